Source: an optimization exercise on an open RTL-to-GDS flow (aim: small area). Production flows keep margins and buffers that such runs may drop.
Where RTL was checked, it was by simulation tests only, not by an equivalence proof against the original.
Order is by start time. A run may have started before the one above it ended, and the first run may already hold edits.
Some runs may be left out. An edit can pass the tests and still lose a function that they never use.
The RTL of runs 1 to 4 was laid out without a check of its function.
The clock cells of runs 14 to 19 come from the design's own scripts or RTL, not from TritonCTS.
The clock port is modelled as an ideal driver, which makes a skipped or thinned clock tree look cheaper than it is; a real chip needs a root buffer or a tree.
Power figures rest on the tool's default switching activity, not on a simulated workload.

### flow/config.mk
export PLATFORM = sky130hd
export DESIGN_NAME = scc
export DESIGN_NICKNAME = scc
export VERILOG_FILES = /design/flow/design.v
export SDC_FILE = /design/flow/constraint.sdc
export NUM_CORES = 4
export LEC_CHECK = 0
export CAP_MARGIN = 20
export CORE_MARGIN = 2
export CORE_UTILIZATION = 40
export PLACE_DENSITY = 0.6
export SLEW_MARGIN = 20
### flow/constraint.sdc
create_clock -name core_clock -period 27.0 [get_ports {clk}]
set_input_delay 5.4000 -clock core_clock [delete_from_list [all_inputs] [get_ports {clk}]]
set_output_delay 5.4000 -clock core_clock [all_outputs]
set_load 0.01 [all_outputs]
### flow/design.v
module scc (
    input  wire        clk,
    input  wire        rst,           
    input  wire        cmd_valid,
    input  wire [7:0]  cmd,
    output wire        ready,
    input  wire        ofs_we,
    input  wire [31:0] ofs_wdata,
    output reg  [31:0] ofs,
    output wire [31:0] msf,           
    output reg  [31:0] edc,
    output wire [31:0] status,
    output reg         mem_en,
    output reg         mem_we,
    output reg  [11:0] mem_addr,
    output reg  [7:0]  mem_wdata,
    input  wire [7:0]  mem_rdata
);
    localparam [7:0] C_MSFENC = 8'h01, C_EDCGEN = 8'h02, C_ECCP   = 8'h03,
                     C_ECCQ   = 8'h04, C_CHKSYNC= 8'h08, C_CHKF2  = 8'h09,
                     C_CHKBLANK=8'h0A, C_CHKADDR= 8'h0B, C_CLR    = 8'h10,
                     C_WRSYNC = 8'h11, C_WRADDR = 8'h12, C_SYNTH  = 8'h20,
                     C_RST    = 8'hFF;
    localparam [31:0] OFS_LIMIT = 32'd449850;
    function [7:0] gf_mul2;             
        input [7:0] x;
        gf_mul2 = {x[6:0], 1'b0} ^ (x[7] ? 8'h1D : 8'h00);
    endfunction
    function [7:0] gf_mul;              
        input [7:0] a;
        input [7:0] b;
        integer i;
        reg [7:0] p, t;
        begin
            p = 8'h00;
            t = a;
            for (i = 0; i < 8; i = i + 1) begin
                if (b[i]) p = p ^ t;
                t = gf_mul2(t);
            end
            gf_mul = p;
        end
    endfunction
    function [7:0] ecc_b;               
        input [7:0] y;
        ecc_b = gf_mul(y, 8'hF4);
    endfunction
    function [31:0] edc_lut;            
        input [7:0] idx;
        integer i;
        reg [31:0] r;
        begin
            r = {24'd0, idx};
            for (i = 0; i < 8; i = i + 1)
                r = r[0] ? ((r >> 1) ^ 32'hD8018001) : (r >> 1);
            edc_lut = r;
        end
    endfunction
    function [7:0] bcd;
        input [6:0] n;
        reg [6:0] tens, units;
        begin
            tens  = n / 7'd10;
            units = n % 7'd10;
            bcd   = {tens[3:0], units[3:0]};
        end
    endfunction
    wire        ofs_bad = (ofs >= OFS_LIMIT);
    wire [19:0] abs_frames = {1'b0, ofs[18:0]} + 20'd150;
    wire [19:0] minute = abs_frames / 20'd4500;
    wire [19:0] in_min = abs_frames % 20'd4500;
    wire [19:0] second = in_min / 20'd75;
    wire [19:0] frame  = in_min % 20'd75;
    wire [31:0] msf_of_ofs = {8'h02, bcd(frame[6:0]), bcd(second[6:0]), bcd(minute[6:0])};
    reg [31:0] msf_r;
    reg        sync_ok, form2, blank, addr_ok;
    reg        err;
    reg [1:0]  cause;
    reg [7:0]  fcmd;
    assign msf    = msf_r;
    assign status = {8'd0, fcmd, 5'd0, cause, err, 4'd0, addr_ok, blank, form2, sync_ok};
    localparam [3:0] S_IDLE    = 4'd0,
                     S_CLR     = 4'd1,
                     S_WRSYNC  = 4'd2,
                     S_WRADDR  = 4'd3,
                     S_CHK     = 4'd4,
                     S_EDC_RD  = 4'd5,
                     S_EDC_WR  = 4'd6,
                     S_ECC_RD  = 4'd7,
                     S_ECC_LAST= 4'd8,
                     S_ECC_WR0 = 4'd9,
                     S_ECC_WR1 = 4'd10;
    reg [3:0]  state;
    reg [7:0]  op;           
    reg        synth;        
    reg        layer_q;      
    reg [11:0] cnt;          
    reg        rd_valid;     
    reg [11:0] rd_idx;       
    reg        match;        
    reg [31:0] crc;          
    reg [6:0]  major;
    reg [5:0]  minor;
    reg [11:0] index;
    reg [7:0]  acc_a, acc_b;
    assign ready = (state == S_IDLE);
    reg [11:0] chk_base, chk_len;
    always @(*) begin
        case (op)
            C_CHKSYNC:  begin chk_base = 12'd0;  chk_len = 12'd12;   end
            C_CHKF2:    begin chk_base = 12'd16; chk_len = 12'd8;    end
            C_CHKBLANK: begin chk_base = 12'd16; chk_len = 12'd2336; end
            default:    begin chk_base = 12'd12; chk_len = 12'd4;    end  
        endcase
    end
    reg [7:0] chk_expect;
    always @(*) begin
        case (op)
            C_CHKSYNC:  chk_expect = (rd_idx == 12'd0 || rd_idx == 12'd11) ? 8'h00 : 8'hFF;
            C_CHKF2:    chk_expect = (rd_idx == 12'd2 || rd_idx == 12'd6) ? 8'h20 : 8'h00;
            C_CHKBLANK: chk_expect = 8'h00;
            default:    chk_expect = msf_of_ofs[rd_idx[1:0]*8 +: 8];
        endcase
    end
    wire [7:0] sync_byte = (cnt == 12'd0 || cnt == 12'd11) ? 8'h00 : 8'hFF;
    wire [6:0]  ecc_count = layer_q ? 7'd52   : 7'd86;
    wire [5:0]  ecc_minor = layer_q ? 6'd43   : 6'd24;
    wire [11:0] ecc_mult  = layer_q ? 12'd86  : 12'd2;
    wire [11:0] ecc_inc   = layer_q ? 12'd88  : 12'd86;
    wire [11:0] ecc_size  = layer_q ? 12'd2236: 12'd2064;
    wire [11:0] ecc_dest  = layer_q ? 12'd2248: 12'd2076;
    wire [11:0] index_step = index + ecc_inc;
    wire [11:0] index_next = (index_step >= ecc_size) ? index_step - ecc_size : index_step;
    wire [6:0]  major_next = major + 7'd1;
    wire [11:0] index_start_next = {6'd0, major_next[6:1]} * ecc_mult + {11'd0, major_next[0]};
    wire [7:0]  ecc_p0 = ecc_b(gf_mul2(acc_a) ^ acc_b);
    wire [7:0]  ecc_p1 = ecc_p0 ^ acc_b;
    wire [31:0] crc_next = (crc >> 8) ^ edc_lut(crc[7:0] ^ mem_rdata);
    always @(*) begin
        mem_en    = 1'b0;
        mem_we    = 1'b0;
        mem_addr  = 12'd0;
        mem_wdata = 8'h00;
        case (state)
            S_CLR: begin
                mem_en = 1'b1; mem_we = 1'b1; mem_addr = cnt; mem_wdata = 8'h00;
            end
            S_WRSYNC: begin
                mem_en = 1'b1; mem_we = 1'b1; mem_addr = cnt; mem_wdata = sync_byte;
            end
            S_WRADDR: begin
                mem_en = 1'b1; mem_we = 1'b1; mem_addr = 12'd12 + cnt;
                mem_wdata = msf_of_ofs[cnt[1:0]*8 +: 8];
            end
            S_CHK: begin
                mem_en = (cnt != chk_len); mem_addr = chk_base + cnt;
            end
            S_EDC_RD: begin
                mem_en = (cnt != 12'd2056); mem_addr = 12'd16 + cnt;
            end
            S_EDC_WR: begin
                mem_en = 1'b1; mem_we = 1'b1; mem_addr = 12'd2072 + cnt;
                mem_wdata = crc[cnt[1:0]*8 +: 8];
            end
            S_ECC_RD: begin
                mem_en = 1'b1; mem_addr = 12'd12 + index;
            end
            S_ECC_WR0: begin
                mem_en = 1'b1; mem_we = 1'b1; mem_addr = ecc_dest + {5'd0, major};
                mem_wdata = ecc_p0;
            end
            S_ECC_WR1: begin
                mem_en = 1'b1; mem_we = 1'b1;
                mem_addr = ecc_dest + {5'd0, major} + {5'd0, ecc_count};
                mem_wdata = ecc_p1;
            end
            default: ;
        endcase
    end
    always @(posedge clk) begin
        if (rst) begin
            state    <= S_IDLE;
            op       <= 8'h00;
            synth    <= 1'b0;
            layer_q  <= 1'b0;
            ofs      <= 32'd0;
            msf_r    <= 32'd0;
            edc      <= 32'd0;
            sync_ok  <= 1'b0;
            form2    <= 1'b0;
            blank    <= 1'b0;
            addr_ok  <= 1'b0;
            err      <= 1'b0;
            cause    <= 2'd0;
            fcmd     <= 8'd0;
            rd_valid <= 1'b0;
            rd_idx   <= 12'd0;
            cnt      <= 12'd0;
            match    <= 1'b0;
            crc      <= 32'd0;
            major    <= 7'd0;
            minor    <= 6'd0;
            index    <= 12'd0;
            acc_a    <= 8'd0;
            acc_b    <= 8'd0;
        end else begin
            rd_valid <= 1'b0;
            case (state)
            S_IDLE: begin
                if (ofs_we)
                    ofs <= ofs_wdata;
                if (cmd_valid) begin
                    op  <= cmd;
                    cnt <= 12'd0;
                    if (cmd == C_RST) begin
                        ofs     <= 32'd0;
                        msf_r   <= 32'd0;
                        edc     <= 32'd0;
                        sync_ok <= 1'b0;
                        form2   <= 1'b0;
                        blank   <= 1'b0;
                        addr_ok <= 1'b0;
                        err     <= 1'b0;
                        cause   <= 2'd0;
                        fcmd    <= 8'd0;
                    end else if (!err) begin
                        case (cmd)
                            C_MSFENC, C_CHKADDR, C_WRADDR, C_SYNTH: begin
                                if (ofs_bad) begin
                                    err   <= 1'b1;
                                    cause <= 2'd1;
                                    fcmd  <= cmd;
                                end else if (cmd == C_MSFENC) begin
                                    msf_r <= msf_of_ofs;
                                end else if (cmd == C_CHKADDR) begin
                                    state <= S_CHK;
                                    match <= 1'b1;
                                end else if (cmd == C_WRADDR) begin
                                    state <= S_WRADDR;
                                end else begin
                                    synth <= 1'b1;
                                    state <= S_CLR;
                                end
                            end
                            C_EDCGEN: begin
                                state <= S_EDC_RD;
                                crc   <= 32'd0;
                            end
                            C_ECCP, C_ECCQ: begin
                                state   <= S_ECC_RD;
                                layer_q <= (cmd == C_ECCQ);
                                major   <= 7'd0;
                                minor   <= 6'd0;
                                index   <= 12'd0;
                                acc_a   <= 8'd0;
                                acc_b   <= 8'd0;
                            end
                            C_CHKSYNC, C_CHKF2, C_CHKBLANK: begin
                                state <= S_CHK;
                                match <= 1'b1;
                            end
                            C_CLR:    state <= S_CLR;
                            C_WRSYNC: state <= S_WRSYNC;
                            default: begin
                                err   <= 1'b1;
                                cause <= 2'd2;
                                fcmd  <= cmd;
                            end
                        endcase
                    end
                end
            end
            S_CLR: begin
                cnt <= cnt + 12'd1;
                if (cnt == 12'd2351) begin
                    cnt   <= 12'd0;
                    state <= synth ? S_WRSYNC : S_IDLE;
                end
            end
            S_WRSYNC: begin
                cnt <= cnt + 12'd1;
                if (cnt == 12'd11) begin
                    cnt   <= 12'd0;
                    state <= synth ? S_WRADDR : S_IDLE;
                end
            end
            S_WRADDR: begin
                cnt <= cnt + 12'd1;
                if (cnt == 12'd3) begin
                    cnt   <= 12'd0;
                    crc   <= 32'd0;
                    state <= synth ? S_EDC_RD : S_IDLE;
                end
            end
            S_CHK: begin
                if (cnt != chk_len) begin
                    rd_valid <= 1'b1;
                    rd_idx   <= cnt;
                    cnt      <= cnt + 12'd1;
                end
                if (rd_valid && mem_rdata != chk_expect)
                    match <= 1'b0;
                if (rd_valid && rd_idx == chk_len - 12'd1) begin
                    case (op)
                        C_CHKSYNC:  sync_ok <= match && (mem_rdata == chk_expect);
                        C_CHKF2:    form2   <= match && (mem_rdata == chk_expect);
                        C_CHKBLANK: blank   <= match && (mem_rdata == chk_expect);
                        default:    addr_ok <= match && (mem_rdata == chk_expect);
                    endcase
                    state <= S_IDLE;
                end
            end
            S_EDC_RD: begin
                if (cnt != 12'd2056) begin
                    rd_valid <= 1'b1;
                    rd_idx   <= cnt;
                    cnt      <= cnt + 12'd1;
                end
                if (rd_valid) begin
                    crc <= crc_next;
                    if (rd_idx == 12'd2055) begin
                        cnt   <= 12'd0;
                        state <= S_EDC_WR;
                    end
                end
            end
            S_EDC_WR: begin
                cnt <= cnt + 12'd1;
                if (cnt == 12'd3) begin
                    edc <= crc;
                    cnt <= 12'd0;
                    if (synth) begin
                        state   <= S_ECC_RD;
                        layer_q <= 1'b0;
                        major   <= 7'd0;
                        minor   <= 6'd0;
                        index   <= 12'd0;
                        acc_a   <= 8'd0;
                        acc_b   <= 8'd0;
                    end else begin
                        state <= S_IDLE;
                    end
                end
            end
            S_ECC_RD: begin
                rd_valid <= 1'b1;
                index    <= index_next;
                minor    <= minor + 6'd1;
                if (rd_valid) begin
                    acc_a <= gf_mul2(acc_a ^ mem_rdata);
                    acc_b <= acc_b ^ mem_rdata;
                end
                if (minor == ecc_minor - 6'd1)
                    state <= S_ECC_LAST;
            end
            S_ECC_LAST: begin
                acc_a <= gf_mul2(acc_a ^ mem_rdata);
                acc_b <= acc_b ^ mem_rdata;
                state <= S_ECC_WR0;
            end
            S_ECC_WR0: begin
                state <= S_ECC_WR1;
            end
            S_ECC_WR1: begin
                acc_a <= 8'd0;
                acc_b <= 8'd0;
                minor <= 6'd0;
                major <= major_next;
                index <= index_start_next;
                if (major_next == ecc_count) begin
                    if (synth && !layer_q) begin
                        layer_q <= 1'b1;
                        major   <= 7'd0;
                        index   <= 12'd0;
                        state   <= S_ECC_RD;
                    end else begin
                        synth <= 1'b0;
                        state <= S_IDLE;
                    end
                end else begin
                    state <= S_ECC_RD;
                end
            end
            default: state <= S_IDLE;
            endcase
        end
    end
endmodule
### flow/run.sh
#!/bin/bash
# synth_recipe.tcl (not shown) runs the flow's synth.tcl, then flattens the netlist and writes it again
# the make line also repeats each setting of config.mk as NAME=value (left out here)
make -C /OpenROAD-flow-scripts/flow DESIGN_CONFIG=/design/flow/config.mk WORK_HOME=/design/flow/orfs CLKGATE_MAP_FILE= SYNTH_SCRIPT=/design/flow/synth_recipe.tcl finish
==> results of run 1 <==
final timing paths:
check | from | to | slack [ns] | cells past startpoint
min | edc[29]$_SDFFE_PP0P_ | edc[29]$_SDFFE_PP0P_ | 0.45 | 2
max | ofs[2]$_SDFFE_PP0P_ | mem_wdata[2] | 0.81 | 84
min reg2reg | edc[29]$_SDFFE_PP0P_ | edc[29]$_SDFFE_PP0P_ | 0.45 | 2
max reg2reg | ofs[2]$_SDFFE_PP0P_ | blank$_SDFFE_PP0P_ | 6.77 | 86
critical path, delay by kind of cell (launching register included):
| kind | cells | cell delay, ns |
|---|---|---|
| adders and majority gates | 5 | 1.19 |
| buffers and inverters | 11 | 1.83 |
| muxes | 6 | 1.42 |
| DFF | 1 | 0.43 |
| AOI/OAI and AO/OA | 38 | 10.21 |
| xor gates and xnor gates | 5 | 0.87 |
| and+or+nand+nor | 19 | 4.24 |
metrics by stage:
| stage | setup WS (ns) | utilization (%) | hold slack [ns] | setup TNS (ns) |
|---|---|---|---|---|
| after detailed placement | -0.631 | 44.8 | 0.445 | -1.45 |
| after global routing | -0.233 | 48.0 | 0.474 | -0.741 |
| after floorplan | 2.63 | - | 0.431 | 0 |
| after global placement | 0.208 | 44.8 | 0.443 | 0 |
| after CTS | 0.0238 | 46.5 | 0.453 | 0 |
| final | 0.807 | 48.0 | 0.454 | 0 |
logic make-up after synthesis:
| group | after synthesis |
|---|---|
| buffers and inverters | 310 |
| adders and majority gates | 86 |
| and+or+nand+nor | 1260 |
| AOI/OAI and AO/OA | 1014 |
| DFF | 217 |
| muxes | 71 |
| xor gates and xnor gates | 309 |
| other | 1 |
layout by cell type (no fill, tap or decap), drive strengths merged, types with 45 or more instances in the layout:
cell           count
nand3            150
a21oi            279
o21ai            175
clkdlybuf4s50    177
mux2i             50
dfxtp            217
xnor2            198
xor2             110
a211oi            48
a31oi             58
inv               95
a22oi             55
ha                75
nor2             365
buf              100
nand2            341
o211ai            45
nor3             111
routing by layer:
| metal | GRT usage, % | part of all wire [%] |
|---|---|---|
| met1 | 36.3 | 44 |
| met2 | 44.3 | 46 |
| met3 | 3.31 | 6.4 |
| met4 | 7.97 | 3.1 |
| met5 | 0 | 0 |
repair_timing:
action | in CTS | in global routing
gates resized for setup | 22 | 124
setup buffers | 3 | 28
endpoints found under the hold margin | 0 | 0
pin swaps | 3 | 20
hold buffers | 0 | 0
gates cloned | 0 | 2
setup endpoints to repair | 4 | 6
sequential cells by signal (all words and copies together) (netlist names), 6 cells and up:
name    count
index      12
fcmd        8
ofs        32
msf_r      25
op          8
cnt        12
rd_idx     12
acc_a       8
major       7
acc_b       8
crc        32
edc        32
minor       6
final cells by class:
class                   count  area [µm²]  area share [%]
well taps                 765         957            3.45
diodes                      1        2.50         0.00901
flip-flops and latches    217        4350            15.7
clock buffers              29         638            2.30
multi-input cells        2766       18700            67.5
inverters                  97         377            1.36
repair buffers            277        2530            9.12
clock inverters            12         179           0.644
==> notes.md, run 1 <==
* Status: no timing/DRC/antenna violations
* Layout area overhead at 18.0%
* Crit Path Category: flop to output pin
* Most common cell in the netlist: nor2_1
* Dominant synthesized flop cell: dfxtp_1
* Final-report hold violation count at 0
* Clock latency (worst-skew pair) at 0.55 ns
* Tmin final at 26.19 ns
* Max Clk Rate at 0.0382 GHz
* Placement Cell Area at 0.0259 mm²
* Share of the synthesized area in the top cell type at 18.5%
* Core area at 0.0579 mm²
* Top post-synthesis cells by count: 363 x nor2_1, 337 x nand2_1, 268 x a21oi_1, 217 x dfxtp_1, 193 x xnor2_1
* All-layer global routing usage at 26.8%
* Hold Crit Class: flop to flop
* Num rows at 88
* Mapped Cells at 3,268
* Synth warn at 1
* Number of synthesized register bits at 217
* Max-cap check violation count at 0
* Async S/R FF share, synth at 0%
* Starting density of the core at 40.6%
* Mean Syn Cell Area at 7.20 µm²
* Dpl hpwl at 64.9 mm
* CTS tree: built
* Largest net degree at the start of global routing at 102
* Die ar. at 0.0608 mm²
* Slew @ Worst Pin at 1.05 ns
* Die H at 247 µm
* CP arrival at 20.79 ns
* First-pass GRT wire length at 134 mm
* Mux cell area share after synthesis at 3.31%
* Share of cells above drive strength 1 at 11.4%
* DR vias/cell at 6.17
* Startpoint types: flop
* Htree depth at 1
* Critical path required time at 21.60 ns
* EDFF count, synth at 0
* Post-synthesis simple-gate area fraction at 25.5%
* Design Area, Final at 0.0278 mm²
* Drc violations at 0
* Clock-pin slew on the worst setup and hold paths at 0.06 ns
* Total CTS buffers at 23
* Max incr delay on CP at 0.52 ns
* Synthesized-area fraction occupied by adder cells at 4.84%
* Post-synthesis xor/xnor area fraction at 11.8%
* Mean routed wirelength per cell at 20.6 µm
* Yosys top cell by area: dfxtp_1
* Largest cells by area after synthesis: dfxtp_1 18%, xnor2_1 7.2%, nor2_1 5.8%
* Setup Skew at 0.0303 ns
* Synth unique cells at 139
* Clk buf depth at 3
* Vias in the first global route at 23,800
* Horiz. Die Dim at 247 µm
* Rel. slew slack at 30.1%
* Compound-Gate Fraction of Synth Area at 30.4%
* Sequential area share after synthesis at 18.5%
* Slew Viols, Final at 0
* Iter 0 DRT Violations at 2,391
* Largest family of logic cells by synthesized area: compound AO/OA/AOI/OAI gates
* DR vias at 25,700
* Critical path's slowest cell: clkdlybuf4s50_1
* Crit end category: output pin
* Final Non-Filler Cells at 4,164
* Dpl cells at 4,089
* IO Pins at 203
* Final GP Congestion at 0.948
* Port Buffers at 178
* Antenna viol nets, final at 0
* Nets at 3,518
* Crit path max fanout at 16
* Clock Sinks at 217
* Initial antenna violation count at 1
* Root Driver: clkbuf_16
* Final Setup Violations at 0
* Total grt overflow at 0
* Drt first pass iters at 6
* Filler Cell Count at 5,860
* Post-Route WL at 85.8 mm
* Netlist Area Pre-Place at 0.0235 mm²
* Post-route clock period utilization at 97.0%
Power of run 1 is not shown: default switching activity piles up to over one toggle a cycle in this logic, so the estimate is an artifact.
==> inputs of run 2 (changes only) <==
==> flow/design.v (replaced) <==
module scc (
    input  wire        clk,
    input  wire        rst,           
    input  wire        cmd_valid,
    input  wire [7:0]  cmd,
    output wire        ready,
    input  wire        ofs_we,
    input  wire [31:0] ofs_wdata,
    output reg  [31:0] ofs,
    output wire [31:0] msf,           
    output reg  [31:0] edc,
    output wire [31:0] status,
    output reg         mem_en,
    output reg         mem_we,
    output reg  [11:0] mem_addr,
    output reg  [7:0]  mem_wdata,
    input  wire [7:0]  mem_rdata
);
    reg        msf_v;                 
    reg [6:0]  msf_f, msf_s;          
    reg [7:0]  msf_m;                 
    reg        sync_ok, form2, blank, addr_ok;
    reg        err;
    reg [1:0]  cause;
    reg [7:0]  fcmd;                  
    assign msf    = {6'd0, msf_v, 2'd0, msf_f, 1'b0, msf_s, msf_m};
    assign status = {8'd0, fcmd, 5'd0, cause, err, 4'd0, addr_ok, blank, form2, sync_ok};
    localparam [3:0] S_IDLE  = 4'd0,
                     S_DEC   = 4'd1,
                     S_MSF   = 4'd2,
                     S_WR    = 4'd3,
                     S_CHK   = 4'd4,
                     S_EDC   = 4'd5,
                     S_EDCW  = 4'd6,
                     S_ERD   = 4'd7,
                     S_ELAST = 4'd8,
                     S_EW0   = 4'd9,
                     S_EW1   = 4'd10;
    reg [3:0]  st;
    reg [11:0] a;           
    reg [2:0]  sub;         
    reg [2:0]  mh;          
    reg [7:0]  acc_a;       
    reg [7:0]  acc_b;       
    reg [6:0]  maj;         
    assign ready = (st == S_IDLE);
    wire clr = rst | (ready & cmd_valid & (cmd == 8'hFF));
    wire op_msfenc = ~fcmd[3] & ~fcmd[4] & ~fcmd[5];    
    wire op_clr    = fcmd[4] & ~fcmd[1] & ~fcmd[0];     
    wire op_synth  = fcmd[5];
    wire layer_q   = fcmd[2];                           
    wire [6:0] f_v = acc_a[6:0];
    wire [5:0] s_v = acc_b[5:0];
    wire [6:0] m_v = maj;
    wire [4:0]  msf_i   = {a[1:0], sub};                
    wire [4:0]  bit_sel = 5'd18 - msf_i;
    wire        ofs_bit = ofs[bit_sel];
    wire [7:0]  f2  = {f_v, ofs_bit};
    wire        cf  = (f2 >= 8'd75);
    wire [6:0]  fn  = cf ? f2 - 8'd75 : f2[6:0];
    wire [6:0]  s2  = {s_v, cf};
    wire        cs  = (s2 >= 7'd60);
    wire [5:0]  sn  = cs ? s2 - 7'd60 : s2[5:0];
    wire [6:0]  mn  = {m_v[5:0], cs};
    wire        cs2 = (s_v >= 6'd58);
    wire [5:0]  sc  = cs2 ? s_v - 6'd58 : s_v + 6'd2;
    wire [6:0]  mc  = m_v + {6'd0, cs2};
    wire        ofs_bad = (|ofs[31:19]) | (m_v >= 7'd100);
    function [7:0] bcd;
        input [6:0] n;
        reg [6:0] t;
        begin
            t   = n / 7'd10;
            bcd = {t[3:0], 4'd0} | {1'b0, n - t * 7'd10};
        end
    endfunction
    wire [6:0] hsel   = (a[1:0] == 2'd0) ? m_v : (a[1:0] == 2'd1) ? {1'b0, s_v} : f_v;
    wire [7:0] hdr_b  = (a[1:0] == 2'd3) ? 8'h02 : bcd(hsel);
    wire       a_lo16 = (a[11:4] == 8'd0);
    wire [7:0] sync_b = (a[3:0] == 4'd0 || a[3:0] == 4'd11) ? 8'h00 : 8'hFF;
    wire [7:0] pat    = ~a_lo16 ? 8'h00 : (a[3:2] == 2'b11) ? hdr_b : sync_b;
    wire [2:0]  bsel   = sub - 3'd1;
    wire        crc_in = (st == S_EDC) & mem_rdata[bsel];
    wire        fb     = edc[0] ^ crc_in;
    wire [31:0] edc_sh = {fb, edc[31:1]} ^ ((fb & (st == S_EDC)) ? 32'h58018001 : 32'd0);
    function [7:0] gf_mul2;
        input [7:0] x;
        gf_mul2 = {x[6:0], 1'b0} ^ (x[7] ? 8'h1D : 8'h00);
    endfunction
    function [7:0] div3;
        input [7:0] x;
        reg [7:0] q;
        reg p7;
        begin
            q[0] = x[0];
            q[1] = q[0] ^ x[1];
            q[2] = q[1] ^ x[2];
            q[3] = q[2] ^ x[3];
            q[4] = q[3] ^ x[4];
            q[5] = q[4] ^ x[5];
            q[6] = q[5] ^ x[6];
            q[7] = q[6] ^ x[7];
            p7 = q[7];
            div3 = {q[7], q[6], q[5], q[4], q[3] ^ p7, q[2], q[1] ^ p7, q[0] ^ p7};
        end
    endfunction
    wire [5:0]  minor   = {mh, sub};
    wire [5:0]  n_last  = layer_q ? 6'd42 : 6'd23;
    wire [6:0]  m_last  = layer_q ? 7'd51 : 7'd85;
    wire        q_wrap  = (a >= 12'd2160);
    wire        q_high  = (a >= 12'd1388);
    reg  [11:0] k_ecc;
    always @(*) begin
        if (st == S_ERD)
            k_ecc = layer_q ? (q_wrap ? 12'd1948 : 12'd88) : 12'd86;
        else if (!layer_q)
            k_ecc = 12'd2119;
        else if (!maj[0])
            k_ecc = q_high ? 12'd2637 : 12'd777;
        else
            k_ecc = q_high ? 12'd2721 : 12'd861;
    end
    wire [7:0]  p0 = div3(gf_mul2(acc_a) ^ acc_b);
    wire [7:0]  p1 = p0 ^ acc_b;
    wire [11:0] wbase = layer_q ? (st == S_EW1 ? 12'd2300 : 12'd2248)
                                : (st == S_EW1 ? 12'd2162 : 12'd2076);
    wire [11:0] waddr = wbase + {5'd0, maj};
    reg [11:0] a_end;
    always @(*) begin
        if (st == S_CHK) begin
            case (fcmd[1:0])
                2'd0:    a_end = 12'd11;
                2'd1:    a_end = 12'd23;
                2'd2:    a_end = 12'd2351;
                default: a_end = 12'd15;
            endcase
        end else begin
            if (op_msfenc || fcmd[1])      a_end = 12'd15;     
            else if (fcmd[0])              a_end = 12'd11;     
            else                           a_end = 12'd2351;   
        end
    end
    wire pass_end = (a == a_end) && (sub == 3'd7);
    wire [7:0] chk_exp = pat | {2'b00, (fcmd[1:0] == 2'd1) & a[1] & ~a[0], 5'd0};
    always @(*) begin
        mem_en    = 1'b0;
        mem_we    = 1'b0;
        mem_addr  = a;
        mem_wdata = 8'h00;
        case (st)
            S_WR: begin
                mem_en    = ~op_msfenc;
                mem_we    = 1'b1;
                mem_wdata = op_clr ? 8'h00 : pat;
            end
            S_CHK, S_EDC, S_ERD: mem_en = 1'b1;
            S_EDCW: begin
                mem_en    = (sub == 3'd1);
                mem_we    = 1'b1;
                mem_wdata = edc[7:0];
            end
            S_EW0, S_EW1: begin
                mem_en    = 1'b1;
                mem_we    = 1'b1;
                mem_addr  = waddr;
                mem_wdata = (st == S_EW1) ? p1 : p0;
            end
            default: ;
        endcase
    end
    wire [14:0] c_inc = {a, sub} + 15'd1;
    always @(posedge clk) begin
        if (clr) begin
            ofs     <= 32'd0;
            msf_v   <= 1'b0;
            msf_f   <= 7'd0;
            msf_s   <= 7'd0;
            msf_m   <= 8'd0;
            edc     <= 32'd0;
            sync_ok <= 1'b0;
            form2   <= 1'b0;
            blank   <= 1'b0;
            addr_ok <= 1'b0;
            err     <= 1'b0;
            cause   <= 2'd0;
            fcmd    <= 8'd0;
        end
        if (rst) begin
            st <= S_IDLE;
        end else begin
            case (st)
            S_IDLE: begin
                if (ofs_we)
                    ofs <= ofs_wdata;
                if (cmd_valid && cmd != 8'hFF && !err) begin
                    fcmd <= cmd;
                    st   <= S_DEC;
                end
            end
            S_DEC: begin
                {a, sub} <= 15'd0;
                acc_a    <= 8'd0;
                acc_b    <= 8'd0;
                maj      <= 7'd0;
                mh       <= 3'd0;
                case (fcmd)
                    8'h01, 8'h0B, 8'h12, 8'h20: st <= S_MSF;
                    8'h02: begin
                        a  <= 12'd16;
                        st <= S_EDC;
                    end
                    8'h03, 8'h04: begin
                        a  <= 12'd12;
                        st <= S_ERD;
                    end
                    8'h08: begin sync_ok <= 1'b1; st <= S_CHK; end
                    8'h09: begin form2 <= 1'b1; a <= 12'd16; st <= S_CHK; end
                    8'h0A: begin blank <= 1'b1; a <= 12'd16; st <= S_CHK; end
                    8'h10, 8'h11: st <= S_WR;
                    default: begin
                        err   <= 1'b1;
                        cause <= 2'd2;
                        st    <= S_IDLE;
                    end
                endcase
            end
            S_MSF: begin
                {a, sub} <= c_inc;
                if (msf_i < 5'd19) begin
                    acc_a[6:0] <= fn;
                    acc_b[5:0] <= sn;
                    maj        <= mn;
                end else if (msf_i == 5'd19) begin
                    acc_b[5:0] <= sc;
                    maj        <= mc;
                end else begin
                    {a, sub} <= {12'd12, 3'd0};
                    if (ofs_bad) begin
                        err   <= 1'b1;
                        cause <= 2'd1;
                        st    <= S_IDLE;
                    end else if (fcmd[3]) begin       
                        addr_ok <= 1'b1;
                        st      <= S_CHK;
                    end else begin
                        st <= S_WR;
                        if (op_synth) begin
                            edc      <= 32'd0;
                            {a, sub} <= 15'd0;
                        end
                    end
                end
            end
            S_WR: begin
                {a, sub} <= c_inc;
                if (op_msfenc) begin
                    case (a[1:0])
                        2'd0: msf_m <= hdr_b;
                        2'd1: msf_s <= hdr_b[6:0];
                        2'd2: msf_f <= hdr_b[6:0];
                        default: msf_v <= 1'b1;
                    endcase
                end
                if (pass_end) begin
                    if (op_synth) begin
                        {a, sub} <= {12'd12, 3'd0};
                        acc_a    <= 8'd0;
                        acc_b    <= 8'd0;
                        maj      <= 7'd0;
                        mh       <= 3'd0;
                        st       <= S_ERD;
                    end else begin
                        fcmd <= 8'd0;
                        st   <= S_IDLE;
                    end
                end
            end
            S_CHK: begin
                {a, sub} <= c_inc;
                if (sub != 3'd0 && mem_rdata != chk_exp) begin
                    case (fcmd[1:0])
                        2'd0: sync_ok <= 1'b0;
                        2'd1: form2   <= 1'b0;
                        2'd2: blank   <= 1'b0;
                        default: addr_ok <= 1'b0;
                    endcase
                end
                if (pass_end) begin
                    fcmd <= 8'd0;
                    st   <= S_IDLE;
                end
            end
            S_EDC: begin
                {a, sub} <= c_inc;
                if (a == 12'd16 && sub == 3'd0)
                    edc <= 32'd0;
                else
                    edc <= edc_sh;
                if (a == 12'd2072)
                    st <= S_EDCW;
            end
            S_EDCW: begin
                {a, sub} <= c_inc;
                edc <= edc_sh;
                if (a == 12'd2076) begin
                    fcmd <= 8'd0;
                    st   <= S_IDLE;
                end
            end
            S_ERD: begin
                {mh, sub} <= minor + 6'd1;
                if (minor != 6'd0) begin
                    acc_a <= gf_mul2(acc_a ^ mem_rdata);
                    acc_b <= acc_b ^ mem_rdata;
                end
                if (minor == n_last)
                    st <= S_ELAST;
                else
                    a <= a + k_ecc;
            end
            S_ELAST: begin
                acc_a <= gf_mul2(acc_a ^ mem_rdata);
                acc_b <= acc_b ^ mem_rdata;
                st    <= S_EW0;
            end
            S_EW0: st <= S_EW1;
            S_EW1: begin
                acc_a     <= 8'd0;
                acc_b     <= 8'd0;
                {mh, sub} <= 6'd0;
                maj       <= maj + 7'd1;
                a         <= a + k_ecc;
                st        <= S_ERD;
                if (maj == m_last) begin
                    maj <= 7'd0;
                    a   <= 12'd12;
                    if (op_synth) begin
                        fcmd <= 8'h04;
                    end else begin
                        fcmd <= 8'd0;
                        st   <= S_IDLE;
                    end
                end
            end
            default: st <= S_IDLE;
            endcase
        end
    end
endmodule
==> notes.md, run 2 <==
* CTS Hold Bufs at 0 (unchanged)
* Commonest non-fill, non-tap cells in the layout: 175 x clkdlybuf4s50_1, 153 x nor2_1, 106 x dfxtp_1, 98 x nand2_1, 81 x a21oi_1
* HP Start: ofs[2]$_DFF_P_
* Mean Syn Cell Area at 8.27 µm² (+15%)
* Netlist Area Pre-Place at 0.0108 mm² (-54%)
* Reg-to-reg startpoint: a[0]$_DFFE_PP_
* Setup Buffers After CTS at 0 (-3)
* Drt first pass iters at 9 (+3)
* Clk buf depth at 2 (-1)
* Critical path required time at 21.60 ns (about the same)
* Crit end category: output pin
* Largest net degree at the start of global routing at 81 (-21%)
* Pleak at 4.89 nW
* Num rows at 60 (-32%)
* Clock Sinks at 147 (-32%)
* Antenna viol nets, final at 0 (unchanged)
* Cell count of the worst hold path at 2 (unchanged)
* Largest cells by area after synthesis: dfxtp_1 20%, edfxtp_1 11%, ha_1 5.7%
* IO Pins at 203 (unchanged)
* Mean routed wirelength per cell at 21.1 µm (+2.5%)
* Slew @ Worst Pin at 1.03 ns (-0.0133 ns)
* Placement Cell Area at 0.0126 mm² (-52%)
* Largest registers: edc (32), ofs (32), a (12)
* Drc violations at 0 (unchanged)
* Dominant synthesized flop cell: dfxtp_1
* DR vias at 10,500 (-59%)
* Pwr dens at 94.7 mW/mm²
* Post-CTS sizing at 0 (-100%)
* Core area at 0.0267 mm² (-54%)
* Port Buffers at 176 (-1.1%)
* Synth warn at 1 (unchanged)
* Horiz. Die Dim at 168 µm (-32%)
* Crit path max fanout at 24 (+8)
* Sequential area share after synthesis at 31.2% (+13 points)
* CP arrival at 6.69 ns (-14.10 ns)
* Final TNS setup at 0 ns (unchanged)
* Root Driver: clkbuf_16
* Iter 0 DRT Violations at 1,133 (-53%)
* Setup repair after global routing missed its margin: false
* Tmin final at 12.09 ns (-14.10 ns)
* Number of synthesized register bits at 147 (-32%)
* Final GP Congestion at 0.928 (-2.2%)
* Dpl hpwl at 27.4 mm (-58%)
* Peak supply drop at 47.5 µV
* All-layer global routing usage at 26.1% (-0.70 points)
* Crit Path Category: flop to output pin
* Reg2Reg Capture Point: sync_ok$_DFF_P_
* Post-Route WL at 37.4 mm (-56%)
* Top post-synthesis cells by count: 154 x nor2_1, 106 x dfxtp_1, 98 x nand2_1, 82 x a21oi_1, 66 x clkbuf_1
* Multi-input logic area at 0.00675 mm² (-64%)
* Yosys top cell by area: dfxtp_1
* Layout area overhead at 22.7%
* Most common cell in the netlist: nor2_1
* First-pass GRT wire length at 57.5 mm (-57%)
* Clock latency (worst-skew pair) at 0.44 ns (-0.11 ns)
* Initial antenna violation count at 0 (-1)
* Commonest non-fill, non-tap cell in the layout: clkdlybuf4s50_1
* Seq. cell area at 0.00335 mm² (-23%)
* Share of the synthesized area in the top cell type at 19.7% (+1.3 points)
* Vias in the first global route at 9,753 (-59%)
* Mapped Cells at 1,301 (-60%)
* Synth unique cells at 84 (-40%)
* Total CTS buffers at 17 (-26%)
* Endpoint of the worst hold path: ofs[2]$_DFF_P_
* EDFF count, synth at 41 (+41)
* Starting density of the core at 40.3% (-0.30 points)
* R2R depth at 24 (-72%)
* Share of cells above drive strength 1 at 6.45% (-5.0 points)
* Status: no timing/DRC/antenna violations
* Post-route clock period utilization at 44.8% (-52 points)
* Die ar. at 0.0282 mm² (-54%)
* Final-report hold violation count at 0 (unchanged)
* Slew Viols, Final at 0 (unchanged)
* Setup Skew at 0.0123 ns (-0.0180 ns)
* Async S/R FF share, synth at 0% (unchanged)
* Filler Cell Count at 2,574 (-56%)
* Max Clk Rate at 0.0827 GHz (+120%)
* Total grt overflow at 0 (unchanged)
* Final Setup Violations at 0 (unchanged)
* Hold Crit Class: flop to flop
* Htree depth at 4 (+3)
* Max-cap check violation count at 0 (unchanged)
* Clock-pin slew on the worst setup and hold paths at 0.08 ns (+0.02 ns)
* DR vias/cell at 5.93 (-3.9%)
* Startpoint types: flop
* R2R setup slack at 20.27 ns (+13.50 ns)
* Nets at 1,519 (-57%)
* Die H at 168 µm (-32%)
* CTS tree: built
* Design Area, Final at 0.0132 mm² (-53%)
* Rel. slew slack at 31.1% (+1.1 points)
## run 2: changes by cell type in the layout (fill, tap and decap cells not counted), sizes merged, moves of 111 or more
cell and change:
xnor2 -139, o21ai -111, nor2 -211, nand2 -243, dfxtp -111, a21oi -197
## run 2: metrics by stage
| stage | power, mW | setup slack, ns | hold slack, ns | cells | utilization, % |
|---|---|---|---|---|---|
| global route | 1.33 | 14.50 | 0.510 | 1768 | 49.5 |
| CTS | 1.24 | 14.91 | 0.487 | 1767 | 49.5 |
| finish | 1.25 | 14.91 | 0.486 | 1769 | 49.5 |
| global placement | 0.978 | 15.44 | 0.467 | 1734 | 47.1 |
| detailed placement | 0.980 | 15.41 | 0.473 | 1735 | 47.1 |
| floorplan | 0.782 | 16.38 | 0.481 | 1326 | - |
## run 2: cells by family after synthesis
logic type | share of synthesized area, %
simple gates | 18.8
compound gates | 24.3
buf+inv | 7.10
flops | 31.2
xor+xnor | 7.98
fa+ha+maj | 6.54
mux | 4.06
other cells | 0.0349
## run 2: routing by layer
layer | routed length [µm] | part of all wire, % | track usage (%)
met2 | 17100 | 46 | 41.1
met4 | 695 | 1.9 | 6.73
met1 | 17100 | 46 | 37.3
met3 | 2470 | 6.6 | 4.02
met5 | 0 | 0 | 0
## run 2: how the worst max path moves through the flow
| stage | startpoint | end | slack, ns | cells after the start |
|---|---|---|---|---|
| 3_3_place_gp | a[0]$_DFFE_PP_ | mem_wdata[5] | 15.44 | 23 |
| 3_5_place_dp | a[0]$_DFFE_PP_ | mem_wdata[6] | 15.41 | 24 |
| 6_report | a[0]$_DFFE_PP_ | mem_wdata[6] | 14.91 | 24 |
| 4_1_cts | a[0]$_DFFE_PP_ | mem_wdata[6] | 14.91 | 24 |
| 2_1_floorplan | a[1]$_DFFE_PP_ | mem_wdata[6] | 16.38 | 26 |
| 5_1_grt | a[0]$_DFFE_PP_ | mem_wdata[6] | 14.50 | 24 |
## run 2: power breakdown
part | switching (mW) | internal, mW | total, mW
clock network | 0.122 | 0.136 | 0.258
logic | 0.386 | 0.267 | 0.652
registers | 0.0711 | 0.268 | 0.339
total | 0.579 | 0.670 | 1.25
## run 2: cell type report
type / count / share of cell area (%)
inverter: 41 / 1.17
sequential: 147 / 25.4
clock buffer: 17 / 3.22
antenna: 1 / 0.0190
multi-input combinational: 1016 / 51.2
timing repair buffer: 191 / 14.2
clock inverter: 15 / 1.57
tap: 341 / 3.23
## run 2: worst max-delay path, stage by stage (launching register included)
cell and delay (ns):
edfxtp_1 0.62, buf_4 0.32, or3b_2 0.50, a22oi_1 0.27, nor3_1 0.10, a21oi_1 0.24, nor2_1 0.14, inv_1 0.08
ha_1 0.15, o211a_1 0.20, nor3_1 0.06, a21oi_1 0.13, o32ai_1 0.11, a221o_1 0.46, ha_1 0.22, ha_1 0.19
fa_1 0.47, inv_1 0.04, ha_1 0.29, o21a_1 0.12, o21ai_0 0.14, or3b_2 0.60, a21oi_1 0.19, o21ai_0 0.10
clkdlybuf4s50_1 0.49
==> inputs of run 3 (changes only) <==
--- a/flow/config.mk
+++ b/flow/config.mk
@@ -5,6 +5,7 @@
 export SDC_FILE = /design/flow/constraint.sdc
 export NUM_CORES = 4
 export LEC_CHECK = 0
+export ABC_AREA = 1
 export CAP_MARGIN = 20
 export CORE_MARGIN = 2
 export CORE_UTILIZATION = 40
==> notes.md, run 3 <==
* Endpoint of the worst hold path: msf_s[0]$_DFF_P_
* Final-report hold violation count at 0 (unchanged)
* Share of cells above drive strength 1 at 3.82% (-2.6 points)
* First-pass GRT wire length at 59.4 mm (+3.3%)
* Hold Crit Class: flop to flop
* Tmin final at 11.55 ns (-0.538 ns)
* Final GP Congestion at 0.925 (-0.38%)
* Root Driver: clkbuf_16
* Setup Skew at 0.0114 ns (-0.000903 ns)
* Rel. slew slack at 32.6% (+1.5 points)
* Clock latency (worst-skew pair) at 0.43 ns (about the same)
* Crit end category: output pin
* Sequential area share after synthesis at 31.0% (-0.22 points)
* Crit path max fanout at 12 (-50%)
* Core area at 0.0268 mm² (+0.56%)
* IO Pins at 203 (unchanged)
* R2R depth at 23 (-4.2%)
* Synth warn at 1 (unchanged)
* Antenna viol nets, final at 0 (unchanged)
* Dpl hpwl at 28.6 mm (+4.3%)
* Vias in the first global route at 10,500 (+7.9%)
* Commonest non-fill, non-tap cells in the layout: 335 x nand2_1, 206 x inv_1, 175 x clkdlybuf4s50_1, 152 x nor2_1, 130 x o21ai_0
* Starting density of the core at 40.4% (+0.063 points)
* Largest cells by area after synthesis: dfxtp_1 20%, nand2_1 12%, edfxtp_1 11%
* Total grt overflow at 0 (unchanged)
* Post-Route WL at 37.8 mm (+1.2%)
* Post-place setup slack at 16.00 ns (+0.587 ns)
* EDFF count, synth at 41 (unchanged)
* Largest registers: edc (32), ofs (32), a (12)
* Mean Syn Cell Area at 6.78 µm² (-18%)
* Die ar. at 0.0284 mm² (+0.70%)
* Reg2Reg Capture Point: acc_b[2]$_DFFE_PP_
* Netlist Area Pre-Place at 0.0108 mm² (+0.72%)
* CTS tree: built
* Pwr dens at 104 mW/mm² (+10%)
* Max Clk Rate at 0.0866 GHz (+4.7%)
* Commonest non-fill, non-tap cell in the layout: nand2_1
* Final Non-Filler Cells at 2,093 (+18%)
* Die H at 169 µm (+0.35%)
* Nets at 1,844 (+21%)
* Startpoint types: flop
* Number of synthesized register bits at 147 (unchanged)
* Yosys top cell by area: dfxtp_1
* Initial antenna violation count at 0 (unchanged)
* Post-CTS sizing at 0 (unchanged)
* Critical path's slowest cell: edfxtp_1
* Drc violations at 0 (unchanged)
* Layout area overhead at 23.0%
* Largest net degree at the start of global routing at 65 (-20%)
* CP arrival at 6.15 ns (-0.54 ns)
* Share of the synthesized area in the top cell type at 19.6% (-0.14 points)
* Drt first pass iters at 6 (-3)
* Peak supply drop at 58.3 µV (+23%)
* Most frequent CP cell: nand2_1
* Top post-synthesis cells by count: 335 x nand2_1, 206 x inv_1, 153 x nor2_1, 131 x o21ai_0, 112 x nand3_1
* Max-cap check violation count at 0 (unchanged)
* Utilization after layout at 49.7% (+0.18 points)
* CTS Hold Bufs at 0 (unchanged)
* DR vias/cell at 5.39 (-9.0%)
* Port Buffers at 176 (unchanged)
* Dpl cells at 2,061 (+19%)
* Final Setup Violations at 0 (unchanged)
* Antenna cell count at 0 (-1)
* Iter 0 DRT Violations at 995 (-12%)
* Status: no timing/DRC/antenna violations
* Worst Slack Setup Final at 15.45 ns (+0.538 ns)
* Post-route clock period utilization at 42.8% (-2.0 points)
* Placement Cell Area at 0.0127 mm² (+1.5%)
* Hold Worst Slack at 0.467 ns (-0.0193 ns)
* HP Start: msf_s[0]$_DFF_P_
* Most common cell in the netlist: nand2_1
* Critical path required time at 21.60 ns (about the same)
* Cell count of the worst hold path at 2 (unchanged)
* Setup repair after global routing missed its margin: false
* Final Power at 1.39 mW (+11%)
* Clock Sinks at 147 (unchanged)
* Clock-pin slew on the worst setup and hold paths at 0.07 ns (about the same)
* Num rows at 60 (unchanged)
* Final TNS setup at 0 ns (unchanged)
* Pleak at 5.59 nW (+14%)
* Crit Path Category: flop to output pin
* Htree depth at 4 (unchanged)
* DR vias at 11,300 (+7.6%)
* R2R setup slack at 20.54 ns (+0.27 ns)
* Max incr delay on CP at 0.66 ns (+0.04 ns)
* Async S/R FF share, synth at 0% (unchanged)
* Mapped Cells at 1,598 (+23%)
* Design Area, Final at 0.0133 mm² (+0.94%)
* Synth unique cells at 56 (-33%)
* Reg-to-reg startpoint: sub[0]$_DFFE_PP_
* Mean routed wirelength per cell at 18.1 µm (-14%)
* Total CTS buffers at 17 (unchanged)
* Horiz. Die Dim at 169 µm (+0.35%)
* Clk buf depth at 2 (unchanged)
* All-layer global routing usage at 26.5% (+0.38 points)
* Dominant synthesized flop cell: dfxtp_1
* Setup Buffers After CTS at 0 (unchanged)
* Slew @ Worst Pin at 1.00 ns (-0.0295 ns)
* Slew Viols, Final at 0 (unchanged)
* Critical path launch point: a[0]$_DFFE_PP_
run 3: critical path: cells and delay by family (launching register included):
kind | cells | cell delay (ns)
flip-flops | 1 | 0.66
AO/OA/AOI/OAI | 1 | 0.23
adder cells (fa/ha/maj) | 5 | 1.46
AND/OR/NAND/NOR | 19 | 2.43
buffers and inverters | 5 | 0.97
run 3: logic make-up (layout without fill, tap and decap cells):
family                   Yosys count  count (layout)  share of synthesized area [%]
AO/OA/AOI/OAI                    350             350                           18.8
flip-flops                       147             147                           31.0
other                              1              26                         0.0346
XOR/XNOR                          73              73                           6.18
buffers and inverters            308             437                           11.9
adder cells (fa/ha/maj)           53              53                           6.40
AND/OR/NAND/NOR                  666             666                           25.7
run 3: routing by layer:
metal | share of wire, % | track usage, % | vias up
met3 | 6.8 | 4.12 | 57
li1 | - | - | 5545
met4 | 2.3 | 7.46 | 0
met2 | 43 | 40.2 | 481
met1 | 48 | 38.8 | 5200
met5 | 0 | 0 | -
run 3: layout make-up:
| type | count | area, µm² |
|---|---|---|
| flip-flops and latches | 147 | 3350 |
| clock inverters | 14 | 139 |
| well taps | 341 | 427 |
| inverters | 214 | 803 |
| fillers | 2665 | 13500 |
| clock buffers | 18 | 429 |
| multi-input cells | 1168 | 6300 |
| repair buffers | 191 | 1870 |
run 3: report_power, final:
| group | internal [mW] | switching [mW] | total (mW) |
|---|---|---|---|
| clock network | 0.123 | 0.115 | 0.238 |
| logic | 0.292 | 0.523 | 0.815 |
| registers | 0.276 | 0.0573 | 0.334 |
run 3: worst max-delay path by stage:
stage	end	slack, ns	cells past startpoint
finish	mem_wdata[6]	15.45	30
global route	mem_wdata[6]	14.93	30
CTS	mem_wdata[6]	15.51	30
detailed placement	mem_wdata[6]	16.00	30
global placement	mem_wdata[6]	16.11	30
floorplan	mem_wdata[6]	17.41	29
==> inputs of run 4 (changes only) <==
--- a/flow/design.v
+++ b/flow/design.v
@@ -168,7 +168,22 @@
             default: ;
         endcase
     end
-    wire [14:0] c_inc = {a, sub} + 15'd1;
+    wire        sub_wrap = &sub;
+    wire [2:0]  sub_inc  = {sub[2] ^ (sub[1] & sub[0]), sub[1] ^ sub[0], ~sub[0]};
+    wire        is_ecc   = (st == S_ERD) | (st == S_EW1);
+    wire [11:0] k_add    = is_ecc ? k_ecc : 12'd0;
+    wire        cin_a    = ~is_ecc & sub_wrap;
+    reg  [11:0] a_sum;
+    reg         cy;
+    integer     ii;
+    always @(*) begin
+        cy = cin_a;
+        for (ii = 0; ii < 12; ii = ii + 1) begin
+            a_sum[ii] = a[ii] ^ k_add[ii] ^ cy;
+            cy        = (a[ii] & k_add[ii]) | (cy & (a[ii] ^ k_add[ii]));
+        end
+    end
+    wire [14:0] c_inc = {a_sum, sub_inc};
     always @(posedge clk) begin
         if (clr) begin
             ofs     <= 32'd0;
@@ -308,7 +323,8 @@
                 end
             end
             S_ERD: begin
-                {mh, sub} <= minor + 6'd1;
+                sub <= sub_inc;
+                mh  <= mh + {2'd0, sub_wrap};
                 if (minor != 6'd0) begin
                     acc_a <= gf_mul2(acc_a ^ mem_rdata);
                     acc_b <= acc_b ^ mem_rdata;
@@ -316,7 +332,7 @@
                 if (minor == n_last)
                     st <= S_ELAST;
                 else
-                    a <= a + k_ecc;
+                    a <= a_sum;
             end
             S_ELAST: begin
                 acc_a <= gf_mul2(acc_a ^ mem_rdata);
@@ -329,7 +345,7 @@
                 acc_b     <= 8'd0;
                 {mh, sub} <= 6'd0;
                 maj       <= maj + 7'd1;
-                a         <= a + k_ecc;
+                a         <= a_sum;
                 st        <= S_ERD;
                 if (maj == m_last) begin
                     maj <= 7'd0;
==> flow/flow/run.sh (new file) <==
#!/bin/bash
# Own layout flow: the standard ORFS flow with
#  - an area-oriented ABC mapping script (registers are mapped exactly as in
#    the standard synthesis; only the combinational mapping differs),
#  - no full-adder extraction before ABC,
#  - minimum-size port buffers and small clock-tree buffers.
# Each tool's full output is kept in a log file in this folder.
set -uo pipefail
W=$(pwd)
rm -rf "$W/scripts_local"
cp -r "$FLOW_HOME/scripts" "$W/scripts_local"
cp "$W/flow/abc_area.script" "$W/scripts_local/abc_area.script"
bash "$W/standard.sh" \
    "SCRIPTS_DIR=$W/scripts_local" \
    ABC_AREA=1 \
    ADDER_MAP_FILE= \
    "BUFFER_PORTS_ARGS=-buffer_cell sky130_fd_sc_hd__buf_1" \
    "CTS_ARGS=-sink_clustering_enable -repair_clock_nets -dont_use_dummy_load -buf_list sky130_fd_sc_hd__clkbuf_8 -root_buf sky130_fd_sc_hd__clkbuf_8" \
    finish > "$W/orfs_make.log" 2>&1
rc=$?
tail -40 "$W/orfs_make.log"
exit $rc
==> flow/flow/abc_area.script (new file) <==
strash
&get -n
&st
&synch2
&dch -f
&nf -a -R 1000
&put
mfs2 -a
strash
&get -n
&st
&syn2
&dch -f
&nf -a -R 1000
&put
topo
==> flow/standard.sh (new file) <==
#!/bin/bash
# synth_recipe.tcl (not shown) runs the flow's synth.tcl, then flattens the netlist and writes it again
# the make line also repeats each setting of config.mk as NAME=value (left out here)
make -C /OpenROAD-flow-scripts/flow DESIGN_CONFIG=/design/flow/config.mk WORK_HOME=/design/flow/orfs CLKGATE_MAP_FILE= SYNTH_SCRIPT=/design/flow/synth_recipe.tcl "${@:-finish}"
--- a/flow/config.mk
+++ b/flow/config.mk
@@ -5,7 +5,6 @@
 export SDC_FILE = /design/flow/constraint.sdc
 export NUM_CORES = 4
 export LEC_CHECK = 0
-export ABC_AREA = 1
 export CAP_MARGIN = 20
 export CORE_MARGIN = 2
 export CORE_UTILIZATION = 40
removed: flow/run.sh
==> notes.md, run 4 <==
* Top post-synthesis cells by count: 121 x nor2_1, 115 x o21ai_0, 110 x nand2_1, 106 x dfxtp_1, 78 x a21oi_1
* Largest registers: edc (32), ofs (32), a (12)
* Largest family of logic cells by synthesized area: compound AO/OA/AOI/OAI gates
* Tmin final at 10.20 ns (-1.35 ns)
* Commonest non-fill, non-tap cell in the layout: buf_1
* Number of synthesized register bits at 147 (unchanged)
* Post-Route WL at 29.6 mm (-22%)
* Final GP Congestion at 0.949 (+2.6%)
* Critical path required time at 21.60 ns (about the same)
* Crit Path Category: flop to output pin
* Horiz. Die Dim at 153 µm (-9.4%)
* CP arrival at 4.80 ns (-1.35 ns)
* Post-route clock period utilization at 37.8% (-5.0 points)
* Antenna viol nets, final at 0 (unchanged)
* Synth warn at 1 (unchanged)
* Post-synthesis xor/xnor area fraction at 8.81% (+2.6 points)
* Post-CTS sizing at 0 (unchanged)
* Core area at 0.0218 mm² (-19%)
* Mean routed wirelength per cell at 19.0 µm (+5.4%)
* Pleak at 3.44 nW (-38%)
* EDFF count, synth at 41 (unchanged)
* Final-report hold violation count at 0 (unchanged)
* Htree depth at 4 (unchanged)
* Nets at 1,328 (-28%)
* CTS Hold Bufs at 0 (unchanged)
* Status: no timing/DRC/antenna violations
* Starting density of the core at 40.6% (+0.24 points)
* Sequential area share after synthesis at 37.9% (+7.0 points)
* Initial antenna violation count at 0 (unchanged)
* Clock Sinks at 147 (unchanged)
* IO Pins at 203 (unchanged)
* Peak supply drop at 39.1 µV (-33%)
* Crit path max fanout at 22 (+10)
* Post-synthesis simple-gate area fraction at 21.1% (-4.6 points)
* Die ar. at 0.0233 mm² (-18%)
* Max-cap check violation count at 0 (unchanged)
* Die H at 153 µm (-9.4%)
* Clock latency (worst-skew pair) at 0.46 ns (+0.03 ns)
* DR vias at 9,162 (-19%)
* Num rows at 54 (-10%)
* Startpoint types: flop
* Mapped Cells at 1,078 (-33%)
* Slew Viols, Final at 0 (unchanged)
* Hold Crit Class: flop to flop
* Async S/R FF share, synth at 0% (unchanged)
* Root Driver: clkbuf_8
* Crit end category: output pin
* Setup Skew at 0.0414 ns (+0.0299 ns)
* Largest net degree at the start of global routing at 33 (-49%)
* Synthesized-area fraction occupied by adder cells at 0.453% (-5.9 points)
* Share of cells above drive strength 1 at 2.90% (-0.92 points)
* Compound-Gate Fraction of Synth Area at 28.4% (+9.5 points)
* Dominant synthesized flop cell: dfxtp_1
* Total CTS buffers at 17 (unchanged)
* Largest cells by area after synthesis: dfxtp_1 24%, edfxtp_1 14%, a22o_1 6.5%
* Final Power at 0.919 mW (-34%)
* Rel. slew slack at 25.7% (-6.8 points)
* All-layer global routing usage at 24.5% (-1.9 points)
* Netlist Area Pre-Place at 0.00884 mm² (-18%)
* Vias in the first global route at 8,242 (-22%)
* Most common cell in the netlist: nor2_1
* Final Setup Violations at 0 (unchanged)
* Final TNS setup at 0 ns (unchanged)
* Dpl hpwl at 21.6 mm (-24%)
* Layout area overhead at 13.6%
* Mean Syn Cell Area at 8.20 µm² (+21%)
* Mux cell area share after synthesis at 0% (unchanged)
* Drc violations at 0 (unchanged)
* DR vias/cell at 5.90 (+9.4%)
* Synth unique cells at 53 (-5.4%)
* Clock-pin slew on the worst setup and hold paths at 0.08 ns (about the same)
* Max Clk Rate at 0.0980 GHz (+13%)
* Slew @ Worst Pin at 1.10 ns (+0.0988 ns)
* Setup repair after global routing missed its margin: false
* Setup Buffers After CTS at 0 (unchanged)
* Antenna cell count at 0 (unchanged)
* Pwr dens at 91.5 mW/mm² (-12%)
* Yosys top cell by area: dfxtp_1
* Commonest non-fill, non-tap cells in the layout: 176 x buf_1, 118 x nor2_1, 115 x o21ai_0, 110 x nand2_1, 106 x dfxtp_1
* Total grt overflow at 0 (unchanged)
* CTS tree: built
* Drt first pass iters at 5 (-1)
* First-pass GRT wire length at 46.0 mm (-23%)
* Iter 0 DRT Violations at 1,016 (+2.1%)
* Share of the synthesized area in the top cell type at 24.0% (+4.4 points)
* Clk buf depth at 2 (unchanged)
* Port Buffers at 176 (unchanged)
-- run 4: changes by cell type in the layout (fill, tap and decap cells not counted), moves of 49 or more --
cell	before	now
clkdlybuf4s50_1	175	0
nand3_1	112	50
a22o_1	1	66
inv_1	206	0
ha_1	49	0
buf_1	0	176
nand2_1	335	110
-- run 4: report_power, final --
group	switching (mW)	internal [mW]
clock	0.0771	0.0556
sequential	0.0712	0.269
combinational	0.281	0.166
-- run 4: cells by family (layout without fill, tap and decap cells) --
group,Yosys count,count (layout)
fa+ha+maj,4,4
simple gates,404,404
buf+inv,44,215
flops,147,147
other cells,1,26
compound gates,389,389
xor+xnor,89,89
-- run 4: area by class of cell --
| type | count | area, µm² |
|---|---|---|
| Timing Repair Buffer | 188 | 748 |
| Inverter | 10 | 37.5 |
| Multi-Input combinational cell | 912 | 5330 |
| Fill cell | 2260 | 11700 |
| Sequential cell | 147 | 3350 |
| Clock buffer | 17 | 234 |
| Tap cell | 280 | 350 |
-- run 4: worst paths after layout --
kind	startpoint	endpoint	slack, ns	cells past startpoint
max	a[0]$_DFFE_PP_	mem_wdata[2]	16.80	14
min reg2reg	msf_s[6]$_DFF_P_	msf_s[6]$_DFF_P_	0.47	2
min	msf_s[6]$_DFF_P_	msf_s[6]$_DFF_P_	0.47	2
max reg2reg	st[1]$_SDFFE_PP0P_	a[11]$_DFFE_PP_	20.73	21
-- run 4: metrics by stage --
stage / hold slack [ns] / utilization (%) / cells / instance area, µm² / setup WS (ns)
CTS: 0.478 / 46.1 / 1553 / 10000 / 16.98
floorplan: 0.451 / - / 1103 / 8940 / 18.36
finish: 0.475 / 46.2 / 1554 / 10000 / 16.80
detailed placement: 0.459 / 45.1 / 1536 / 9800 / 17.48
global placement: 0.452 / 45.1 / 1536 / 9800 / 17.60
global route: 0.496 / 46.2 / 1554 / 10000 / 16.47
-- run 4: critical path, stage by stage (launching register included) --
cell	delay (ns)
edfxtp_1	0.88
nand2_1	0.35
o221ai_1	0.69
and2_0	0.24
o21ai_0	0.09
nand2_1	0.08
a31oi_1	0.08
a211oi_1	0.73
clkinv_1	0.22
a21oi_1	0.19
a21oi_1	0.09
nor2_1	0.17
o21bai_1	0.10
o21ai_0	0.26
buf_1	0.19
-- run 4: per-layer routing --
metal  global-route usage (%)  routed length (µm)  vias to the layer above
li1                         -                   -                     4405
met1                     34.7               13300                     4272
met2                     36.8               12800                      428
met3                     5.03                2490                       57
met4                     9.61                 925                        0
met5                        0                   0                        -
==> inputs of run 5 (changes only) <==
--- a/flow/design.v
+++ b/flow/design.v
@@ -20,8 +20,8 @@
     reg [6:0]  msf_f, msf_s;          
     reg [7:0]  msf_m;                 
     reg        sync_ok, form2, blank, addr_ok;
-    reg        err;
     reg [1:0]  cause;
+    wire       err = cause[0] | cause[1];
     reg [7:0]  fcmd;                  
     assign msf    = {6'd0, msf_v, 2'd0, msf_f, 1'b0, msf_s, msf_m};
     assign status = {8'd0, fcmd, 5'd0, cause, err, 4'd0, addr_ok, blank, form2, sync_ok};
@@ -196,7 +196,6 @@
             form2   <= 1'b0;
             blank   <= 1'b0;
             addr_ok <= 1'b0;
-            err     <= 1'b0;
             cause   <= 2'd0;
             fcmd    <= 8'd0;
         end
@@ -233,7 +232,6 @@
                     8'h0A: begin blank <= 1'b1; a <= 12'd16; st <= S_CHK; end
                     8'h10, 8'h11: st <= S_WR;
                     default: begin
-                        err   <= 1'b1;
                         cause <= 2'd2;
                         st    <= S_IDLE;
                     end
@@ -251,7 +249,6 @@
                 end else begin
                     {a, sub} <= {12'd12, 3'd0};
                     if (ofs_bad) begin
-                        err   <= 1'b1;
                         cause <= 2'd1;
                         st    <= S_IDLE;
                     end else if (fcmd[3]) begin       
@@ -350,8 +347,8 @@
                 if (maj == m_last) begin
                     maj <= 7'd0;
                     a   <= 12'd12;
-                    if (op_synth) begin
-                        fcmd <= 8'h04;
+                    if (op_synth && !layer_q) begin
+                        fcmd[2] <= 1'b1;
                     end else begin
                         fcmd <= 8'd0;
                         st   <= S_IDLE;
==> notes.md, run 5 <==
* Status: no timing/DRC/antenna violations
* Initial antenna violation count at 0 (unchanged)
* Slew Viols, Final at 0 (unchanged)
* Die H at 153 µm (+0.33%)
* DR vias/cell at 5.90 (about the same)
* Final-report hold violation count at 0 (unchanged)
* Port Buffers at 176 (unchanged)
* Starting density of the core at 40.8% (+0.15 points)
* Most frequent CP cell: o21ai_0
* Core area at 0.0218 mm² (+0.31%)
* Largest registers: edc (32), ofs (32), a (12)
* Multi-input logic area at 0.00540 mm² (+1.3%)
* CTS tree: built
* Hold Crit Class: flop to flop
* Reg2Reg Capture Point: a[11]$_DFFE_PP_
* Post-place setup slack at 17.45 ns (-0.0285 ns)
* Total CTS buffers at 17 (unchanged)
* Buffer and inverter count on the worst path at 2 (unchanged)
* Share of cells above drive strength 1 at 2.97% (+0.065 points)
* Post-synthesis xor/xnor area fraction at 8.07% (-0.75 points)
* Crit path max fanout at 19 (-14%)
* Rel. slew slack at 28.3% (+2.6 points)
* CP arrival at 4.75 ns (-0.05 ns)
* Clock-pin slew on the worst setup and hold paths at 0.06 ns (-0.02 ns)
* Reg-to-reg startpoint: st[2]$_SDFFE_PP0P_
* Seq. cell area at 0.00333 mm² (-0.60%)
* Largest cells by area after synthesis: dfxtp_1 24%, edfxtp_1 14%, a22o_1 6.2%
* Crit Path Category: flop to output pin
* Critical path's slowest cell: edfxtp_1
* Critical path required time at 21.60 ns (about the same)
* Mux cell area share after synthesis at 0.365% (+0.37 points)
* CTS Hold Bufs at 0 (unchanged)
* Largest family of logic cells by synthesized area: compound AO/OA/AOI/OAI gates
* Worst Slack Setup Final at 16.85 ns (+0.0550 ns)
* Crit-path cells: clkinv_1 -> nand2_1 -> o221a_1 -> nor2_1 -> o21ai_0 -> o21ai_0 -> nand3_1 -> a31oi_1 -> a211oi_1 -> xnor2_1 -> o2111ai_1 -> nor2b_1 -> o21ai_0 -> buf_1
* Max incr delay on CP at 0.77 ns (-0.11 ns)
* Crit end category: output pin
* Pleak at 3.44 nW (about the same)
* Setup Buffers After CTS at 0 (unchanged)
* Synth unique cells at 56 (+5.7%)
* Slew @ Worst Pin at 1.07 ns (-0.0350 ns)
* Clock Sinks at 146 (-0.68%)
* Clock latency (worst-skew pair) at 0.46 ns (about the same)
* Setup repair after global routing missed its margin: false
* R2R depth at 19 (-9.5%)
* Utilization after layout at 46.4% (+0.22 points)
* Largest delay share family, worst path: compound AO/OA/AOI/OAI gates
* Antenna viol nets, final at 0 (unchanged)
* First-pass GRT wire length at 46.3 mm (+0.62%)
* Num rows at 54 (unchanged)
* Setup Skew at 0.0354 ns (-0.00601 ns)
* Most common cell in the netlist: nor2_1
* Total grt overflow at 0 (unchanged)
* Tmin final at 10.15 ns (-0.0550 ns)
* Peak supply drop at 38.4 µV (-1.8%)
* Design Area, Final at 0.0101 mm² (+0.80%)
* IO Pins at 203 (unchanged)
* Post-synthesis simple-gate area fraction at 21.4% (+0.31 points)
* Compound-Gate Fraction of Synth Area at 28.6% (+0.23 points)
* R2R setup slack at 21.38 ns (+0.65 ns)
* Dominant synthesized flop cell: dfxtp_1
* Commonest non-fill, non-tap cells in the layout: 176 x buf_1, 127 x nor2_1, 108 x nand2_1, 105 x dfxtp_1, 99 x o21ai_0
* Htree depth at 4 (unchanged)
* Startpoint types: flop
* Root Driver: clkbuf_8
* Mean routed wirelength per cell at 19.0 µm (about the same)
* Endpoint of the worst hold path: msf_m[5]$_DFF_P_
* Final Setup Violations at 0 (unchanged)
* Horiz. Die Dim at 153 µm (+0.33%)
* Nets at 1,334 (+0.45%)
* All-layer global routing usage at 24.6% (+0.045 points)
* Pwr dens at 85.7 mW/mm² (-6.3%)
* Top post-synthesis cells by count: 129 x nor2_1, 108 x nand2_1, 105 x dfxtp_1, 99 x o21ai_0, 78 x a21oi_1
* Antenna cell count at 0 (unchanged)
* Mapped Cells at 1,082 (+0.37%)
* Dpl hpwl at 21.9 mm (+1.5%)
* Async S/R FF share, synth at 0% (unchanged)
* Hold Worst Slack at 0.469 ns (-0.00545 ns)
* Largest net degree at the start of global routing at 33 (unchanged)
* Post-Route WL at 29.7 mm (+0.35%)
* Post-CTS sizing at 0 (unchanged)
* Post-route clock period utilization at 37.6% (-0.20 points)
* Max Clk Rate at 0.0986 GHz (+0.54%)
* Mean Syn Cell Area at 8.23 µm² (+0.31%)
* Synthesized-area fraction occupied by adder cells at 0.675% (+0.22 points)
* Vias in the first global route at 8,395 (+1.9%)
* HP Start: msf_m[5]$_DFF_P_
* Commonest non-fill, non-tap cell in the layout: buf_1
* Die ar. at 0.0235 mm² (+0.66%)
* Synth warn at 1 (unchanged)
* Iter 0 DRT Violations at 905 (-11%)
* Drt first pass iters at 8 (+3)
* Share of the synthesized area in the top cell type at 23.6% (-0.39 points)
* Layout area overhead at 13.8%
* Final GP Congestion at 0.948 (about the same)
* Placement Cell Area at 0.00989 mm² (+0.84%)
* Final TNS setup at 0 ns (unchanged)
* Cell count of the worst hold path at 2 (unchanged)
* Drc violations at 0 (unchanged)
* Sequential area share after synthesis at 37.4% (-0.48 points)
* Clk buf depth at 2 (unchanged)
* Filler Cell Count at 2,241 (-0.84%)
* Number of synthesized register bits at 146 (-0.68%)
* DR vias at 9,199 (+0.40%)
* EDFF count, synth at 41 (unchanged)
* Netlist Area Pre-Place at 0.00890 mm² (+0.68%)
* Max-cap check violation count at 0 (unchanged)
* Yosys top cell by area: dfxtp_1
## run 5: cell count changes in the layout (fill, tap and decap cells not counted), sizes merged, moves of 6 or more
cell / previous run / this run
nor2: 121 / 129
nand2b: 22 / 14
o21ai: 115 / 99
a32o: 0 / 6
a21o: 2 / 9
o22ai: 27 / 36
xor2: 29 / 19
## run 5: worst max path at each step
stage	depth (start not counted)	start	to
after floorplan	6	cmd[7]	ofs[0]$_DFF_P_
after detailed placement	14	a[1]$_DFFE_PP_	mem_wdata[3]
after CTS	14	a[1]$_DFFE_PP_	mem_wdata[3]
after global routing	14	a[1]$_DFFE_PP_	mem_wdata[3]
final	14	a[1]$_DFFE_PP_	mem_wdata[3]
after global placement	14	a[1]$_DFFE_PP_	mem_wdata[3]
## run 5: area by class of cell
| class | count | share of cell area (%) |
|---|---|---|
| Inverter | 13 | 0.482 |
| Sequential cell | 146 | 32.9 |
| Tap cell | 280 | 3.46 |
| Clock buffer | 17 | 2.31 |
| Multi-Input combinational cell | 914 | 53.3 |
| Timing Repair Buffer | 190 | 7.56 |
## run 5: layer usage
metal  wire length, µm  GRT usage [%]  vias to the layer above
li1                  -              -                     4448
met1             13200           32.7                     4286
met2             13300           39.5                      405
met3              2190           4.82                       60
met4               955           9.52                        0
met5                 0              0                        -
## run 5: worst min-delay path: cells and delay by family (launching register included)
| kind | cells | cell delay [ns] |
|---|---|---|
| AOI/OAI and AO/OA | 1 | 0.06 |
| DFF | 1 | 0.32 |
| and+or+nand+nor | 1 | 0.06 |
## run 5: cells by family after synthesis
logic type	Yosys count
AND/OR/NAND/NOR	412
AO/OA/AOI/OAI	386
other	1
adder cells (fa/ha/maj)	6
multiplexers	2
flip-flops	146
buffers and inverters	47
XOR/XNOR	82
## run 5: metrics by stage
step | cells | power, mW
2_1_floorplan | 1107 | 0.614
3_3_place_gp | 1543 | 0.731
3_5_place_dp | 1543 | 0.733
4_1_cts | 1560 | 0.866
5_1_grt | 1560 | 0.925
6_report | 1560 | 0.868
## run 5: power by group
part | total, mW | internal (mW) | switching [mW]
logic | 0.413 | 0.156 | 0.257
clock network | 0.132 | 0.0556 | 0.0760
registers | 0.324 | 0.264 | 0.0597
total | 0.868 | 0.476 | 0.392
==> inputs of run 6 (changes only) <==
--- a/flow/design.v
+++ b/flow/design.v
@@ -49,33 +49,61 @@
     wire op_clr    = fcmd[4] & ~fcmd[1] & ~fcmd[0];     
     wire op_synth  = fcmd[5];
     wire layer_q   = fcmd[2];                           
-    wire [6:0] f_v = acc_a[6:0];
-    wire [5:0] s_v = acc_b[5:0];
-    wire [6:0] m_v = maj;
-    wire [4:0]  msf_i   = {a[1:0], sub};                
-    wire [4:0]  bit_sel = 5'd18 - msf_i;
-    wire        ofs_bit = ofs[bit_sel];
-    wire [7:0]  f2  = {f_v, ofs_bit};
-    wire        cf  = (f2 >= 8'd75);
-    wire [6:0]  fn  = cf ? f2 - 8'd75 : f2[6:0];
-    wire [6:0]  s2  = {s_v, cf};
-    wire        cs  = (s2 >= 7'd60);
-    wire [5:0]  sn  = cs ? s2 - 7'd60 : s2[5:0];
-    wire [6:0]  mn  = {m_v[5:0], cs};
-    wire        cs2 = (s_v >= 6'd58);
-    wire [5:0]  sc  = cs2 ? s_v - 6'd58 : s_v + 6'd2;
-    wire [6:0]  mc  = m_v + {6'd0, cs2};
-    wire        ofs_bad = (|ofs[31:19]) | (m_v >= 7'd100);
-    function [7:0] bcd;
-        input [6:0] n;
-        reg [6:0] t;
+    wire [3:0] fq = acc_a[6:3];
+    wire [2:0] fr = acc_a[2:0];
+    wire [3:0] sq = acc_b[6:3];
+    wire [2:0] sr = acc_b[2:0];
+    wire [4:0] mq = {acc_b[7], maj[6:3]};
+    wire [2:0] mr = maj[2:0];
+    wire       bad = acc_a[7];
+    function [3:0] dbl5;
+        input [2:0] r;
+        input       c;
         begin
-            t   = n / 7'd10;
-            bcd = {t[3:0], 4'd0} | {1'b0, n - t * 7'd10};
+            case ({r, c})
+                4'b000_0: dbl5 = 4'b0_000;
+                4'b000_1: dbl5 = 4'b0_001;
+                4'b001_0: dbl5 = 4'b0_010;
+                4'b001_1: dbl5 = 4'b0_011;
+                4'b010_0: dbl5 = 4'b0_100;
+                4'b010_1: dbl5 = 4'b1_000;
+                4'b011_0: dbl5 = 4'b1_001;
+                4'b011_1: dbl5 = 4'b1_010;
+                4'b100_0: dbl5 = 4'b1_011;
+                default:  dbl5 = 4'b1_100;
+            endcase
         end
     endfunction
-    wire [6:0] hsel   = (a[1:0] == 2'd0) ? m_v : (a[1:0] == 2'd1) ? {1'b0, s_v} : f_v;
-    wire [7:0] hdr_b  = (a[1:0] == 2'd3) ? 8'h02 : bcd(hsel);
+    wire [4:0]  msf_i = {a[1:0], sub};                
+    reg  [18:0] ofs_rev;
+    integer     jj;
+    always @(*)
+        for (jj = 0; jj < 19; jj = jj + 1)
+            ofs_rev[jj] = ofs[18 - jj];
+    wire        ofs_bit = ofs_rev[msf_i];
+    wire [3:0]  fd  = dbl5(fr, ofs_bit);
+    wire        cf  = fq[3] | ((fq == 4'd7) & fd[3]);
+    wire [3:0]  fqn = {fq[2:0], fd[3]} + {3'd0, cf};
+    wire [3:0]  sd  = dbl5(sr, cf);
+    wire        cs  = (sq > 4'd5);
+    wire [2:0]  sq6 = sq[2:0] - 3'd6;
+    wire [3:0]  sqn = {cs ? sq6 : sq[2:0], sd[3]};
+    wire [3:0]  md  = dbl5(mr, cs);
+    wire [4:0]  mqn = {mq[3:0], md[3]};
+    wire        badn = bad | (mq > 5'd9);
+    wire        k1  = (sr > 3'd2);
+    wire [2:0]  src = k1 ? sr - 3'd3 : sr + 3'd2;
+    wire        k2  = k1 & (sq == 4'd11);
+    wire [3:0]  sqc = k2 ? 4'd0 : sq + {3'd0, k1};
+    wire        k3  = k2 & (mr == 3'd4);
+    wire [2:0]  mrc = k3 ? 3'd0 : mr + {2'd0, k2};
+    wire [4:0]  mqc = mq + {4'd0, k3};
+    wire        badc = bad | (k3 & (mq == 5'd19));
+    wire        ofs_bad = bad | (|ofs[31:19]);
+    wire [4:0] hq = (a[1:0] == 2'd0) ? mq : (a[1:0] == 2'd1) ? {1'b0, sq} : {1'b0, fq};
+    wire [2:0] hr = (a[1:0] == 2'd0) ? mr : (a[1:0] == 2'd1) ? sr : fr;
+    wire [3:0] hu = hq[0] ? {1'b0, hr} + 4'd5 : {1'b0, hr};
+    wire [7:0] hdr_b = (a[1:0] == 2'd3) ? 8'h02 : {hq[4:1], hu};
     wire       a_lo16 = (a[11:4] == 8'd0);
     wire [7:0] sync_b = (a[3:0] == 4'd0 || a[3:0] == 4'd11) ? 8'h00 : 8'hFF;
     wire [7:0] pat    = ~a_lo16 ? 8'h00 : (a[3:2] == 2'b11) ? hdr_b : sync_b;
@@ -106,7 +134,7 @@
     endfunction
     wire [5:0]  minor   = {mh, sub};
     wire [5:0]  n_last  = layer_q ? 6'd42 : 6'd23;
-    wire [6:0]  m_last  = layer_q ? 7'd51 : 7'd85;
+    wire [6:0]  m_last  = layer_q ? 7'd123 : 7'd113;    
     wire        q_wrap  = (a >= 12'd2160);
     wire        q_high  = (a >= 12'd1388);
     reg  [11:0] k_ecc;
@@ -122,9 +150,8 @@
     end
     wire [7:0]  p0 = div3(gf_mul2(acc_a) ^ acc_b);
     wire [7:0]  p1 = p0 ^ acc_b;
-    wire [11:0] wbase = layer_q ? (st == S_EW1 ? 12'd2300 : 12'd2248)
-                                : (st == S_EW1 ? 12'd2162 : 12'd2076);
-    wire [11:0] waddr = wbase + {5'd0, maj};
+    wire [8:0]  w1lo  = {1'b0, layer_q, maj} + (layer_q ? 9'd52 : 9'd86);
+    wire [11:0] waddr = (st == S_EW1) ? {3'b100, w1lo} : {4'b1000, layer_q, maj};
     reg [11:0] a_end;
     always @(*) begin
         if (st == S_CHK) begin
@@ -224,7 +251,8 @@
                         st <= S_EDC;
                     end
                     8'h03, 8'h04: begin
-                        a  <= 12'd12;
+                        a   <= 12'd12;
+                        maj <= fcmd[2] ? 7'd72 : 7'd28;
                         st <= S_ERD;
                     end
                     8'h08: begin sync_ok <= 1'b1; st <= S_CHK; end
@@ -240,12 +268,13 @@
             S_MSF: begin
                 {a, sub} <= c_inc;
                 if (msf_i < 5'd19) begin
-                    acc_a[6:0] <= fn;
-                    acc_b[5:0] <= sn;
-                    maj        <= mn;
+                    acc_a <= {badn, fqn, fd[2:0]};
+                    acc_b <= {mqn[4], sqn, sd[2:0]};
+                    maj   <= {mqn[3:0], md[2:0]};
                 end else if (msf_i == 5'd19) begin
-                    acc_b[5:0] <= sc;
-                    maj        <= mc;
+                    acc_a[7] <= badc;
+                    acc_b    <= {mqc[4], sqc, src};
+                    maj      <= {mqc[3:0], mrc};
                 end else begin
                     {a, sub} <= {12'd12, 3'd0};
                     if (ofs_bad) begin
@@ -278,7 +307,7 @@
                         {a, sub} <= {12'd12, 3'd0};
                         acc_a    <= 8'd0;
                         acc_b    <= 8'd0;
-                        maj      <= 7'd0;
+                        maj      <= 7'd28;
                         mh       <= 3'd0;
                         st       <= S_ERD;
                     end else begin
@@ -345,7 +374,7 @@
                 a         <= a_sum;
                 st        <= S_ERD;
                 if (maj == m_last) begin
-                    maj <= 7'd0;
+                    maj <= 7'd72;
                     a   <= 12'd12;
                     if (op_synth && !layer_q) begin
                         fcmd[2] <= 1'b1;
--- a/flow/flow/run.sh
+++ b/flow/flow/run.sh
@@ -15,7 +15,7 @@
     ABC_AREA=1 \
     ADDER_MAP_FILE= \
     "BUFFER_PORTS_ARGS=-buffer_cell sky130_fd_sc_hd__buf_1" \
-    "CTS_ARGS=-sink_clustering_enable -repair_clock_nets -dont_use_dummy_load -buf_list sky130_fd_sc_hd__clkbuf_8 -root_buf sky130_fd_sc_hd__clkbuf_8" \
+    "CTS_ARGS=-sink_clustering_enable -repair_clock_nets -dont_use_dummy_load -buf_list sky130_fd_sc_hd__clkbuf_4 sky130_fd_sc_hd__clkbuf_8 -root_buf sky130_fd_sc_hd__clkbuf_8" \
     finish > "$W/orfs_make.log" 2>&1
 rc=$?
 tail -40 "$W/orfs_make.log"
==> notes.md, run 6 <==
* Netlist Area Pre-Place at 0.00871 mm² (-2.2%)
* Synth warn at 1 (unchanged)
* Status: did not finish
* Dominant synthesized flop cell: dfxtp_1
* Largest cells by area after synthesis: dfxtp_1 24%, edfxtp_1 14%, a21oi_1 7.6%
* Error: [ERROR STA-0564] clock_tree_synthesis positional arguments not supported.
* Failed at: clock tree synthesis
* Die H at 152 µm (-1.1%)
* IO Pins at 203 (unchanged)
* EDFF count, synth at 41 (unchanged)
* Top post-synthesis cells by count: 133 x a21oi_1, 111 x nor2_1, 105 x dfxtp_1, 97 x nand2_1, 68 x a22o_1
* Starting density of the core at 41.0% (+0.23 points)
* Synth unique cells at 55 (-1.8%)
* Horiz. Die Dim at 152 µm (-1.1%)
* Async S/R FF share, synth at 0% (unchanged)
* Number of synthesized register bits at 146 (unchanged)
* Most common cell in the netlist: a21oi_1
* Sequential area share after synthesis at 38.3% (+0.84 points)
* Port Buffers at 176 (unchanged)
* Num rows at 53 (-1.9%)
* Yosys top cell by area: dfxtp_1
* Mean Syn Cell Area at 8.48 µm² (+3.0%)
* Final GP Congestion at 0.965 (+1.7%)
* Dpl hpwl at 21.8 mm (-0.70%)
* Share of the synthesized area in the top cell type at 24.1% (+0.53 points)
* Mapped Cells at 1,027 (-5.1%)
run 6: cell types whose count changed after synthesis, sizes merged, moves of 11 or more:
cell,before,now
o21ai,99,60
nand2,108,97
o22ai,36,20
nand3,52,26
a21oi,78,133
nor2,129,111
run 6: stage by stage:
stage	hold WS, ns	setup slack [ns]	area [µm²]	std cells	util, %
after floorplan	0.426	14.79	8800	1052	-
after global placement	0.440	14.22	9710	1486	45.7
after detailed placement	0.445	14.15	9710	1486	45.8
run 6: cells by family after synthesis:
group / share of synthesized area (%)
flops: 38.3
fa+ha+maj: 0.460
simple gates: 20.0
xor+xnor: 8.65
other cells: 0.0431
mux: 1.52
compound gates: 27.6
buf+inv: 3.45
run 6: how the worst min path moves through the flow:
stage,startpoint,to,cells past startpoint
floorplan,msf_v$_DFF_P_,msf_v$_DFF_P_,2
global placement,msf_v$_DFF_P_,msf_v$_DFF_P_,2
detailed placement,msf_v$_DFF_P_,msf_v$_DFF_P_,2
==> inputs of run 7 (changes only) <==
--- a/flow/flow/run.sh
+++ b/flow/flow/run.sh
@@ -13,9 +13,11 @@
 bash "$W/standard.sh" \
     "SCRIPTS_DIR=$W/scripts_local" \
     ABC_AREA=1 \
+    SLEW_MARGIN=0 \
+    CAP_MARGIN=0 \
     ADDER_MAP_FILE= \
     "BUFFER_PORTS_ARGS=-buffer_cell sky130_fd_sc_hd__buf_1" \
-    "CTS_ARGS=-sink_clustering_enable -repair_clock_nets -dont_use_dummy_load -buf_list sky130_fd_sc_hd__clkbuf_4 sky130_fd_sc_hd__clkbuf_8 -root_buf sky130_fd_sc_hd__clkbuf_8" \
+    "CTS_ARGS=-sink_clustering_enable -repair_clock_nets -dont_use_dummy_load -buf_list sky130_fd_sc_hd__clkbuf_8 -root_buf sky130_fd_sc_hd__clkbuf_8" \
     finish > "$W/orfs_make.log" 2>&1
 rc=$?
 tail -40 "$W/orfs_make.log"
==> notes.md, run 7 <==
* Crit Path Category: primary input to output pin
* Reg-to-reg startpoint: a[2]$_DFFE_PP_
* Critical path required time at 21.60 ns
* DR vias at 8,887
* Number of synthesized register bits at 146 (unchanged)
* Setup Skew at 0.0455 ns
* Crit path max fanout at 6
* CP arrival at 7.47 ns
* Slew Viols, Final at 0
* Total CTS buffers at 17
* Initial antenna violation count at 0
* CTS tree: built
* Final Setup Violations at 0
* Commonest non-fill, non-tap cell in the layout: buf_1
* Startpoint types: primary input
* Core area at 0.0212 mm²
* Horiz. Die Dim at 152 µm (unchanged)
* Mean routed wirelength per cell at 19.5 µm
* Placement Cell Area at 0.00971 mm² (about the same)
* Max incr delay on CP at 0.32 ns
* Worst Slack Setup Final at 14.13 ns
* Pleak at 3.43 nW
* Critical path's slowest cell: xnor2_1
* R2R setup slack at 21.84 ns
* Post-place setup slack at 14.14 ns (-0.0117 ns)
* Largest delay share family, worst path: XOR/XNOR gates
* Sequential area share after synthesis at 38.3% (unchanged)
* Largest cells by area after synthesis: dfxtp_1 24%, edfxtp_1 14%, a21oi_1 7.6%
* Antenna viol nets, final at 0
* Hold Crit Class: flop to flop
* Tmin final at 12.87 ns
* Root Driver: clkbuf_8
* Share of the synthesized area in the top cell type at 24.1% (unchanged)
* Utilization after layout at 46.8%
* Clk buf depth at 2
* Yosys top cell by area: dfxtp_1
* Commonest non-fill, non-tap cells in the layout: 176 x buf_1, 133 x a21oi_1, 110 x nor2_1, 105 x dfxtp_1, 97 x nand2_1
* Max-cap check violation count at 0
* Nets at 1,282
* Htree depth at 4
* Iter 0 DRT Violations at 849
* Max Clk Rate at 0.0777 GHz
* Share of cells above drive strength 1 at 3.58%
* Async S/R FF share, synth at 0% (unchanged)
* Setup Buffers After CTS at 0
* Die H at 152 µm (unchanged)
* Top post-synthesis cells by count: 133 x a21oi_1, 111 x nor2_1, 105 x dfxtp_1, 97 x nand2_1, 68 x a22o_1
* Pwr dens at 80.1 mW/mm²
* Synth unique cells at 55 (unchanged)
* Port Buffers at 176 (unchanged)
* Synth warn at 1 (unchanged)
* Buffer and inverter count on the worst path at 3
* Final GP Congestion at 0.965 (unchanged)
* Setup repair after global routing missed its margin: false
* Clock Sinks at 146
* All-layer global routing usage at 25.4%
* R2R depth at 19
* Reg2Reg Capture Point: a[11]$_DFFE_PP_
* Total grt overflow at 0
* Final TNS setup at 0 ns
* Crit end category: output pin
* Clock-pin slew on the worst setup and hold paths at 0.05 ns
* Crit-path cells: buf_1 -> mux4_2 -> clkinv_1 -> a21oi_1 -> nand3_1 -> xnor2_1 -> nand2_1 -> xnor2_1 -> nand2_1 -> o221ai_1 -> buf_1
* Largest registers: edc (32), ofs (32), a (12)
* Starting density of the core at 41.0% (unchanged)
* First-pass GRT wire length at 44.8 mm
* Netlist Area Pre-Place at 0.00871 mm² (unchanged)
* Design Area, Final at 0.00994 mm²
* Most common cell in the netlist: a21oi_1
* Post-CTS sizing at 0
* Post-route clock period utilization at 47.7%
* Die ar. at 0.0230 mm²
* Status: no timing/DRC/antenna violations
* Post-Route WL at 29.3 mm
* Drc violations at 0
* Rel. slew slack at 18.6%
* Antenna cell count at 0
* Layout area overhead at 14.2%
* Critical path launch point: mem_rdata[1]
* Slew @ Worst Pin at 1.21 ns
* Clock latency (worst-skew pair) at 0.47 ns
* Last element of the critical path: mem_wdata[1]
* Dpl hpwl at 21.8 mm (about the same)
* Num rows at 53 (unchanged)
* Final-report hold violation count at 0
* IO Pins at 203 (unchanged)
* HP Start: msf_v$_DFF_P_
* Hold Worst Slack at 0.451 ns
* DR vias/cell at 5.91
* Dominant synthesized flop cell: dfxtp_1
* Mean Syn Cell Area at 8.48 µm² (unchanged)
* Vias in the first global route at 7,900
* Mapped Cells at 1,027 (unchanged)
* EDFF count, synth at 41 (unchanged)
* CTS Hold Bufs at 0
* CP Depth at 11
* Largest net degree at the start of global routing at 36
* Peak supply drop at 39.2 µV
* Drt first pass iters at 5
==> run 7: cell counts after synthesis <==
No cell type changed its count.
==> run 7: stage by stage <==
stage | cells | power [mW]
3_3_place_gp | 1486 | 0.663
4_1_cts | 1503 | 0.794
6_report | 1503 | 0.796
3_5_place_dp | 1486 | 0.664
2_1_floorplan | 1052 | 0.556
5_1_grt | 1503 | 0.847
==> run 7: power by group <==
group / total [mW] / switching [mW] / internal, mW
Combinational: 0.346 / 0.215 / 0.131
Clock: 0.129 / 0.0739 / 0.0555
Sequential: 0.320 / 0.0574 / 0.263
==> run 7: cell type report <==
cell class / instances / area (µm²)
sequential: 146 / 3330
tap: 275 / 344
fill: 2189 / 11300
multi-input combinational: 860 / 5200
clock buffer: 17 / 234
inverter: 12 / 45.0
timing repair buffer: 193 / 788
==> run 7: cells by family after synthesis <==
group	share of synthesized area, %
XOR/XNOR	8.65
buffers and inverters	3.45
adder cells (fa/ha/maj)	0.460
multiplexers	1.52
AND/OR/NAND/NOR	20.0
other	0.0431
AO/OA/AOI/OAI	27.6
flip-flops	38.3
==> run 7: worst min-delay path by stage <==
stage,to,cells after the start
after floorplan,msf_v$_DFF_P_,2
after global placement,msf_v$_DFF_P_,2
after detailed placement,msf_v$_DFF_P_,2
after CTS,msf_v$_DFF_P_,2
after global routing,ofs[4]$_DFF_P_,1
final,msf_v$_DFF_P_,2
==> run 7: worst min-delay path, delay by kind of cell (launching register included) <==
kind / cells / cell delay (ns)
and+or+nand+nor: 1 / 0.05
DFF: 1 / 0.32
AOI/OAI and AO/OA: 1 / 0.05
==> run 7: per-layer routing <==
| layer | vias up | global-route usage, % | routed length [µm] |
|---|---|---|---|
| li1 | 4213 | - | - |
| met1 | 4159 | 36.1 | 13100 |
| met2 | 451 | 37.6 | 12600 |
| met3 | 64 | 5.60 | 2550 |
| met4 | 0 | 9.86 | 1010 |
| met5 | - | 0 | 0 |
==> inputs of run 8 (changes only) <==
--- a/flow/flow/run.sh
+++ b/flow/flow/run.sh
@@ -13,11 +13,9 @@
 bash "$W/standard.sh" \
     "SCRIPTS_DIR=$W/scripts_local" \
     ABC_AREA=1 \
-    SLEW_MARGIN=0 \
-    CAP_MARGIN=0 \
     ADDER_MAP_FILE= \
     "BUFFER_PORTS_ARGS=-buffer_cell sky130_fd_sc_hd__buf_1" \
-    "CTS_ARGS=-sink_clustering_enable -repair_clock_nets -dont_use_dummy_load -buf_list sky130_fd_sc_hd__clkbuf_8 -root_buf sky130_fd_sc_hd__clkbuf_8" \
+    "CTS_ARGS=-sink_clustering_enable -repair_clock_nets -dont_use_dummy_load -buf_list {sky130_fd_sc_hd__clkbuf_4 sky130_fd_sc_hd__clkbuf_8} -root_buf sky130_fd_sc_hd__clkbuf_8" \
     finish > "$W/orfs_make.log" 2>&1
 rc=$?
 tail -40 "$W/orfs_make.log"
==> notes.md, run 8 <==
* R2R setup slack at 21.84 ns (about the same)
* Dpl hpwl at 21.8 mm (about the same)
* Core area at 0.0212 mm² (unchanged)
* Synth unique cells at 55 (unchanged)
* Antenna viol nets, final at 0 (unchanged)
* Crit end category: output pin
* Hold Crit Class: flop to flop
* Max incr delay on CP at 0.34 ns (+0.02 ns)
* Multi-input logic area at 0.00521 mm² (+0.31%)
* Layout area overhead at 14.4%
* Initial antenna violation count at 0 (unchanged)
* Status: no timing/DRC/antenna violations
* EDFF count, synth at 41 (unchanged)
* CP arrival at 7.47 ns (about the same)
* Filler Cell Count at 2,184 (-0.23%)
* Mean routed wirelength per cell at 19.5 µm (about the same)
* Pwr dens at 80.1 mW/mm² (about the same)
* Critical path launch point: mem_rdata[1]
* Slew @ Worst Pin at 1.06 ns (-0.154 ns)
* Final GP Congestion at 0.965 (unchanged)
* Final Setup Violations at 0 (unchanged)
* Crit-path cells: buf_1 -> mux4_2 -> clkinv_1 -> a21oi_1 -> nand3_1 -> xnor2_1 -> nand2_1 -> xnor2_1 -> nand2_1 -> o221ai_1 -> buf_1
* Root Driver: clkbuf_8
* Share of the synthesized area in the top cell type at 24.1% (unchanged)
* Crit path max fanout at 6 (unchanged)
* Last element of the critical path: mem_wdata[1]
* Starting density of the core at 41.0% (unchanged)
* IO Pins at 203 (unchanged)
* Sequential area share after synthesis at 38.3% (unchanged)
* Top post-synthesis cells by count: 133 x a21oi_1, 111 x nor2_1, 105 x dfxtp_1, 97 x nand2_1, 68 x a22o_1
* First-pass GRT wire length at 44.6 mm (-0.52%)
* Clock power share at 16.3% (about the same)
* Antenna cell count at 0 (unchanged)
* Slew Viols, Final at 0 (unchanged)
* Largest cells by area after synthesis: dfxtp_1 24%, edfxtp_1 14%, a21oi_1 7.6%
* CTS tree: built
* Design internal power at 0.450 mW (about the same)
* Clk buf depth at 2 (unchanged)
* Largest net degree at the start of global routing at 36 (unchanged)
* Drc violations at 0 (unchanged)
* Synth warn at 1 (unchanged)
* Die ar. at 0.0230 mm² (unchanged)
* Switching power at 0.347 mW (+0.29%)
* Final TNS setup at 0 ns (unchanged)
* Post-route clock period utilization at 47.7% (about the same)
* Most common cell in the netlist: a21oi_1
* Placement Cell Area at 0.00971 mm² (about the same)
* Design Area, Final at 0.00996 mm² (+0.16%)
* Nets at 1,282 (unchanged)
* Drt first pass iters at 6 (+1)
* Htree depth at 4 (unchanged)
* R2R depth at 19 (unchanged)
* Seq. cell area at 0.00333 mm² (unchanged)
* Clock-pin slew on the worst setup and hold paths at 0.06 ns (about the same)
* Max-cap check violation count at 0 (unchanged)
* Mapped Cells at 1,027 (unchanged)
* Final-report hold violation count at 0 (unchanged)
* Reg-to-reg startpoint: a[2]$_DFFE_PP_
* All-layer global routing usage at 25.3% (-0.13 points)
* Commonest non-fill, non-tap cell in the layout: buf_1
* CTS Hold Bufs at 0 (unchanged)
* Setup Skew at 0.0417 ns (-0.00378 ns)
* Commonest non-fill, non-tap cells in the layout: 176 x buf_1, 133 x a21oi_1, 110 x nor2_1, 105 x dfxtp_1, 97 x nand2_1
* Num rows at 53 (unchanged)
* Clock latency (worst-skew pair) at 0.47 ns (about the same)
* Total CTS buffers at 17 (unchanged)
* Critical path required time at 21.60 ns (about the same)
* Tmin final at 12.87 ns (-0.00290 ns)
* Dominant synthesized flop cell: dfxtp_1
* Mean Syn Cell Area at 8.48 µm² (unchanged)
* Dpl cells at 1,486 (unchanged)
* Hold Worst Slack at 0.450 ns (-0.000888 ns)
* Setup repair after global routing missed its margin: false
* Reg2Reg Capture Point: a[11]$_DFFE_PP_
* Crit Path Category: primary input to output pin
* Async S/R FF share, synth at 0% (unchanged)
* Iter 0 DRT Violations at 768 (-9.5%)
* Vias in the first global route at 7,836 (-0.81%)
* Port Buffers at 176 (unchanged)
* Largest registers: edc (32), ofs (32), a (12)
* Post-Route WL at 29.3 mm (about the same)
* Pleak at 3.43 nW (+0.12%)
* Final Power at 0.797 mW (+0.16%)
* Die H at 152 µm (unchanged)
* Rel. slew slack at 29.6% (+11 points)
* Yosys top cell by area: dfxtp_1
* Post-CTS sizing at 0 (unchanged)
* Number of synthesized register bits at 146 (unchanged)
* Horiz. Die Dim at 152 µm (unchanged)
* DR vias at 8,865 (-0.25%)
* Combinational power share at 43.5% (about the same)
* Clock Sinks at 146 (unchanged)
* Share of cells above drive strength 1 at 3.75% (+0.16 points)
* Total grt overflow at 0 (unchanged)
* Netlist Area Pre-Place at 0.00871 mm² (unchanged)
* Setup Buffers After CTS at 0 (unchanged)
* Critical path's slowest cell: xnor2_1
* DR vias/cell at 5.90 (-0.25%)
* Peak supply drop at 38.2 µV (-2.5%)
* Max Clk Rate at 0.0777 GHz (about the same)
* Net Sw Frac at 43.6% (+0.059 points)
* Startpoint types: primary input
* Final Non-Filler Cells at 1,503 (unchanged)
* Flop pwr share at 40.2% (about the same)
==> run 8: layout make-up <==
cell class	count	area share, %
Tap cell	275	3.46
Sequential cell	146	33.5
Multi-Input combinational cell	860	52.3
Clock buffer	17	2.35
Timing Repair Buffer	193	7.92
Inverter	12	0.452
==> run 8: layer usage <==
layer / routed length (µm) / track usage, % / part of all wire (%) / vias to the layer above
li1: - / - / - / 4214
met1: 13300 / 36.1 / 45 / 4163
met2: 12700 / 37.9 / 43 / 438
met3: 2480 / 5.42 / 8.5 / 50
met4: 839 / 8.75 / 2.9 / 0
met5: 0 / 0 / 0 / -
==> run 8: stage by stage <==
stage	worst slack (ns)	util (%)
CTS	14.14	46.9
global route	13.87	46.9
global placement	14.22	45.7
finish	14.13	46.9
floorplan	14.79	-
detailed placement	14.15	45.8
==> run 8: power by group through the flow <==
stage | Sequential (mW) | Clock [mW] | Combinational (mW)
after detailed placement | 0.324 | 0 | 0.340
after CTS | 0.319 | 0.133 | 0.342
after floorplan | 0.312 | 0 | 0.244
after global routing | 0.326 | 0.142 | 0.379
final | 0.320 | 0.130 | 0.347
after global placement | 0.323 | 0 | 0.340
==> run 8: how the worst min path moves through the flow <==
| stage | from | to | slack [ns] | cells after the start |
|---|---|---|---|---|
| 3_5_place_dp | msf_v$_DFF_P_ | msf_v$_DFF_P_ | 0.44 | 2 |
| 4_1_cts | msf_v$_DFF_P_ | msf_v$_DFF_P_ | 0.46 | 2 |
| 2_1_floorplan | msf_v$_DFF_P_ | msf_v$_DFF_P_ | 0.43 | 2 |
| 5_1_grt | edc[8]$_DFF_P_ | edc[7]$_DFF_P_ | 0.53 | 1 |
| 6_report | msf_v$_DFF_P_ | msf_v$_DFF_P_ | 0.45 | 2 |
| 3_3_place_gp | msf_v$_DFF_P_ | msf_v$_DFF_P_ | 0.44 | 2 |
==> run 8: cell families after synthesis <==
logic type | after synthesis | synth area share, %
adders and majority gates | 4 | 0.460
and+or+nand+nor | 367 | 20.0
AOI/OAI and AO/OA | 370 | 27.6
muxes | 7 | 1.52
xor gates and xnor gates | 86 | 8.65
buffers and inverters | 46 | 3.45
DFF | 146 | 38.3
other | 1 | 0.0431
==> run 8: critical path, delay by kind of cell <==
kind / cells / cell delay, ns
multiplexers: 1 / 0.29
AO/OA/AOI/OAI: 2 / 0.26
XOR/XNOR: 2 / 0.58
AND/OR/NAND/NOR: 3 / 0.45
buffers and inverters: 3 / 0.48
==> inputs of run 9 (changes only) <==
--- a/flow/flow/run.sh
+++ b/flow/flow/run.sh
@@ -13,9 +13,11 @@
 bash "$W/standard.sh" \
     "SCRIPTS_DIR=$W/scripts_local" \
     ABC_AREA=1 \
+    SLEW_MARGIN=0 \
+    CAP_MARGIN=0 \
     ADDER_MAP_FILE= \
     "BUFFER_PORTS_ARGS=-buffer_cell sky130_fd_sc_hd__buf_1" \
-    "CTS_ARGS=-sink_clustering_enable -repair_clock_nets -dont_use_dummy_load -buf_list {sky130_fd_sc_hd__clkbuf_4 sky130_fd_sc_hd__clkbuf_8} -root_buf sky130_fd_sc_hd__clkbuf_8" \
+    "CTS_ARGS=-sink_clustering_enable -repair_clock_nets -dont_use_dummy_load -buf_list sky130_fd_sc_hd__clkbuf_8 -root_buf sky130_fd_sc_hd__clkbuf_8 -sink_clustering_size 30 -sink_clustering_max_diameter 150" \
     finish > "$W/orfs_make.log" 2>&1
 rc=$?
 tail -40 "$W/orfs_make.log"
==> notes.md, run 9 <==
* Status: no timing/DRC/antenna violations
* Starting density of the core at 41.0% (unchanged)
* Dominant synthesized flop cell: dfxtp_1
* IO Pins at 203 (unchanged)
* Top post-synthesis cells by count: 133 x a21oi_1, 111 x nor2_1, 105 x dfxtp_1, 97 x nand2_1, 68 x a22o_1
* Setup Skew at 0.0455 ns (+0.00378 ns)
* Post-place setup slack at 14.14 ns (-0.0117 ns)
* Share of cells above drive strength 1 at 3.58% (-0.16 points)
* EDFF count, synth at 41 (unchanged)
* Num rows at 53 (unchanged)
* Setup Buffers After CTS at 0 (unchanged)
* Share of the synthesized area in the top cell type at 24.1% (unchanged)
* Peak supply drop at 39.2 µV (+2.5%)
* Final GP Congestion at 0.965 (unchanged)
* Crit path max fanout at 6 (unchanged)
* Antenna cell count at 0 (unchanged)
* Clock-pin slew on the worst setup and hold paths at 0.05 ns (about the same)
* Number of synthesized register bits at 146 (unchanged)
* Critical path required time at 21.60 ns (about the same)
* Sequential area share after synthesis at 38.3% (unchanged)
* Netlist Area Pre-Place at 0.00871 mm² (unchanged)
* Pleak at 3.43 nW (-0.12%)
* Drt first pass iters at 5 (-1)
* Htree depth at 4 (unchanged)
* Iter 0 DRT Violations at 849 (+11%)
* Most common cell in the netlist: a21oi_1
* Port Buffers at 176 (unchanged)
* All-layer global routing usage at 25.4% (+0.13 points)
* Initial antenna violation count at 0 (unchanged)
* Final Non-Filler Cells at 1,503 (unchanged)
* Total grt overflow at 0 (unchanged)
* CTS tree: built
* Pwr dens at 80.1 mW/mm² (about the same)
* Vias in the first global route at 7,900 (+0.82%)
* Worst Slack Setup Final at 14.13 ns (-0.00290 ns)
* Utilization after layout at 46.8% (-0.077 points)
* Clock latency (worst-skew pair) at 0.47 ns (about the same)
* Antenna viol nets, final at 0 (unchanged)
* Slew @ Worst Pin at 1.21 ns (+0.154 ns)
* Clock Sinks at 146 (unchanged)
* Dpl hpwl at 21.8 mm (about the same)
* Commonest non-fill, non-tap cells in the layout: 176 x buf_1, 133 x a21oi_1, 110 x nor2_1, 105 x dfxtp_1, 97 x nand2_1
* Largest registers: edc (32), ofs (32), a (12)
* Slew Viols, Final at 0 (unchanged)
* Final TNS setup at 0 ns (unchanged)
* Crit Path Category: primary input to output pin
* Yosys top cell by area: dfxtp_1
* Core area at 0.0212 mm² (unchanged)
* Layout area overhead at 14.2%
* Nets at 1,282 (unchanged)
* Synth warn at 1 (unchanged)
* Drc violations at 0 (unchanged)
* CP arrival at 7.47 ns (about the same)
* Clk buf depth at 2 (unchanged)
* CTS Hold Bufs at 0 (unchanged)
* Startpoint types: primary input
* Hold Crit Class: flop to flop
* DR vias/cell at 5.91 (+0.25%)
* Largest net degree at the start of global routing at 36 (unchanged)
* DR vias at 8,887 (+0.25%)
* Final Setup Violations at 0 (unchanged)
* Mean Syn Cell Area at 8.48 µm² (unchanged)
* Commonest non-fill, non-tap cell in the layout: buf_1
* Total CTS buffers at 17 (unchanged)
* Async S/R FF share, synth at 0% (unchanged)
* Synth unique cells at 55 (unchanged)
* Rel. slew slack at 18.6% (-11 points)
* Horiz. Die Dim at 152 µm (unchanged)
* Mean routed wirelength per cell at 19.5 µm (about the same)
* Post-CTS sizing at 0 (unchanged)
* Max-cap check violation count at 0 (unchanged)
* Die ar. at 0.0230 mm² (unchanged)
* Setup repair after global routing missed its margin: false
* Dpl cells at 1,486 (unchanged)
* Crit end category: output pin
* Max Clk Rate at 0.0777 GHz (about the same)
* First-pass GRT wire length at 44.8 mm (+0.53%)
* Filler Cell Count at 2,189 (+0.23%)
* Post-route clock period utilization at 47.7% (about the same)
* Tmin final at 12.87 ns (+0.00290 ns)
* Post-Route WL at 29.3 mm (about the same)
* Largest cells by area after synthesis: dfxtp_1 24%, edfxtp_1 14%, a21oi_1 7.6%
* Root Driver: clkbuf_8
* Die H at 152 µm (unchanged)
* Final-report hold violation count at 0 (unchanged)
* Mapped Cells at 1,027 (unchanged)
## run 9: cell counts after synthesis
Identical to the previous run, type by type.
## run 9: final cells by class
type / instances / area (µm²) / share of cell area (%)
multi-input cells: 860 / 5200 / 52.3
flip-flops and latches: 146 / 3330 / 33.5
repair buffers: 193 / 788 / 7.93
well taps: 275 / 344 / 3.46
clock buffers: 17 / 234 / 2.35
inverters: 12 / 45.0 / 0.453
## run 9: layer usage
metal  vias to the layer above  GRT usage, %  part of all wire (%)
met1                      4159          36.1                    45
met5                         -             0                     0
met3                        64          5.60                   8.7
li1                       4213             -                     -
met2                       451          37.6                    43
met4                         0          9.86                   3.4
## run 9: worst paths after layout
path                  start              end  slack (ns)  cells after the start
max            mem_rdata[1]     mem_wdata[1]       14.13                     11
min           msf_v$_DFF_P_    msf_v$_DFF_P_        0.45                      2
max reg2reg  a[2]$_DFFE_PP_  a[11]$_DFFE_PP_       21.84                     19
min reg2reg   msf_v$_DFF_P_    msf_v$_DFF_P_        0.45                      2
## run 9: kinds of logic (layout without fill, tap and decap cells)
group	Yosys count	in the layout	share of synthesized area (%)
other	1	26	0.0431
DFF	146	146	38.3
muxes	7	7	1.52
and+or+nand+nor	367	367	20.0
AOI/OAI and AO/OA	370	370	27.6
buffers and inverters	46	222	3.45
adders and majority gates	4	4	0.460
xor gates and xnor gates	86	86	8.65
## run 9: where the power goes
part           internal [mW]  switching, mW
Clock                 0.0555         0.0739
Combinational          0.131          0.215
Sequential             0.263         0.0574
Total                  0.450          0.346
## run 9: metrics by stage
| stage | area (µm²) | hold WS, ns | total power, mW |
|---|---|---|---|
| floorplan | 8800 | 0.426 | 0.556 |
| global route | 9940 | 0.526 | 0.847 |
| global placement | 9710 | 0.440 | 0.663 |
| detailed placement | 9710 | 0.446 | 0.664 |
| finish | 9940 | 0.451 | 0.796 |
| CTS | 9940 | 0.459 | 0.794 |
## run 9: critical path, stage by stage
cell,delay (ns)
buf_1,0.25
mux4_2,0.29
clkinv_1,0.06
a21oi_1,0.15
nand3_1,0.12
xnor2_1,0.25
nand2_1,0.25
xnor2_1,0.32
nand2_1,0.08
o221ai_1,0.11
buf_1,0.18
==> inputs of run 10 (changes only) <==
--- a/flow/flow/run.sh
+++ b/flow/flow/run.sh
@@ -15,9 +15,10 @@
     ABC_AREA=1 \
     SLEW_MARGIN=0 \
     CAP_MARGIN=0 \
+    SKIP_REPAIR_TIE_FANOUT=1 \
     ADDER_MAP_FILE= \
     "BUFFER_PORTS_ARGS=-buffer_cell sky130_fd_sc_hd__buf_1" \
-    "CTS_ARGS=-sink_clustering_enable -repair_clock_nets -dont_use_dummy_load -buf_list sky130_fd_sc_hd__clkbuf_8 -root_buf sky130_fd_sc_hd__clkbuf_8 -sink_clustering_size 30 -sink_clustering_max_diameter 150" \
+    "CTS_ARGS=-sink_clustering_enable -repair_clock_nets -dont_use_dummy_load -buf_list sky130_fd_sc_hd__clkbuf_8 -root_buf sky130_fd_sc_hd__clkbuf_8 -sink_clustering_size 40 -sink_clustering_max_diameter 250 -sink_clustering_levels 1" \
     finish > "$W/orfs_make.log" 2>&1
 rc=$?
 tail -40 "$W/orfs_make.log"
==> notes.md, run 10 <==
* Status: no timing/DRC/antenna violations
* Crit Path Category: primary input to output pin
* Netlist Area Pre-Place at 0.00871 mm² (unchanged)
* Crit path max fanout at 6 (unchanged)
* Post-Route WL at 29.0 mm (-0.99%)
* Horiz. Die Dim at 152 µm (unchanged)
* Post-CTS sizing at 0 (unchanged)
* CTS Hold Bufs at 0 (unchanged)
* Setup Buffers After CTS at 0 (unchanged)
* Drc violations at 0 (unchanged)
* Slew Viols, Final at 0 (unchanged)
* Number of synthesized register bits at 146 (unchanged)
* Critical path required time at 21.60 ns (about the same)
* Hold Crit Class: flop to flop
* Die H at 152 µm (unchanged)
* Pwr dens at 80.7 mW/mm² (+0.80%)
* Max-cap check violation count at 0 (unchanged)
* Total CTS buffers at 17 (unchanged)
* Final TNS setup at 0 ns (unchanged)
* Sequential area share after synthesis at 38.3% (unchanged)
* Async S/R FF share, synth at 0% (unchanged)
* CTS tree: built
* Drt first pass iters at 5 (unchanged)
* Pleak at 3.33 nW (-2.7%)
* Layout area overhead at 12.9%
* Clock Sinks at 146 (unchanged)
* Startpoint types: primary input
* Iter 0 DRT Violations at 748 (-12%)
* Largest cells by area after synthesis: dfxtp_1 24%, edfxtp_1 14%, a21oi_1 7.6%
* Clock-pin slew on the worst setup and hold paths at 0.07 ns (+0.02 ns)
* Synth warn at 1 (unchanged)
* Multi-input logic area at 0.00510 mm² (-1.8%)
* All-layer global routing usage at 25.3% (-0.17 points)
* Num rows at 53 (unchanged)
* Clk buf depth at 2 (unchanged)
* DR vias/cell at 5.98 (+1.2%)
* Peak supply drop at 39.8 µV (+1.6%)
* CP arrival at 7.44 ns (-0.03 ns)
* Utilization after layout at 46.3% (-0.52 points)
* Design Area, Final at 0.00983 mm² (-1.1%)
* Nets at 1,255 (-2.1%)
* Core area at 0.0212 mm² (unchanged)
* Clock latency (worst-skew pair) at 0.47 ns (about the same)
* Final Setup Violations at 0 (unchanged)
* Rel. slew slack at 21.3% (+2.7 points)
* Share of cells above drive strength 1 at 3.50% (-0.086 points)
* EDFF count, synth at 41 (unchanged)
* Vias in the first global route at 8,033 (+1.7%)
* Crit end category: output pin
* Commonest non-fill, non-tap cells in the layout: 176 x buf_1, 133 x a21oi_1, 110 x nor2_1, 105 x dfxtp_1, 97 x nand2_1
* Antenna viol nets, final at 0 (unchanged)
* Total grt overflow at 0 (unchanged)
* Seq. cell area at 0.00333 mm² (unchanged)
* Placement Cell Area at 0.00960 mm² (-1.1%)
* Mean routed wirelength per cell at 19.7 µm (+0.83%)
* Share of the synthesized area in the top cell type at 24.1% (unchanged)
* Port Buffers at 176 (unchanged)
* Yosys top cell by area: dfxtp_1
* Final-report hold violation count at 0 (unchanged)
* Die ar. at 0.0230 mm² (unchanged)
* Synth unique cells at 55 (unchanged)
* Max Clk Rate at 0.0779 GHz (+0.24%)
* Post-route clock period utilization at 47.5% (-0.12 points)
* Initial antenna violation count at 0 (unchanged)
* First-pass GRT wire length at 44.6 mm (-0.42%)
* Largest net degree at the start of global routing at 36 (unchanged)
* Tmin final at 12.84 ns (-0.0312 ns)
* Top post-synthesis cells by count: 133 x a21oi_1, 111 x nor2_1, 105 x dfxtp_1, 97 x nand2_1, 68 x a22o_1
* Starting density of the core at 41.0% (unchanged)
* Dpl hpwl at 21.5 mm (-1.3%)
* Antenna cell count at 0 (unchanged)
* Mean Syn Cell Area at 8.48 µm² (unchanged)
* Setup repair after global routing missed its margin: false
* Hold Worst Slack at 0.460 ns (+0.00868 ns)
* Root Driver: clkbuf_8
* Setup Skew at 0.0457 ns (+0.000242 ns)
* DR vias at 8,828 (-0.66%)
* IO Pins at 203 (unchanged)
* Mapped Cells at 1,027 (unchanged)
* Most common cell in the netlist: a21oi_1
* Commonest non-fill, non-tap cell in the layout: buf_1
* Dominant synthesized flop cell: dfxtp_1
* Largest registers: edc (32), ofs (32), a (12)
* Final Power at 0.794 mW (-0.31%)
* Filler Cell Count at 2,193 (+0.18%)
* Final GP Congestion at 0.946 (-2.0%)
* Slew @ Worst Pin at 1.17 ns (-0.0384 ns)
* Htree depth at 4 (unchanged)
run 10: cell counts after synthesis:
No cell type changed its count.
run 10: cells by family (layout without fill, tap and decap cells):
logic type,after synthesis,in the layout,synth area share (%)
xor gates and xnor gates,86,86,8.65
adders and majority gates,4,4,0.460
muxes,7,7,1.52
other,1,1,0.0431
DFF,146,146,38.3
and+or+nand+nor,367,367,20.0
AOI/OAI and AO/OA,370,370,27.6
buffers and inverters,46,220,3.45
run 10: cell type report:
type	count	area share (%)
flip-flops and latches	146	33.9
repair buffers	191	7.87
well taps	275	3.50
inverters	12	0.458
multi-input cells	835	51.9
clock buffers	17	2.38
run 10: metrics by stage:
stage	setup WS, ns	instances
after global placement	14.19	1459
after detailed placement	14.19	1459
after CTS	14.17	1476
after global routing	13.92	1476
final	14.16	1476
after floorplan	14.79	1027
run 10: worst paths after layout:
check                      start         endpoint  slack (ns)  cells past startpoint
setup / recovery    mem_rdata[6]     mem_wdata[1]       14.16                     11
hold / removal     msf_v$_DFF_P_    msf_v$_DFF_P_        0.46                      2
setup reg to reg  a[2]$_DFFE_PP_  a[11]$_DFFE_PP_       21.82                     19
hold reg to reg    msf_v$_DFF_P_    msf_v$_DFF_P_        0.46                      2
run 10: layer usage:
layer  GRT usage (%)  vias to the layer above  wire length [µm]  part of all wire [%]
met5               0                        -                 0                     0
met2            37.8                      458             12600                    43
li1                -                     4196                 -                     -
met1            35.6                     4119             13000                    45
met3            4.52                       55              2440                   8.4
met4            11.2                        0              1040                   3.6
run 10: power by group:
part / total, mW / leakage, nW / switching, mW / internal (mW)
sequential: 0.321 / 1.24 / 0.0586 / 0.263
clock: 0.129 / 0.122 / 0.0734 / 0.0554
combinational: 0.343 / 1.98 / 0.212 / 0.131
total: 0.794 / 3.33 / 0.344 / 0.449
run 10: worst max-delay path: stages:
cell	delay (ns)
buf_1	0.24
mux4_2	0.29
clkinv_1	0.06
a21oi_1	0.14
nand3_1	0.13
xnor2_1	0.25
nand2_1	0.25
xnor2_1	0.30
nand2_1	0.08
o221ai_1	0.11
buf_1	0.18
==> inputs of run 11 (changes only) <==
--- a/flow/flow/run.sh
+++ b/flow/flow/run.sh
@@ -18,7 +18,7 @@
     SKIP_REPAIR_TIE_FANOUT=1 \
     ADDER_MAP_FILE= \
     "BUFFER_PORTS_ARGS=-buffer_cell sky130_fd_sc_hd__buf_1" \
-    "CTS_ARGS=-sink_clustering_enable -repair_clock_nets -dont_use_dummy_load -buf_list sky130_fd_sc_hd__clkbuf_8 -root_buf sky130_fd_sc_hd__clkbuf_8 -sink_clustering_size 40 -sink_clustering_max_diameter 250 -sink_clustering_levels 1" \
+    "CTS_ARGS=-repair_clock_nets -dont_use_dummy_load -buf_list sky130_fd_sc_hd__clkbuf_8 -root_buf sky130_fd_sc_hd__clkbuf_8" \
     finish > "$W/orfs_make.log" 2>&1
 rc=$?
 tail -40 "$W/orfs_make.log"
==> notes.md, run 11 <==
* Status: no timing/DRC/antenna violations
* Synth warn at 1 (unchanged)
* Crit Path Category: primary input to output pin
* Share of the synthesized area in the top cell type at 24.1% (unchanged)
* Largest registers: edc (32), ofs (32), a (12)
* Max Clk Rate at 0.0779 GHz (unchanged)
* Filler Cell Count at 2,193 (unchanged)
* Slew @ Worst Pin at 1.17 ns (unchanged)
* Max-cap check violation count at 0 (unchanged)
* Total grt overflow at 0 (unchanged)
* First-pass GRT wire length at 44.6 mm (unchanged)
* Num rows at 53 (unchanged)
* Mean routed wirelength per cell at 19.7 µm (unchanged)
* Number of synthesized register bits at 146 (unchanged)
* Post-route clock period utilization at 47.5% (unchanged)
* Hold Crit Class: flop to flop
* Dpl hpwl at 21.5 mm (unchanged)
* IO Pins at 203 (unchanged)
* Pwr dens at 80.7 mW/mm² (unchanged)
* Crit path max fanout at 6 (unchanged)
* Max incr delay on CP at 0.30 ns (about the same)
* CTS tree: built
* Startpoint types: primary input
* Final TNS setup at 0 ns (unchanged)
* Final Power at 0.794 mW (unchanged)
* Clock Sinks at 146 (unchanged)
* Dominant synthesized flop cell: dfxtp_1
* Total CTS buffers at 17 (unchanged)
* Reg2Reg Capture Point: a[11]$_DFFE_PP_
* Final-report hold violation count at 0 (unchanged)
* Synth unique cells at 55 (unchanged)
* Nets at 1,255 (unchanged)
* All-layer global routing usage at 25.3% (unchanged)
* Most common cell in the netlist: a21oi_1
* Antenna cell count at 0 (unchanged)
* Final Setup Violations at 0 (unchanged)
* Mean Syn Cell Area at 8.48 µm² (unchanged)
* Top post-synthesis cells by count: 133 x a21oi_1, 111 x nor2_1, 105 x dfxtp_1, 97 x nand2_1, 68 x a22o_1
* Yosys top cell by area: dfxtp_1
* Critical path launch point: mem_rdata[6]
* Pleak at 3.33 nW (unchanged)
* Tmin final at 12.84 ns (unchanged)
* Root Driver: clkbuf_8
* Layout area overhead at 12.9% (unchanged)
* R2R setup slack at 21.82 ns (about the same)
* Clk buf depth at 2 (unchanged)
* Horiz. Die Dim at 152 µm (unchanged)
* Critical path's slowest cell: xnor2_1
* Crit-path cells: buf_1 -> mux4_2 -> clkinv_1 -> a21oi_1 -> nand3_1 -> xnor2_1 -> nand2_1 -> xnor2_1 -> nand2_1 -> o221ai_1 -> buf_1
* Drt first pass iters at 5 (unchanged)
* Reg-to-reg startpoint: a[2]$_DFFE_PP_
* Commonest non-fill, non-tap cell in the layout: buf_1
* Sequential area share after synthesis at 38.3% (unchanged)
* CP arrival at 7.44 ns (about the same)
* Hold Worst Slack at 0.460 ns (unchanged)
* Htree depth at 4 (unchanged)
* Post-Route WL at 29.0 mm (unchanged)
* Die ar. at 0.0230 mm² (unchanged)
* Die H at 152 µm (unchanged)
* Largest cells by area after synthesis: dfxtp_1 24%, edfxtp_1 14%, a21oi_1 7.6%
* Critical path required time at 21.60 ns (about the same)
* Port Buffers at 176 (unchanged)
* Mapped Cells at 1,027 (unchanged)
* Slew Viols, Final at 0 (unchanged)
* Netlist Area Pre-Place at 0.00871 mm² (unchanged)
* Async S/R FF share, synth at 0% (unchanged)
* R2R depth at 19 (unchanged)
* Setup repair after global routing missed its margin: false
* Largest net degree at the start of global routing at 36 (unchanged)
* Core area at 0.0212 mm² (unchanged)
* Setup Skew at 0.0457 ns (unchanged)
* DR vias/cell at 5.98 (unchanged)
* EDFF count, synth at 41 (unchanged)
* Setup Buffers After CTS at 0 (unchanged)
* CTS Hold Bufs at 0 (unchanged)
* Final GP Congestion at 0.946 (unchanged)
* Crit end category: output pin
* Initial antenna violation count at 0 (unchanged)
* Drc violations at 0 (unchanged)
* Share of cells above drive strength 1 at 3.50% (unchanged)
* Iter 0 DRT Violations at 748 (unchanged)
* Last element of the critical path: mem_wdata[1]
* Commonest non-fill, non-tap cells in the layout: 176 x buf_1, 133 x a21oi_1, 110 x nor2_1, 105 x dfxtp_1, 97 x nand2_1
* DR vias at 8,828 (unchanged)
* Peak supply drop at 39.8 µV (unchanged)
* Post-CTS sizing at 0 (unchanged)
* Clock-pin slew on the worst setup and hold paths at 0.07 ns (about the same)
* Clock latency (worst-skew pair) at 0.47 ns (about the same)
* Antenna viol nets, final at 0 (unchanged)
* Vias in the first global route at 8,033 (unchanged)
* Rel. slew slack at 21.3% (unchanged)
* Starting density of the core at 41.0% (unchanged)
## run 11: how the worst min path moves through the flow
| stage | start | to | slack [ns] | cells past startpoint |
|---|---|---|---|---|
| after global placement | msf_v$_DFF_P_ | msf_v$_DFF_P_ | 0.44 | 2 |
| after floorplan | msf_v$_DFF_P_ | msf_v$_DFF_P_ | 0.43 | 2 |
| final | msf_v$_DFF_P_ | msf_v$_DFF_P_ | 0.46 | 2 |
| after detailed placement | msf_v$_DFF_P_ | msf_v$_DFF_P_ | 0.45 | 2 |
| after global routing | msf_v$_DFF_P_ | msf_v$_DFF_P_ | 0.52 | 2 |
| after CTS | msf_v$_DFF_P_ | msf_v$_DFF_P_ | 0.46 | 2 |
## run 11: cell type report
class	count	area (µm²)	share of cell area, %
Tap cell	275	344	3.50
Sequential cell	146	3330	33.9
Inverter	12	45.0	0.458
Clock buffer	17	234	2.38
Multi-Input combinational cell	835	5100	51.9
Timing Repair Buffer	191	773	7.87
## run 11: metrics by stage
stage	cells	setup slack, ns	utilization, %	instance area, µm²
floorplan	1027	14.79	-	8710
global placement	1459	14.19	45.2	9600
detailed placement	1459	14.19	45.2	9600
CTS	1476	14.17	46.3	9830
global route	1476	13.92	46.3	9830
finish	1476	14.16	46.3	9830
## run 11: metal layers
metal  vias to the layer above  GRT usage (%)  share of wire, %
met5                         -              0                 0
met3                        55           4.52               8.4
li1                       4196              -                 -
met2                       458           37.8                43
met1                      4119           35.6                45
met4                         0           11.2               3.6
## run 11: power by group
part / internal (mW) / total (mW) / switching [mW]
logic: 0.131 / 0.343 / 0.212
clock network: 0.0554 / 0.129 / 0.0734
registers: 0.263 / 0.321 / 0.0586
total: 0.449 / 0.794 / 0.344
## run 11: critical path, delay by kind of cell
family | cells | cell delay [ns]
XOR/XNOR | 2 | 0.55
buffers and inverters | 3 | 0.48
AND/OR/NAND/NOR | 3 | 0.46
multiplexers | 1 | 0.29
AO/OA/AOI/OAI | 2 | 0.25
## run 11: cells by family (layout without fill, tap and decap cells)
group           Yosys count  in the layout  share of synthesized area, %
compound gates          370            370                          27.6
xor+xnor                 86             86                          8.65
fa+ha+maj                 4              4                         0.460
buf+inv                  46            220                          3.45
flops                   146            146                          38.3
mux                       7              7                          1.52
other cells               1              1                        0.0431
simple gates            367            367                          20.0
==> inputs of run 12 (changes only) <==
--- a/flow/flow/run.sh
+++ b/flow/flow/run.sh
@@ -18,7 +18,7 @@
     SKIP_REPAIR_TIE_FANOUT=1 \
     ADDER_MAP_FILE= \
     "BUFFER_PORTS_ARGS=-buffer_cell sky130_fd_sc_hd__buf_1" \
-    "CTS_ARGS=-repair_clock_nets -dont_use_dummy_load -buf_list sky130_fd_sc_hd__clkbuf_8 -root_buf sky130_fd_sc_hd__clkbuf_8" \
+    "CTS_ARGS=-sink_clustering_enable -repair_clock_nets -dont_use_dummy_load -buf_list sky130_fd_sc_hd__clkbuf_8 -root_buf sky130_fd_sc_hd__clkbuf_8" \
     finish > "$W/orfs_make.log" 2>&1
 rc=$?
 tail -40 "$W/orfs_make.log"
==> notes.md, run 12 <==
* Nets at 1,255 (unchanged)
* Sequential area share after synthesis at 38.3% (unchanged)
* Placement Cell Area at 0.00960 mm² (unchanged)
* Pwr dens at 80.7 mW/mm² (unchanged)
* Root Driver: clkbuf_8
* Reg-to-reg startpoint: a[2]$_DFFE_PP_
* Worst Slack Setup Final at 14.16 ns (unchanged)
* IO Pins at 203 (unchanged)
* Setup Skew at 0.0457 ns (unchanged)
* Seq. cell area at 0.00333 mm² (unchanged)
* Post-place setup slack at 14.19 ns (unchanged)
* Mapped Cells at 1,027 (unchanged)
* Antenna viol nets, final at 0 (unchanged)
* Multi-input logic area at 0.00510 mm² (unchanged)
* Drc violations at 0 (unchanged)
* Port Buffers at 176 (unchanged)
* CTS Hold Bufs at 0 (unchanged)
* Iter 0 DRT Violations at 748 (unchanged)
* Crit Path Category: primary input to output pin
* Post-CTS sizing at 0 (unchanged)
* DR vias at 8,828 (unchanged)
* Cell count of the worst hold path at 2 (unchanged)
* Drt first pass iters at 5 (unchanged)
* Netlist Area Pre-Place at 0.00871 mm² (unchanged)
* R2R depth at 19 (unchanged)
* Die H at 152 µm (unchanged)
* Crit path max fanout at 6 (unchanged)
* Clock Sinks at 146 (unchanged)
* First-pass GRT wire length at 44.6 mm (unchanged)
* Endpoint of the worst hold path: msf_v$_DFF_P_
* Synth warn at 1 (unchanged)
* Startpoint types: primary input
* Max-cap check violation count at 0 (unchanged)
* Antenna cell count at 0 (unchanged)
* Clock-pin slew on the worst setup and hold paths at 0.07 ns (about the same)
* Layout area overhead at 12.9% (unchanged)
* Initial antenna violation count at 0 (unchanged)
* Clock latency (worst-skew pair) at 0.47 ns (about the same)
* Starting density of the core at 41.0% (unchanged)
* Mean routed wirelength per cell at 19.7 µm (unchanged)
* Htree depth at 4 (unchanged)
* Commonest non-fill, non-tap cells in the layout: 176 x buf_1, 133 x a21oi_1, 110 x nor2_1, 105 x dfxtp_1, 97 x nand2_1
* HP Start: msf_v$_DFF_P_
* Max Clk Rate at 0.0779 GHz (unchanged)
* Total CTS buffers at 17 (unchanged)
* Peak supply drop at 39.8 µV (unchanged)
* Crit end category: output pin
* Post-Route WL at 29.0 mm (unchanged)
* Largest net degree at the start of global routing at 36 (unchanged)
* Die ar. at 0.0230 mm² (unchanged)
* Pleak at 3.33 nW (unchanged)
* Horiz. Die Dim at 152 µm (unchanged)
* Most common cell in the netlist: a21oi_1
* Core area at 0.0212 mm² (unchanged)
* EDFF count, synth at 41 (unchanged)
* Dpl hpwl at 21.5 mm (unchanged)
* Largest registers: edc (32), ofs (32), a (12)
* Final GP Congestion at 0.946 (unchanged)
* Num rows at 53 (unchanged)
* Status: no timing/DRC/antenna violations
* DR vias/cell at 5.98 (unchanged)
* Final Setup Violations at 0 (unchanged)
* CTS tree: built
* Dominant synthesized flop cell: dfxtp_1
* Slew Viols, Final at 0 (unchanged)
* Filler Cell Count at 2,193 (unchanged)
* Top post-synthesis cells by count: 133 x a21oi_1, 111 x nor2_1, 105 x dfxtp_1, 97 x nand2_1, 68 x a22o_1
* Slew @ Worst Pin at 1.17 ns (unchanged)
* Rel. slew slack at 21.3% (unchanged)
* Hold Crit Class: flop to flop
* CP arrival at 7.44 ns (about the same)
* Largest cells by area after synthesis: dfxtp_1 24%, edfxtp_1 14%, a21oi_1 7.6%
* Final-report hold violation count at 0 (unchanged)
* Total grt overflow at 0 (unchanged)
* Final Power at 0.794 mW (unchanged)
* Synth unique cells at 55 (unchanged)
* Setup repair after global routing missed its margin: false
* Share of the synthesized area in the top cell type at 24.1% (unchanged)
* Setup Buffers After CTS at 0 (unchanged)
* Mean Syn Cell Area at 8.48 µm² (unchanged)
* Share of cells above drive strength 1 at 3.50% (unchanged)
* Design Area, Final at 0.00983 mm² (unchanged)
* Final TNS setup at 0 ns (unchanged)
* Yosys top cell by area: dfxtp_1
* Async S/R FF share, synth at 0% (unchanged)
* Post-route clock period utilization at 47.5% (unchanged)
* Commonest non-fill, non-tap cell in the layout: buf_1
* Number of synthesized register bits at 146 (unchanged)
* Clk buf depth at 2 (unchanged)
* All-layer global routing usage at 25.3% (unchanged)
* Critical path required time at 21.60 ns (about the same)
* R2R setup slack at 21.82 ns (about the same)
* Reg2Reg Capture Point: a[11]$_DFFE_PP_
* Tmin final at 12.84 ns (unchanged)
* Vias in the first global route at 8,033 (unchanged)
==> run 12: power by group <==
part,switching (mW),internal [mW],leakage [nW]
combinational,0.212,0.131,1.98
clock,0.0734,0.0554,0.122
sequential,0.0586,0.263,1.24
==> run 12: worst max-delay path, stage by stage <==
cell and delay [ns]:
buf_1 0.24, mux4_2 0.29, clkinv_1 0.06, a21oi_1 0.14
nand3_1 0.13, xnor2_1 0.25, nand2_1 0.25, xnor2_1 0.30
nand2_1 0.08, o221ai_1 0.11, buf_1 0.18
==> run 12: final cells by class <==
class	count	area share (%)
timing repair buffer	191	7.87
multi-input combinational	835	51.9
inverter	12	0.458
sequential	146	33.9
tap	275	3.50
clock buffer	17	2.38
==> run 12: worst max-delay path by stage <==
stage	from	to	slack (ns)
2_1_floorplan	mem_rdata[6]	mem_wdata[1]	14.79
3_3_place_gp	mem_rdata[6]	mem_wdata[1]	14.19
3_5_place_dp	mem_rdata[6]	mem_wdata[1]	14.19
4_1_cts	mem_rdata[6]	mem_wdata[1]	14.17
5_1_grt	mem_rdata[6]	mem_wdata[1]	13.92
6_report	mem_rdata[6]	mem_wdata[1]	14.16
==> run 12: kinds of logic (layout without fill, tap and decap cells) <==
family / after synthesis / in the layout / share of synthesized area, %
other cells: 1 / 1 / 0.0431
compound gates: 370 / 370 / 27.6
xor+xnor: 86 / 86 / 8.65
fa+ha+maj: 4 / 4 / 0.460
flops: 146 / 146 / 38.3
mux: 7 / 7 / 1.52
buf+inv: 46 / 220 / 3.45
simple gates: 367 / 367 / 20.0
==> run 12: stage by stage <==
step,hold slack [ns],util [%],std cells
floorplan,0.426,-,1027
global route,0.516,46.3,1476
CTS,0.462,46.3,1476
global placement,0.444,45.2,1459
finish,0.460,46.3,1476
detailed placement,0.446,45.2,1459
==> run 12: metal layers <==
layer  vias up  GRT usage (%)  part of all wire [%]
li1       4196              -                     -
met1      4119           35.6                    45
met2       458           37.8                    43
met3        55           4.52                   8.4
met4         0           11.2                   3.6
met5         -              0                     0
==> inputs of run 13 (changes only) <==
--- a/flow/design.v
+++ b/flow/design.v
@@ -197,9 +197,10 @@
     end
     wire        sub_wrap = &sub;
     wire [2:0]  sub_inc  = {sub[2] ^ (sub[1] & sub[0]), sub[1] ^ sub[0], ~sub[0]};
-    wire        is_ecc   = (st == S_ERD) | (st == S_EW1);
-    wire [11:0] k_add    = is_ecc ? k_ecc : 12'd0;
-    wire        cin_a    = ~is_ecc & sub_wrap;
+    wire        in_ecc   = (st == S_ERD) | (st == S_ELAST) | (st == S_EW0) | (st == S_EW1);
+    wire        a_step   = ((st == S_ERD) & (minor != n_last)) | (st == S_EW1);
+    wire [11:0] k_add    = a_step ? k_ecc : 12'd0;
+    wire        cin_a    = ~in_ecc & sub_wrap;
     reg  [11:0] a_sum;
     reg         cy;
     integer     ii;
@@ -226,6 +227,8 @@
             cause   <= 2'd0;
             fcmd    <= 8'd0;
         end
+        {a, sub} <= c_inc;
+        mh       <= mh + {2'd0, sub_wrap};
         if (rst) begin
             st <= S_IDLE;
         end else begin
@@ -349,16 +352,12 @@
                 end
             end
             S_ERD: begin
-                sub <= sub_inc;
-                mh  <= mh + {2'd0, sub_wrap};
                 if (minor != 6'd0) begin
                     acc_a <= gf_mul2(acc_a ^ mem_rdata);
                     acc_b <= acc_b ^ mem_rdata;
                 end
                 if (minor == n_last)
                     st <= S_ELAST;
-                else
-                    a <= a_sum;
             end
             S_ELAST: begin
                 acc_a <= gf_mul2(acc_a ^ mem_rdata);
@@ -371,7 +370,6 @@
                 acc_b     <= 8'd0;
                 {mh, sub} <= 6'd0;
                 maj       <= maj + 7'd1;
-                a         <= a_sum;
                 st        <= S_ERD;
                 if (maj == m_last) begin
                     maj <= 7'd72;
==> notes.md, run 13 <==
* Slew @ Worst Pin at 1.18 ns (+0.00534 ns)
* Largest cells by area after synthesis: dfxtp_1 29%, edfxtp_1 8.1%, o21ai_0 6.9%
* Rel. slew slack at 21.4% (+0.16 points)
* Clock power share at 16.0% (-0.2 points)
* Clock Sinks at 146 (unchanged)
* Dpl hpwl at 20.1 mm (-6.3%)
* Crit Path Category: primary input to output pin
* Commonest non-fill, non-tap cells in the layout: 176 x buf_1, 123 x dfxtp_1, 117 x nand2_1, 117 x o21ai_0, 99 x nor2_1
* Utilization after layout at 45.7% (-0.59 points)
* Share of cells above drive strength 1 at 2.53% (-0.96 points)
* EDFF count, synth at 23 (-44%)
* Final GP Congestion at 0.942 (-0.37%)
* Die ar. at 0.0224 mm² (-2.3%)
* Mean routed wirelength per cell at 18.3 µm (-6.8%)
* IO Pins at 203 (unchanged)
* Largest registers: edc (32), ofs (32), a (12)
* Mux cell area share after synthesis at 0.353% (-1.2 points)
* Switching power at 0.371 mW (+7.8%)
* Post-CTS sizing at 0 (unchanged)
* Status: no timing/DRC/antenna violations
* Startpoint types: primary input
* CTS Hold Bufs at 0 (unchanged)
* Antenna cell count at 0 (unchanged)
* Multi-input logic area at 0.00505 mm² (-0.93%)
* Mapped Cells at 1,053 (+2.5%)
* Final TNS setup at 0 ns (unchanged)
* Netlist Area Pre-Place at 0.00850 mm² (-2.3%)
* Nets at 1,277 (+1.8%)
* Initial antenna violation count at 0 (unchanged)
* Core area at 0.0210 mm² (-1.3%)
* Starting density of the core at 40.6% (-0.45 points)
* Setup repair after global routing missed its margin: false
* Seq. cell area at 0.00315 mm² (-5.4%)
* CP arrival at 7.48 ns (+0.04 ns)
* Final Non-Filler Cells at 1,498 (+1.5%)
* Peak supply drop at 47.8 µV (+20%)
* Mean Syn Cell Area at 8.08 µm² (-4.7%)
* Slew Viols, Final at 0 (unchanged)
* Async S/R FF share, synth at 0% (unchanged)
* Post-Route WL at 27.5 mm (-5.4%)
* Total CTS buffers at 17 (unchanged)
* Max incr delay on CP at 0.47 ns (+0.17 ns)
* CTS tree: built
* Horiz. Die Dim at 150 µm (-1.1%)
* Critical path required time at 21.60 ns (about the same)
* Pwr dens at 86.6 mW/mm² (+7.3%)
* Filler Cell Count at 2,192 (-0.046%)
* Crit-path cells: buf_1 -> o22a_1 -> o21ai_0 -> o22ai_1 -> nand4_1 -> xor2_1 -> nor2_1 -> xor2_1 -> nand2_1 -> o221ai_1 -> buf_1
* Antenna viol nets, final at 0 (unchanged)
* Dpl cells at 1,481 (+1.5%)
* Total grt overflow at 0 (unchanged)
* Share of the synthesized area in the top cell type at 29.0% (+4.8 points)
* Crit path max fanout at 6 (unchanged)
* Crit end category: output pin
* Port Buffers at 176 (unchanged)
* Pleak at 3.27 nW (-2.0%)
* Drt first pass iters at 5 (unchanged)
* Layout area overhead at 12.7%
* Max-cap check violation count at 0 (unchanged)
* First-pass GRT wire length at 42.5 mm (-4.7%)
* Number of synthesized register bits at 146 (unchanged)
* Synth warn at 1 (unchanged)
* Root Driver: clkbuf_8
* Vias in the first global route at 7,733 (-3.7%)
* Yosys top cell by area: dfxtp_1
* Top post-synthesis cells by count: 123 x dfxtp_1, 117 x nand2_1, 117 x o21ai_0, 100 x nor2_1, 76 x a21oi_1
* DR vias at 8,663 (-1.9%)
* Flop pwr share at 38.4% (-2.1 points)
* Post-synthesis simple-gate area fraction at 22.5% (+2.5 points)
* Sequential area share after synthesis at 37.1% (-1.2 points)
* Final-report hold violation count at 0 (unchanged)
* Num rows at 53 (unchanged)
* Dominant synthesized flop cell: dfxtp_1
* Max Clk Rate at 0.0777 GHz (-0.30%)
* DR vias/cell at 5.78 (-3.3%)
* All-layer global routing usage at 24.2% (-1.1 points)
* Synth unique cells at 53 (-3.6%)
* Clk buf depth at 2 (unchanged)
* Design internal power at 0.459 mW (+2.2%)
* Iter 0 DRT Violations at 776 (+3.7%)
* Commonest non-fill, non-tap cell in the layout: buf_1
* Post-route clock period utilization at 47.7% (+0.14 points)
* Setup Buffers After CTS at 0 (unchanged)
* Htree depth at 4 (unchanged)
* Largest family of logic cells by synthesized area: compound AO/OA/AOI/OAI gates
* Tmin final at 12.88 ns (+0.0389 ns)
* Synthesized-area fraction occupied by adder cells at 0.706% (+0.25 points)
* Clock-pin slew on the worst setup and hold paths at 0.07 ns (about the same)
* Drc violations at 0 (unchanged)
* Die H at 150 µm (-1.1%)
* Largest net degree at the start of global routing at 33 (-8.3%)
* Final Setup Violations at 0 (unchanged)
* Combinational power share at 45.6% (+2.3 points)
* Clock latency (worst-skew pair) at 0.47 ns (about the same)
* Net Sw Frac at 44.7% (+1.3 points)
* Setup Skew at 0.0269 ns (-0.0188 ns)
* Compound-Gate Fraction of Synth Area at 26.6% (-1.0 points)
* Hold Crit Class: flop to flop
* Most common cell in the netlist: dfxtp_1
* Critical path's slowest cell: nor2_1
* Post-synthesis xor/xnor area fraction at 9.06% (+0.41 points)
-- run 13: worst paths after layout --
path | cells after the start | start | slack, ns | end
hold reg to reg | 2 | msf_m[7]$_DFF_P_ | 0.46 | msf_m[7]$_DFF_P_
setup reg to reg | 18 | st[0]$_SDFFE_PP0P_ | 21.16 | a[11]$_DFF_P_
hold / removal | 2 | msf_m[7]$_DFF_P_ | 0.46 | msf_m[7]$_DFF_P_
setup / recovery | 11 | mem_rdata[2] | 14.12 | mem_wdata[1]
-- run 13: cell type report --
cell class                 instances  area share (%)
inverter                          15           0.587
timing repair buffer             187            7.75
multi-input combinational        858            52.7
sequential                       146            32.9
tap                              275            3.59
clock buffer                      17            2.44
-- run 13: layer usage --
layer / wire length (µm) / GRT usage (%) / up-vias
li1: - / - / 4218
met1: 12500 / 34.5 / 4004
met2: 12000 / 36.5 / 398
met3: 2410 / 5.00 / 43
met4: 521 / 7.55 / 0
met5: 0 / 0 / -
-- run 13: power groups by stage --
stage | clock, mW | sequential (mW) | combinational [mW]
6_report | 0.133 | 0.319 | 0.379
4_1_cts | 0.136 | 0.317 | 0.377
3_3_place_gp | 0 | 0.322 | 0.374
3_5_place_dp | 0 | 0.321 | 0.374
5_1_grt | 0.143 | 0.324 | 0.418
2_1_floorplan | 0 | 0.306 | 0.277
-- run 13: per-stage QoR --
step | hold WS (ns) | setup slack (ns) | power [mW] | area [µm²]
after CTS | 0.462 | 14.12 | 0.829 | 9580
final | 0.460 | 14.12 | 0.830 | 9580
after global placement | 0.451 | 14.24 | 0.696 | 9350
after floorplan | 0.443 | 14.81 | 0.583 | 8500
after global routing | 0.478 | 13.97 | 0.885 | 9580
after detailed placement | 0.451 | 14.15 | 0.696 | 9350
-- run 13: critical path, delay by kind of cell --
family | cells | cell delay [ns]
simple gates | 3 | 0.69
compound gates | 4 | 0.52
buf+inv | 2 | 0.40
xor+xnor | 2 | 0.46
-- run 13: kinds of logic after synthesis --
family	Yosys count
xor gates and xnor gates	88
and+or+nand+nor	405
adders and majority gates	6
AOI/OAI and AO/OA	355
DFF	146
muxes	3
other	1
buffers and inverters	49
==> inputs of run 14 (changes only) <==
--- a/flow/design.v
+++ b/flow/design.v
@@ -197,10 +197,9 @@
     end
     wire        sub_wrap = &sub;
     wire [2:0]  sub_inc  = {sub[2] ^ (sub[1] & sub[0]), sub[1] ^ sub[0], ~sub[0]};
-    wire        in_ecc   = (st == S_ERD) | (st == S_ELAST) | (st == S_EW0) | (st == S_EW1);
-    wire        a_step   = ((st == S_ERD) & (minor != n_last)) | (st == S_EW1);
-    wire [11:0] k_add    = a_step ? k_ecc : 12'd0;
-    wire        cin_a    = ~in_ecc & sub_wrap;
+    wire        is_ecc   = (st == S_ERD) | (st == S_EW1);
+    wire [11:0] k_add    = is_ecc ? k_ecc : 12'd0;
+    wire        cin_a    = ~is_ecc & sub_wrap;
     reg  [11:0] a_sum;
     reg         cy;
     integer     ii;
@@ -227,8 +226,6 @@
             cause   <= 2'd0;
             fcmd    <= 8'd0;
         end
-        {a, sub} <= c_inc;
-        mh       <= mh + {2'd0, sub_wrap};
         if (rst) begin
             st <= S_IDLE;
         end else begin
@@ -352,12 +349,16 @@
                 end
             end
             S_ERD: begin
+                sub <= sub_inc;
+                mh  <= mh + {2'd0, sub_wrap};
                 if (minor != 6'd0) begin
                     acc_a <= gf_mul2(acc_a ^ mem_rdata);
                     acc_b <= acc_b ^ mem_rdata;
                 end
                 if (minor == n_last)
                     st <= S_ELAST;
+                else
+                    a <= a_sum;
             end
             S_ELAST: begin
                 acc_a <= gf_mul2(acc_a ^ mem_rdata);
@@ -370,6 +371,7 @@
                 acc_b     <= 8'd0;
                 {mh, sub} <= 6'd0;
                 maj       <= maj + 7'd1;
+                a         <= a_sum;
                 st        <= S_ERD;
                 if (maj == m_last) begin
                     maj <= 7'd72;
--- a/flow/flow/run.sh
+++ b/flow/flow/run.sh
@@ -10,6 +10,9 @@
 rm -rf "$W/scripts_local"
 cp -r "$FLOW_HOME/scripts" "$W/scripts_local"
 cp "$W/flow/abc_area.script" "$W/scripts_local/abc_area.script"
+cp "$W/flow/manual_cts.tcl" "$W/scripts_local/manual_cts.tcl"
+sed -i 's|^log_cmd clock_tree_synthesis {\*}\$cts_args|source $::env(SCRIPTS_DIR)/manual_cts.tcl|' "$W/scripts_local/cts.tcl"
+grep -q manual_cts "$W/scripts_local/cts.tcl" || exit 3
 bash "$W/standard.sh" \
     "SCRIPTS_DIR=$W/scripts_local" \
     ABC_AREA=1 \
@@ -18,6 +21,9 @@
     SKIP_REPAIR_TIE_FANOUT=1 \
     ADDER_MAP_FILE= \
     "BUFFER_PORTS_ARGS=-buffer_cell sky130_fd_sc_hd__buf_1" \
+    MANUAL_CTS_BUF=sky130_fd_sc_hd__clkbuf_8 \
+    MANUAL_CTS_ROOT=sky130_fd_sc_hd__clkbuf_16 \
+    "MANUAL_CTS_SPLITS=3 2 2" \
     "CTS_ARGS=-sink_clustering_enable -repair_clock_nets -dont_use_dummy_load -buf_list sky130_fd_sc_hd__clkbuf_8 -root_buf sky130_fd_sc_hd__clkbuf_8" \
     finish > "$W/orfs_make.log" 2>&1
 rc=$?
==> flow/flow/manual_cts.tcl (new file) <==
# Two-level clock tree built by hand in place of TritonCTS: one root buffer
# at the centre of the flip-flops, driving one leaf buffer per cluster of
# flip-flops (clusters from recursive splitting of their locations). Every
# flip-flop sees the same two buffers.
set db [ord::get_db]
set block [ord::get_db_block]
set clk_net [$block findNet clk]
set pts {}
foreach it [$clk_net getITerms] {
  set bb [[$it getInst] getBBox]
  lappend pts [list $it [expr {([$bb xMin] + [$bb xMax]) / 2}] [expr {([$bb yMin] + [$bb yMax]) / 2}]]
}
proc cts_split {pts idx k} {
  set s [lsort -integer -index $idx $pts]
  set n [llength $s]
  set out {}
  for {set i 0} {$i < $k} {incr i} {
    lappend out [lrange $s [expr {$i * $n / $k}] [expr {($i + 1) * $n / $k - 1}]]
  }
  return $out
}
proc cts_centroid {pts} {
  set sx 0
  set sy 0
  foreach p $pts {
    set sx [expr {$sx + [lindex $p 1]}]
    set sy [expr {$sy + [lindex $p 2]}]
  }
  set n [llength $pts]
  return [list [expr {$sx / $n}] [expr {$sy / $n}]]
}
# recursive splitting into equal-count parts, alternating x and y; the part
# counts per level are in MANUAL_CTS_SPLITS
set clusters [list $pts]
set l 0
foreach k $::env(MANUAL_CTS_SPLITS) {
  set next {}
  foreach c $clusters {
    foreach h [cts_split $c [expr {1 + ($l % 2)}] $k] {
      lappend next $h
    }
  }
  set clusters $next
  incr l
}
set buf [$db findMaster $::env(MANUAL_CTS_BUF)]
set rbuf [$db findMaster $::env(MANUAL_CTS_ROOT)]
set root [odb::dbInst_create $block $rbuf clkbuf_root]
set rnet [odb::dbNet_create $block clknet_root]
$rnet setSigType CLOCK
[$root findITerm A] connect $clk_net
[$root findITerm X] connect $rnet
lassign [cts_centroid $pts] cx cy
$root setLocation $cx $cy
$root setPlacementStatus PLACED
set i 0
foreach c $clusters {
  set leaf [odb::dbInst_create $block $buf clkbuf_leaf_$i]
  set lnet [odb::dbNet_create $block clknet_leaf_$i]
  $lnet setSigType CLOCK
  [$leaf findITerm A] connect $rnet
  [$leaf findITerm X] connect $lnet
  foreach p $c {
    set it [lindex $p 0]
    $it disconnect
    $it connect $lnet
  }
  lassign [cts_centroid $c] lx ly
  $leaf setLocation $lx $ly
  $leaf setPlacementStatus PLACED
  puts "manual CTS: clkbuf_leaf_$i drives [llength $c] flip-flops"
  incr i
}
global_connect
==> notes.md, run 14 <==
* Yosys top cell by area: dfxtp_1
* Global route hottest layer: met2
* Dominant synthesized flop cell: dfxtp_1
* Largest cells by area after synthesis: dfxtp_1 24%, edfxtp_1 14%, a21oi_1 7.6%
* Async S/R FF share, synth at 0% (unchanged)
* Synth warn at 1 (unchanged)
* Setup Skew at 0.0259 ns (-0.000987 ns)
* Iter 0 DRT Violations at 751 (-3.2%)
* Flop pwr share at 40.9% (+2.5 points)
* All-layer global routing usage at 24.4% (+0.19 points)
* Pleak at 3.31 nW (+1.3%)
* Crit path max fanout at 6 (unchanged)
* Final-report hold violation count at 0 (unchanged)
* EDFF count, synth at 41 (+78%)
* Final Power at 0.785 mW (-5.5%)
* Number of synthesized register bits at 146 (unchanged)
* Rel. slew slack at 26.9% (+5.4 points)
* IO Pins at 203 (unchanged)
* Horiz. Die Dim at 152 µm (+1.2%)
* Met2 Resource Use GR at 37.4% (+0.82 points)
* Top post-synthesis cells by count: 133 x a21oi_1, 111 x nor2_1, 105 x dfxtp_1, 97 x nand2_1, 68 x a22o_1
* Hold Crit Class: flop to flop
* Crit end category: output pin
* Die ar. at 0.0230 mm² (+2.3%)
* Antenna viol nets, final at 0 (unchanged)
* Port Buffers at 176 (unchanged)
* GR Util met1 at 34.8% (+0.29 points)
* Nets at 1,251 (-2.0%)
* Drt first pass iters at 5 (unchanged)
* Net Sw Frac at 43.9% (-0.79 points)
* Critical path required time at 21.60 ns (about the same)
* Core area at 0.0212 mm² (+1.3%)
* Drc violations at 0 (unchanged)
* Synth unique cells at 55 (+3.8%)
* Pwr dens at 80.2 mW/mm² (-7.4%)
* Die H at 152 µm (+1.2%)
* Share of the synthesized area in the top cell type at 24.1% (-4.8 points)
* Starting density of the core at 41.0% (+0.45 points)
* Design internal power at 0.440 mW (-4.1%)
* DR vias at 8,748 (+0.98%)
* Post-Route WL at 29.1 mm (+5.8%)
* Clock-pin slew on the worst setup and hold paths at 0.08 ns (about the same)
* Total grt overflow at 0 (unchanged)
* HP Start: msf_v$_DFF_P_
* Setup Buffers After CTS at 0 (unchanged)
* First-pass GRT wire length at 44.5 mm (+4.6%)
* Status: no timing/DRC/antenna violations
* Antenna cell count at 0 (unchanged)
* Combinational power share at 43.8% (-1.8 points)
* Utilization after layout at 46.1% (+0.38 points)
* CTS Hold Bufs at 0 (unchanged)
* Commonest non-fill, non-tap cells in the layout: 176 x buf_1, 133 x a21oi_1, 110 x nor2_1, 105 x dfxtp_1, 97 x nand2_1
* Max-cap check violation count at 0 (unchanged)
* CP arrival at 7.44 ns (-0.04 ns)
* Met3 GRT Util at 3.68% (-1.3 points)
* Sequential area share after synthesis at 38.3% (+1.2 points)
* Final TNS setup at 0 ns (unchanged)
* Dpl hpwl at 21.5 mm (+6.7%)
* Post-CTS sizing at 0 (unchanged)
* Tmin final at 12.84 ns (-0.0327 ns)
* Commonest non-fill, non-tap cell in the layout: buf_1
* Post-route clock period utilization at 47.6% (-0.12 points)
* Slew Viols, Final at 0 (unchanged)
* Startpoint types: primary input
* Mean routed wirelength per cell at 19.7 µm (+7.7%)
* Final Setup Violations at 0 (unchanged)
* Mapped Cells at 1,027 (-2.5%)
* Max Clk Rate at 0.0779 GHz (+0.25%)
* Initial antenna violation count at 0 (unchanged)
* Clock latency (worst-skew pair) at 0.39 ns (-0.08 ns)
* Placement Cell Area at 0.00960 mm² (+2.6%)
* Share of cells above drive strength 1 at 3.17% (+0.64 points)
* Clock power share at 15.3% (-0.7 points)
* Design Area, Final at 0.00979 mm² (+2.1%)
* Setup repair after global routing missed its margin: false
* Reg-to-reg startpoint: a[2]$_DFFE_PP_
* Most common cell in the netlist: a21oi_1
* Critical path launch point: mem_rdata[6]
* Num rows at 53 (unchanged)
* Mean Syn Cell Area at 8.48 µm² (+5.0%)
* Slew @ Worst Pin at 1.09 ns (-0.0888 ns)
* Largest net degree at the start of global routing at 36 (+9.1%)
* Crit Path Category: primary input to output pin
* DR vias/cell at 5.94 (+2.8%)
* Netlist Area Pre-Place at 0.00871 mm² (+2.4%)
* Switching power at 0.345 mW (-7.1%)
* Largest registers: edc (32), ofs (32), a (12)
* Vias in the first global route at 8,033 (+3.9%)
* Final GP Congestion at 0.946 (+0.37%)
* Layout area overhead at 12.4%
* Peak supply drop at 46.6 µV (-2.5%)
run 14: cell types whose count changed after synthesis, sizes merged, moves of 18 or more:
cell,previous run,this run
edfxtp,23,41
o21ai,117,60
nand3,47,26
nand2,117,97
a21oi,76,133
dfxtp,123,105
run 14: through the flow:
stage / std cells / hold WS, ns / worst slack, ns
3_5_place_dp: 1459 / 0.446 / 14.19
3_3_place_gp: 1459 / 0.444 / 14.19
5_1_grt: 1472 / 0.520 / 13.92
4_1_cts: 1472 / 0.446 / 14.17
2_1_floorplan: 1027 / 0.426 / 14.79
6_report: 1472 / 0.462 / 14.16
run 14: routing by layer:
layer / wire length [µm] / part of all wire (%)
met4: 1170 / 4.0
met1: 13000 / 45
met2: 12400 / 43
met3: 2480 / 8.5
met5: 0 / 0
run 14: area by class of cell:
cell class | count | area, µm²
well taps | 275 | 344
flip-flops and latches | 146 | 3330
fillers | 2192 | 11400
multi-input cells | 835 | 5100
inverters | 12 | 45.0
plain buffers | 13 | 190
repair buffers | 191 | 773
run 14: cells by family after synthesis:
group	after synthesis	synth area share [%]
adder cells (fa/ha/maj)	4	0.460
flip-flops	146	38.3
AND/OR/NAND/NOR	367	20.0
AO/OA/AOI/OAI	370	27.6
XOR/XNOR	86	8.65
buffers and inverters	46	3.45
other	1	0.0431
multiplexers	7	1.52
run 14: path summary, 6_finish.rpt:
| kind | end | slack [ns] | cells past startpoint |
|---|---|---|---|
| worst max-delay path | mem_wdata[1] | 14.16 | 11 |
| worst min-delay path | msf_v$_DFF_P_ | 0.46 | 2 |
| worst max register to register | a[11]$_DFFE_PP_ | 21.81 | 19 |
| worst min register to register | msf_v$_DFF_P_ | 0.46 | 2 |
run 14: critical path, cell delays in order:
cell,delay [ns]
buf_1,0.24
mux4_2,0.29
clkinv_1,0.06
a21oi_1,0.14
nand3_1,0.13
xnor2_1,0.26
nand2_1,0.25
xnor2_1,0.30
nand2_1,0.08
o221ai_1,0.11
buf_1,0.18
run 14: power groups by stage:
stage,Sequential (mW),Combinational (mW),Clock (mW)
CTS,0.325,0.340,0.0855
floorplan,0.312,0.244,0
detailed placement,0.324,0.338,0
global route,0.327,0.378,0.129
finish,0.321,0.344,0.120
global placement,0.324,0.338,0
==> inputs of run 15 (changes only) <==
--- a/flow/design.v
+++ b/flow/design.v
@@ -197,9 +197,10 @@
     end
     wire        sub_wrap = &sub;
     wire [2:0]  sub_inc  = {sub[2] ^ (sub[1] & sub[0]), sub[1] ^ sub[0], ~sub[0]};
-    wire        is_ecc   = (st == S_ERD) | (st == S_EW1);
-    wire [11:0] k_add    = is_ecc ? k_ecc : 12'd0;
-    wire        cin_a    = ~is_ecc & sub_wrap;
+    wire        in_ecc   = (st == S_ERD) | (st == S_ELAST) | (st == S_EW0) | (st == S_EW1);
+    wire        a_step   = ((st == S_ERD) & (minor != n_last)) | (st == S_EW1);
+    wire [11:0] k_add    = a_step ? k_ecc : 12'd0;
+    wire        cin_a    = ~in_ecc & sub_wrap;
     reg  [11:0] a_sum;
     reg         cy;
     integer     ii;
@@ -226,6 +227,8 @@
             cause   <= 2'd0;
             fcmd    <= 8'd0;
         end
+        {a, sub} <= c_inc;
+        mh       <= mh + {2'd0, sub_wrap};
         if (rst) begin
             st <= S_IDLE;
         end else begin
@@ -349,16 +352,12 @@
                 end
             end
             S_ERD: begin
-                sub <= sub_inc;
-                mh  <= mh + {2'd0, sub_wrap};
                 if (minor != 6'd0) begin
                     acc_a <= gf_mul2(acc_a ^ mem_rdata);
                     acc_b <= acc_b ^ mem_rdata;
                 end
                 if (minor == n_last)
                     st <= S_ELAST;
-                else
-                    a <= a_sum;
             end
             S_ELAST: begin
                 acc_a <= gf_mul2(acc_a ^ mem_rdata);
@@ -371,7 +370,6 @@
                 acc_b     <= 8'd0;
                 {mh, sub} <= 6'd0;
                 maj       <= maj + 7'd1;
-                a         <= a_sum;
                 st        <= S_ERD;
                 if (maj == m_last) begin
                     maj <= 7'd72;
--- a/flow/flow/run.sh
+++ b/flow/flow/run.sh
@@ -3,7 +3,11 @@
 #  - an area-oriented ABC mapping script (registers are mapped exactly as in
 #    the standard synthesis; only the combinational mapping differs),
 #  - no full-adder extraction before ABC,
-#  - minimum-size port buffers and small clock-tree buffers.
+#  - minimum-size port buffers,
+#  - one tie cell for all constant outputs (no tie fan-out repair),
+#  - repair aiming at the library's own slew and capacitance limits,
+#  - a two-level clock tree built by hand (flow/manual_cts.tcl): one root
+#    buffer and one leaf buffer per cluster of flip-flops.
 # Each tool's full output is kept in a log file in this folder.
 set -uo pipefail
 W=$(pwd)
@@ -24,7 +28,6 @@
     MANUAL_CTS_BUF=sky130_fd_sc_hd__clkbuf_8 \
     MANUAL_CTS_ROOT=sky130_fd_sc_hd__clkbuf_16 \
     "MANUAL_CTS_SPLITS=3 2 2" \
-    "CTS_ARGS=-sink_clustering_enable -repair_clock_nets -dont_use_dummy_load -buf_list sky130_fd_sc_hd__clkbuf_8 -root_buf sky130_fd_sc_hd__clkbuf_8" \
     finish > "$W/orfs_make.log" 2>&1
 rc=$?
 tail -40 "$W/orfs_make.log"
==> flow/flow/abc_area.script (replaced) <==
strash
&get -n
&st
&synch2
&dch -f
&nf -a -R 1000
&put
mfs2 -a
strash
dch -f
amap
mfs2 -a
strash
&get -n
&st
&syn2
&dch -f
&nf -a -R 1000
&put
mfs2 -a
strash
&get -n
&st
&syn2
&dch -f
&nf -a -R 1000
&put
topo
==> notes.md, run 15 <==
* Pleak at 3.24 nW (-2.1%)
* Netlist Area Pre-Place at 0.00828 mm² (-4.9%)
* Mapped Cells at 990 (-3.6%)
* Filler Cell Count at 2,089 (-4.7%)
* Sequential area share after synthesis at 38.1% (-0.20 points)
* Iter 0 DRT Violations at 859 (+14%)
* Critical path required time at 21.60 ns (about the same)
* Commonest non-fill, non-tap cells in the layout: 176 x buf_1, 123 x dfxtp_1, 102 x o21ai_0, 98 x nand2_1, 87 x nor2_1
* Most common cell in the netlist: dfxtp_1
* Tmin final at 13.91 ns (+1.06 ns)
* Setup Skew at 0.0273 ns (+0.00141 ns)
* Max Clk Rate at 0.0719 GHz (-7.7%)
* Port Buffers at 176 (unchanged)
* Die ar. at 0.0219 mm² (-4.8%)
* Hold Crit Class: flop to flop
* Synth warn at 1 (unchanged)
* Slew Viols, Final at 0 (unchanged)
* Final TNS setup at 0 ns (unchanged)
* Final-report hold violation count at 0 (unchanged)
* Core area at 0.0203 mm² (-4.3%)
* Slew @ Worst Pin at 1.22 ns (+0.136 ns)
* Die H at 148 µm (-2.4%)
* Num rows at 52 (-1.9%)
* Mean routed wirelength per cell at 19.5 µm (-1.4%)
* Peak supply drop at 49.4 µV (+6.2%)
* Share of cells above drive strength 1 at 2.68% (-0.50 points)
* Starting density of the core at 40.8% (-0.24 points)
* CP arrival at 8.51 ns (+1.07 ns)
* DR vias/cell at 5.89 (-0.87%)
* Design Area, Final at 0.00934 mm² (-4.5%)
* Share of the synthesized area in the top cell type at 29.7% (+5.6 points)
* Top post-synthesis cells by count: 123 x dfxtp_1, 103 x o21ai_0, 98 x nand2_1, 88 x nor2_1, 71 x a21oi_1
* Multi-input logic area at 0.00484 mm² (-5.1%)
* Placement Cell Area at 0.00915 mm² (-4.6%)
* Drt first pass iters at 6 (+1)
* Crit Path Category: primary input to output pin
* Total grt overflow at 0 (unchanged)
* Largest registers: edc (32), ofs (32), a (12)
* Final Non-Filler Cells at 1,428 (-3.0%)
* Dominant synthesized flop cell: dfxtp_1
* Crit path max fanout at 6 (unchanged)
* Utilization after layout at 46.0% (-0.096 points)
* Pwr dens at 89.6 mW/mm² (+12%)
* Seq. cell area at 0.00315 mm² (-5.4%)
* Post-CTS sizing at 0 (unchanged)
* Hold Worst Slack at 0.473 ns (+0.0110 ns)
* Dpl cells at 1,415 (-3.0%)
* First-pass GRT wire length at 43.1 mm (-3.0%)
* Crit end category: output pin
* All-layer global routing usage at 24.3% (-0.10 points)
* Post-Route WL at 27.8 mm (-4.4%)
* Startpoint types: primary input
* Commonest non-fill, non-tap cell in the layout: buf_1
* EDFF count, synth at 23 (-44%)
* Layout area overhead at 12.8%
* IO Pins at 203 (unchanged)
* Largest cells by area after synthesis: dfxtp_1 30%, edfxtp_1 8.3%, a22o_1 7.4%
* Antenna viol nets, final at 0 (unchanged)
* Setup repair after global routing missed its margin: false
* Max-cap check violation count at 0 (unchanged)
* Clock-pin slew on the worst setup and hold paths at 0.07 ns (about the same)
* Initial antenna violation count at 0 (unchanged)
* Number of synthesized register bits at 146 (unchanged)
* Vias in the first global route at 7,636 (-4.9%)
* CTS Hold Bufs at 0 (unchanged)
* Antenna cell count at 0 (unchanged)
* Yosys top cell by area: dfxtp_1
* Rel. slew slack at 18.3% (-8.6 points)
* DR vias at 8,413 (-3.8%)
* Mean Syn Cell Area at 8.36 µm² (-1.3%)
* Final Setup Violations at 0 (unchanged)
* Setup Buffers After CTS at 0 (unchanged)
* Status: no timing/DRC/antenna violations
* Final GP Congestion at 0.951 (+0.57%)
* Dpl hpwl at 20.6 mm (-3.9%)
* Synth unique cells at 59 (+7.3%)
* Nets at 1,212 (-3.1%)
* Horiz. Die Dim at 148 µm (-2.4%)
* Drc violations at 0 (unchanged)
* Clock latency (worst-skew pair) at 0.40 ns (about the same)
* Post-route clock period utilization at 51.5% (+3.9 points)
* Async S/R FF share, synth at 0% (unchanged)
* Largest net degree at the start of global routing at 33 (-8.3%)
==> run 15: power breakdown <==
part / switching [mW] / internal (mW)
Sequential: 0.0635 / 0.257
Combinational: 0.241 / 0.154
Clock: 0.0740 / 0.0467
Total: 0.379 / 0.458
==> run 15: cell type report <==
type | count | area share (%)
Buffer | 13 | 2.04
Inverter | 16 | 0.643
Multi-Input combinational cell | 794 | 51.8
Sequential cell | 146 | 33.7
Timing Repair Buffer | 189 | 8.12
Tap cell | 270 | 3.62
==> run 15: metrics by stage <==
step / power [mW] / setup slack, ns
floorplan: 0.591 / 14.40
global placement: 0.715 / 13.33
detailed placement: 0.713 / 13.10
CTS: 0.801 / 13.10
global route: 0.893 / 12.84
finish: 0.837 / 13.09
==> run 15: cell families (layout without fill, tap and decap cells) <==
logic type                 after synthesis  in the layout  share of synthesized area (%)
and+or+nand+nor                        345            345                           19.7
other                                    1              1                         0.0453
DFF                                    146            146                           38.1
xor gates and xnor gates                80             80                           8.46
muxes                                    7              7                          0.861
adders and majority gates                7              7                          0.846
AOI/OAI and AO/OA                      354            354                           28.2
buffers and inverters                   50            218                           3.81
==> run 15: path summary, 6_finish.rpt <==
path	from	endpoint	slack, ns	cells past startpoint
setup / recovery	mem_rdata[7]	mem_wdata[1]	13.09	9
hold reg to reg	msf_f[3]$_DFF_P_	msf_f[3]$_DFF_P_	0.47	2
hold / removal	msf_f[3]$_DFF_P_	msf_f[3]$_DFF_P_	0.47	2
setup reg to reg	st[0]$_SDFFE_PP0P_	a[10]$_DFF_P_	21.00	19
==> run 15: routing by layer <==
layer / vias up / wire length, µm / track usage, %
met3: 54 / 2320 / 3.98
met4: 0 / 869 / 7.10
li1: 4048 / - / -
met1: 3899 / 12600 / 34.2
met5: - / 0 / 0
met2: 412 / 12000 / 38.3
==> run 15: critical path, stage by stage <==
cell      delay [ns]
buf_1           0.18
mux2_1          0.32
o311ai_0        0.87
xor2_1          0.21
nor3_1          0.86
xor2_1          0.21
nand2_1         0.13
o221ai_1        0.13
buf_1           0.20
==> inputs of run 16 (changes only) <==
--- a/flow/flow/run.sh
+++ b/flow/flow/run.sh
@@ -20,6 +20,8 @@
 bash "$W/standard.sh" \
     "SCRIPTS_DIR=$W/scripts_local" \
     ABC_AREA=1 \
+    CORE_UTILIZATION=65 \
+    PLACE_DENSITY=0.8 \
     SLEW_MARGIN=0 \
     CAP_MARGIN=0 \
     SKIP_REPAIR_TIE_FANOUT=1 \
==> notes.md, run 16 <==
* Core area at 0.0125 mm² (-38%)
* Initial antenna violation count at 0 (unchanged)
* Nets at 1,213 (+0.083%)
* Rel. slew slack at 23.1% (+4.9 points)
* Max Clk Rate at 0.0730 GHz (+1.5%)
* Clock-pin slew on the worst setup and hold paths at 0.08 ns (about the same)
* Drt first pass iters at 7 (+1)
* Synth unique cells at 59 (unchanged)
* HP Start: msf_m[7]$_DFF_P_
* Post-route clock period utilization at 50.7% (-0.77 points)
* Crit Path Category: primary input to output pin
* Setup repair after global routing missed its margin: false
* Port Buffers at 176 (unchanged)
* First-pass GRT wire length at 38.9 mm (-9.9%)
* Max incr delay on CP at 0.82 ns (-0.05 ns)
* Sequential area share after synthesis at 38.1% (unchanged)
* Mean Syn Cell Area at 8.36 µm² (unchanged)
* Layout area overhead at 11.3%
* Status: no timing/DRC/antenna violations
* Total grt overflow at 0 (unchanged)
* Clock power share at 13.9% (-0.5 points)
* Flop pwr share at 39.0% (+0.7 points)
* Dominant synthesized flop cell: dfxtp_1
* Reg-to-reg startpoint: st[0]$_SDFFE_PP0P_
* Vias in the first global route at 7,669 (+0.43%)
* Crit path max fanout at 6 (unchanged)
* Slew @ Worst Pin at 1.15 ns (-0.0729 ns)
* Setup Buffers After CTS at 0 (unchanged)
* Post-Route WL at 24.9 mm (-10%)
* Mean routed wirelength per cell at 18.7 µm (-3.8%)
* DR vias/cell at 6.51 (+10%)
* Critical path launch point: mem_rdata[7]
* Commonest non-fill, non-tap cells in the layout: 176 x buf_1, 123 x dfxtp_1, 103 x o21ai_0, 98 x nand2_1, 87 x nor2_1
* Setup Skew at 0.0187 ns (-0.00865 ns)
* Peak supply drop at 67.4 µV (+36%)
* Net Sw Frac at 44.3% (-0.99 points)
* Final TNS setup at 0 ns (unchanged)
* Post-CTS sizing at 0 (unchanged)
* Pwr dens at 89.0 mW/mm² (-0.60%)
* Largest net degree at the start of global routing at 33 (unchanged)
* Largest cells by area after synthesis: dfxtp_1 30%, edfxtp_1 8.3%, a22o_1 7.4%
* Share of cells above drive strength 1 at 2.76% (+0.084 points)
* Drc violations at 0 (unchanged)
* Seq. cell area at 0.00315 mm² (unchanged)
* Max-cap check violation count at 0 (unchanged)
* Filler Cell Count at 1,062 (-49%)
* Yosys top cell by area: dfxtp_1
* Hold Crit Class: flop to flop
* Antenna cell count at 0 (unchanged)
* Switching power at 0.364 mW (-4.1%)
* Design Area, Final at 0.00922 mm² (-1.3%)
* DR vias at 8,663 (+3.0%)
* Slew Viols, Final at 0 (unchanged)
* Share of the synthesized area in the top cell type at 29.7% (unchanged)
* Largest registers: edc (32), ofs (32), a (12)
* Multi-input logic area at 0.00484 mm² (-0.16%)
* IO Pins at 203 (unchanged)
* Top post-synthesis cells by count: 123 x dfxtp_1, 103 x o21ai_0, 98 x nand2_1, 88 x nor2_1, 71 x a21oi_1
* Critical path required time at 21.60 ns (about the same)
* Async S/R FF share, synth at 0% (unchanged)
* Dpl hpwl at 18.4 mm (-11%)
* All-layer global routing usage at 35.0% (+11 points)
* Number of synthesized register bits at 146 (unchanged)
* Final Setup Violations at 0 (unchanged)
* Final GP Congestion at 1.00 (+5.5%)
* Crit end category: output pin
* EDFF count, synth at 23 (unchanged)
* Synth warn at 1 (unchanged)
* Iter 0 DRT Violations at 898 (+4.5%)
* Die H at 117 µm (-21%)
* Tmin final at 13.70 ns (-0.208 ns)
* Placement Cell Area at 0.00903 mm² (-1.3%)
* Combinational power share at 47.0% (-0.2 points)
* Antenna viol nets, final at 0 (unchanged)
* Horiz. Die Dim at 117 µm (-21%)
* Startpoint types: primary input
* Critical path's slowest cell: nor3_1
* Netlist Area Pre-Place at 0.00828 mm² (unchanged)
* Design internal power at 0.457 mW (-0.13%)
* CP arrival at 8.30 ns (-0.21 ns)
* Starting density of the core at 66.2% (+25 points)
* Final-report hold violation count at 0 (unchanged)
* CTS Hold Bufs at 0 (unchanged)
* Commonest non-fill, non-tap cell in the layout: buf_1
* Die ar. at 0.0137 mm² (-38%)
* Mapped Cells at 990 (unchanged)
* Most common cell in the netlist: dfxtp_1
* Pleak at 3.25 nW (+0.12%)
* Num rows at 41 (-21%)
* Crit-path cells: buf_1 -> mux2_1 -> o311ai_0 -> xor2_1 -> nor3_1 -> xor2_1 -> nand2_1 -> o221ai_1 -> buf_1
* Clock latency (worst-skew pair) at 0.37 ns (-0.03 ns)
[run 16: cell counts after synthesis]
No cell type changed its count.
[run 16: final cells by class]
| class | instances | area share (%) |
|---|---|---|
| plain buffers | 13 | 2.06 |
| inverters | 16 | 0.651 |
| multi-input cells | 794 | 52.4 |
| flip-flops and latches | 146 | 34.2 |
| well taps | 172 | 2.33 |
| repair buffers | 190 | 8.31 |
[run 16: kinds of logic after synthesis]
| family | share of synthesized area [%] |
|---|---|
| compound gates | 28.2 |
| other cells | 0.0453 |
| flops | 38.1 |
| xor+xnor | 8.46 |
| buf+inv | 3.81 |
| simple gates | 19.7 |
| fa+ha+maj | 0.846 |
| mux | 0.861 |
[run 16: through the flow]
| stage | hold slack [ns] | setup slack [ns] | utilization (%) | power [mW] | std cells |
|---|---|---|---|---|---|
| 6_report | 0.474 | 13.30 | 73.7 | 0.821 | 1331 |
| 5_1_grt | 0.495 | 13.16 | 73.7 | 0.870 | 1331 |
| 4_1_cts | 0.461 | 13.49 | 73.7 | 0.787 | 1331 |
| 3_5_place_dp | 0.461 | 13.51 | 72.1 | 0.699 | 1318 |
| 3_3_place_gp | 0.450 | 13.59 | 72.1 | 0.693 | 1318 |
| 2_1_floorplan | 0.451 | 14.40 | - | 0.591 | 990 |
[run 16: worst paths after layout]
path | endpoint | slack, ns | cells past startpoint
worst max-delay path | mem_wdata[1] | 13.30 | 9
worst min-delay path | msf_m[7]$_DFF_P_ | 0.47 | 2
worst max register to register | a[10]$_DFF_P_ | 21.08 | 19
worst min register to register | msf_m[7]$_DFF_P_ | 0.47 | 2
[run 16: per-layer routing]
layer  up-vias  track usage [%]  share of wire [%]
met2       565             55.7                 43
met4         0             11.6                3.3
met5         -                0                  0
met1      3973             47.7                 41
li1       4049                -                  -
met3        76             7.47                 12
[run 16: power groups by stage]
stage	registers (mW)	logic, mW	clock network [mW]
after floorplan	0.309	0.282	0
after global placement	0.322	0.372	0
after detailed placement	0.322	0.377	0
after CTS	0.322	0.379	0.0856
after global routing	0.325	0.422	0.123
final	0.320	0.386	0.114
[run 16: worst max-delay path: cells and delay by family]
kind | cells | cell delay, ns
simple gates | 2 | 0.94
compound gates | 2 | 0.93
xor+xnor | 2 | 0.37
buf+inv | 2 | 0.34
mux | 1 | 0.32
==> inputs of run 17 (changes only) <==
--- a/flow/flow/run.sh
+++ b/flow/flow/run.sh
@@ -20,8 +20,8 @@
 bash "$W/standard.sh" \
     "SCRIPTS_DIR=$W/scripts_local" \
     ABC_AREA=1 \
-    CORE_UTILIZATION=65 \
-    PLACE_DENSITY=0.8 \
+    CORE_UTILIZATION=75 \
+    PLACE_DENSITY=0.9 \
     SLEW_MARGIN=0 \
     CAP_MARGIN=0 \
     SKIP_REPAIR_TIE_FANOUT=1 \
==> notes.md, run 17 <==
* Core area at 0.0108 mm² (-14%)
* Async S/R FF share, synth at 0% (unchanged)
* Final-report hold violation count at 0 (unchanged)
* Net Sw Frac at 45.5% (+1.2 points)
* R2R depth at 19 (unchanged)
* Design internal power at 0.455 mW (-0.44%)
* Clock latency (worst-skew pair) at 0.38 ns (about the same)
* Yosys top cell by area: dfxtp_1
* Hold Crit Class: flop to flop
* Combinational power share at 47.5% (+0.5 points)
* Sequential area share after synthesis at 38.1% (unchanged)
* Pwr dens at 91.3 mW/mm² (+2.6%)
* EDFF count, synth at 23 (unchanged)
* Slew @ Worst Pin at 1.26 ns (+0.105 ns)
* Crit Path Category: primary input to output pin
* Tmin final at 13.54 ns (-0.165 ns)
* Final GP Congestion at 1.03 (+3.1%)
* Post-route clock period utilization at 50.1% (-0.61 points)
* Crit-path cells: buf_1 -> mux2_1 -> o311ai_0 -> xor2_1 -> nor3_1 -> xor2_1 -> nand2_1 -> o221ai_1 -> buf_1
* Mean Syn Cell Area at 8.36 µm² (unchanged)
* Dpl cells at 1,281 (-2.8%)
* Mapped Cells at 990 (unchanged)
* Clock power share at 14.1% (+0.2 points)
* Total grt overflow at 0 (unchanged)
* Multi-input logic area at 0.00484 mm² (unchanged)
* DR vias/cell at 6.97 (+7.1%)
* Commonest non-fill, non-tap cells in the layout: 176 x buf_1, 123 x dfxtp_1, 102 x o21ai_0, 98 x nand2_1, 87 x nor2_1
* Final Power at 0.835 mW (+1.7%)
* Antenna viol nets, final at 0 (unchanged)
* Top post-synthesis cells by count: 123 x dfxtp_1, 103 x o21ai_0, 98 x nand2_1, 88 x nor2_1, 71 x a21oi_1
* Drc violations at 0 (unchanged)
* Cell count of the worst hold path at 2 (unchanged)
* Reg-to-reg startpoint: st[0]$_SDFFE_PP0P_
* Initial antenna violation count at 1 (+1)
* Starting density of the core at 76.7% (+11 points)
* Setup Skew at 0.0198 ns (+0.00110 ns)
* Reg2Reg Capture Point: a[10]$_DFF_P_
* CTS Hold Bufs at 0 (unchanged)
* Share of cells above drive strength 1 at 2.34% (-0.42 points)
* Filler Cell Count at 672 (-37%)
* Max incr delay on CP at 0.81 ns (about the same)
* Hold Worst Slack at 0.463 ns (-0.0110 ns)
* Final Non-Filler Cells at 1,294 (-2.8%)
* Synth warn at 1 (unchanged)
* Netlist Area Pre-Place at 0.00828 mm² (unchanged)
* Largest cells by area after synthesis: dfxtp_1 30%, edfxtp_1 8.3%, a22o_1 7.4%
* First-pass GRT wire length at 39.8 mm (+2.4%)
* Max Clk Rate at 0.0739 GHz (+1.2%)
* Critical path required time at 21.60 ns (about the same)
* Endpoint of the worst hold path: msf_m[7]$_DFF_P_
* Die H at 109 µm (-6.7%)
* CP arrival at 8.14 ns (-0.16 ns)
* Peak supply drop at 65.4 µV (-2.9%)
* Crit path max fanout at 6 (unchanged)
* Setup Buffers After CTS at 0 (unchanged)
* Slew Viols, Final at 0 (unchanged)
* DR vias at 9,020 (+4.1%)
* Most common cell in the netlist: dfxtp_1
* Clock-pin slew on the worst setup and hold paths at 0.08 ns (about the same)
* Pleak at 3.22 nW (-0.73%)
* Critical path's slowest cell: nor3_1
* Iter 0 DRT Violations at 1,367 (+52%)
* Startpoint types: primary input
* Seq. cell area at 0.00315 mm² (unchanged)
* Crit end category: output pin
* Dpl hpwl at 18.7 mm (+1.9%)
* Status: no timing/DRC/antenna violations
* Dominant synthesized flop cell: dfxtp_1
* Flop pwr share at 38.4% (-0.6 points)
* Post-Route WL at 26.1 mm (+4.6%)
* Nets at 1,208 (-0.41%)
* Num rows at 38 (-7.3%)
* Port Buffers at 176 (unchanged)
* Share of the synthesized area in the top cell type at 29.7% (unchanged)
* Layout area overhead at 10.4%
* Antenna cell count at 0 (unchanged)
* HP Start: msf_m[7]$_DFF_P_
* Horiz. Die Dim at 109 µm (-6.7%)
* Setup repair after global routing missed its margin: false
* All-layer global routing usage at 41.6% (+6.5 points)
* R2R setup slack at 20.98 ns (-0.10 ns)
* Final TNS setup at 0 ns (unchanged)
* Rel. slew slack at 16.1% (-7.1 points)
* Drt first pass iters at 9 (+2)
* Vias in the first global route at 7,949 (+3.7%)
* Post-CTS sizing at 0 (unchanged)
* Number of synthesized register bits at 146 (unchanged)
* Max-cap check violation count at 0 (unchanged)
* Switching power at 0.380 mW (+4.4%)
* IO Pins at 203 (unchanged)
* Commonest non-fill, non-tap cell in the layout: buf_1
* Largest net degree at the start of global routing at 33 (unchanged)
* Final Setup Violations at 0 (unchanged)
* Mean routed wirelength per cell at 20.2 µm (+7.6%)
* Synth unique cells at 59 (unchanged)
* Die ar. at 0.0119 mm² (-13%)
* Largest registers: edc (32), ofs (32), a (12)
[run 17: cell families after synthesis]
group                      share of synthesized area (%)
buffers and inverters                               3.81
AOI/OAI and AO/OA                                   28.2
xor gates and xnor gates                            8.46
and+or+nand+nor                                     19.7
muxes                                              0.861
adders and majority gates                          0.846
DFF                                                 38.1
other                                             0.0453
[run 17: critical path, delay by kind of cell]
kind | cells | cell delay, ns
buf+inv | 2 | 0.40
simple gates | 2 | 0.88
mux | 1 | 0.34
compound gates | 2 | 0.70
xor+xnor | 2 | 0.42
[run 17: area by class of cell]
cell class              count  share of cell area [%]
repair buffers            185                    7.96
inverters                  16                   0.657
multi-input cells         794                    52.9
well taps                 140                    1.92
plain buffers              13                    2.08
flip-flops and latches    146                    34.5
[run 17: layer usage]
layer  up-vias  part of all wire, %  GRT usage, %
li1       4038                    -             -
met1      4181                   38          54.8
met2       673                   46          67.6
met3       126                   11          5.62
met4         2                  5.0          19.3
met5         -                0.050             0
[run 17: through the flow]
step	cell area [µm²]	setup WS (ns)	utilization [%]
after detailed placement	8950	13.58	82.9
final	9140	13.46	84.7
after floorplan	8280	14.40	-
after global routing	9140	13.34	84.7
after global placement	8950	13.69	82.9
after CTS	9140	13.57	84.7
[run 17: worst max-delay path by stage]
stage            startpoint           end  slack, ns  cells past startpoint
3_5_place_dp   mem_rdata[7]  mem_wdata[1]      13.58                      9
2_1_floorplan  mem_rdata[3]  mem_wdata[1]      14.40                      7
6_report       mem_rdata[7]  mem_wdata[1]      13.46                      9
3_3_place_gp   mem_rdata[3]  mem_wdata[1]      13.69                      9
5_1_grt        mem_rdata[7]  mem_wdata[1]      13.34                      9
4_1_cts        mem_rdata[7]  mem_wdata[1]      13.57                      9
[run 17: power by group through the flow]
stage               registers [mW]  clock network (mW)  logic (mW)
finish                       0.321               0.118       0.396
global route                 0.324               0.123       0.429
CTS                          0.322              0.0856       0.383
detailed placement           0.321                   0       0.380
global placement             0.320                   0       0.374
floorplan                    0.309                   0       0.282
==> inputs of run 18 (changes only) <==
--- a/flow/flow/abc_area.script
+++ b/flow/flow/abc_area.script
@@ -1,7 +1,7 @@
 strash
 &get -n
 &st
-&synch2
+&deepsyn -T 60
 &dch -f
 &nf -a -R 1000
 &put
==> notes.md, run 18 <==
* Most frequent CP cell: xnor2_1
* Crit Path Category: flop to output pin
* Pleak at 3.23 nW (+0.17%)
* Horiz. Die Dim at 108 µm (-0.81%)
* Yosys top cell by area: dfxtp_1
* Critical path launch point: acc_b[0]$_DFFE_PP_
* Final Setup Violations at 0 (unchanged)
* Clock latency (worst-skew pair) at 0.37 ns (about the same)
* Mean Syn Cell Area at 8.13 µm² (-2.9%)
* Post-route clock period utilization at 36.1% (-14 points)
* Most common cell in the netlist: nor2_1
* Num rows at 38 (unchanged)
* DR vias/cell at 6.93 (-0.55%)
* Pwr dens at 96.0 mW/mm² (+5.1%)
* Die H at 108 µm (-0.81%)
* Rel. slew slack at 20.4% (+4.4 points)
* Design internal power at 0.458 mW (+0.66%)
* Max incr delay on CP at 0.57 ns (-0.24 ns)
* Sequential area share after synthesis at 38.7% (+0.65 points)
* Die ar. at 0.0117 mm² (-1.6%)
* CTS Hold Bufs at 0 (unchanged)
* Startpoint types: flop
* Max Clk Rate at 0.103 GHz (+39%)
* Largest registers: edc (32), ofs (32), a (12)
* Net Sw Frac at 46.8% (+1.3 points)
* Port Buffers at 176 (unchanged)
* Tmin final at 9.75 ns (-3.79 ns)
* Layout area overhead at 10.3%
* Drt first pass iters at 8 (-1)
* EDFF count, synth at 23 (unchanged)
* Mean routed wirelength per cell at 19.4 µm (-3.9%)
* Critical path's slowest cell: edfxtp_1
* Crit path max fanout at 13 (+7)
* Met2 Resource Use GR at 66.6% (-0.99 points)
* Global route hottest layer: met2
* Vias in the first global route at 7,845 (-1.3%)
* Slew @ Worst Pin at 1.19 ns (-0.0640 ns)
* Final TNS setup at 0 ns (unchanged)
* First-pass GRT wire length at 39.5 mm (-0.68%)
* Clock-pin slew on the worst setup and hold paths at 0.09 ns (about the same)
* Post-Route WL at 25.3 mm (-3.1%)
* Final Non-Filler Cells at 1,304 (+0.77%)
* Nets at 1,218 (+0.83%)
* Largest net degree at the start of global routing at 33 (unchanged)
* Setup Skew at 0.0152 ns (-0.00460 ns)
* Initial antenna violation count at 0 (-1)
* Commonest non-fill, non-tap cells in the layout: 176 x buf_1, 160 x nor2_1, 123 x dfxtp_1, 101 x o21ai_0, 95 x nand2_1
* HP Start: msf_s[2]$_DFF_P_
* Buffer and inverter count on the worst path at 1 (-1)
* Antenna viol nets, final at 0 (unchanged)
* Dpl cells at 1,291 (+0.78%)
* Combinational power share at 47.5% (about the same)
* All-layer global routing usage at 41.6% (about the same)
* Status: no timing/DRC/antenna violations
* Starting density of the core at 76.1% (-0.62 points)
* Number of synthesized register bits at 146 (unchanged)
* Drc violations at 0 (unchanged)
* Total grt overflow at 0 (unchanged)
* IO Pins at 203 (unchanged)
* Largest cells by area after synthesis: dfxtp_1 30%, edfxtp_1 8.5%, nor2_1 7.5%
* Setup repair after global routing missed its margin: false
* GR Util met1 at 54.5% (-0.27 points)
* Netlist Area Pre-Place at 0.00814 mm² (-1.7%)
* Synth warn at 1 (unchanged)
* Placement Cell Area at 0.00879 mm² (-1.8%)
* Dominant synthesized flop cell: dfxtp_1
* Post-CTS sizing at 0 (unchanged)
* CP arrival at 4.35 ns (-3.79 ns)
* DR vias at 9,040 (+0.22%)
* Hold Crit Class: flop to flop
* Commonest non-fill, non-tap cell in the layout: buf_1
* Slew Viols, Final at 0 (unchanged)
* Core area at 0.0107 mm² (-0.88%)
* Filler Cell Count at 709 (+5.5%)
* Synth unique cells at 54 (-8.5%)
* Setup Buffers After CTS at 0 (unchanged)
* Mapped Cells at 1,002 (+1.2%)
* Crit end category: output pin
* Dpl hpwl at 18.3 mm (-2.1%)
* Final-report hold violation count at 0 (unchanged)
* Antenna cell count at 0 (unchanged)
* Critical path required time at 21.60 ns (about the same)
* Iter 0 DRT Violations at 1,359 (-0.59%)
* Async S/R FF share, synth at 0% (unchanged)
* Flop pwr share at 39.0% (+0.6 points)
* Met3 GRT Util at 7.41% (+1.8 points)
* Max-cap check violation count at 0 (unchanged)
* Share of the synthesized area in the top cell type at 30.2% (+0.51 points)
* Design Area, Final at 0.00898 mm² (-1.8%)
* Largest delay share family, worst path: XOR/XNOR gates
* Switching power at 0.403 mW (+6.2%)
* Final GP Congestion at 1.09 (+5.3%)
* Reg-to-reg startpoint: st[2]$_SDFFE_PP0P_
* Peak supply drop at 74.8 µV (+14%)
* Crit-path cells: xor2_1 -> xnor2_1 -> xnor2_1 -> xor2_1 -> xnor2_1 -> xor2_1 -> xnor2_1 -> xnor2_1 -> xnor2_1 -> xnor2_1 -> xor2_1 -> xnor2_1 -> o21ai_0 -> buf_1
* Top post-synthesis cells by count: 162 x nor2_1, 123 x dfxtp_1, 101 x o21ai_0, 95 x nand2_1, 67 x a21oi_1
* Clock power share at 13.4% (-0.7 points)
* Share of cells above drive strength 1 at 2.06% (-0.28 points)
-- run 18: cells by family after synthesis --
family	Yosys count	share of synthesized area, %
AO/OA/AOI/OAI	353	28.8
XOR/XNOR	55	5.92
adder cells (fa/ha/maj)	4	0.492
buffers and inverters	46	3.69
flip-flops	146	38.7
multiplexers	2	0.246
other	1	0.0461
AND/OR/NAND/NOR	395	22.1
-- run 18: path summary, 6_finish.rpt --
| kind | to | slack, ns | cells past startpoint |
|---|---|---|---|
| setup / recovery | mem_wdata[1] | 17.25 | 14 |
| hold / removal | msf_s[2]$_DFF_P_ | 0.49 | 2 |
| setup reg to reg | a[11]$_DFF_P_ | 21.34 | 23 |
| hold reg to reg | msf_s[2]$_DFF_P_ | 0.49 | 2 |
-- run 18: worst register-to-register path, cell delays in order (launching register included) --
cell,delay [ns]
dfxtp_1,0.56
nand2b_1,0.42
nor2_1,0.44
nand2_1,0.54
nor2_1,0.36
a21oi_1,0.12
nand2_1,0.15
a21oi_1,0.08
nor2_1,0.11
nor2_1,0.09
nand2_1,0.07
a21oi_1,0.09
maj3_1,0.41
nor2_1,0.12
nor2_1,0.05
a21oi_1,0.20
o21ai_0,0.17
maj3_1,0.42
maj3_1,0.43
maj3_1,0.38
nand2_1,0.08
nand2_1,0.06
xnor2_1,0.13
nor2_1,0.05
-- run 18: cell type report --
cell class	instances	area [µm²]	area share (%)
plain buffers	13	190	2.12
repair buffers	183	713	7.94
inverters	12	45.0	0.502
multi-input cells	810	4700	52.4
flip-flops and latches	146	3150	35.1
well taps	140	175	1.95
-- run 18: routing by layer --
metal,wire [µm],vias to the layer above
met1,9290,4120
met2,11500,747
li1,-,4041
met5,0,-
met3,3170,132
met4,1350,0
-- run 18: through the flow --
stage               setup WS [ns]  utilization (%)  power [mW]  hold WS, ns
floorplan                   18.30                -       0.615        0.438
global placement            17.95             82.1       0.714        0.461
finish                      17.25             83.9       0.862        0.486
CTS                         17.76             83.9       0.817        0.472
detailed placement          17.77             82.1       0.728        0.472
global route                16.91             83.9       0.908        0.520
-- run 18: power by group through the flow --
stage | logic [mW] | clock network (mW) | registers (mW)
2_1_floorplan | 0.293 | 0 | 0.322
3_3_place_gp | 0.381 | 0 | 0.333
3_5_place_dp | 0.392 | 0 | 0.335
4_1_cts | 0.396 | 0.0856 | 0.336
5_1_grt | 0.446 | 0.122 | 0.340
6_report | 0.410 | 0.116 | 0.336
==> inputs of run 19 (changes only) <==
--- a/flow/flow/run.sh
+++ b/flow/flow/run.sh
@@ -1,8 +1,10 @@
 #!/bin/bash
 # Own layout flow: the standard ORFS flow with
-#  - an area-oriented ABC mapping script (registers are mapped exactly as in
-#    the standard synthesis; only the combinational mapping differs),
+#  - an area-oriented ABC script (deep AIG synthesis, then area mapping);
+#    registers are mapped exactly as in the standard synthesis, only the
+#    combinational logic is mapped differently,
 #  - no full-adder extraction before ABC,
+#  - a denser floorplan and placement,
 #  - minimum-size port buffers,
 #  - one tie cell for all constant outputs (no tie fan-out repair),
 #  - repair aiming at the library's own slew and capacitance limits,
==> flow/flow/abc_area.script (replaced) <==
strash
&get -n
&st
&deepsyn -T 60
&put
strash
&get -n
&st
&dch -f
&nf -a -R 1000
&put
mfs2 -a
strash
dch -f
amap
mfs2 -a
strash
&get -n
&st
&dch -f
&nf -a -R 1000
&put
topo
==> notes.md, run 19 <==
* Nets at 1,165 (-4.4%)
* Met3 GRT Util at 11.0% (+3.6 points)
* First-pass GRT wire length at 43.1 mm (+8.9%)
* Antenna cell count at 0 (unchanged)
* Top post-synthesis cells by count: 123 x dfxtp_1, 117 x nor2_1, 92 x nand2_1, 86 x a22o_1, 72 x o21ai_0
* Dpl cells at 1,234 (-4.4%)
* DR vias at 8,928 (-1.2%)
* Number of synthesized register bits at 146 (unchanged)
* Critical path's slowest cell: edfxtp_1
* Slew @ Worst Pin at 1.30 ns (+0.103 ns)
* Die H at 107 µm (-1.1%)
* Commonest non-fill, non-tap cell in the layout: buf_1
* Total grt overflow at 0 (unchanged)
* Clock-pin slew on the worst setup and hold paths at 0.08 ns (about the same)
* EDFF count, synth at 23 (unchanged)
* Design Area, Final at 0.00878 mm² (-2.2%)
* Slew Viols, Final at 0 (unchanged)
* Pleak at 3.15 nW (-2.3%)
* Post-route clock period utilization at 36.2% (+0.058 points)
* Mapped Cells at 949 (-5.3%)
* Sequential area share after synthesis at 39.6% (+0.92 points)
* Critical path required time at 21.60 ns (about the same)
* Peak supply drop at 64.7 µV (-13%)
* Core area at 0.0103 mm² (-3.5%)
* Crit end category: output pin
* Max-cap check violation count at 0 (unchanged)
* Cell count of the worst hold path at 1 (-1)
* Final GP Congestion at 1.05 (-3.6%)
* Crit-path cells: xor2_1 -> xnor2_1 -> xnor2_1 -> xor2_1 -> xor2_1 -> xnor2_1 -> xnor2_1 -> xnor2_1 -> xnor2_1 -> xnor2_1 -> xnor2_1 -> xor2_1 -> xor2_1 -> a31oi_1 -> o21ai_0 -> buf_1
* Post-CTS sizing at 0 (unchanged)
* Layout area overhead at 10.4%
* HP Start: msf_s[5]$_DFF_P_
* DR vias/cell at 7.16 (+3.3%)
* Iter 0 DRT Violations at 1,456 (+7.1%)
* All-layer global routing usage at 47.0% (+5.4 points)
* Netlist Area Pre-Place at 0.00795 mm² (-2.3%)
* GR Util met1 at 59.6% (+5.1 points)
* Met2 Resource Use GR at 76.1% (+9.5 points)
* Final Power at 0.881 mW (+2.2%)
* Hold Crit Class: flop to flop
* CP Depth at 16 (+2)
* Share of cells above drive strength 1 at 2.07% (+0.0084 points)
* Mean Syn Cell Area at 8.38 µm² (+3.1%)
* IO Pins at 203 (unchanged)
* Post-Route WL at 27.5 mm (+8.7%)
* R2R depth at 22 (-4.3%)
* Most common cell in the netlist: dfxtp_1
* Startpoint types: flop
* Final TNS setup at 0 ns (unchanged)
* Reg-to-reg startpoint: st[2]$_SDFFE_PP0P_
* Mean routed wirelength per cell at 22.0 µm (+14%)
* Final Setup Violations at 0 (unchanged)
* Drc violations at 0 (unchanged)
* Tmin final at 9.77 ns (+0.0156 ns)
* CTS Hold Bufs at 0 (unchanged)
* Starting density of the core at 77.0% (+0.93 points)
* Critical path launch point: acc_b[0]$_DFFE_PP_
* Largest registers: edc (32), ofs (32), a (12)
* Dominant synthesized flop cell: dfxtp_1
* Initial antenna violation count at 0 (unchanged)
* Drt first pass iters at 8 (unchanged)
* Vias in the first global route at 8,196 (+4.5%)
* Final Non-Filler Cells at 1,247 (-4.4%)
* Yosys top cell by area: dfxtp_1
* Largest cells by area after synthesis: dfxtp_1 31%, a22o_1 9.5%, edfxtp_1 8.7%
* Dpl hpwl at 20.0 mm (+8.9%)
* Synth unique cells at 54 (unchanged)
* Largest net degree at the start of global routing at 34 (+3.0%)
* Placement Cell Area at 0.00859 mm² (-2.2%)
* Buffer and inverter count on the worst path at 1 (unchanged)
* Setup Buffers After CTS at 0 (unchanged)
* Setup repair after global routing missed its margin: false
* Die ar. at 0.0114 mm² (-2.2%)
* Max Clk Rate at 0.102 GHz (-0.16%)
* Commonest non-fill, non-tap cells in the layout: 176 x buf_1, 123 x dfxtp_1, 116 x nor2_1, 92 x nand2_1, 86 x a22o_1
* Clock latency (worst-skew pair) at 0.38 ns (about the same)
* Num rows at 37 (-2.6%)
* Synth warn at 1 (unchanged)
* Setup Skew at 0.0211 ns (+0.00588 ns)
* Largest delay share family, worst path: XOR/XNOR gates
* Share of the synthesized area in the top cell type at 31.0% (+0.72 points)
* Crit path max fanout at 8 (-5)
* Crit Path Category: flop to output pin
* Horiz. Die Dim at 107 µm (-1.1%)
* Antenna viol nets, final at 0 (unchanged)
* Async S/R FF share, synth at 0% (unchanged)
* Pwr dens at 100 mW/mm² (+4.5%)
* Rel. slew slack at 12.9% (-7.5 points)
* Most frequent CP cell: xnor2_1
* Status: no timing/DRC/antenna violations
* Port Buffers at 176 (unchanged)
* Final-report hold violation count at 0 (unchanged)
* CP arrival at 4.37 ns (+0.02 ns)
* Global route hottest layer: met2
* Max incr delay on CP at 0.52 ns (-0.05 ns)
[run 19: changes by cell type after synthesis, sizes merged, moves of 8 or more]
cell,delta
nand3,+10
o21ai,-29
nor3,+19
and3,-8
a22o,+21
nor2,-45
[run 19: cell families after synthesis]
logic type / share of synthesized area, %
xor+xnor: 6.06
simple gates: 20.7
other cells: 0.0472
compound gates: 28.9
mux: 0.378
buf+inv: 3.87
fa+ha+maj: 0.378
flops: 39.6
[run 19: where the power goes]
| group | switching [mW] | leakage, nW | total, mW | internal, mW |
|---|---|---|---|---|
| logic | 0.274 | 1.84 | 0.426 | 0.152 |
| clock network | 0.0731 | 0.0986 | 0.120 | 0.0468 |
| registers | 0.0710 | 1.22 | 0.335 | 0.264 |
[run 19: cell type report]
cell class	instances	area, µm²
repair buffers	183	713
inverters	14	52.6
flip-flops and latches	146	3150
well taps	136	170
multi-input cells	755	4500
plain buffers	13	190
fillers	609	1540
[run 19: per-layer routing]
metal	up-vias	routed length, µm
met3	145	3820
met2	831	12200
met1	4069	9880
met4	0	1550
li1	3883	-
met5	-	0
[run 19: path summary, 6_finish.rpt]
path                                    endpoint  slack (ns)
worst min register to register  msf_s[5]$_DFF_P_        0.48
worst max register to register     a[10]$_DFF_P_       20.96
worst max-delay path                mem_wdata[1]       17.23
worst min-delay path            msf_s[5]$_DFF_P_        0.48
[run 19: stage by stage]
stage	hold WS, ns	setup slack (ns)	utilization [%]
after floorplan	0.426	18.21	-
after global placement	0.441	17.81	83.2
after detailed placement	0.454	17.72	83.2
after CTS	0.462	17.71	85.1
after global routing	0.493	16.90	85.1
final	0.478	17.23	85.1
[run 19: worst register-to-register path, delay by kind of cell (launching register included)]
kind / cells / cell delay (ns)
compound gates: 11 / 2.25
simple gates: 6 / 1.56
fa+ha+maj: 3 / 1.22
flops: 1 / 0.52
buf+inv: 1 / 0.30
xor+xnor: 1 / 0.12

-- static timing again, ports no longer ideal --
The flow's constraints put no driver on any port. The routed layouts listed below were extracted and timed again, unchanged, in two steps. Step 1 assumes that a clkbuf_16 drives the clock port and a buf_2 every other input. Step 2, shift: input delay + t, output delay - t, t = (earliest + latest rising clock arrival at the registers) / 2. This alone moves slack from input paths to output paths. a / b / c = ideal ports / drivers / drivers and shift; a / b = the first two.
run | t (ns) | setup WS [ns] | clock arrival spread, ns | worst slew at a driven data input, ns
run 1 | 0.585 | 0.807 / 0.753 / 1.338 | 0.031 / 0.031 | 0.10
run 2 | 0.479 | 14.909 / 14.861 / 15.340 | 0.013 / 0.013 | 0.05
run 3 | 0.476 | 15.446 / 15.397 / 15.873 | 0.012 / 0.011 | 0.05
run 4 | 0.484 | 16.800 / 16.757 / 17.241 | 0.041 / 0.041 | 0.04
run 5 | 0.489 | 16.855 / 16.811 / 17.300 | 0.036 / 0.036 | 0.06
run 7 | 0.491 | 14.131 / 14.099 / 14.099 | 0.045 / 0.045 | 0.04
run 8 | 0.489 | 14.134 / 14.100 / 14.100 | 0.042 / 0.041 | 0.04
run 9 | 0.491 | 14.131 / 14.099 / 14.099 | 0.045 / 0.045 | 0.04
run 10 | 0.490 | 14.162 / 14.136 / 14.136 | 0.045 / 0.045 | 0.04
run 11 | 0.490 | 14.162 / 14.136 / 14.136 | 0.045 / 0.045 | 0.04
run 12 | 0.490 | 14.162 / 14.136 / 14.136 | 0.045 / 0.045 | 0.04
run 13 | 0.493 | 14.123 / 14.082 / 14.082 | 0.028 / 0.027 | 0.06
run 14 | 0.423 | 14.156 / 14.130 / 14.130 | 0.026 / 0.026 | 0.05
run 15 | 0.433 | 13.091 / 13.071 / 13.071 | 0.027 / 0.027 | 0.04
run 16 | 0.405 | 13.299 / 13.261 / 13.261 | 0.018 / 0.018 | 0.05
run 17 | 0.410 | 13.464 / 13.439 / 13.439 | 0.020 / 0.020 | 0.04
run 18 | 0.411 | 17.250 / 17.204 / 17.615 | 0.015 / 0.016 | 0.04
run 19 | 0.417 | 17.234 / 17.190 / 17.608 | 0.021 / 0.021 | 0.08
After both steps every run listed still meets setup and hold. For run 13, which loses most, drivers alone change the setup slack by -0.041 ns; drivers and shift together by -0.041 ns.
